Context: an optimization exercise on an open-source flow, tuned for small area. The choices shown serve that exercise and are no tape-out recipe. In this exercise RTL edits were held to simulation tests only and were not proved equivalent to the original. Order is by start time. A run may have started before the one above it ended, and the first run may already hold edits. Not every run is shown, and edits may drop behaviour that the tests do not exercise. Power figures rest on the tool's default switching activity, not on a simulated workload.

===== flow/run.sh =====
#!/bin/bash
# synth_recipe.tcl (not shown) runs the flow's synth.tcl, then flattens the netlist and writes it again
# the make line also repeats each setting of config.mk as NAME=value (left out here)
make -C /OpenROAD-flow-scripts/flow DESIGN_CONFIG=/design/flow/config.mk WORK_HOME=/design/flow/orfs CLKGATE_MAP_FILE= SYNTH_SCRIPT=/design/flow/synth_recipe.tcl finish

===== flow/config.mk =====
export PLATFORM = sky130hd
export DESIGN_NAME = sdb_pulse_block
export DESIGN_NICKNAME = sdb_pulse_block
export VERILOG_FILES = /design/flow/design.v
export SDC_FILE = /design/flow/constraint.sdc
export NUM_CORES = 4
export LEC_CHECK = 0
export CAP_MARGIN = 20
export CORE_MARGIN = 2
export CORE_UTILIZATION = 40
export SLEW_MARGIN = 20

===== flow/constraint.sdc =====
create_clock -name core_clock -period 50.0 [get_ports {clk}]
set_input_delay 10.0000 -clock core_clock [delete_from_list [all_inputs] [get_ports {clk}]]
set_output_delay 10.0000 -clock core_clock [all_outputs]
set_load 0.01 [all_outputs]

===== flow/design.v =====
module sdb_pulse_block #(
    parameter [7:0]  PWM_BASE_REG     = 8'h06,
    parameter [7:0]  PWM_MODE_REG     = 8'h00,
    parameter [7:0]  PWM_SLEEP_VAL    = 8'h10,
    parameter [7:0]  PWM_WAKE_VAL     = 8'h00,
    parameter [7:0]  PWM_PRESCALE_REG = 8'hFE,
    parameter [7:0]  PWM_PRESCALE_VAL = 8'h65,
    parameter [31:0] STORE_SETTLE_MS  = 32'd5,
    parameter [9:0]  DUTY_T1          = 10'd341,
    parameter [9:0]  DUTY_T2          = 10'd682
) (
    input  wire        clk,
    input  wire        rst,
    input  wire        cmd_valid,
    input  wire [63:0] cmd,
    output wire [31:0] status,
    output wire [31:0] result,
    output wire [31:0] fault,
    output wire        bus_valid,
    output wire [1:0]  bus_op,
    output wire [15:0] bus_addr,
    output wire [7:0]  bus_wdata,
    input  wire        bus_done,
    input  wire        bus_err,
    input  wire [7:0]  bus_rdata,
    output wire        dly_valid,
    output wire [31:0] dly_ms,
    input  wire        dly_done,
    output wire [39:0] duty,
    output wire [3:0]  brake
);
    localparam [1:0] SEQ_IDLE = 2'd0, SEQ_BUSY = 2'd1, SEQ_FAULTED = 2'd2;
    localparam [1:0] INIT_UNINIT = 2'd0, INIT_INITIALIZING = 2'd1, INIT_READY = 2'd2;
    localparam [1:0] ST_OK = 2'd0, ST_ILLEGAL = 2'd1, ST_IO_ERROR = 2'd2, ST_REFUSED = 2'd3;
    localparam [2:0] FK_PWM_WR = 3'd1, FK_STORE_RD = 3'd2, FK_STORE_WR = 3'd3;
    localparam [1:0] OP_PWM_WR = 2'd0, OP_STORE_ADDR = 2'd1, OP_STORE_DATA = 2'd2, OP_STORE_WR = 2'd3;
    localparam [4:0] C_ENCODE = 5'h01, C_SET_OFFSET = 5'h02, C_GET_OFFSET = 5'h03,
                     C_CLEAR = 5'h04, C_PERSIST = 5'h05, C_RESTORE = 5'h06,
                     C_USER_READ = 5'h07, C_USER_WRITE = 5'h08, C_SET_ANGLE = 5'h09,
                     C_ZERO = 5'h0A, C_STEER = 5'h0B, C_SPIN = 5'h0C, C_MOVE = 5'h0D,
                     C_MOVE_TIMED = 5'h0E, C_STOP = 5'h0F, C_DRIVE = 5'h10;
    localparam [3:0] S_IDLE      = 4'd0,
                     S_DISPATCH  = 4'd1,
                     S_SERVO_CHK = 4'd2,
                     S_INIT_PWM  = 4'd3,
                     S_LOAD_ADDR = 4'd4,
                     S_LOAD_DLY  = 4'd5,
                     S_LOAD_DATA = 4'd6,
                     S_SERVO_LO  = 4'd7,
                     S_SERVO_HI  = 4'd8,
                     S_SAVE_WR   = 4'd9,
                     S_SAVE_DLY  = 4'd10,
                     S_UR_ADDR   = 4'd11,
                     S_UR_DLY    = 4'd12,
                     S_UR_DATA   = 4'd13,
                     S_UW_WR     = 4'd14,
                     S_WAIT_DLY  = 4'd15;    
    reg [1:0]  seq_state;
    reg [1:0]  init_state;
    reg [1:0]  freq_tier;
    reg [1:0]  last_status;
    reg [31:0] result_r;
    reg [4:0]  fault_op;
    reg [2:0]  fault_kind;
    reg [15:0] fault_addr;
    reg [9:0]  duty_r [0:3];
    reg [3:0]  brake_r;
    reg [7:0]  offset [0:15];
    reg [63:0] cmd_r;
    reg [3:0]  state;
    reg [6:0]  idx;         
    reg [3:0]  sidx;        
    reg        load_for_init;
    function legal_cmd;
        input [63:0] w;
        reg   [63:0] mask;
        reg          ok;
        begin
            ok = 1'b1;
            case (w[63:59])
                C_ENCODE, C_SET_OFFSET, C_USER_WRITE:    mask = 64'hFFFF0000FFFFFF00;
                C_GET_OFFSET, C_USER_READ:               mask = 64'hFFFF0000FFFFFFFF;
                C_CLEAR, C_PERSIST, C_RESTORE:           mask = 64'hFFFFFFFFFFFFFFFF;
                C_SET_ANGLE:                             mask = 64'hFFFF00000000FFFF;
                C_ZERO:       begin mask = 64'hF9FFFFFFFFFFFFFF; ok = (w[58:57] != 2'd3); end
                C_STEER, C_SPIN, C_MOVE:                 mask = 64'hFEFF0000FFFFFFFF;
                C_MOVE_TIMED:                            mask = 64'hFEFF000000000000;
                C_STOP:                                  mask = 64'hFEFFFFFFFFFFFFFF;
                C_DRIVE:      begin mask = 64'hF8FF0000FFFFFFFF; ok = (w[58:57] != 2'd3); end
                default:      begin mask = 64'hF800000000000000; ok = 1'b0; end
            endcase
            legal_cmd = ok && ((w & mask & 64'h07FFFFFFFFFFFFFF) == 64'd0);
        end
    endfunction
    wire [4:0]         c_op    = cmd_r[63:59];
    wire [1:0]         c_sel   = cmd_r[58:57];
    wire               c_dir   = cmd_r[56];
    wire signed [15:0] c_a     = cmd_r[47:32];
    wire signed [15:0] c_b     = cmd_r[31:16];
    wire signed [7:0]  c_v     = cmd_r[7:0];
    wire [31:0]        c_d     = cmd_r[31:0];
    function [3:0] clamp_ch;
        input signed [15:0] c;
        begin
            if (c < 0)        clamp_ch = 4'd0;
            else if (c > 15)  clamp_ch = 4'd15;
            else              clamp_ch = c[3:0];
        end
    endfunction
    function signed [7:0] clamp_angle;
        input signed [15:0] a;
        begin
            if (a < -90)      clamp_angle = -8'sd90;
            else if (a > 90)  clamp_angle = 8'sd90;
            else              clamp_angle = a[7:0];
        end
    endfunction
    wire [3:0] a_ch  = clamp_ch(c_a);
    wire [7:0] a_off = offset[a_ch];
    wire signed [7:0] steer_m = (c_a < 0) ? 8'sd0 : (c_a > 90) ? 8'sd90 : c_a[7:0];
    wire signed [7:0] steer_s = c_dir ? steer_m : -steer_m;    
    reg [3:0]         sv_ch;
    reg signed [7:0]  sv_angle;
    reg [3:0]         sv_last;
    always @(*) begin
        sv_ch    = 4'd0;
        sv_angle = 8'sd0;
        sv_last  = 4'd0;
        case (c_op)
            C_SET_ANGLE: begin
                sv_ch    = clamp_ch(c_a);
                sv_angle = clamp_angle(c_b);
                sv_last  = 4'd0;
            end
            C_ZERO: begin
                sv_angle = 8'sd0;
                case (c_sel)
                    2'd0: begin sv_ch = 4'd9 + {sidx[1:0], 1'b0}; sv_last = 4'd3; end
                    2'd1: begin sv_ch = 4'd0; sv_last = 4'd0; end
                    default: begin sv_ch = sidx; sv_last = 4'd15; end
                endcase
            end
            C_STEER: begin
                sv_last = 4'd3;
                case (sidx[1:0])
                    2'd0: begin sv_ch = 4'd9;  sv_angle = steer_s;  end
                    2'd1: begin sv_ch = 4'd15; sv_angle = steer_s;  end
                    2'd2: begin sv_ch = 4'd11; sv_angle = -steer_s; end
                    default: begin sv_ch = 4'd13; sv_angle = -steer_s; end
                endcase
            end
            C_SPIN: begin
                sv_last = 4'd3;
                case (sidx[1:0])
                    2'd0: begin sv_ch = 4'd9;  sv_angle = 8'sd45;  end
                    2'd1: begin sv_ch = 4'd15; sv_angle = -8'sd45; end
                    2'd2: begin sv_ch = 4'd11; sv_angle = -8'sd45; end
                    default: begin sv_ch = 4'd13; sv_angle = 8'sd45; end
                endcase
            end
            default: ;
        endcase
    end
    wire signed [7:0]  cur_off   = offset[sv_ch];
    wire signed [16:0] servo_s   = sv_angle + cur_off;
    wire signed [16:0] encode_s  = c_a + c_v;
    wire signed [16:0] enc_s     = (state == S_DISPATCH) ? encode_s : servo_s;
    wire signed [25:0] enc_num   = enc_s * 26'sd223 + 26'sd33255 + 26'sd7372800;
    wire [23:0]        enc_quot  = enc_num[23:0] / 24'd90;
    wire signed [31:0] enc_stop  = $signed({8'd0, enc_quot}) - 32'sd81920;
    wire [6:0]  speed    = (c_a < 0) ? 7'd0 : (c_a > 100) ? 7'd100 : c_a[6:0];
    wire [16:0] duty_num = speed * 17'd1023;
    wire [9:0]  duty_val = duty_num / 17'd100;
    wire [1:0]  tier     = (duty_val < DUTY_T1) ? 2'd1 : (duty_val < DUTY_T2) ? 2'd2 : 2'd3;
    reg        bus_valid_c;
    reg [1:0]  bus_op_c;
    reg [15:0] bus_addr_c;
    reg [7:0]  bus_wdata_c;
    reg        dly_valid_c;
    reg [31:0] dly_ms_c;
    wire [15:0] user_addr = cmd_r[47:32] + 16'd16;
    wire [7:0]  init_reg  = (idx == 7'd0) ? PWM_MODE_REG :
                            (idx == 7'd1) ? PWM_PRESCALE_REG :
                            (idx == 7'd2) ? PWM_MODE_REG :
                            PWM_BASE_REG + (idx[6:0] - 7'd3);
    wire [7:0]  init_val  = (idx == 7'd0) ? PWM_SLEEP_VAL :
                            (idx == 7'd1) ? PWM_PRESCALE_VAL :
                            (idx == 7'd2) ? PWM_WAKE_VAL : 8'h00;
    wire [7:0]  servo_reg = PWM_BASE_REG + {2'b00, sv_ch, 2'b10};
    always @(*) begin
        bus_valid_c = 1'b0;
        bus_op_c    = OP_PWM_WR;
        bus_addr_c  = 16'd0;
        bus_wdata_c = 8'd0;
        dly_valid_c = 1'b0;
        dly_ms_c    = 32'd0;
        case (state)
            S_INIT_PWM: begin
                bus_valid_c = 1'b1; bus_op_c = OP_PWM_WR;
                bus_addr_c = {8'd0, init_reg}; bus_wdata_c = init_val;
            end
            S_LOAD_ADDR: begin
                bus_valid_c = 1'b1; bus_op_c = OP_STORE_ADDR; bus_addr_c = {12'd0, idx[3:0]};
            end
            S_LOAD_DATA: begin
                bus_valid_c = 1'b1; bus_op_c = OP_STORE_DATA; bus_addr_c = {12'd0, idx[3:0]};
            end
            S_SERVO_LO: begin
                bus_valid_c = 1'b1; bus_op_c = OP_PWM_WR;
                bus_addr_c = {8'd0, servo_reg}; bus_wdata_c = enc_stop[7:0];
            end
            S_SERVO_HI: begin
                bus_valid_c = 1'b1; bus_op_c = OP_PWM_WR;
                bus_addr_c = {8'd0, servo_reg + 8'd1}; bus_wdata_c = enc_stop[15:8];
            end
            S_SAVE_WR: begin
                bus_valid_c = 1'b1; bus_op_c = OP_STORE_WR;
                bus_addr_c = {12'd0, idx[3:0]}; bus_wdata_c = offset[idx[3:0]];
            end
            S_UR_ADDR: begin
                bus_valid_c = 1'b1; bus_op_c = OP_STORE_ADDR; bus_addr_c = user_addr;
            end
            S_UR_DATA: begin
                bus_valid_c = 1'b1; bus_op_c = OP_STORE_DATA; bus_addr_c = user_addr;
            end
            S_UW_WR: begin
                bus_valid_c = 1'b1; bus_op_c = OP_STORE_WR;
                bus_addr_c = user_addr; bus_wdata_c = cmd_r[7:0];
            end
            S_LOAD_DLY, S_SAVE_DLY, S_UR_DLY: begin
                dly_valid_c = 1'b1; dly_ms_c = STORE_SETTLE_MS;
            end
            S_WAIT_DLY: begin
                dly_valid_c = 1'b1;
                dly_ms_c = (c_op == C_MOVE_TIMED) ? c_d : STORE_SETTLE_MS;
            end
            default: ;
        endcase
    end
    integer i;
    task finish;
        input [31:0] value;
        begin
            result_r    <= value;
            last_status <= ST_OK;
            seq_state   <= SEQ_IDLE;
            state       <= S_IDLE;
        end
    endtask
    task raise_fault;
        input [2:0]  kind;
        input [15:0] addr;
        begin
            fault_op    <= c_op;
            fault_kind  <= kind;
            fault_addr  <= addr;
            result_r    <= 32'd0;
            last_status <= ST_IO_ERROR;
            seq_state   <= SEQ_FAULTED;
            state       <= S_IDLE;
        end
    endtask
    task drive_sides;
        input drive_left;
        input left_back;
        input drive_right;
        input right_back;
        begin
            freq_tier <= tier;
            if (drive_left) begin
                duty_r[0] <= left_back ? 10'd0 : duty_val;
                duty_r[1] <= left_back ? duty_val : 10'd0;
            end
            if (drive_right) begin
                duty_r[2] <= right_back ? 10'd0 : duty_val;
                duty_r[3] <= right_back ? duty_val : 10'd0;
            end
        end
    endtask
    always @(posedge clk) begin
        if (rst) begin
            seq_state     <= SEQ_IDLE;
            init_state    <= INIT_UNINIT;
            freq_tier     <= 2'd0;
            last_status   <= ST_OK;
            result_r      <= 32'd0;
            fault_op      <= 5'd0;
            fault_kind    <= 3'd0;
            fault_addr    <= 16'd0;
            brake_r       <= 4'd0;
            for (i = 0; i < 4; i = i + 1) duty_r[i] <= 10'd0;
            for (i = 0; i < 16; i = i + 1) offset[i] <= 8'd0;
            state         <= S_IDLE;
        end else begin
            case (state)
                S_IDLE: begin
                    if (cmd_valid) begin
                        if (seq_state == SEQ_FAULTED) begin
                            result_r    <= 32'd0;
                            last_status <= ST_REFUSED;
                        end else if (!legal_cmd(cmd)) begin
                            result_r    <= 32'd0;
                            last_status <= ST_ILLEGAL;
                        end else begin
                            cmd_r     <= cmd;
                            seq_state <= SEQ_BUSY;
                            state     <= S_DISPATCH;
                        end
                    end
                end
                S_DISPATCH: begin
                    idx  <= 7'd0;
                    sidx <= 4'd0;
                    case (c_op)
                        C_ENCODE:     finish(enc_stop);
                        C_SET_OFFSET: begin offset[a_ch] <= c_v; finish(32'd0); end
                        C_GET_OFFSET: finish({{24{a_off[7]}}, a_off});
                        C_CLEAR: begin
                            for (i = 0; i < 16; i = i + 1) offset[i] <= 8'd0;
                            finish(32'd0);
                        end
                        C_PERSIST:    state <= S_SAVE_WR;
                        C_RESTORE:    begin load_for_init <= 1'b0; state <= S_LOAD_ADDR; end
                        C_USER_READ:  state <= S_UR_ADDR;
                        C_USER_WRITE: state <= S_UW_WR;
                        C_SET_ANGLE, C_ZERO, C_STEER, C_SPIN: state <= S_SERVO_CHK;
                        C_MOVE: begin
                            drive_sides(1'b1, c_dir, 1'b1, c_dir);
                            finish(32'd0);
                        end
                        C_MOVE_TIMED: begin
                            drive_sides(1'b1, c_dir, 1'b1, c_dir);
                            state <= S_WAIT_DLY;
                        end
                        C_STOP: begin
                            brake_r <= {4{c_dir}};
                            finish(32'd0);
                        end
                        C_DRIVE: begin
                            drive_sides(c_sel != 2'd1, c_dir, c_sel != 2'd0, c_dir);
                            finish(32'd0);
                        end
                        default: finish(32'd0);
                    endcase
                end
                S_SERVO_CHK: begin
                    if (init_state != INIT_READY) begin
                        init_state <= INIT_INITIALIZING;
                        state      <= S_INIT_PWM;
                    end else begin
                        state <= S_SERVO_LO;
                    end
                end
                S_INIT_PWM: if (bus_done) begin
                    if (bus_err) raise_fault(FK_PWM_WR, {8'd0, init_reg});
                    else if (idx == 7'd66) begin
                        idx           <= 7'd0;
                        load_for_init <= 1'b1;
                        state         <= S_LOAD_ADDR;
                    end else idx <= idx + 7'd1;
                end
                S_LOAD_ADDR: if (bus_done) begin
                    if (bus_err) raise_fault(FK_STORE_RD, {12'd0, idx[3:0]});
                    else state <= S_LOAD_DLY;
                end
                S_LOAD_DLY: if (dly_done) state <= S_LOAD_DATA;
                S_LOAD_DATA: if (bus_done) begin
                    if (bus_err) raise_fault(FK_STORE_RD, {12'd0, idx[3:0]});
                    else begin
                        offset[idx[3:0]] <= bus_rdata;
                        if (idx == 7'd15) begin
                            if (load_for_init) begin
                                init_state <= INIT_READY;
                                state      <= S_SERVO_LO;
                            end else finish(32'd0);
                        end else begin
                            idx   <= idx + 7'd1;
                            state <= S_LOAD_ADDR;
                        end
                    end
                end
                S_SERVO_LO: if (bus_done) begin
                    if (bus_err) raise_fault(FK_PWM_WR, {8'd0, servo_reg});
                    else state <= S_SERVO_HI;
                end
                S_SERVO_HI: if (bus_done) begin
                    if (bus_err) raise_fault(FK_PWM_WR, {8'd0, servo_reg + 8'd1});
                    else if (sidx == sv_last) begin
                        if (c_op == C_SPIN) drive_sides(1'b1, !c_dir, 1'b1, c_dir);
                        finish(32'd0);
                    end else begin
                        sidx  <= sidx + 4'd1;
                        state <= S_SERVO_LO;
                    end
                end
                S_SAVE_WR: if (bus_done) begin
                    if (bus_err) raise_fault(FK_STORE_WR, {12'd0, idx[3:0]});
                    else state <= S_SAVE_DLY;
                end
                S_SAVE_DLY: if (dly_done) begin
                    if (idx == 7'd15) finish(32'd0);
                    else begin
                        idx   <= idx + 7'd1;
                        state <= S_SAVE_WR;
                    end
                end
                S_UR_ADDR: if (bus_done) begin
                    if (bus_err) raise_fault(FK_STORE_RD, user_addr);
                    else state <= S_UR_DLY;
                end
                S_UR_DLY: if (dly_done) state <= S_UR_DATA;
                S_UR_DATA: if (bus_done) begin
                    if (bus_err) raise_fault(FK_STORE_RD, user_addr);
                    else finish({{24{bus_rdata[7]}}, bus_rdata});
                end
                S_UW_WR: if (bus_done) begin
                    if (bus_err) raise_fault(FK_STORE_WR, user_addr);
                    else state <= S_WAIT_DLY;
                end
                S_WAIT_DLY: if (dly_done) begin
                    if (c_op == C_MOVE_TIMED) brake_r <= 4'd0;    
                    finish(32'd0);
                end
                default: state <= S_IDLE;
            endcase
        end
    end
    assign status    = {20'd0, brake_r, last_status, freq_tier, init_state, seq_state};
    assign result    = result_r;
    assign fault     = {fault_addr, 8'd0, fault_kind, fault_op};
    assign bus_valid = bus_valid_c;
    assign bus_op    = bus_op_c;
    assign bus_addr  = bus_addr_c;
    assign bus_wdata = bus_wdata_c;
    assign dly_valid = dly_valid_c;
    assign dly_ms    = dly_ms_c;
    assign duty      = {duty_r[3], duty_r[2], duty_r[1], duty_r[0]};
    assign brake     = brake_r;
endmodule

==> results of run 1 <==
==> routing by layer <==
| metal | wire (µm) | vias to the layer above | share of wire, % | global-route usage, % |
|---|---|---|---|---|
| met5 | 17 | - | 0.012 | 0 |
| met4 | 5125 | 4 | 3.8 | 9.450 |
| met3 | 12670 | 253 | 9.3 | 4.356 |
| met2 | 60130 | 1849 | 44 | 43.76 |
| met1 | 58330 | 17750 | 43 | 38.77 |
| li1 | - | 17000 | - | - |
==> synthesized netlist by cell type, drive strengths merged, types with 38 or more instances <==
master	instances
a211oi	78
a21o	59
a21oi	272
a311oi	38
a31oi	79
and2	87
and3	78
buf	125
clkbuf	160
dfxtp	101
edfxtp	196
fa	101
ha	164
inv	226
mux2i	61
mux4	72
nand2	477
nand2b	42
nand3	108
nand4	46
nor2	512
nor3	123
nor4	60
o211ai	43
o21ai	247
or2	45
or3	53
xnor2	178
xor2	88
==> state kept, by name, indices dropped and copies added, names as in the netlist, 2 cells and up, named ones only <==
signal / count
cmd_r: 56
sidx: 4
fault_op: 5
state: 4
seq_state: 2
fault_addr: 16
fault_kind: 2
result_r: 21
duty_r: 40
freq_tier: 2
offset: 128
last_status: 2
init_state: 2
idx: 7
==> path summary, 6_finish.rpt <==
kind | startpoint | end | cells after the start
hold / removal | fault_addr[9]$_SDFFE_PP0P_ | fault_addr[9]$_SDFFE_PP0P_ | 2
setup / recovery | cmd_r[39]$_DFFE_PP_ | bus_wdata[0] | 98
setup reg to reg | cmd_r[39]$_DFFE_PP_ | result_r[0]$_SDFFE_PP0P_ | 97
hold reg to reg | fault_addr[9]$_SDFFE_PP0P_ | fault_addr[9]$_SDFFE_PP0P_ | 2
==> critical path, delay by kind of cell, from the launching register on <==
family	cells	cell delay, ns
buf+inv	7	2.03
flops	1	0.48
simple gates	35	12.42
xor+xnor	6	3.14
mux	1	0.42
compound gates	42	12.94
fa+ha+maj	7	3.38
==> area by class of cell <==
type | count | area, µm² | share of cell area, %
multi-input cells | 3754 | 26810 | 64.90
flip-flops and latches | 297 | 7909 | 19.15
repair buffers | 331 | 3103 | 7.512
well taps | 1186 | 1484 | 3.592
clock buffers | 40 | 904.6 | 2.190
inverters | 227 | 852.1 | 2.063
clock inverters | 22 | 237.7 | 0.5755
diodes | 4 | 10.01 | 0.02423
==> through the flow <==
step                      hold slack, ns  utilization (%)
final                             0.4552            45.20
after detailed placement          0.4482            43.93
after CTS                         0.4567            45.18
after global routing              0.4717            45.19
after floorplan                   0.4761                -
after global placement            0.4420            43.93
==> cell families after synthesis <==
group	synth area share [%]
mux	6.706
buf+inv	6.295
other cells	0.01019
xor+xnor	6.564
simple gates	23.18
fa+ha+maj	11.23
compound gates	24.53
flops	21.48
==> cells in the final DEF, fill, tap and decap left out, types with 118 or more instances in the layout <==
cell               n
nor3_1           118
ha_1             164
xnor2_1          175
clkdlybuf4s50_1  247
a21oi_1          267
nand2_1          475
nor2_1           509
edfxtp_1         196
inv_1            223
o21ai_0          199
==> flow_metrics.env, run 1 <==
export IMPL_maxCapViolations=0
export IMPL_dpl_hpwl_mm=106.7
export IMPL_synthToLayoutAreaGrowth_pct=12.22
export IMPL_crit_type="reg -> out"
export IMPL_worstMarginPinSlew_ns=1.195
export IMPL_hp_class="reg -> reg"
export IMPL_cts_buffers=34
export IMPL_ant_nets=0
export IMPL_synthCells=4537
export IMPL_die_width_um=307.4
export IMPL_period_needed_ns=45.50
export IMPL_rsz0062_at_grt="no"
export IMPL_synth_edf_count=196
export IMPL_start_kind="flop"
export IMPL_antenna_found_initial=8
export IMPL_setup_tns_ns=0
export IMPL_nets=4988
export IMPL_clock_root_buffer="clkbuf_16"
export IMPL_ys_ff_latch=297
export IMPL_h_tree_depth=2
export IMPL_grt_pass1_wl_mm=206.3
export IMPL_finalClockSkew_ns=0.02243
export IMPL_ctsHoldBuffers=0
export IMPL_required_ns=40.00
export IMPL_drt_vias_per_instance=6.290
export IMPL_postPlaceCellArea_um2=40150
export IMPL_core_area_um2=91390
export IMPL_yosysSeqAreaShare_pct=21.48
export IMPL_die_h_um=307.4
export IMPL_wl_mm=136.3
export IMPL_io_pins=278
export IMPL_drv_slew=0
export IMPL_grt_max_degree=65
export IMPL_critPathCaptureType="output pin"
export IMPL_synth_main_ff_cell="edfxtp_1"
export IMPL_grtUsageTotal_pct=27.81
export IMPL_pre_cts_slack_ns=5.671
export IMPL_clk_pin_slew_ns=0.06
export IMPL_stdcell_count=5861
export IMPL_fin_area_um2=41310
export IMPL_fmax_mhz=21.98
export IMPL_io_buffers=248
export IMPL_async_flop_share_pct=0
export IMPL_clockBufferDepth=3
export IMPL_synth_area_um2=36810
export IMPL_relSlewSlack_pct=20.08
export IMPL_nFillCells=9111
export IMPL_drc=0
export IMPL_syn_avg_cell_area_um2=8.113
export IMPL_cp_common_cell="a21oi_1"
export IMPL_vias=36860
export IMPL_rows=111
export IMPL_synth_warnings=2
export IMPL_synth_top_cells_by_area="edfxtp_1 16%, ha_1 5.6%, dfxtp_1 5.5%, fa_1 5.5%, nor2_1 5.2%"
export IMPL_cts_resized_gates=0
export IMPL_cts_tree="built"
export IMPL_dp_cells=5795
export IMPL_grt_pass1_vias=33820
export IMPL_post_drt_wl_per_cell_um=23.25
export IMPL_insertion_delay_ns=0.57
export IMPL_hold_viol=0
export IMPL_fin_ws_ns=4.505
export IMPL_max_stage_delay_ns=0.84
export IMPL_drt_pass1_iter_count=7
export IMPL_period_share_pct=90.99
export IMPL_crit_arrival_ns=35.50
export IMPL_rrSetupSlack_ns=15.37
export IMPL_die_area_um2=94470
export IMPL_path_max_fanout=64
export IMPL_drt_first_iter_violations=4118
export IMPL_yosysTopAreaCell="edfxtp_1"
export IMPL_overflow=0
export IMPL_synth_cell_types=150
export IMPL_initial_utilization_pct=40.28
export IMPL_synth_top_cell_area_share_pct=15.99
export IMPL_status="no timing/DRC/antenna violations"
export IMPL_crit_path_top_delay_cell="xnor2_1"
export IMPL_clock_sinks=297
export IMPL_cts_setup_buffers=0
export IMPL_place_congestion=0.9883
export IMPL_drive_gt1_share_pct=8.328
export IMPL_setup_viol=0
Power of run 1 is not shown: default switching activity piles up to over one toggle a cycle in this logic, so the estimate is an artifact.
==> inputs of run 2 (changes only) <==
==> flow/design.v (replaced) <==
module sdb_pulse_block (
    input  wire        clk,
    input  wire        rst,
    input  wire        cmd_valid,
    input  wire [63:0] cmd,
    output wire [31:0] status,
    output wire [31:0] result,
    output wire [31:0] fault,
    output wire        bus_valid,
    output wire [1:0]  bus_op,
    output wire [15:0] bus_addr,
    output wire [7:0]  bus_wdata,
    input  wire        bus_done,
    input  wire        bus_err,
    input  wire [7:0]  bus_rdata,
    output wire        dly_valid,
    output wire [31:0] dly_ms,
    input  wire        dly_done,
    output wire [39:0] duty,
    output wire [3:0]  brake
);
    localparam [4:0] C_ENCODE = 5'h01, C_SET_OFFSET = 5'h02, C_GET_OFFSET = 5'h03,
                     C_CLEAR = 5'h04, C_PERSIST = 5'h05, C_RESTORE = 5'h06,
                     C_USER_READ = 5'h07, C_USER_WRITE = 5'h08, C_SET_ANGLE = 5'h09,
                     C_ZERO = 5'h0A, C_STEER = 5'h0B, C_SPIN = 5'h0C, C_MOVE = 5'h0D,
                     C_MOVE_TIMED = 5'h0E, C_STOP = 5'h0F, C_DRIVE = 5'h10;
    localparam [4:0] S_E_INIT = 5'd0,  S_E_CALC = 5'd1,  S_SETOFF = 5'd2,  S_GETOFF = 5'd3,
                     S_CLEAR  = 5'd4,  S_SV_ST  = 5'd5,  S_BUP    = 5'd6,  S_MR_A   = 5'd7,
                     S_MR_W   = 5'd8,  S_MR_D   = 5'd9,  S_LD_WR  = 5'd10, S_SV_RD  = 5'd11,
                     S_S_INIT = 5'd12, S_S_CALC = 5'd13, S_SV_LO  = 5'd14, S_SV_HI  = 5'd15,
                     S_PER_RD = 5'd16, S_MW     = 5'd17, S_MW_W   = 5'd18, S_D_INIT = 5'd19,
                     S_D_CALC = 5'd20, S_D_APP  = 5'd21, S_TWAIT  = 5'd22, S_FIN    = 5'd23;
    reg        busy, flt, rdy;
    reg [1:0]  tier, last;
    reg [3:0]  brk;
    reg [17:0] res;
    reg [9:0]  valL, valR;
    reg        hdL, hdR;
    reg [4:0]  op;
    reg        dir;
    reg [1:0]  sel;
    reg [15:0] X;           
    reg [15:0] L;           
    reg [6:0]  ic;          
    reg [4:0]  state;
    reg [17:0] Q;
    reg [6:0]  r;
    reg [3:0]  pos;
    reg        clr;
    reg [7:0]  ring [0:15];
    wire [4:0] c_op  = cmd[63:59];
    wire [1:0] c_sel = cmd[58:57];
    wire       c_dir = cmd[56];
    wire z58  = (cmd[58:56] == 3'd0);
    wire z57  = (cmd[58:57] == 2'd0);
    wire s3   = (cmd[58:57] == 2'd3);
    wire zhi  = (cmd[55:48] == 8'd0);
    wire zA   = (cmd[47:32] == 16'd0);
    wire zB   = (cmd[31:16] == 16'd0);
    wire zH   = (cmd[15:8] == 8'd0);
    wire zV   = (cmd[7:0] == 8'd0);
    reg legal;
    always @(*) begin
        case (c_op)
            C_ENCODE, C_SET_OFFSET, C_USER_WRITE: legal = z58 & zB & zH;
            C_GET_OFFSET, C_USER_READ:            legal = z58 & zB & zH & zV;
            C_CLEAR, C_PERSIST, C_RESTORE:        legal = z58 & zA & zB & zH & zV;
            C_SET_ANGLE:                          legal = z58 & zH & zV;
            C_ZERO:                               legal = ~s3 & ~cmd[56] & zA & zB & zH & zV;
            C_STEER, C_SPIN, C_MOVE:              legal = z57 & zB & zH & zV;
            C_MOVE_TIMED:                         legal = z57;
            C_STOP:                               legal = z57 & zA & zB & zH & zV;
            C_DRIVE:                              legal = ~s3 & zB & zH & zV;
            default:                              legal = 1'b0;
        endcase
        legal = legal & zhi;
    end
    wire [15:0] cA = cmd[47:32];
    wire [3:0]  cA_ch = cA[15] ? 4'd0 : (|cA[14:4]) ? 4'd15 : cA[3:0];
    wire        c_chop = (c_op == C_SET_OFFSET) | (c_op == C_GET_OFFSET) | (c_op == C_SET_ANGLE);
    wire o_enc   = (op == C_ENCODE);
    wire o_rest  = (op == C_RESTORE);
    wire o_user  = (op == C_USER_READ) | (op == C_USER_WRITE);
    wire o_sa    = (op == C_SET_ANGLE);
    wire o_zero  = (op == C_ZERO);
    wire o_steer = (op == C_STEER);
    wire o_spin  = (op == C_SPIN);
    wire o_drive = (op == C_DRIVE);
    wire o_mt    = (op == C_MOVE_TIMED);
    wire o_ch    = (op == C_SET_OFFSET) | (op == C_GET_OFFSET) | o_sa;
    wire o_servo = o_sa | o_zero | o_steer | o_spin;
    reg [3:0] sv_ch;
    reg       sv_last;
    always @(*) begin
        if (o_ch) begin
            sv_ch = L[11:8];
            sv_last = 1'b1;
        end else if (o_zero) begin
            case (sel)
                2'd0:    begin sv_ch = {1'b1, ic[1:0], 1'b1}; sv_last = (ic[1:0] == 2'd3); end
                2'd1:    begin sv_ch = 4'd0;                  sv_last = 1'b1; end
                default: begin sv_ch = ic[3:0];               sv_last = (ic[3:0] == 4'd15); end
            endcase
        end else begin
            sv_ch = {1'b1, ic[0], ic[0] ^ ic[1], 1'b1};
            sv_last = (ic[1:0] == 2'd3);
        end
    end
    wire neg = (o_steer & (~dir ^ ic[1])) | (o_spin & (ic[0] ^ ic[1]));
    wire idx_st = (state == S_LD_WR) | (state == S_PER_RD);
    wire [3:0] tgt = idx_st ? ic[3:0] : (state == S_CLEAR) ? 4'd15 : sv_ch;
    wire at_tgt = (pos == tgt);
    wire [7:0] head = ring[0];
    wire [7:0] hl   = clr ? 8'd0 : head;
    wire st_e = (state == S_E_INIT) | (state == S_E_CALC);
    wire st_d = (state == S_D_INIT) | (state == S_D_CALC);
    wire [3:0] k = st_e ? ~pos : {1'b0, ~pos[2:0]};
    wire xk = X[k];
    wire lk = L[k[2:0]];
    wire k7 = (k == 4'd7);
    wire x_big7  = |X[14:7];
    wire hi90    = ~X[15] & (x_big7 | (X[6:0] > 7'd90));
    wire lo90    = X[15] & (~(&X[14:7]) | (X[6:0] < 7'd38));
    wire hi100   = ~X[15] & (x_big7 | (X[6:0] > 7'd100));
    localparam [7:0] K90 = 8'd90, KM90 = 8'hA6, K45 = 8'd45, K100 = 8'd100;
    reg mag;
    always @(*) begin
        if (o_zero) mag = 1'b0;
        else if (o_spin) mag = K45[k[2:0]];
        else if (o_steer & X[15]) mag = 1'b0;
        else if (hi90) mag = K90[k[2:0]];
        else if (lo90) mag = KM90[k[2:0]];
        else mag = xk;
    end
    wire spk = X[15] ? 1'b0 : hi100 ? K100[k[2:0]] : xk;
    localparam [15:0] CE = 16'h9267;
    localparam [7:0]  CP = 8'hE7, CN = 8'hC6;
    wire abit = st_e ? (xk ^ (k == 4'd15)) : (mag ^ neg ^ k7);
    wire bbit = k[3] ? 1'b0 : (lk ^ k7);
    wire cbit = st_e ? CE[k] : (neg ? CN[k[2:0]] : CP[k[2:0]]);
    wire [1:0] m = {1'b0, abit} + {1'b0, bbit};
    reg [8:0] t;
    reg [1:0] e;
    reg [6:0] rn;
    reg [2:0] dd;
    always @(*) begin
        if (st_d) begin
            t = {1'b0, r, 1'b0} + (spk ? 9'd23 : 9'd0);
            e = (t >= 9'd200) ? 2'd2 : (t >= 9'd100) ? 2'd1 : 2'd0;
            rn = (e == 2'd2) ? t - 9'd200 : (e == 2'd1) ? t - 9'd100 : t;
            dd = (spk ? 3'd5 : 3'd0) + {2'b0, e[1]};
        end else begin
            t = {1'b0, r, cbit} + m * 9'd43;
            e = (t >= 9'd180) ? 2'd2 : (t >= 9'd90) ? 2'd1 : 2'd0;
            rn = (e == 2'd2) ? t - 9'd180 : (e == 2'd1) ? t - 9'd90 : t;
            dd = {1'b0, m} + {2'b0, e[1]};
        end
    end
    wire [17:0] q_step = {Q[16:0] + {14'd0, dd}, e[0]};
    wire [6:0]  r_init = st_e ? 7'd68 : st_d ? 7'd0 : (neg ? 7'd87 : 7'd86);
    wire [17:0] q_init = st_d ? 18'd0 : 18'h3FFFE;
    wire [9:0] dq = Q[9:0];
    wire [1:0] dq_tier = (dq < 10'd341) ? 2'd1 : (dq < 10'd682) ? 2'd2 : 2'd3;
    wire [15:0] user_addr = X + 16'd16;
    wire [15:0] mem_addr  = o_user ? user_addr : {12'd0, ic[3:0]};
    wire [7:0]  bup_addr  = (ic == 7'd4) ? 8'hFE : ((ic[6:3] == 4'd0) & ~(ic[2] & ic[1])) ? 8'h00 : {1'b0, ic};
    wire [7:0]  bup_data  = (ic == 7'd3) ? 8'h10 : (ic == 7'd4) ? 8'h65 : 8'h00;
    wire [5:0]  sv_rb     = {2'b00, sv_ch} + 6'd2;
    reg        bv;
    reg [1:0]  bop;
    reg [15:0] badr;
    reg [7:0]  bwd;
    reg        dv;
    always @(*) begin
        bv = 1'b0; bop = 2'd0; badr = 16'd0; bwd = 8'd0; dv = 1'b0;
        case (state)
            S_BUP:   begin bv = 1'b1; badr = {8'd0, bup_addr}; bwd = bup_data; end
            S_SV_LO: begin bv = 1'b1; badr = {8'd0, sv_rb, 2'b00}; bwd = Q[7:0]; end
            S_SV_HI: begin bv = 1'b1; badr = {8'd0, sv_rb, 2'b01}; bwd = Q[15:8]; end
            S_MR_A:  begin bv = 1'b1; bop = 2'd1; badr = mem_addr; end
            S_MR_D:  begin bv = 1'b1; bop = 2'd2; badr = mem_addr; end
            S_MW:    begin bv = 1'b1; bop = 2'd3; badr = mem_addr; bwd = L[7:0]; end
            S_MR_W, S_MW_W, S_TWAIT: dv = 1'b1;
            default: ;
        endcase
    end
    wire [31:0] dms = (state == S_TWAIT) ? {Q[15:0], L} : 32'd5;
    assign bus_valid = busy & bv;
    assign bus_op    = bus_valid ? bop  : 2'd0;
    assign bus_addr  = bus_valid ? badr : 16'd0;
    assign bus_wdata = bus_valid ? bwd  : 8'd0;
    assign dly_valid = busy & dv;
    assign dly_ms    = dly_valid ? dms : 32'd0;
    wire [1:0] fkind = (bop == 2'd0) ? 2'd1 : (bop == 2'd3) ? 2'd3 : 2'd2;
    wire init_mid = flt & o_servo & ((state == S_BUP) | (state == S_MR_A) | (state == S_MR_D));
    assign status = {20'd0, brk, last, tier, rdy, init_mid, flt, busy};
    assign result = {{14{res[17]}}, res};
    assign fault  = flt ? {badr, 8'd0, 1'b0, fkind, op} : 32'd0;
    assign duty   = {hdR ? valR : 10'd0, hdR ? 10'd0 : valR, hdL ? valL : 10'd0, hdL ? 10'd0 : valL};
    assign brake  = brk;
    wire wen = busy & ((state == S_SETOFF) | (state == S_LD_WR)) & at_tgt;
    wire [7:0] ring_in = wen ? L[7:0] : hl;
    integer i;
    always @(posedge clk) begin
        for (i = 0; i < 15; i = i + 1) ring[i] <= ring[i + 1];
        ring[15] <= ring_in;
    end
    wire bd = bus_done & ~bus_err;
    wire be = bus_done & bus_err;
    task finish;
        input [17:0] value;
        begin
            res  <= value;
            last <= 2'd0;
            busy <= 1'b0;
        end
    endtask
    always @(posedge clk) begin
        if (rst) begin
            pos <= 4'd0;
            clr <= 1'b1;
        end else begin
            pos <= pos + 4'd1;
            if (busy & (state == S_CLEAR) & at_tgt) clr <= 1'b1;
            else if (pos == 4'd15) clr <= 1'b0;
        end
    end
    always @(posedge clk) begin
        if (rst) begin
            busy <= 1'b0;
            flt  <= 1'b0;
            rdy  <= 1'b0;
            tier <= 2'd0;
            last <= 2'd0;
            brk  <= 4'd0;
            res  <= 18'd0;
            valL <= 10'd0;
            valR <= 10'd0;
        end else if (!busy) begin
            if (cmd_valid) begin
                if (flt) begin
                    res <= 18'd0; last <= 2'd3;
                end else if (!legal) begin
                    res <= 18'd0; last <= 2'd1;
                end else if (c_op == C_STOP) begin
                    brk <= {4{c_dir}}; res <= 18'd0; last <= 2'd0;
                end else begin
                    busy <= 1'b1;
                    op   <= c_op;
                    dir  <= c_dir;
                    sel  <= c_sel;
                    X    <= (c_op == C_SET_ANGLE) ? cmd[31:16] : cA;
                    L    <= {cmd[15:12], cmd[11:8] | (c_chop ? cA_ch : 4'd0), cmd[7:0]};
                    Q[15:0] <= cmd[31:16];
                    ic   <= 7'd0;
                    case (c_op)
                        C_ENCODE:     state <= S_E_INIT;
                        C_SET_OFFSET: state <= S_SETOFF;
                        C_GET_OFFSET: state <= S_GETOFF;
                        C_CLEAR:      state <= S_CLEAR;
                        C_PERSIST:    state <= S_PER_RD;
                        C_RESTORE, C_USER_READ: state <= S_MR_A;
                        C_USER_WRITE: state <= S_MW;
                        C_MOVE_TIMED: state <= S_TWAIT;
                        C_MOVE, C_DRIVE: state <= S_D_INIT;
                        default:      state <= S_SV_ST;
                    endcase
                end
            end
        end else begin
            case (state)
                S_E_INIT, S_S_INIT, S_D_INIT: begin
                    Q <= q_init;
                    r <= r_init;
                    if (st_e ? (pos == 4'd15) : (pos[2:0] == 3'd7))
                        state <= (state == S_E_INIT) ? S_E_CALC : (state == S_S_INIT) ? S_S_CALC : S_D_CALC;
                end
                S_E_CALC, S_S_CALC, S_D_CALC: begin
                    Q <= q_step;
                    r <= rn;
                    if (st_e ? (pos == 4'd15) : (pos[2:0] == 3'd7))
                        state <= (state == S_E_CALC) ? S_FIN : (state == S_S_CALC) ? S_SV_LO : S_D_APP;
                end
                S_FIN: finish(o_enc ? Q : {{10{L[7]}}, L[7:0]});
                S_SETOFF: if (at_tgt) finish(18'd0);
                S_GETOFF: if (at_tgt) begin L[7:0] <= hl; state <= S_FIN; end
                S_CLEAR:  if (at_tgt) finish(18'd0);
                S_SV_ST: begin
                    if (!rdy) begin ic <= 7'd3; state <= S_BUP; end
                    else state <= S_SV_RD;
                end
                S_BUP: if (bd) begin
                    if (ic == 7'd69) begin ic <= 7'd0; state <= S_MR_A; end
                    else ic <= ic + 7'd1;
                end
                S_MR_A: if (bd) state <= S_MR_W;
                S_MR_W: if (dly_done) state <= S_MR_D;
                S_MR_D: if (bd) begin
                    L[7:0] <= bus_rdata;
                    state <= o_user ? S_FIN : S_LD_WR;
                end
                S_LD_WR: if (at_tgt) begin
                    if (ic[3:0] == 4'd15) begin
                        ic <= 7'd0;
                        if (o_rest) finish(18'd0);
                        else begin rdy <= 1'b1; state <= S_SV_RD; end
                    end else begin
                        ic <= ic + 7'd1;
                        state <= S_MR_A;
                    end
                end
                S_SV_RD: if (at_tgt) begin L[7:0] <= hl; state <= S_S_INIT; end
                S_SV_LO: if (bd) state <= S_SV_HI;
                S_SV_HI: if (bd) begin
                    if (sv_last) begin
                        if (o_spin) state <= S_D_INIT;
                        else finish(18'd0);
                    end else begin
                        ic <= ic + 7'd1;
                        state <= S_SV_RD;
                    end
                end
                S_PER_RD: if (at_tgt) begin L[7:0] <= hl; state <= S_MW; end
                S_MW: if (bd) state <= S_MW_W;
                S_MW_W: if (dly_done) begin
                    if (o_user | (ic[3:0] == 4'd15)) finish(18'd0);
                    else begin ic <= ic + 7'd1; state <= S_PER_RD; end
                end
                S_TWAIT: if (dly_done) state <= S_D_INIT;
                S_D_APP: begin
                    tier <= dq_tier;
                    if (o_mt) brk <= 4'd0;
                    if (~o_drive | (sel != 2'd1)) begin
                        valL <= dq;
                        hdL  <= o_spin ? ~dir : dir;
                    end
                    if (~o_drive | (sel != 2'd0)) begin
                        valR <= dq;
                        hdR  <= dir;
                    end
                    finish(18'd0);
                end
                default: ;
            endcase
            if (be) begin
                busy <= 1'b0;
                flt  <= 1'b1;
                res  <= 18'd0;
                last <= 2'd2;
                state <= state;
                ic   <= ic;
            end
        end
    end
endmodule
--- a/flow/config.mk
+++ b/flow/config.mk
@@ -6,4 +6,5 @@
 export NUM_CORES = 4
 export LEC_CHECK = 0
+export ABC_AREA = 1
 export CAP_MARGIN = 20
 export CORE_MARGIN = 2
==> flow_metrics.env, run 2 <==
export IMPL_status="no timing/DRC/antenna violations"
export IMPL_synth_cell_types=55
export IMPL_crit_arrival_ns=4.53
export IMPL_min_path_cells=0
export IMPL_synth_warnings=2
export IMPL_wl_mm=48.33
export IMPL_switching_share_pct=27.77
export IMPL_hp_class="reg -> reg"
export IMPL_clock_root_buffer="clkbuf_16"
export IMPL_hold_end="ring[0][2]$_DFF_P_"
export IMPL_die_h_um=194.1
export IMPL_drt_vias_per_instance=5.184
export IMPL_multi_input_area_um2=6882
export IMPL_reg_top3="ring (128), Q (18), res (18)"
export IMPL_h_tree_depth=1
export IMPL_clockBufferDepth=3
export IMPL_met2WireLength_mm=20.92
export IMPL_regToRegStartpoint="state[4]$_DFFE_PP_"
export IMPL_yosysTopAreaCell="dfxtp_1"
export IMPL_core_area_um2=35570
export IMPL_largest_register="ring"
export IMPL_synth_area_um2=14460
export IMPL_syn_avg_cell_area_um2=7.370
export IMPL_grt_max_degree=46
export IMPL_cts_tree="built"
export IMPL_ir_drop_uv=48.49
export IMPL_place_congestion=0.9337
export IMPL_synth_top_cell_area_share_pct=24.78
export IMPL_ant_nets=0
export IMPL_clkPwrFrac_pct=40.7
export IMPL_drc=0
export IMPL_wl_met3_mm=4.560
export IMPL_drt_met1_wl_mm=21.60
export IMPL_async_flop_share_pct=0
export IMPL_reg2reg_depth=44
export IMPL_path_max_fanout=12
export IMPL_power_density_nw_per_um2=28.80
export IMPL_cts_buffers=28
export IMPL_worstMarginPinSlew_ns=1.064
export IMPL_drive_gt1_share_pct=5.355
export IMPL_nFillCells=3515
export IMPL_p_sw_uw=143.9
export IMPL_yosysSeqAreaShare_pct=41.19
export IMPL_synth_top_cells_by_area="dfxtp_1 25%, edfxtp_1 16%, nand2_1 10%, inv_1 7.0%, nor2_1 6.1%"
export IMPL_internal_power_uw=374.4
export IMPL_setup_viol=0
export IMPL_grt_pass1_vias=13320
export IMPL_synth_common_cells="397 x nand2_1, 269 x inv_1, 236 x nor2_1"
export IMPL_clock_sinks=258
export IMPL_layout_common_cells="397 x nand2_1, 269 x inv_1, 248 x clkdlybuf4s50_1"
export IMPL_largest_reg_flops=128
export IMPL_area_sequential_um2=5956
export IMPL_io_pins=278
export IMPL_layout_commonest_cell="nand2_1"
export IMPL_grtUsageTotal_pct=25.08
export IMPL_leakage_uw=0.007758
export IMPL_drv_slew=0
export IMPL_insertion_delay_ns=0.58
export IMPL_post_drt_wl_per_cell_um=18.27
export IMPL_start_kind="flop"
export IMPL_nets=2300
export IMPL_synth_main_ff_cell="dfxtp_1"
export IMPL_crit_type="reg -> out"
export IMPL_hold_viol=0
export IMPL_hp_start="ring[1][2]$_DFF_P_"
export IMPL_drt_first_iter_violations=1282
export IMPL_cts_setup_buffers=0
export IMPL_synthCells=1962
export IMPL_overflow=0
export IMPL_ys_ff_latch=258
export IMPL_cts_resized_gates=0
export IMPL_clk_pin_slew_ns=0.06
export IMPL_r2r_end="Q[17]$_DFFE_PP_"
export IMPL_period_share_pct=29.05
export IMPL_rrSetupSlack_ns=41.00
export IMPL_die_area_um2=37690
export IMPL_critPathCaptureType="output pin"
export IMPL_required_ns=40.00
export IMPL_die_width_um=194.1
export IMPL_pwr_share_seq_pct=41.9
export IMPL_grt_pass1_wl_mm=74.87
export IMPL_setup_tns_ns=0
export IMPL_insertedDiodeCount=0
export IMPL_rsz0062_at_grt="no"
export IMPL_finalClockSkew_ns=0.02194
export IMPL_ctsHoldBuffers=0
export IMPL_maxCapViolations=0
export IMPL_drt_pass1_iter_count=6
export IMPL_relSlewSlack_pct=28.89
export IMPL_pre_cts_slack_ns=35.60
export IMPL_fmax_mhz=68.84
export IMPL_dpl_hpwl_mm=37.54
export IMPL_rows=69
export IMPL_synth_edf_count=79
export IMPL_io_buffers=248
export IMPL_antenna_found_initial=0
export IMPL_fin_ws_ns=35.47
export IMPL_synthToLayoutAreaGrowth_pct=24.45
export IMPL_dr_max_layer_used="met4"
export IMPL_period_needed_ns=14.53
export IMPL_p_comb_share_pct=17.4
export IMPL_vias=13720
export IMPL_initial_utilization_pct=40.65
export IMPL_synth_most_common_cell="nand2_1"
[run 2: cell types whose count changed in the layout (fill, tap and decap cells not counted), sizes merged, moves of 78 or more]
cell | previous run | this run
ha | 164 | 53
dfxtp | 101 | 179
nor2 | 512 | 248
fa | 101 | 4
xnor2 | 178 | 5
edfxtp | 196 | 79
and3 | 78 | 0
a21oi | 272 | 117
o21ai | 247 | 127
and2 | 87 | 0
[run 2: per-layer routing]
layer / up-vias / track usage, %
met5: - / 0
met4: 0 / 6.790
met3: 87 / 6.053
met2: 601 / 39.44
met1: 6304 / 34.42
li1: 6726 / -
[run 2: area by class of cell]
cell class,instances,share of cell area (%)
timing repair buffer,257,14.17
multi-input combinational,1332,38.24
clock inverter,9,0.5493
inverter,288,6.007
tap,461,3.205
sequential,258,33.09
clock buffer,41,4.735
[run 2: logic make-up after synthesis]
| group | Yosys count | share of synthesized area [%] |
|---|---|---|
| AND/OR/NAND/NOR | 895 | 27.17 |
| adder cells (fa/ha/maj) | 57 | 5.140 |
| other | 1 | 0.02593 |
| XOR/XNOR | 25 | 1.514 |
| flip-flops | 258 | 41.19 |
| AO/OA/AOI/OAI | 326 | 12.86 |
| buffers and inverters | 400 | 12.11 |
[run 2: worst max-delay path, cell delays in order (launching register included)]
cell             delay, ns
edfxtp_1              0.68
inv_1                 0.30
nor3_4                0.48
nor2_1                0.24
nand2_1               0.17
inv_1                 0.08
nor2_1                0.65
inv_2                 0.19
o211ai_1              0.38
nand2_1               0.13
inv_1                 0.08
clkdlybuf4s50_1       0.53
[run 2: metrics by stage]
stage,utilization (%),area (µm²),total power [µW],cells,hold slack (ns)
6_report,50.59,18000,518.3,2646,0.3232
5_1_grt,50.59,18000,542.7,2646,0.3320
4_1_cts,50.56,17980,520.9,2646,0.3266
3_5_place_dp,47.89,17030,310.6,2596,0.3121
3_3_place_gp,47.89,17030,309.5,2596,0.3104
2_1_floorplan,-,14570,286.4,1990,0.3096
[run 2: power groups by stage]
stage                     Sequential [µW]  Clock, µW  Combinational [µW]
after floorplan                       222          0                64.5
after global placement                222          0                87.6
after detailed placement              222          0                88.7
after CTS                             217        214                89.2
after global routing                  217        222                 104
final                                 217        211                90.2
[run 2: how the worst max path moves through the flow]
stage	to	startpoint
global placement	L[1]$_DFFE_PP_	cmd[60]
floorplan	L[10]$_DFFE_PP_	cmd[60]
CTS	fault[23]	state[4]$_DFFE_PP_
detailed placement	L[5]$_DFFE_PP_	cmd[60]
finish	bus_addr[0]	state[4]$_DFFE_PP_
global route	fault[23]	state[4]$_DFFE_PP_
==> inputs of run 3 (changes only) <==
==> flow/design.v (replaced) <==
module sdb_pulse_block (
    input  wire        clk,
    input  wire        rst,
    input  wire        cmd_valid,
    input  wire [63:0] cmd,
    output wire [31:0] status,
    output wire [31:0] result,
    output wire [31:0] fault,
    output wire        bus_valid,
    output wire [1:0]  bus_op,
    output wire [15:0] bus_addr,
    output wire [7:0]  bus_wdata,
    input  wire        bus_done,
    input  wire        bus_err,
    input  wire [7:0]  bus_rdata,
    output wire        dly_valid,
    output wire [31:0] dly_ms,
    input  wire        dly_done,
    output wire [39:0] duty,
    output wire [3:0]  brake
);
    localparam [3:0] C_ENCODE = 4'h1, C_SET_OFFSET = 4'h2, C_GET_OFFSET = 4'h3,
                     C_CLEAR = 4'h4, C_PERSIST = 4'h5, C_RESTORE = 4'h6,
                     C_USER_READ = 4'h7, C_USER_WRITE = 4'h8, C_SET_ANGLE = 4'h9,
                     C_ZERO = 4'hA, C_STEER = 4'hB, C_SPIN = 4'hC, C_MOVE = 4'hD,
                     C_MOVE_TIMED = 4'hE, C_STOP = 4'hF, C_DRIVE = 4'h0;
    localparam [3:0] S_CINIT = 4'b0000, S_CALC  = 4'b0001, S_RD    = 4'b0010, S_WR    = 4'b0011,
                     S_CLEAR = 4'b0100, S_D_APP = 4'b0101, S_FIN   = 4'b0110, S_TWAIT = 4'b0111,
                     S_BUP   = 4'b1000, S_MR_A  = 4'b1001, S_MR_D  = 4'b1010, S_MW    = 4'b1011,
                     S_SV_LO = 4'b1100, S_SV_HI = 4'b1101, S_MR_W  = 4'b1110, S_MW_W  = 4'b1111;
    reg        busy, flt, rdy;
    reg [1:0]  tier, last;
    reg [3:0]  brk;
    reg [17:0] res;
    reg [9:0]  valL, valR;
    reg        hdL, hdR;
    reg [3:0]  op;
    reg        dir;
    reg [1:0]  sel;
    reg [15:0] X;           
    reg [15:0] L;           
    reg [6:0]  ic;          
    reg [3:0]  state;
    reg [17:0] Q;           
    reg [6:0]  r;           
    reg [3:0]  pos;
    reg        clr;
    reg [7:0]  ring [0:15];
    wire [4:0] c_op  = cmd[63:59];
    wire [1:0] c_sel = cmd[58:57];
    wire       c_dir = cmd[56];
    wire z58  = (cmd[58:56] == 3'd0);
    wire z57  = (cmd[58:57] == 2'd0);
    wire s3   = (cmd[58:57] == 2'd3);
    wire zhi  = (cmd[55:48] == 8'd0);
    wire zA   = (cmd[47:32] == 16'd0);
    wire zB   = (cmd[31:16] == 16'd0);
    wire zH   = (cmd[15:8] == 8'd0);
    wire zV   = (cmd[7:0] == 8'd0);
    reg legal;
    always @(*) begin
        case (c_op)
            5'h01, 5'h02, 5'h08: legal = z58 & zB & zH;
            5'h03, 5'h07:        legal = z58 & zB & zH & zV;
            5'h04, 5'h05, 5'h06: legal = z58 & zA & zB & zH & zV;
            5'h09:               legal = z58 & zH & zV;
            5'h0A:               legal = ~s3 & ~cmd[56] & zA & zB & zH & zV;
            5'h0B, 5'h0C, 5'h0D: legal = z57 & zB & zH & zV;
            5'h0E:               legal = z57;
            5'h0F:               legal = z57 & zA & zB & zH & zV;
            5'h10:               legal = ~s3 & zB & zH & zV;
            default:             legal = 1'b0;
        endcase
        legal = legal & zhi;
    end
    wire [15:0] cA = cmd[47:32];
    wire [3:0]  cA_ch = cA[15] ? 4'd0 : (|cA[14:4]) ? 4'd15 : cA[3:0];
    wire        c_chop = (c_op == 5'h02) | (c_op == 5'h03) | (c_op == 5'h09);
    wire        c_servo = (c_op == 5'h09) | (c_op == 5'h0A) | (c_op == 5'h0B) | (c_op == 5'h0C);
    wire o_enc   = (op == C_ENCODE);
    wire o_setof = (op == C_SET_OFFSET);
    wire o_get   = (op == C_GET_OFFSET);
    wire o_pers  = (op == C_PERSIST);
    wire o_rest  = (op == C_RESTORE);
    wire o_user  = (op == C_USER_READ) | (op == C_USER_WRITE);
    wire o_sa    = (op == C_SET_ANGLE);
    wire o_zero  = (op == C_ZERO);
    wire o_steer = (op == C_STEER);
    wire o_spin  = (op == C_SPIN);
    wire o_drive = (op == C_DRIVE);
    wire o_mt    = (op == C_MOVE_TIMED);
    wire o_ch    = o_setof | o_get | o_sa;
    wire o_servo = o_sa | o_zero | o_steer | o_spin;
    wire o_dops  = o_drive | o_mt | (op == C_MOVE);
    reg [3:0] sv_ch;
    reg       sv_last;
    always @(*) begin
        if (o_ch) begin
            sv_ch = L[11:8];
            sv_last = 1'b1;
        end else if (o_zero) begin
            case (sel)
                2'd0:    begin sv_ch = {1'b1, ic[1:0], 1'b1}; sv_last = (ic[1:0] == 2'd3); end
                2'd1:    begin sv_ch = 4'd0;                  sv_last = 1'b1; end
                default: begin sv_ch = ic[3:0];               sv_last = (ic[3:0] == 4'd15); end
            endcase
        end else begin
            sv_ch = {1'b1, ic[0], ic[0] ^ ic[1], 1'b1};
            sv_last = (ic[1:0] == 2'd3);
        end
    end
    wire neg = (o_steer & (~dir ^ ic[1])) | (o_spin & (ic[0] ^ ic[1]));
    wire use_ic = o_pers | o_rest | ((state == S_WR) & o_servo);
    wire [3:0] tgt = use_ic ? ic[3:0] : sv_ch;
    wire at_tgt = (pos == tgt);
    wire at15   = (pos == 4'd15);
    wire at7    = (pos[2:0] == 3'd7);
    wire [7:0] head = ring[0];
    wire [7:0] hl   = clr ? 8'd0 : head;
    wire md_e = o_enc;
    wire md_d = o_dops | (o_spin & ic[2]);
    wire [3:0] k = md_e ? ~pos : {1'b0, ~pos[2:0]};
    wire xk = X[k];
    wire lk = L[k[2:0]];
    wire k7 = (k == 4'd7);
    wire x_big7  = |X[14:7];
    wire hi90    = ~X[15] & (x_big7 | (X[6:0] > 7'd90));
    wire lo90    = X[15] & (~(&X[14:7]) | (X[6:0] < 7'd38));
    wire hi100   = ~X[15] & (x_big7 | (X[6:0] > 7'd100));
    localparam [7:0] K90 = 8'd90, KM90 = 8'hA6, K45 = 8'd45, K100 = 8'd100;
    reg mag;
    always @(*) begin
        if (o_zero) mag = 1'b0;
        else if (o_spin) mag = K45[k[2:0]];
        else if (o_steer & X[15]) mag = 1'b0;
        else if (hi90) mag = K90[k[2:0]];
        else if (lo90) mag = KM90[k[2:0]];
        else mag = xk;
    end
    wire spk = X[15] ? 1'b0 : hi100 ? K100[k[2:0]] : xk;
    localparam [15:0] CE = 16'h9267;
    localparam [7:0]  CP = 8'hE7, CN = 8'hC6;
    wire abit = md_e ? (xk ^ (k == 4'd15)) : (mag ^ neg ^ k7);
    wire bbit = k[3] ? 1'b0 : (lk ^ k7);
    wire cbit = md_e ? CE[k] : (neg ? CN[k[2:0]] : CP[k[2:0]]);
    wire [1:0] m = {1'b0, abit} + {1'b0, bbit};
    reg ge1, ge2;
    always @(*) begin
        if (md_d) begin
            ge1 = spk ? (r >= 7'd39) : (r >= 7'd50);
            ge2 = spk & (r >= 7'd89);
        end else begin
            case (m)
                2'd0: begin ge1 = (r >= 7'd45); ge2 = 1'b0; end
                2'd1: begin ge1 = cbit ? (r >= 7'd23) : (r >= 7'd24); ge2 = cbit ? (r >= 7'd68) : (r >= 7'd69); end
                default: begin ge1 = (r >= 7'd2); ge2 = (r >= 7'd47); end
            endcase
        end
    end
    reg [8:0] kc;
    always @(*) begin
        if (md_d) kc = (spk ? 9'd23 : 9'd0) - (ge2 ? 9'd200 : ge1 ? 9'd100 : 9'd0);
        else kc = {8'd0, cbit} + (m == 2'd2 ? 9'd86 : m == 2'd1 ? 9'd43 : 9'd0) - (ge2 ? 9'd180 : ge1 ? 9'd90 : 9'd0);
    end
    wire [8:0] t  = {1'b0, r, 1'b0} + kc;
    wire [6:0] rn = t[6:0];
    wire       e0 = ge1 & ~ge2;
    wire [2:0] dd = md_d ? ((spk ? 3'd5 : 3'd0) + {2'b0, ge2}) : ({1'b0, m} + {2'b0, ge2});
    wire [17:0] q_step = {Q[16:0] + {14'd0, dd}, e0};
    wire [6:0]  r_init = md_e ? 7'd68 : md_d ? 7'd0 : (neg ? 7'd87 : 7'd86);
    wire [17:0] q_init = md_d ? 18'd0 : 18'h3FFFE;
    wire aligned = md_e ? at15 : at7;
    wire [9:0] dq = Q[9:0];
    wire [1:0] dq_tier = (dq < 10'd341) ? 2'd1 : (dq < 10'd682) ? 2'd2 : 2'd3;
    wire [15:0] user_addr = X + 16'd16;
    wire [15:0] mem_addr  = o_user ? user_addr : {12'd0, ic[3:0]};
    wire [7:0]  bup_addr  = (ic == 7'd4) ? 8'hFE : ((ic[6:3] == 4'd0) & ~(ic[2] & ic[1])) ? 8'h00 : {1'b0, ic};
    wire [7:0]  bup_data  = (ic == 7'd3) ? 8'h10 : (ic == 7'd4) ? 8'h65 : 8'h00;
    wire [5:0]  sv_rb     = {2'b00, sv_ch} + 6'd2;
    reg [15:0] badr;
    reg [7:0]  bwd;
    always @(*) begin
        badr = 16'd0; bwd = 8'd0;
        case (state)
            S_BUP:   begin badr = {8'd0, bup_addr}; bwd = bup_data; end
            S_SV_LO: begin badr = {8'd0, sv_rb, 2'b00}; bwd = Q[7:0]; end
            S_SV_HI: begin badr = {8'd0, sv_rb, 2'b01}; bwd = Q[15:8]; end
            S_MR_A, S_MR_D: badr = mem_addr;
            S_MW:    begin badr = mem_addr; bwd = L[7:0]; end
            default: ;
        endcase
    end
    wire bv = state[3] & ~(state[2] & state[1]);
    wire [1:0] bop = state[2] ? 2'd0 : state[1:0];
    wire dv = state[2] & state[1] & (state[3] | state[0]);
    wire [31:0] dms = state[3] ? 32'd5 : {Q[15:0], L};
    assign bus_valid = busy & bv;
    assign bus_op    = bus_valid ? bop  : 2'd0;
    assign bus_addr  = bus_valid ? badr : 16'd0;
    assign bus_wdata = bus_valid ? bwd  : 8'd0;
    assign dly_valid = busy & dv;
    assign dly_ms    = dly_valid ? dms : 32'd0;
    wire [1:0] fkind = (bop == 2'd0) ? 2'd1 : (bop == 2'd3) ? 2'd3 : 2'd2;
    wire init_mid = flt & o_servo & ((state == S_BUP) | (state == S_MR_A) | (state == S_MR_D));
    assign status = {20'd0, brk, last, tier, rdy, init_mid, flt, busy};
    assign result = {{14{res[17]}}, res};
    assign fault  = flt ? {badr, 8'd0, 1'b0, fkind, 1'b0, op} : 32'd0;
    assign duty   = {hdR ? valR : 10'd0, hdR ? 10'd0 : valR, hdL ? valL : 10'd0, hdL ? 10'd0 : valL};
    assign brake  = brk;
    wire wen = busy & (state == S_WR) & at_tgt;
    wire [7:0] ring_in = wen ? L[7:0] : hl;
    integer i;
    always @(posedge clk) begin
        for (i = 0; i < 15; i = i + 1) ring[i] <= ring[i + 1];
        ring[15] <= ring_in;
    end
    always @(posedge clk) begin
        if (rst) begin
            pos <= 4'd0;
            clr <= 1'b1;
        end else begin
            pos <= pos + 4'd1;
            if (busy & (state == S_CLEAR) & at15) clr <= 1'b1;
            else if (at15) clr <= 1'b0;
        end
    end
    wire bd = bus_done & ~bus_err;
    wire be = bus_done & bus_err;
    task finish;
        input [17:0] value;
        begin
            res  <= value;
            last <= 2'd0;
            busy <= 1'b0;
        end
    endtask
    always @(posedge clk) begin
        if (rst) begin
            busy <= 1'b0;
            flt  <= 1'b0;
            rdy  <= 1'b0;
            tier <= 2'd0;
            last <= 2'd0;
            brk  <= 4'd0;
            res  <= 18'd0;
            valL <= 10'd0;
            valR <= 10'd0;
        end else if (!busy) begin
            if (cmd_valid) begin
                if (flt) begin
                    res <= 18'd0; last <= 2'd3;
                end else if (!legal) begin
                    res <= 18'd0; last <= 2'd1;
                end else if (c_op == 5'h0F) begin
                    brk <= {4{c_dir}}; res <= 18'd0; last <= 2'd0;
                end else begin
                    busy <= 1'b1;
                    op   <= c_op[3:0];
                    dir  <= c_dir;
                    sel  <= c_sel;
                    X    <= (c_op == 5'h09) ? cmd[31:16] : cA;
                    L    <= {cmd[15:12], cmd[11:8] | (c_chop ? cA_ch : 4'd0), cmd[7:0]};
                    Q[15:0] <= cmd[31:16];
                    ic   <= {5'd0, {2{c_servo & ~rdy}}};
                    case (c_op)
                        5'h01, 5'h0D, 5'h10: state <= S_CINIT;
                        5'h02:               state <= S_WR;
                        5'h03, 5'h05:        state <= S_RD;
                        5'h04:               state <= S_CLEAR;
                        5'h06, 5'h07:        state <= S_MR_A;
                        5'h08:               state <= S_MW;
                        5'h0E:               state <= S_TWAIT;
                        default:             state <= rdy ? S_RD : S_BUP;
                    endcase
                end
            end
        end else begin
            case (state)
                S_CINIT: begin
                    Q <= q_init;
                    r <= r_init;
                    if (aligned) state <= S_CALC;
                end
                S_CALC: begin
                    Q <= q_step;
                    r <= rn;
                    if (aligned) state <= md_e ? S_FIN : md_d ? S_D_APP : S_SV_LO;
                end
                S_FIN: finish(o_enc ? Q : {{10{L[7]}}, L[7:0]});
                S_RD: if (at_tgt) begin
                    L[7:0] <= hl;
                    state <= o_get ? S_FIN : o_pers ? S_MW : S_CINIT;
                end
                S_WR: if (at_tgt) begin
                    if (o_setof) finish(18'd0);
                    else if (ic[3:0] == 4'd15) begin
                        ic <= 7'd0;
                        if (o_rest) finish(18'd0);
                        else begin rdy <= 1'b1; state <= S_RD; end
                    end else begin
                        ic <= ic + 7'd1;
                        state <= S_MR_A;
                    end
                end
                S_CLEAR: if (at15) finish(18'd0);
                S_BUP: if (bd) begin
                    if (ic == 7'd69) begin ic <= 7'd0; state <= S_MR_A; end
                    else ic <= ic + 7'd1;
                end
                S_MR_A: if (bd) state <= S_MR_W;
                S_MR_W: if (dly_done) state <= S_MR_D;
                S_MR_D: if (bd) begin
                    L[7:0] <= bus_rdata;
                    state <= o_user ? S_FIN : S_WR;
                end
                S_SV_LO: if (bd) state <= S_SV_HI;
                S_SV_HI: if (bd) begin
                    ic <= ic + 7'd1;
                    if (sv_last) begin
                        if (o_spin) state <= S_CINIT;
                        else finish(18'd0);
                    end else state <= S_RD;
                end
                S_MW: if (bd) state <= S_MW_W;
                S_MW_W: if (dly_done) begin
                    if (o_user | (ic[3:0] == 4'd15)) finish(18'd0);
                    else begin ic <= ic + 7'd1; state <= S_RD; end
                end
                S_TWAIT: if (dly_done) state <= S_CINIT;
                S_D_APP: begin
                    tier <= dq_tier;
                    if (o_mt) brk <= 4'd0;
                    if (~o_drive | (sel != 2'd1)) begin
                        valL <= dq;
                        hdL  <= o_spin ? ~dir : dir;
                    end
                    if (~o_drive | (sel != 2'd0)) begin
                        valR <= dq;
                        hdR  <= dir;
                    end
                    finish(18'd0);
                end
                default: ;
            endcase
            if (be) begin
                busy <= 1'b0;
                flt  <= 1'b1;
                res  <= 18'd0;
                last <= 2'd2;
                state <= state;
                ic   <= ic;
            end
        end
    end
endmodule
--- a/flow/config.mk
+++ b/flow/config.mk
@@ -10,3 +10,6 @@
 export CORE_MARGIN = 2
 export CORE_UTILIZATION = 40
+export CTS_BUF_LIST = sky130_fd_sc_hd__clkbuf_4
+export CTS_CLUSTER_DIAMETER = 40
+export CTS_CLUSTER_SIZE = 10
 export SLEW_MARGIN = 20
==> flow_metrics.env, run 3 <==
export IMPL_status="no timing/DRC/antenna violations"
export IMPL_path_max_fanout=9
export IMPL_rsz0062_at_grt="no"
export IMPL_layout_common_cells="343 x nand2_1, 275 x nor2_1, 254 x inv_1"
export IMPL_grt_pass1_vias=12080
export IMPL_worstMarginPinSlew_ns=1.070
export IMPL_relSlewSlack_pct=28.11
export IMPL_crit_arrival_ns=4.20
export IMPL_synth_top_cells_by_area="dfxtp_1 27%, edfxtp_1 17%, nand2_1 9.6%, nor2_1 7.7%, inv_1 7.1%"
export IMPL_hp_class="reg -> reg"
export IMPL_h_tree_depth=2
export IMPL_hold_viol=0
export IMPL_synth_cell_types=57
export IMPL_yosysSeqAreaShare_pct=43.84
export IMPL_vias=13030
export IMPL_cts_setup_buffers=0
export IMPL_die_area_um2=35100
export IMPL_dp_cells=2447
export IMPL_clock_sinks=256
export IMPL_internal_power_uw=337.1
export IMPL_io_buffers=247
export IMPL_crit_buf_inv=5
export IMPL_ant_nets=0
export IMPL_synth_top_cell_area_share_pct=26.65
export IMPL_required_ns=40.00
export IMPL_ctsHoldBuffers=0
export IMPL_place_congestion=0.9619
export IMPL_power_density_nw_per_um2=28.05
export IMPL_period_share_pct=28.40
export IMPL_ys_ff_latch=256
export IMPL_clk_pin_slew_ns=0.10
export IMPL_initial_utilization_pct=40.41
export IMPL_wl_met3_mm=3.946
export IMPL_async_flop_share_pct=0
export IMPL_largest_register="ring"
export IMPL_p_sw_uw=131.8
export IMPL_leakage_uw=0.007213
export IMPL_finalClockSkew_ns=0.03295
export IMPL_clockBufferDepth=3
export IMPL_stdcell_count=2516
export IMPL_critPathCaptureType="output pin"
export IMPL_crit_path_top_delay_cell="clkdlybuf4s50_1"
export IMPL_drc=0
export IMPL_start_kind="flop"
export IMPL_grt_max_degree=45
export IMPL_maxCapViolations=0
export IMPL_path_cells="nor2_1, inv_1, nor2_1, inv_1, nor2_1, inv_1, o21ai_0, a21oi_1, o21ai_0, inv_1, nor2_1, clkdlybuf4s50_1"
export IMPL_die_width_um=187.4
export IMPL_total_power_uw=468.9
export IMPL_synth_edf_count=77
export IMPL_core_area_um2=33280
export IMPL_layout_commonest_cell="nand2_1"
export IMPL_setup_tns_ns=0
export IMPL_cts_buffers=40
export IMPL_clkPwrFrac_pct=35.4
export IMPL_rows=67
export IMPL_grt_pass1_wl_mm=68.19
export IMPL_drt_met1_wl_mm=19.94
export IMPL_yosysTopAreaCell="dfxtp_1"
export IMPL_max_stage_delay_ns=0.57
export IMPL_p_comb_share_pct=18.6
export IMPL_ir_drop_uv=20.21
export IMPL_synthToLayoutAreaGrowth_pct=24.32
export IMPL_setup_viol=0
export IMPL_dr_max_layer_used="met4"
export IMPL_drt_pass1_iter_count=6
export IMPL_insertion_delay_ns=0.68
export IMPL_pwr_share_seq_pct=46.0
export IMPL_overflow=0
export IMPL_switching_share_pct=28.10
export IMPL_drt_first_iter_violations=1339
export IMPL_postPlaceCellArea_um2=16040
export IMPL_synth_main_ff_cell="dfxtp_1"
export IMPL_cts_resized_gates=0
export IMPL_synthCells=1819
export IMPL_drv_slew=0
export IMPL_clock_root_buffer="clkbuf_4"
export IMPL_crit_family="buffers and inverters"
export IMPL_fin_area_um2=16720
export IMPL_period_needed_ns=14.20
export IMPL_crit_type="reg -> out"
export IMPL_nets=2161
export IMPL_drt_vias_per_instance=5.179
export IMPL_syn_avg_cell_area_um2=7.393
export IMPL_antenna_found_initial=1
export IMPL_synth_common_cells="343 x nand2_1, 276 x nor2_1, 254 x inv_1"
export IMPL_io_pins=278
export IMPL_largest_reg_flops=128
export IMPL_met2WireLength_mm=20.13
export IMPL_post_drt_wl_per_cell_um=17.86
export IMPL_cts_tree="built"
export IMPL_wl_mm=44.94
export IMPL_nFillCells=3354
export IMPL_drive_gt1_share_pct=5.273
export IMPL_fmax_mhz=70.44
export IMPL_reg_top3="ring (128), Q (18), res (18)"
export IMPL_synth_warnings=2
export IMPL_synth_area_um2=13450
export IMPL_dpl_hpwl_mm=34.84
export IMPL_die_h_um=187.4
export IMPL_grtUsageTotal_pct=24.81
export IMPL_synth_most_common_cell="nand2_1"
-- run 3: cell count changes in the layout (fill, tap and decap cells not counted), sizes merged, moves of 13 or more --
| cell | before | now |
|---|---|---|
| nand3 | 136 | 102 |
| ha | 53 | 40 |
| nor2 | 248 | 279 |
| nand2 | 408 | 350 |
| o21ai | 127 | 144 |
| nor3 | 63 | 24 |
| inv | 282 | 268 |
-- run 3: final timing paths --
check	startpoint	end	slack, ns	depth (start not counted)
max	state[1]$_DFFE_PP_	bus_addr[5]	35.80	12
min	ring[5][4]$_DFF_P_	ring[4][4]$_DFF_P_	0.31	0
max reg2reg	op[1]$_DFFE_PP_	r[6]$_DFFE_PP_	43.39	39
min reg2reg	ring[5][4]$_DFF_P_	ring[4][4]$_DFF_P_	0.31	0
-- run 3: cell families (layout without fill, tap and decap cells) --
group	count (synthesis)	after routing	synth area share [%]
other cells	1	31	0.02789
xor+xnor	18	18	1.172
fa+ha+maj	42	42	4.019
compound gates	332	332	14.11
buf+inv	372	591	12.23
flops	256	256	43.84
simple gates	798	798	24.61
-- run 3: worst register-to-register path, delay by kind of cell (launching register included) --
family | cells | cell delay, ns
flip-flops | 1 | 0.55
AO/OA/AOI/OAI | 4 | 0.78
XOR/XNOR | 3 | 0.52
buffers and inverters | 4 | 0.58
adder cells (fa/ha/maj) | 4 | 1.39
AND/OR/NAND/NOR | 24 | 2.54
-- run 3: layout make-up --
type                            instances  area [µm²]  share of cell area (%)
Antenna cell                            1       2.502                 0.01497
Clock buffer                           43       322.8                   1.931
Clock inverter                         25       345.3                   2.066
Inverter                              263       987.2                   5.905
Multi-Input combinational cell       1220        6035                   36.09
Sequential cell                       256        5896                   35.26
Tap cell                              448       560.5                   3.353
Timing Repair Buffer                  260        2570                   15.37
-- run 3: power by group through the flow --
stage | combinational [µW] | clock, µW | sequential, µW
finish | 87.3 | 166 | 216
detailed placement | 86.2 | 0 | 220
CTS | 87.0 | 170 | 216
global route | 98.8 | 179 | 216
global placement | 83.8 | 0 | 220
floorplan | 62.1 | 0 | 220
-- run 3: per-stage QoR --
step / setup WS [ns] / hold slack [ns] / util (%)
6_report: 35.80 / 0.3121 / 50.24
2_1_floorplan: 36.26 / 0.3096 / -
3_3_place_gp: 36.18 / 0.3102 / 48.19
4_1_cts: 35.90 / 0.3140 / 50.21
3_5_place_dp: 36.07 / 0.3121 / 48.20
5_1_grt: 35.59 / 0.3057 / 50.24
-- run 3: metal layers --
metal | GRT usage, % | vias to the layer above
met5 | 0 | -
met4 | 6.319 | 0
met3 | 4.615 | 79
met2 | 40.69 | 647
met1 | 33.69 | 6000
li1 | - | 6305
==> inputs of run 4 (changes only) <==
--- a/flow/config.mk
+++ b/flow/config.mk
@@ -10,6 +10,6 @@
 export CORE_MARGIN = 2
 export CORE_UTILIZATION = 40
-export CTS_BUF_LIST = sky130_fd_sc_hd__clkbuf_4
-export CTS_CLUSTER_DIAMETER = 40
-export CTS_CLUSTER_SIZE = 10
+export CTS_BUF_LIST = sky130_fd_sc_hd__clkbuf_8
+export CTS_CLUSTER_DIAMETER = 60
+export CTS_CLUSTER_SIZE = 20
 export SLEW_MARGIN = 20
==> flow_metrics.env, run 4 <==
export IMPL_setup_tns_ns=0
export IMPL_status="no timing/DRC/antenna violations"
export IMPL_internal_power_uw=306.5
export IMPL_synth_cell_types=57
export IMPL_rows=67
export IMPL_synth_most_common_cell="nand2_1"
export IMPL_clk_pin_slew_ns=0.11
export IMPL_cts_buffers=22
export IMPL_hp_class="reg -> reg"
export IMPL_largest_register="ring"
export IMPL_ant_nets=0
export IMPL_die_area_um2=35100
export IMPL_period_needed_ns=13.97
export IMPL_synth_main_ff_cell="dfxtp_1"
export IMPL_place_congestion=0.9619
export IMPL_clock_sinks=256
export IMPL_grtUsageTotal_pct=24.53
export IMPL_period_share_pct=27.93
export IMPL_ys_ff_latch=256
export IMPL_overflow=0
export IMPL_core_area_um2=33280
export IMPL_insertion_delay_ns=0.59
export IMPL_synth_area_um2=13450
export IMPL_synth_xor_area_share_pct=1.172
export IMPL_die_h_um=187.4
export IMPL_drt_vias_per_instance=5.209
export IMPL_grt_max_degree=45
export IMPL_syn_avg_cell_area_um2=7.393
export IMPL_worstMarginPinSlew_ns=1.068
export IMPL_antenna_found_initial=0
export IMPL_grt_pass1_wl_mm=67.62
export IMPL_cp_startpoint="state[1]$_DFFE_PP_"
export IMPL_wl_mm=44.48
export IMPL_grt_pass1_vias=11890
export IMPL_regToRegStartpoint="op[1]$_DFFE_PP_"
export IMPL_clockBufferDepth=3
export IMPL_drive_gt1_share_pct=4.073
export IMPL_leakage_uw=0.007110
export IMPL_crit_type="reg -> out"
export IMPL_yosys_area_share_simple_pct=24.61
export IMPL_yosysSeqAreaShare_pct=43.84
export IMPL_reg_top3="ring (128), Q (18), res (18)"
export IMPL_finalClockSkew_ns=0.03971
export IMPL_setup_viol=0
export IMPL_vias=12950
export IMPL_p_comb_share_pct=19.9
export IMPL_synth_top_cell_area_share_pct=26.65
export IMPL_io_pins=278
export IMPL_async_flop_share_pct=0
export IMPL_layout_commonest_cell="nand2_1"
export IMPL_io_buffers=247
export IMPL_relSlewSlack_pct=28.52
export IMPL_drc=0
export IMPL_ir_drop_uv=20.52
export IMPL_synthToLayoutAreaGrowth_pct=23.09
export IMPL_critPathCaptureType="output pin"
export IMPL_hold_viol=0
export IMPL_pwr_share_seq_pct=49.3
export IMPL_ctsHoldBuffers=0
export IMPL_drv_slew=0
export IMPL_synth_top_cells_by_area="dfxtp_1 27%, edfxtp_1 17%, nand2_1 9.6%, nor2_1 7.7%, inv_1 7.1%"
export IMPL_wl_met3_mm=3.980
export IMPL_rsz0062_at_grt="no"
export IMPL_h_tree_depth=1
export IMPL_dr_max_layer_used="met4"
export IMPL_required_ns=40.00
export IMPL_fmax_mhz=71.60
export IMPL_cts_tree="built"
export IMPL_nets=2144
export IMPL_reg2reg_depth=39
export IMPL_hp_start="ring[15][4]$_DFF_P_"
export IMPL_cts_setup_buffers=0
export IMPL_met2WireLength_mm=19.91
export IMPL_clock_root_buffer="clkbuf_8"
export IMPL_path_max_fanout=9
export IMPL_synth_common_cells="343 x nand2_1, 276 x nor2_1, 254 x inv_1"
export IMPL_synth_comb_area_leader="simple AND/OR/NAND/NOR gates"
export IMPL_die_width_um=187.4
export IMPL_switching_share_pct=29.84
export IMPL_largest_reg_flops=128
export IMPL_synthCells=1819
export IMPL_insertedDiodeCount=0
export IMPL_crit_arrival_ns=3.97
export IMPL_maxCapViolations=0
export IMPL_yosys_mux_area_fraction_pct=0
export IMPL_initial_utilization_pct=40.41
export IMPL_synth_compound_area_share_pct=14.10
export IMPL_min_path_cells=0
export IMPL_post_drt_wl_per_cell_um=17.89
export IMPL_yosysTopAreaCell="dfxtp_1"
export IMPL_clkPwrFrac_pct=30.8
export IMPL_drt_first_iter_violations=1275
export IMPL_drt_pass1_iter_count=9
export IMPL_drt_met1_wl_mm=19.72
export IMPL_p_sw_uw=130.4
export IMPL_cts_resized_gates=0
export IMPL_layout_common_cells="343 x nand2_1, 275 x nor2_1, 255 x inv_1"
export IMPL_power_density_nw_per_um2=26.39
export IMPL_synth_warnings=2
export IMPL_dpl_hpwl_mm=34.84
export IMPL_synth_adder_area_share_pct=4.019
export IMPL_synth_edf_count=77
export IMPL_start_kind="flop"
export IMPL_nFillCells=3363
export IMPL_hold_ws_ns=0.3089
export IMPL_rrSetupSlack_ns=43.44
-- run 4: cell count changes in the layout (fill, tap and decap cells not counted), sizes merged --
cell	delta
inv	+4
clkinvlp	-1
bufinv	-7
diode	-1
clkinv	-7
clkbuf	-18
-- run 4: per-stage QoR --
step / total power, µW / utilization [%] / cell area [µm²] / instances / setup WS (ns)
CTS: 440.8 / 49.71 / 16540 / 2485 / 36.02
finish: 436.8 / 49.74 / 16550 / 2486 / 36.03
detailed placement: 306.5 / 48.20 / 16040 / 2447 / 36.07
floorplan: 282.2 / - / 13560 / 1848 / 36.26
global route: 460.2 / 49.74 / 16550 / 2486 / 35.74
global placement: 304.0 / 48.19 / 16040 / 2447 / 36.18
-- run 4: logic make-up (layout without fill, tap and decap cells) --
| logic type | count (synthesis) | in the layout |
|---|---|---|
| buffers and inverters | 372 | 562 |
| AOI/OAI and AO/OA | 332 | 332 |
| and+or+nand+nor | 798 | 798 |
| xor gates and xnor gates | 18 | 18 |
| DFF | 256 | 256 |
| adders and majority gates | 42 | 42 |
| other | 1 | 30 |
-- run 4: power by group through the flow --
stage	Sequential [µW]	Combinational, µW	Clock (µW)
after CTS	216	87.0	138
after detailed placement	220	86.2	0
final	216	86.8	134
after floorplan	220	62.1	0
after global routing	216	98.8	146
after global placement	220	83.8	0
-- run 4: final cells by class --
class	instances	area, µm²	share of cell area (%)
Clock inverter	14	170.2	1.028
Tap cell	448	560.5	3.386
Multi-Input combinational cell	1220	6035	36.45
Sequential cell	256	5896	35.62
Clock buffer	24	330.3	1.995
Timing Repair Buffer	261	2575	15.56
Inverter	263	987.2	5.964
-- run 4: worst paths after layout --
check / endpoint
setup reg to reg: r[6]$_DFFE_PP_
setup / recovery: bus_addr[5]
hold / removal: ring[14][4]$_DFF_P_
hold reg to reg: ring[14][4]$_DFF_P_
-- run 4: worst max-delay path, stage by stage, from the launching register on --
cell             delay (ns)
edfxtp_1               0.53
nor2_1                 0.23
inv_1                  0.12
nor2_1                 0.43
inv_1                  0.30
nor2_1                 0.36
inv_1                  0.28
o21ai_0                0.16
a21oi_1                0.06
o21ai_0                0.13
inv_1                  0.12
nor2_1                 0.11
clkdlybuf4s50_1        0.57
-- run 4: per-layer routing --
metal	global-route usage (%)	vias up
met3	3.696	65
li1	-	6254
met1	34.09	5988
met4	5.830	0
met2	40.15	642
met5	0	-
==> inputs of run 5 (changes only) <==
==> flow/flow/run.sh (new file) <==
#!/bin/bash
# Own layout flow: the standard flow (standard.sh), with one change in synthesis:
# the technology-mapping ABC call uses flow/area.abc (deeper AIG optimisation and
# area-oriented mapping) instead of ORFS's abc script. Everything else, including
# every register and its cell type, is exactly the standard synthesis.
# Clock tree synthesis runs without dummy loads.
set -euo pipefail
W=$(pwd)
F="$W/flow"
{
  head -n 1 "$W/synth_recipe.tcl"
  cat <<TCL
proc abc {args} {
  set i [lsearch -exact \$args -script]
  if {\$i >= 0} { set args [lreplace \$args [expr {\$i + 1}] [expr {\$i + 1}] $F/area.abc] }
  yosys abc {*}\$args
}
TCL
  tail -n +2 "$W/synth_recipe.tcl"
} > "$W/own_synth.tcl"
bash "$W/standard.sh" "SYNTH_SCRIPT=$W/own_synth.tcl" \
  "CTS_ARGS=-sink_clustering_enable -repair_clock_nets -buf_list sky130_fd_sc_hd__clkbuf_8 -sink_clustering_size 16 -sink_clustering_max_diameter 50 -dont_use_dummy_load" \
  finish > "$W/standard_flow.log" 2>&1
==> flow/flow/area.abc (new file) <==
strash
ifraig
dc2
&get -n
&deepsyn -T 60
&put
dch -f
amap -m
topo
==> flow/standard.sh (new file) <==
#!/bin/bash
# synth_recipe.tcl (not shown) runs the flow's synth.tcl, then flattens the netlist and writes it again
# the make line also repeats each setting of config.mk as NAME=value (left out here)
make -C /OpenROAD-flow-scripts/flow DESIGN_CONFIG=/design/flow/config.mk WORK_HOME=/design/flow/orfs CLKGATE_MAP_FILE= SYNTH_SCRIPT=/design/flow/synth_recipe.tcl "${@:-finish}"
removed: flow/run.sh
==> flow_metrics.env, run 5 <==
export IMPL_hold_viol=0
export IMPL_yosys_mux_area_fraction_pct=0
export IMPL_synthToLayoutAreaGrowth_pct=26.15
export IMPL_die_width_um=176.7
export IMPL_critPathCaptureType="flop"
export IMPL_grt_pass1_wl_mm=62.29
export IMPL_worstMarginPinSlew_ns=1.094
export IMPL_cts_setup_buffers=0
export IMPL_status="no timing/DRC/antenna violations"
export IMPL_ir_drop_uv=23.40
export IMPL_insertedDiodeCount=0
export IMPL_fin_area_um2=15050
export IMPL_clk_pin_slew_ns=0.09
export IMPL_relSlewSlack_pct=26.89
export IMPL_r2r_end="r[6]$_DFFE_PP_"
export IMPL_core_area_um2=29480
export IMPL_synth_warnings=2
export IMPL_vias=11170
export IMPL_synth_comb_area_leader="simple AND/OR/NAND/NOR gates"
export IMPL_drc=0
export IMPL_ctsHoldBuffers=0
export IMPL_cts_tree="built"
export IMPL_synth_top_cell_area_share_pct=30.03
export IMPL_crit_arrival_ns=14.74
export IMPL_synth_compound_area_share_pct=17.95
export IMPL_wl_mm=41.31
export IMPL_io_buffers=247
export IMPL_ys_ff_latch=256
export IMPL_nets=1771
export IMPL_clock_sinks=256
export IMPL_drive_gt1_share_pct=2.486
export IMPL_syn_avg_cell_area_um2=8.584
export IMPL_reg2reg_depth=38
export IMPL_layout_commonest_cell="nor2_1"
export IMPL_synth_adder_area_share_pct=4.530
export IMPL_rrSetupSlack_ns=41.66
export IMPL_hp_class="reg -> reg"
export IMPL_rows=63
export IMPL_reg_top3="ring (128), Q (18), res (18)"
export IMPL_die_h_um=176.7
export IMPL_drt_first_iter_violations=1047
export IMPL_crit_path_top_delay_cell="nor3b_1"
export IMPL_total_power_uw=400.1
export IMPL_regToRegStartpoint="pos[2]$_SDFF_PP0_"
export IMPL_antenna_found_initial=0
export IMPL_place_congestion=0.9641
export IMPL_cts_buffers=26
export IMPL_h_tree_depth=1
export IMPL_rsz0062_at_grt="no"
export IMPL_cp_startpoint="cmd[63]"
export IMPL_period_needed_ns=14.58
export IMPL_largest_reg_flops=128
export IMPL_io_pins=278
export IMPL_crit_type="in -> reg"
export IMPL_initial_utilization_pct=40.47
export IMPL_drt_vias_per_instance=5.480
export IMPL_grtUsageTotal_pct=25.97
export IMPL_synth_xor_area_share_pct=0
export IMPL_die_area_um2=31230
export IMPL_path_max_fanout=18
export IMPL_synth_cell_types=46
export IMPL_start_kind="input port"
export IMPL_ant_nets=0
export IMPL_synth_area_um2=11930
export IMPL_clockBufferDepth=3
export IMPL_yosys_area_share_simple_pct=18.76
export IMPL_path_cells="clkdlybuf4s50_1, or2_0, or3_1, nor2_1, buf_4, clkinv_1, a31oi_1, or2_0, a32oi_1, nor4_1, nor2_1, nor3_1, nor3b_1"
export IMPL_synth_common_cells="313 x nor2_1, 186 x clkinv_1, 179 x dfxtp_1"
export IMPL_synthCells=1390
export IMPL_setup_viol=0
export IMPL_insertion_delay_ns=0.58
export IMPL_cts_resized_gates=0
export IMPL_post_drt_wl_per_cell_um=20.26
export IMPL_fmax_mhz=68.57
export IMPL_drv_slew=0
export IMPL_largest_register="ring"
export IMPL_grt_max_degree=32
export IMPL_synth_most_common_cell="nor2_1"
export IMPL_power_density_nw_per_um2=26.58
export IMPL_clock_root_buffer="clkbuf_8"
export IMPL_setup_tns_ns=0
export IMPL_layout_common_cells="313 x nor2_1, 247 x clkdlybuf4s50_1, 186 x clkinv_1"
export IMPL_endpoint="ic[3]$_SDFFCE_PN0P_"
export IMPL_overflow=0
export IMPL_async_flop_share_pct=0
export IMPL_stdcell_count=2039
export IMPL_drt_pass1_iter_count=5
export IMPL_dpl_hpwl_mm=31.99
export IMPL_synth_main_ff_cell="dfxtp_1"
export IMPL_leakage_uw=0.005266
export IMPL_finalClockSkew_ns=0.04897
export IMPL_required_ns=50.16
export IMPL_max_stage_delay_ns=0.93
export IMPL_synth_top_cells_by_area="dfxtp_1 30%, edfxtp_1 19%, nor2_1 9.8%, clkinv_1 5.9%, ha_1 4.2%"
export IMPL_synth_edf_count=77
export IMPL_grt_pass1_vias=10410
export IMPL_period_share_pct=29.17
export IMPL_yosysTopAreaCell="dfxtp_1"
export IMPL_postPlaceCellArea_um2=14690
export IMPL_maxCapViolations=0
export IMPL_dp_cells=2013
export IMPL_yosysSeqAreaShare_pct=49.41
[run 5: metal layers]
metal | track usage (%) | part of all wire (%)
met2 | 42.92 | 46
met4 | 6.302 | 2.3
met5 | 0 | 0
met3 | 5.477 | 9.5
met1 | 34.78 | 43
[run 5: layout make-up]
cell class,count,area [µm²]
flip-flops and latches,256,5896
inverters,186,698.2
fillers,2847,14430
clock buffers,26,357.8
repair buffers,259,2562
well taps,390,488.0
multi-input cells,922,5050
[run 5: how the worst min path moves through the flow]
stage / start / slack [ns] / cells past startpoint / to
finish: ring[13][3]$_DFF_P_ / 0.31 / 0 / ring[12][3]$_DFF_P_
global route: ring[13][3]$_DFF_P_ / 0.31 / 0 / ring[12][3]$_DFF_P_
CTS: ring[13][3]$_DFF_P_ / 0.31 / 0 / ring[12][3]$_DFF_P_
detailed placement: ring[6][7]$_DFF_P_ / 0.31 / 0 / ring[5][7]$_DFF_P_
global placement: ring[9][0]$_DFF_P_ / 0.31 / 0 / ring[8][0]$_DFF_P_
floorplan: ring[1][0]$_DFF_P_ / 0.31 / 0 / ring[0][0]$_DFF_P_
[run 5: kinds of logic (layout without fill, tap and decap cells)]
| logic type | count (synthesis) | in the layout |
|---|---|---|
| and+or+nand+nor | 525 | 525 |
| AOI/OAI and AO/OA | 325 | 325 |
| adders and majority gates | 42 | 42 |
| other | 1 | 30 |
| buffers and inverters | 241 | 471 |
| DFF | 256 | 256 |
[run 5: where the power goes]
group / total, µW / switching [µW] / internal (µW) / leakage, µW
Combinational: 72.2 / 42.5 / 29.7 / 0.00294
Clock: 111 / 65.3 / 46.0 / 0.000187
Sequential: 217 / 1.66 / 215 / 0.00214
[run 5: critical path, delay by kind of cell]
kind / cells / cell delay [ns]
AND/OR/NAND/NOR: 8 / 2.93
buffers and inverters: 3 / 1.32
AO/OA/AOI/OAI: 2 / 0.48
[run 5: through the flow]
| stage | hold slack [ns] | utilization, % | setup WS, ns |
|---|---|---|---|
| after floorplan | 0.3096 | - | 35.98 |
| after global placement | 0.3110 | 49.84 | 35.06 |
| after detailed placement | 0.3121 | 49.84 | 34.91 |
| after CTS | 0.3066 | 51.06 | 35.48 |
| after global routing | 0.3130 | 51.06 | 35.11 |
| final | 0.3053 | 51.06 | 35.42 |
==> inputs of run 6 (changes only) <==
--- a/flow/flow/run.sh
+++ b/flow/flow/run.sh
@@ -20,4 +20,4 @@
 } > "$W/own_synth.tcl"
 bash "$W/standard.sh" "SYNTH_SCRIPT=$W/own_synth.tcl" \
-  "CTS_ARGS=-sink_clustering_enable -repair_clock_nets -buf_list sky130_fd_sc_hd__clkbuf_8 -sink_clustering_size 16 -sink_clustering_max_diameter 50 -dont_use_dummy_load" \
+  "CTS_ARGS=-sink_clustering_enable -repair_clock_nets -buf_list sky130_fd_sc_hd__clkbuf_8 -sink_clustering_size 20 -sink_clustering_max_diameter 60 -dont_use_dummy_load" \
   finish > "$W/standard_flow.log" 2>&1
==> flow_metrics.env, run 6 <==
export IMPL_synth_cell_types=47
export IMPL_largest_register="ring"
export IMPL_status="no timing/DRC/antenna violations"
export IMPL_initial_utilization_pct=40.35
export IMPL_yosysSeqAreaShare_pct=49.56
export IMPL_reg2reg_depth=40
export IMPL_crit_type="reg -> out"
export IMPL_ir_drop_uv=28.46
export IMPL_nets=1759
export IMPL_h_tree_depth=1
export IMPL_dpl_hpwl_mm=31.96
export IMPL_hp_class="reg -> reg"
export IMPL_largest_reg_flops=128
export IMPL_synth_comb_area_leader="simple AND/OR/NAND/NOR gates"
export IMPL_layout_common_cells="302 x nor2_1, 247 x clkdlybuf4s50_1, 192 x clkinv_1"
export IMPL_critPathCaptureType="output pin"
export IMPL_hp_start="ring[15][7]$_DFF_P_"
export IMPL_syn_avg_cell_area_um2=8.595
export IMPL_synth_adder_area_share_pct=4.544
export IMPL_fmax_mhz=68.19
export IMPL_utilization_pct=50.71
export IMPL_ctsHoldBuffers=0
export IMPL_endpoint="fault[21]"
export IMPL_vias=11110
export IMPL_cts_buffers=22
export IMPL_drt_first_iter_violations=1000
export IMPL_synth_compound_area_share_pct=18.14
export IMPL_overflow=0
export IMPL_core_area_um2=29480
export IMPL_power_density_nw_per_um2=26.11
export IMPL_cts_tree="built"
export IMPL_hold_viol=0
export IMPL_cts_resized_gates=0
export IMPL_clock_root_buffer="clkbuf_8"
export IMPL_rows=63
export IMPL_clock_sinks=256
export IMPL_io_pins=278
export IMPL_drc=0
export IMPL_required_ns=40.00
export IMPL_period_needed_ns=14.66
export IMPL_regToRegStartpoint="pos[2]$_SDFF_PP0_"
export IMPL_worstMarginPinSlew_ns=1.095
export IMPL_die_h_um=176.4
export IMPL_insertion_delay_ns=0.59
export IMPL_cp_startpoint="op[3]$_DFFE_PP_"
export IMPL_grtUsageTotal_pct=25.63
export IMPL_clk_pin_slew_ns=0.11
export IMPL_fin_area_um2=14950
export IMPL_drt_pass1_iter_count=6
export IMPL_cts_setup_buffers=0
export IMPL_path_max_fanout=8
export IMPL_synth_top_cells_by_area="dfxtp_1 30%, edfxtp_1 19%, nor2_1 9.5%, clkinv_1 6.1%, ha_1 4.2%"
export IMPL_die_width_um=176.4
export IMPL_period_share_pct=29.33
export IMPL_yosys_area_share_simple_pct=18.19
export IMPL_post_drt_wl_per_cell_um=20.20
export IMPL_start_kind="flop"
export IMPL_maxCapViolations=0
export IMPL_reg_top3="ring (128), Q (18), res (18)"
export IMPL_setup_viol=0
export IMPL_relSlewSlack_pct=26.35
export IMPL_nFillCells=2840
export IMPL_multi_input_area_um2=4996
export IMPL_synth_common_cells="302 x nor2_1, 192 x clkinv_1, 179 x dfxtp_1"
export IMPL_yosysTopAreaCell="dfxtp_1"
export IMPL_grt_max_degree=32
export IMPL_rsz0062_at_grt="no"
export IMPL_synth_most_common_cell="nor2_1"
export IMPL_drive_gt1_share_pct=2.199
export IMPL_antenna_found_initial=0
export IMPL_ant_nets=0
export IMPL_grt_pass1_wl_mm=61.00
export IMPL_leakage_uw=0.005172
export IMPL_grt_util_met3_pct=3.510
export IMPL_drt_vias_per_instance=5.480
export IMPL_synth_warnings=2
export IMPL_io_buffers=247
export IMPL_crit_arrival_ns=4.66
export IMPL_setup_tns_ns=0
export IMPL_synth_main_ff_cell="dfxtp_1"
export IMPL_postPlaceCellArea_um2=14640
export IMPL_grt_pass1_vias=10280
export IMPL_grt_use_met2_pct=43.04
export IMPL_synth_edf_count=77
export IMPL_place_congestion=0.9790
export IMPL_finalClockSkew_ns=0.1159
export IMPL_grt_use_met1_pct=34.30
export IMPL_synthToLayoutAreaGrowth_pct=25.69
export IMPL_wl_mm=40.94
export IMPL_layout_commonest_cell="nor2_1"
export IMPL_die_area_um2=31130
export IMPL_synthCells=1384
export IMPL_r2r_end="r[6]$_DFFE_PP_"
export IMPL_async_flop_share_pct=0
export IMPL_synth_top_cell_area_share_pct=30.13
export IMPL_busiest_layer="met2"
export IMPL_synth_area_um2=11900
export IMPL_yosys_mux_area_fraction_pct=0
export IMPL_rrSetupSlack_ns=40.80
export IMPL_clockBufferDepth=3
export IMPL_insertedDiodeCount=0
export IMPL_ys_ff_latch=256
export IMPL_drv_slew=0
export IMPL_area_sequential_um2=5896
export IMPL_synth_xor_area_share_pct=0
## run 6: cell types whose count changed in the layout (fill, tap and decap cells not counted), moves of 8 or more
cell,change
nor3_1,-20
nand2_1,+19
a22oi_1,-17
nor2_1,-11
o22a_1,-9
a222oi_1,+8
## run 6: report_power, final
part | leakage [µW] | total (µW) | switching (µW) | internal [µW]
combinational | 0.00288 | 70.8 | 42.6 | 28.2
sequential | 0.00214 | 217 | 1.68 | 215
clock | 0.000158 | 103 | 63.7 | 39.3
## run 6: worst min-delay path by stage
stage / endpoint / slack (ns) / cells past startpoint
3_3_place_gp: ring[14][4]$_DFF_P_ / 0.31 / 0
5_1_grt: ring[14][7]$_DFF_P_ / 0.31 / 0
3_5_place_dp: ring[14][2]$_DFF_P_ / 0.31 / 0
4_1_cts: ring[14][7]$_DFF_P_ / 0.31 / 0
6_report: ring[14][7]$_DFF_P_ / 0.31 / 0
2_1_floorplan: ring[0][0]$_DFF_P_ / 0.31 / 0
## run 6: per-stage QoR
step           std cells  power, µW  setup slack [ns]  hold WS (ns)
2_1_floorplan       1413      269.1             35.49        0.3096
4_1_cts             2027      391.9             35.38        0.3096
3_5_place_dp        2005      291.2             35.05        0.3121
5_1_grt             2027      409.4             34.92        0.3084
6_report            2027      390.3             35.34        0.3112
3_3_place_gp        2005      290.6             35.18        0.3103
## run 6: layout make-up
| class | count | share of cell area (%) |
|---|---|---|
| Inverter | 192 | 4.820 |
| Tap cell | 390 | 3.264 |
| Timing Repair Buffer | 257 | 17.04 |
| Multi-Input combinational cell | 910 | 33.42 |
| Clock buffer | 22 | 2.025 |
| Sequential cell | 256 | 39.43 |
## run 6: layer usage
metal,vias to the layer above,share of wire (%)
met5,-,0
met2,524,47
met3,76,7.4
li1,5272,-
met4,0,3.2
met1,5236,42
## run 6: worst max-delay path, stage by stage (launching register included)
cell             delay (ns)
edfxtp_1               0.50
clkinv_1               0.23
o31ai_1                0.88
clkinv_1               0.16
a222oi_1               0.58
clkinv_1               0.22
ha_1                   0.24
o21ai_0                0.15
a21oi_1                0.06
a2111oi_0              0.48
nor2_1                 0.08
clkdlybuf4s50_1        0.50
## run 6: cells by family after synthesis
group / count (synthesis)
and+or+nand+nor: 512
AOI/OAI and AO/OA: 326
adders and majority gates: 42
DFF: 256
buffers and inverters: 247
other: 1
==> inputs of run 7 (changes only) <==
--- a/flow/flow/run.sh
+++ b/flow/flow/run.sh
@@ -20,4 +20,4 @@
 } > "$W/own_synth.tcl"
 bash "$W/standard.sh" "SYNTH_SCRIPT=$W/own_synth.tcl" \
-  "CTS_ARGS=-sink_clustering_enable -repair_clock_nets -buf_list sky130_fd_sc_hd__clkbuf_8 -sink_clustering_size 20 -sink_clustering_max_diameter 60 -dont_use_dummy_load" \
+  "CTS_ARGS=-sink_clustering_enable -repair_clock_nets -buf_list sky130_fd_sc_hd__clkbuf_16 -sink_clustering_size 32 -sink_clustering_max_diameter 80 -dont_use_dummy_load" \
   finish > "$W/standard_flow.log" 2>&1
==> flow_metrics.env, run 7 <==
export IMPL_drive_gt1_share_pct=1.743
export IMPL_die_width_um=176.4
export IMPL_status="no timing/DRC/antenna violations"
export IMPL_synthToLayoutAreaGrowth_pct=26.13
export IMPL_maxCapViolations=0
export IMPL_p_sw_uw=105.5
export IMPL_clk_pin_slew_ns=0.11
export IMPL_r2r_end="Q[17]$_DFFE_PP_"
export IMPL_synth_top_cell_area_share_pct=30.14
export IMPL_io_buffers=247
export IMPL_reg2reg_depth=35
export IMPL_wl_mm=40.71
export IMPL_regToRegStartpoint="pos[2]$_SDFF_PP0_"
export IMPL_synth_common_cells="277 x nor2_1, 183 x clkinv_1, 179 x dfxtp_1"
export IMPL_hold_viol=0
export IMPL_endpoint="res[16]$_SDFFE_PP0P_"
export IMPL_layout_commonest_cell="nor2_1"
export IMPL_grt_pass1_vias=10230
export IMPL_max_stage_delay_ns=0.64
export IMPL_synth_top_cells_by_area="dfxtp_1 30%, edfxtp_1 19%, nor2_1 8.7%, clkinv_1 5.8%, ha_1 4.2%"
export IMPL_vias=10990
export IMPL_power_density_nw_per_um2=26.62
export IMPL_die_h_um=176.4
export IMPL_h_tree_depth=1
export IMPL_path_cells="clkdlybuf4s50_1, clkinv_1, o21ai_0, nor3_2, buf_4, clkinv_1, nand2_1, a31oi_1, a31oi_1, o32ai_1, nand4_1, a2111oi_0, buf_4, and2_0, nor2_1, nand2_1, or4_1, or2_0, nor2_1, a31oi_1, o21ai_0"
export IMPL_drv_slew=0
export IMPL_clock_sinks=256
export IMPL_drt_first_iter_violations=964
export IMPL_pwr_share_seq_pct=54.2
export IMPL_drc=0
export IMPL_cts_setup_buffers=0
export IMPL_yosysSeqAreaShare_pct=49.58
export IMPL_cts_tree="built"
export IMPL_io_pins=278
export IMPL_nets=1728
export IMPL_crit_path_top_delay_cell="nor2_1"
export IMPL_insertedDiodeCount=0
export IMPL_ir_drop_uv=31.14
export IMPL_cts_buffers=14
export IMPL_syn_avg_cell_area_um2=8.749
export IMPL_antenna_found_initial=0
export IMPL_period_needed_ns=14.57
export IMPL_internal_power_uw=293.8
export IMPL_setup_viol=0
export IMPL_ys_ff_latch=256
export IMPL_path_max_fanout=18
export IMPL_path_depth=21
export IMPL_crit_buf_inv=5
export IMPL_period_share_pct=29.13
export IMPL_die_area_um2=31120
export IMPL_largest_register="ring"
export IMPL_hold_ws_ns=0.3296
export IMPL_initial_utilization_pct=40.33
export IMPL_synth_main_ff_cell="dfxtp_1"
export IMPL_rrSetupSlack_ns=41.32
export IMPL_yosysTopAreaCell="dfxtp_1"
export IMPL_synth_area_um2=11890
export IMPL_grt_pass1_wl_mm=60.59
export IMPL_cp_startpoint="cmd[61]"
export IMPL_worstMarginPinSlew_ns=1.032
export IMPL_nFillCells=2870
export IMPL_finalClockSkew_ns=0.07010
export IMPL_overflow=0
export IMPL_fmax_mhz=68.65
export IMPL_p_comb_share_pct=17.4
export IMPL_rsz0062_at_grt="no"
export IMPL_async_flop_share_pct=0
export IMPL_drt_vias_per_instance=5.508
export IMPL_clkPwrFrac_pct=28.4
export IMPL_rows=63
export IMPL_place_congestion=0.9395
export IMPL_synth_most_common_cell="nor2_1"
export IMPL_clock_root_buffer="clkbuf_16"
export IMPL_layout_common_cells="277 x nor2_1, 247 x clkdlybuf4s50_1, 183 x clkinv_1"
export IMPL_synth_warnings=2
export IMPL_synth_edf_count=77
export IMPL_relSlewSlack_pct=29.45
export IMPL_synthCells=1359
export IMPL_hp_class="reg -> reg"
export IMPL_cts_resized_gates=0
export IMPL_core_area_um2=29480
export IMPL_critPathCaptureType="flop"
export IMPL_switching_share_pct=26.41
export IMPL_drt_pass1_iter_count=5
export IMPL_grt_max_degree=33
export IMPL_crit_type="in -> reg"
export IMPL_post_drt_wl_per_cell_um=20.39
export IMPL_start_kind="input port"
export IMPL_ctsHoldBuffers=0
export IMPL_setup_tns_ns=0
export IMPL_cp_common_cell="a31oi_1"
export IMPL_clockBufferDepth=3
export IMPL_largest_reg_flops=128
export IMPL_grtUsageTotal_pct=25.62
export IMPL_insertion_delay_ns=0.51
export IMPL_dpl_hpwl_mm=31.95
export IMPL_crit_arrival_ns=14.95
export IMPL_ant_nets=0
export IMPL_required_ns=50.38
export IMPL_leakage_uw=0.005214
export IMPL_crit_family="simple AND/OR/NAND/NOR gates"
export IMPL_reg_top3="ring (128), Q (18), res (18)"
export IMPL_synth_cell_types=49
==> run 7: changes by cell type in the layout (fill, tap and decap cells not counted), moves of 5 or more <==
cell,before,now
nor2_1,302,277
clkbuf_8,22,0
clkbuf_16,0,14
a22oi_1,6,18
o21ai_0,80,68
o221a_1,1,13
nor3_1,40,51
o22a_1,10,20
a222oi_1,9,0
clkinv_1,192,183
o221ai_1,20,14
a221oi_1,7,12
o31ai_1,8,3
==> run 7: worst min path at each step <==
| stage | from | endpoint | slack (ns) | depth (start not counted) |
|---|---|---|---|---|
| after floorplan | ring[1][0]$_DFF_P_ | ring[0][0]$_DFF_P_ | 0.31 | 0 |
| after global placement | ring[2][7]$_DFF_P_ | ring[1][7]$_DFF_P_ | 0.31 | 0 |
| after detailed placement | ring[13][4]$_DFF_P_ | ring[12][4]$_DFF_P_ | 0.31 | 0 |
| after CTS | ring[15][0]$_DFF_P_ | ring[14][0]$_DFF_P_ | 0.33 | 0 |
| after global routing | ring[12][4]$_DFF_P_ | ring[11][4]$_DFF_P_ | 0.34 | 0 |
| final | ring[15][0]$_DFF_P_ | ring[14][0]$_DFF_P_ | 0.33 | 0 |
==> run 7: power by group through the flow <==
stage,sequential (µW),clock [µW],combinational [µW]
final,216,113,69.6
after CTS,216,116,69.0
after floorplan,221,0,47.7
after detailed placement,221,0,68.5
after global routing,217,123,78.9
after global placement,221,0,67.5
==> run 7: worst register-to-register path: cells and delay by family, from the launching register on <==
| kind | cells | cell delay [ns] |
|---|---|---|
| compound gates | 10 | 2.69 |
| simple gates | 12 | 2.33 |
| buf+inv | 9 | 1.57 |
| fa+ha+maj | 3 | 0.95 |
| flops | 1 | 0.63 |
| xor+xnor | 1 | 0.26 |
==> run 7: cell type report <==
type,instances,area (µm²),area share [%]
well taps,390,488.0,3.254
flip-flops and latches,256,5896,39.31
repair buffers,259,2562,17.09
inverters,183,686.9,4.580
clock buffers,14,350.3,2.336
multi-input cells,894,5014,33.43
==> run 7: metal layers <==
layer	routed length, µm	track usage, %	part of all wire, %
met1	17640	35.27	43
met2	18830	42.21	46
met4	1143	7.059	2.8
met3	3095	3.618	7.6
met5	0	0	0
==> run 7: cell families (layout without fill, tap and decap cells) <==
| family | Yosys count | count (layout) | share of synthesized area (%) |
|---|---|---|---|
| simple gates | 493 | 493 | 17.66 |
| flops | 256 | 256 | 49.58 |
| compound gates | 328 | 328 | 18.86 |
| fa+ha+maj | 42 | 42 | 4.546 |
| other cells | 1 | 30 | 0.03154 |
| xor+xnor | 1 | 1 | 0.07367 |
| buf+inv | 238 | 456 | 9.250 |
==> run 7: stage by stage <==
stage	utilization (%)	area, µm²	cells	setup WS (ns)	total power [µW]
floorplan	-	12000	1388	35.45	268.6
global route	50.87	15000	1996	35.04	418.3
global placement	49.66	14640	1982	35.20	288.6
detailed placement	49.66	14640	1982	35.06	289.6
CTS	50.85	14990	1996	35.54	401.4
finish	50.87	15000	1996	35.43	399.3
==> inputs of run 8 (changes only) <==
--- a/flow/flow/run.sh
+++ b/flow/flow/run.sh
@@ -4,5 +4,5 @@
 # area-oriented mapping) instead of ORFS's abc script. Everything else, including
 # every register and its cell type, is exactly the standard synthesis.
-# Clock tree synthesis runs without dummy loads.
+# Clock tree synthesis runs without dummy loads, and the port buffers are buf_1.
 set -euo pipefail
 W=$(pwd)
@@ -20,4 +20,5 @@
 } > "$W/own_synth.tcl"
 bash "$W/standard.sh" "SYNTH_SCRIPT=$W/own_synth.tcl" \
-  "CTS_ARGS=-sink_clustering_enable -repair_clock_nets -buf_list sky130_fd_sc_hd__clkbuf_16 -sink_clustering_size 32 -sink_clustering_max_diameter 80 -dont_use_dummy_load" \
+  "CTS_ARGS=-sink_clustering_enable -repair_clock_nets -buf_list sky130_fd_sc_hd__clkbuf_8 -sink_clustering_size 20 -sink_clustering_max_diameter 60 -dont_use_dummy_load" \
+  "BUFFER_PORTS_ARGS=-buffer_cell sky130_fd_sc_hd__buf_1" \
   finish > "$W/standard_flow.log" 2>&1
==> flow_metrics.env, run 8 <==
export IMPL_p_sw_uw=106.5
export IMPL_power_density_nw_per_um2=28.46
export IMPL_drv_slew=0
export IMPL_insertion_delay_ns=0.59
export IMPL_synth_top_cells_by_area="dfxtp_1 30%, edfxtp_1 19%, nor2_1 9.5%, clkinv_1 6.1%, ha_1 4.2%"
export IMPL_hold_end="ring[5][0]$_DFF_P_"
export IMPL_maxCapViolations=0
export IMPL_internal_power_uw=274.4
export IMPL_grt_pass1_wl_mm=58.53
export IMPL_total_power_uw=380.9
export IMPL_synth_area_um2=11900
export IMPL_clock_root_buffer="clkbuf_8"
export IMPL_die_width_um=176.4
export IMPL_wl_mm=39.20
export IMPL_p_comb_share_pct=17.3
export IMPL_rsz0062_at_grt="no"
export IMPL_largest_register="ring"
export IMPL_relSlewSlack_pct=34.45
export IMPL_clk_pin_slew_ns=0.11
export IMPL_ir_drop_uv=22.95
export IMPL_cts_resized_gates=0
export IMPL_syn_avg_cell_area_um2=8.595
export IMPL_drc=0
export IMPL_synth_most_common_cell="nor2_1"
export IMPL_clock_sinks=256
export IMPL_regToRegStartpoint="pos[2]$_SDFF_PP0_"
export IMPL_antenna_found_initial=2
export IMPL_post_drt_wl_per_cell_um=19.35
export IMPL_io_buffers=247
export IMPL_yosysSeqAreaShare_pct=49.56
export IMPL_layout_commonest_cell="nor2_1"
export IMPL_drt_pass1_iter_count=7
export IMPL_h_tree_depth=1
export IMPL_hp_class="reg -> reg"
export IMPL_fmax_mhz=70.74
export IMPL_grt_max_degree=32
export IMPL_start_kind="input port"
export IMPL_layout_common_cells="302 x nor2_1, 247 x buf_1, 192 x clkinv_1"
export IMPL_yosysTopAreaCell="dfxtp_1"
export IMPL_die_h_um=176.4
export IMPL_required_ns=50.37
export IMPL_clockBufferDepth=3
export IMPL_r2r_end="r[6]$_DFFE_PP_"
export IMPL_io_pins=278
export IMPL_pwr_share_seq_pct=56.8
export IMPL_clkPwrFrac_pct=25.8
export IMPL_place_congestion=1.027
export IMPL_insertedDiodeCount=0
export IMPL_min_path_cells=0
export IMPL_hold_viol=0
export IMPL_synth_cell_types=47
export IMPL_synthToLayoutAreaGrowth_pct=12.49
export IMPL_overflow=0
export IMPL_critPathCaptureType="flop"
export IMPL_worstMarginPinSlew_ns=0.9750
export IMPL_dp_cells=2006
export IMPL_initial_utilization_pct=40.35
export IMPL_synth_warnings=2
export IMPL_nets=1758
export IMPL_core_area_um2=29480
export IMPL_utilization_pct=45.39
export IMPL_reg_top3="ring (128), Q (18), res (18)"
export IMPL_reg2reg_depth=40
export IMPL_grtUsageTotal_pct=24.38
export IMPL_period_needed_ns=14.14
export IMPL_cts_buffers=20
export IMPL_rrSetupSlack_ns=40.80
export IMPL_drt_vias_per_instance=5.507
export IMPL_synth_top_cell_area_share_pct=30.13
export IMPL_hold_ws_ns=0.3038
export IMPL_grt_pass1_vias=10080
export IMPL_drt_first_iter_violations=1073
export IMPL_cts_tree="built"
export IMPL_crit_type="in -> reg"
export IMPL_path_max_fanout=11
export IMPL_synth_common_cells="302 x nor2_1, 192 x clkinv_1, 179 x dfxtp_1"
export IMPL_hp_start="ring[6][0]$_DFF_P_"
export IMPL_switching_share_pct=27.96
export IMPL_cts_setup_buffers=0
export IMPL_synthCells=1384
export IMPL_rows=63
export IMPL_largest_reg_flops=128
export IMPL_synth_main_ff_cell="dfxtp_1"
export IMPL_synth_edf_count=77
export IMPL_crit_arrival_ns=14.51
export IMPL_vias=11160
export IMPL_setup_tns_ns=0
export IMPL_setup_viol=0
export IMPL_finalClockSkew_ns=0.1207
export IMPL_ant_nets=0
export IMPL_period_share_pct=28.27
export IMPL_drive_gt1_share_pct=2.078
export IMPL_ctsHoldBuffers=0
export IMPL_stdcell_count=2026
export IMPL_status="no timing/DRC/antenna violations"
export IMPL_die_area_um2=31130
export IMPL_ys_ff_latch=256
export IMPL_dpl_hpwl_mm=30.42
export IMPL_leakage_uw=0.004575
export IMPL_async_flop_share_pct=0
==> run 8: changes by cell type after synthesis, sizes merged, moves of 5 or more <==
| cell | previous run | this run |
|---|---|---|
| a221oi | 12 | 7 |
| a222oi | 0 | 9 |
| a22oi | 18 | 6 |
| clkinv | 183 | 192 |
| nor2 | 277 | 302 |
| nor3 | 52 | 43 |
| o21ai | 68 | 81 |
| o221a | 13 | 1 |
| o221ai | 14 | 20 |
| o22a | 20 | 10 |
| o31ai | 3 | 8 |
==> run 8: area by class of cell <==
class	count	area, µm²
fill	2996	16100
clock buffer	20	275.3
sequential	256	5896
multi-input combinational	910	4991
tap	390	488.0
inverter	192	720.7
timing repair buffer	258	1010
==> run 8: routing by layer <==
layer	vias to the layer above	GRT usage [%]	share of wire (%)
met4	4	9.711	4.3
met1	5234	32.03	42
met5	-	0	0.084
li1	5300	-	-
met2	519	39.40	45
met3	100	4.953	8.6
==> run 8: worst max path at each step <==
stage / from / to / slack [ns]
2_1_floorplan: cmd[62] / res[10]$_SDFFE_PP0P_ / 35.49
4_1_cts: op[1]$_DFFE_PP_ / bus_addr[5] / 35.94
3_5_place_dp: cmd[37] / res[13]$_SDFFE_PP0P_ / 35.41
5_1_grt: op[1]$_DFFE_PP_ / bus_addr[5] / 35.43
3_3_place_gp: cmd[37] / ic[2]$_SDFFCE_PN0P_ / 35.68
6_report: cmd[37] / res[10]$_SDFFE_PP0P_ / 35.86
==> run 8: critical path, cell delays in order <==
cell and delay [ns]:
buf_1 0.10, or4_1 0.52, or3_1 0.50, nor2_1 0.31, a41oi_1 0.16, a2111oi_0 0.31, a31oi_1 0.10, o41a_1 0.13
nor4_1 0.21, o21ai_0 0.13, o21ai_0 0.09, a22oi_1 0.13, nor4_1 0.37, nor2_1 0.12, nand2_1 0.10, nand4b_1 0.17
or2_0 0.43, nor2_1 0.30, a31oi_1 0.21, o21ai_0 0.11
==> run 8: kinds of logic (layout without fill, tap and decap cells) <==
family	count (synthesis)	count (layout)	share of synthesized area, %
AND/OR/NAND/NOR	512	512	18.19
AO/OA/AOI/OAI	326	326	18.14
flip-flops	256	256	49.56
buffers and inverters	247	470	9.530
adder cells (fa/ha/maj)	42	42	4.544
other	1	30	0.03153
==> run 8: power groups by stage <==
stage / logic (µW) / registers (µW) / clock network [µW]
2_1_floorplan: 48.3 / 221 / 0
3_3_place_gp: 63.6 / 221 / 0
3_5_place_dp: 64.8 / 221 / 0
4_1_cts: 65.3 / 216 / 101
5_1_grt: 75.1 / 217 / 107
6_report: 66.0 / 216 / 98.4
==> run 8: through the flow <==
stage                     cell area, µm²  worst slack (ns)
after floorplan                    12000             35.49
after global placement             13100             35.68
after detailed placement           13110             35.41
after CTS                          13380             35.94
after global routing               13380             35.43
final                              13380             35.86
==> inputs of run 9 (changes only) <==
--- a/flow/design.v
+++ b/flow/design.v
@@ -37,7 +37,7 @@
     reg [3:0]  op;
     reg        dir;
-    reg [1:0]  sel;
     reg [15:0] X;           
-    reg [15:0] L;           
+    reg [11:0] L;           
+    wire [1:0] sel = L[9:8];
     reg [6:0]  ic;          
     reg [3:0]  state;
@@ -77,4 +77,5 @@
     wire [3:0]  cA_ch = cA[15] ? 4'd0 : (|cA[14:4]) ? 4'd15 : cA[3:0];
     wire        c_chop = (c_op == 5'h02) | (c_op == 5'h03) | (c_op == 5'h09);
+    wire        c_zd    = (c_op == 5'h0A) | (c_op == 5'h10);
     wire        c_servo = (c_op == 5'h09) | (c_op == 5'h0A) | (c_op == 5'h0B) | (c_op == 5'h0C);
     wire o_enc   = (op == C_ENCODE);
@@ -194,5 +195,5 @@
     wire [1:0] bop = state[2] ? 2'd0 : state[1:0];
     wire dv = state[2] & state[1] & (state[3] | state[0]);
-    wire [31:0] dms = state[3] ? 32'd5 : {Q[15:0], L};
+    wire [31:0] dms = state[3] ? 32'd5 : {Q[15:0], brk, L};    
     assign bus_valid = busy & bv;
     assign bus_op    = bus_valid ? bop  : 2'd0;
@@ -215,4 +216,5 @@
         ring[15] <= ring_in;
     end
+    always @(posedge clk) r <= (state == S_CINIT) ? r_init : rn;
     always @(posedge clk) begin
         if (rst) begin
@@ -255,10 +257,10 @@
                     brk <= {4{c_dir}}; res <= 18'd0; last <= 2'd0;
                 end else begin
+                    if (c_op == 5'h0E) brk <= cmd[15:12];
                     busy <= 1'b1;
                     op   <= c_op[3:0];
                     dir  <= c_dir;
-                    sel  <= c_sel;
                     X    <= (c_op == 5'h09) ? cmd[31:16] : cA;
-                    L    <= {cmd[15:12], cmd[11:8] | (c_chop ? cA_ch : 4'd0), cmd[7:0]};
+                    L    <= {cmd[11:10], cmd[9:8] | (c_zd ? c_sel : 2'd0), cmd[7:0]} | {c_chop ? cA_ch : 4'd0, 8'd0};
                     Q[15:0] <= cmd[31:16];
                     ic   <= {5'd0, {2{c_servo & ~rdy}}};
@@ -279,10 +281,8 @@
                 S_CINIT: begin
                     Q <= q_init;
-                    r <= r_init;
                     if (aligned) state <= S_CALC;
                 end
                 S_CALC: begin
                     Q <= q_step;
-                    r <= rn;
                     if (aligned) state <= md_e ? S_FIN : md_d ? S_D_APP : S_SV_LO;
                 end
==> flow_metrics.env, run 9 <==
export IMPL_async_flop_share_pct=0
export IMPL_crit_type="reg -> out"
export IMPL_wl_mm=39.21
export IMPL_ir_drop_uv=16.92
export IMPL_p_comb_share_pct=26.5
export IMPL_yosysSeqAreaShare_pct=48.56
export IMPL_drt_first_iter_violations=996
export IMPL_grt_pass1_vias=10210
export IMPL_insertion_delay_ns=0.60
export IMPL_worstMarginPinSlew_ns=1.094
export IMPL_pre_cts_slack_ns=35.53
export IMPL_maxCapViolations=0
export IMPL_drt_pass1_iter_count=5
export IMPL_synth_top_cell_area_share_pct=32.20
export IMPL_antenna_found_initial=0
export IMPL_die_h_um=175.4
export IMPL_grt_max_degree=33
export IMPL_ant_nets=0
export IMPL_clockBufferDepth=3
export IMPL_utilization_pct=46.19
export IMPL_synth_edf_count=64
export IMPL_post_drt_wl_per_cell_um=19.32
export IMPL_synth_cell_types=48
export IMPL_path_max_fanout=6
export IMPL_synth_main_ff_cell="dfxtp_1"
export IMPL_die_area_um2=30760
export IMPL_grt_pass1_wl_mm=59.22
export IMPL_switching_share_pct=30.97
export IMPL_reg_top3="ring (128), Q (18), res (18)"
export IMPL_grt_util_met3_pct=3.268
export IMPL_fin_ws_ns=35.84
export IMPL_setup_tns_ns=0
export IMPL_layout_common_cells="303 x nor2_1, 247 x buf_1, 190 x clkinv_1"
export IMPL_relSlewSlack_pct=26.50
export IMPL_cts_buffers=22
export IMPL_synth_warnings=2
export IMPL_layout_commonest_cell="nor2_1"
export IMPL_cts_setup_buffers=0
export IMPL_grt_use_met2_pct=39.62
export IMPL_place_congestion=0.9620
export IMPL_power_density_nw_per_um2=32.79
export IMPL_busiest_layer="met2"
export IMPL_io_pins=278
export IMPL_drt_vias_per_instance=5.472
export IMPL_insertedDiodeCount=0
export IMPL_synth_area_um2=11750
export IMPL_crit_arrival_ns=4.16
export IMPL_period_share_pct=28.33
export IMPL_status="no timing/DRC/antenna violations"
export IMPL_initial_utilization_pct=40.83
export IMPL_period_needed_ns=14.16
export IMPL_setup_viol=0
export IMPL_finalClockSkew_ns=0.1217
export IMPL_syn_avg_cell_area_um2=8.478
export IMPL_nets=1767
export IMPL_hp_class="reg -> reg"
export IMPL_clock_root_buffer="clkbuf_8"
export IMPL_critPathCaptureType="output pin"
export IMPL_io_buffers=247
export IMPL_internal_power_uw=300.9
export IMPL_clkPwrFrac_pct=23.3
export IMPL_cts_resized_gates=0
export IMPL_hold_viol=0
export IMPL_drv_slew=0
export IMPL_dpl_hpwl_mm=30.63
export IMPL_drc=0
export IMPL_h_tree_depth=1
export IMPL_vias=11100
export IMPL_die_width_um=175.4
export IMPL_p_sw_uw=135.0
export IMPL_synth_common_cells="303 x nor2_1, 190 x clkinv_1, 189 x dfxtp_1"
export IMPL_pwr_share_seq_pct=50.2
export IMPL_clock_sinks=253
export IMPL_ys_ff_latch=253
export IMPL_grt_use_met1_pct=35.04
export IMPL_core_area_um2=28780
export IMPL_leakage_uw=0.004608
export IMPL_cts_tree="built"
export IMPL_overflow=0
export IMPL_required_ns=40.00
export IMPL_synth_most_common_cell="nor2_1"
export IMPL_grtUsageTotal_pct=24.94
export IMPL_total_power_uw=435.9
export IMPL_synthCells=1386
export IMPL_largest_register="ring"
export IMPL_synthToLayoutAreaGrowth_pct=13.14
export IMPL_ctsHoldBuffers=0
export IMPL_rows=62
export IMPL_clk_pin_slew_ns=0.10
export IMPL_synth_top_cells_by_area="dfxtp_1 32%, edfxtp_1 16%, nor2_1 9.7%, clkinv_1 6.1%, ha_1 4.3%"
export IMPL_largest_reg_flops=128
export IMPL_rsz0062_at_grt="no"
export IMPL_yosysTopAreaCell="dfxtp_1"
export IMPL_drive_gt1_share_pct=2.310
export IMPL_start_kind="flop"
export IMPL_fmax_mhz=70.60
## run 9: cell count changes after synthesis, moves of 7 or more
cell | before | now
o221ai_1 | 20 | 12
o22a_1 | 10 | 19
a31oi_1 | 23 | 30
a22oi_1 | 6 | 15
edfxtp_1 | 77 | 64
nor3_1 | 43 | 60
nand2_1 | 81 | 67
dfxtp_1 | 179 | 189
o22ai_1 | 49 | 56
## run 9: cell type report
type,count,area (µm²)
tap,384,480.5
multi-input combinational,920,5067
inverter,190,713.2
timing repair buffer,260,1025
sequential,253,5705
clock buffer,22,302.8
fill,2910,15490
## run 9: cells by family after synthesis
family	after synthesis	share of synthesized area, %
simple gates	512	18.54
compound gates	335	18.81
flops	253	48.56
buf+inv	242	9.392
fa+ha+maj	42	4.600
xor+xnor	1	0.07455
other cells	1	0.03191
## run 9: worst max-delay path, stage by stage (launching register included)
cell,delay [ns]
edfxtp_1,0.43
clkinv_1,0.18
nor2_1,0.16
clkinv_1,0.12
nor2_1,0.26
clkinv_1,0.20
nor2_1,0.20
clkinv_1,0.14
o22ai_1,0.17
nor3_1,0.06
a21oi_1,0.33
ha_1,0.31
a2111oi_1,0.75
nor2_1,0.11
buf_1,0.16
## run 9: power by group through the flow
stage / clock network, µW / logic [µW] / registers (µW)
final: 102 / 115 / 219
after global routing: 113 / 136 / 220
after CTS: 106 / 116 / 219
after detailed placement: 0 / 114 / 223
after global placement: 0 / 111 / 223
after floorplan: 0 / 90.5 / 222
## run 9: worst paths after layout
path | startpoint | endpoint | slack, ns | cells past startpoint
setup / recovery | op[3]$_DFFE_PP_ | bus_addr[4] | 35.84 | 14
hold / removal | ring[13][4]$_DFF_P_ | ring[12][4]$_DFF_P_ | 0.28 | 0
setup reg to reg | pos[2]$_SDFF_PP0_ | Q[16]$_DFFE_PP_ | 42.29 | 37
hold reg to reg | ring[13][4]$_DFF_P_ | ring[12][4]$_DFF_P_ | 0.28 | 0
## run 9: per-layer routing
layer,vias up,wire [µm]
met5,-,0
met4,0,1288
met3,73,3195
met2,585,17340
met1,5134,17380
li1,5310,-
## run 9: through the flow
stage | std cells | instance area, µm² | hold slack (ns)
floorplan | 1415 | 11860 | 0.3096
global placement | 2007 | 12990 | 0.3102
detailed placement | 2007 | 12990 | 0.3121
CTS | 2029 | 13290 | 0.2791
global route | 2029 | 13290 | 0.2871
finish | 2029 | 13290 | 0.2828
==> inputs of run 10 (changes only) <==
--- a/flow/flow/run.sh
+++ b/flow/flow/run.sh
@@ -4,5 +4,5 @@
 # area-oriented mapping) instead of ORFS's abc script. Everything else, including
 # every register and its cell type, is exactly the standard synthesis.
-# Clock tree synthesis runs without dummy loads, and the port buffers are buf_1.
+# Clock tree synthesis runs without dummy loads.
 set -euo pipefail
 W=$(pwd)
@@ -21,4 +21,3 @@
 bash "$W/standard.sh" "SYNTH_SCRIPT=$W/own_synth.tcl" \
   "CTS_ARGS=-sink_clustering_enable -repair_clock_nets -buf_list sky130_fd_sc_hd__clkbuf_8 -sink_clustering_size 20 -sink_clustering_max_diameter 60 -dont_use_dummy_load" \
-  "BUFFER_PORTS_ARGS=-buffer_cell sky130_fd_sc_hd__buf_1" \
   finish > "$W/standard_flow.log" 2>&1
==> flow_metrics.env, run 10 <==
export IMPL_synth_main_ff_cell="dfxtp_1"
export IMPL_grt_max_degree=33
export IMPL_antenna_found_initial=0
export IMPL_io_pins=278
export IMPL_rsz0062_at_grt="no"
export IMPL_path_max_fanout=6
export IMPL_p_sw_uw=136.6
export IMPL_place_congestion=0.9750
export IMPL_finalClockSkew_ns=0.09649
export IMPL_largest_reg_flops=128
export IMPL_yosysSeqAreaShare_pct=48.56
export IMPL_p_comb_share_pct=27.5
export IMPL_status="no timing/DRC/antenna violations"
export IMPL_fmax_mhz=68.09
export IMPL_ctsHoldBuffers=0
export IMPL_synth_top_cells_by_area="dfxtp_1 32%, edfxtp_1 16%, nor2_1 9.7%, clkinv_1 6.1%, ha_1 4.3%"
export IMPL_drv_slew=0
export IMPL_relSlewSlack_pct=24.70
export IMPL_insertion_delay_ns=0.57
export IMPL_layout_commonest_cell="nor2_1"
export IMPL_start_kind="flop"
export IMPL_postPlaceCellArea_um2=14520
export IMPL_synth_cell_types=48
export IMPL_clkPwrFrac_pct=22.7
export IMPL_rows=62
export IMPL_hp_class="reg -> reg"
export IMPL_clock_root_buffer="clkbuf_8"
export IMPL_ys_ff_latch=253
export IMPL_ir_drop_uv=19.74
export IMPL_synth_edf_count=64
export IMPL_multi_input_area_um2=5066
export IMPL_dpl_hpwl_mm=31.77
export IMPL_maxCapViolations=0
export IMPL_crit_arrival_ns=4.69
export IMPL_reg_top3="ring (128), Q (18), res (18)"
export IMPL_utilization_pct=51.46
export IMPL_required_ns=40.00
export IMPL_yosysTopAreaCell="dfxtp_1"
export IMPL_grt_pass1_wl_mm=61.48
export IMPL_period_needed_ns=14.69
export IMPL_drt_first_iter_violations=778
export IMPL_synthToLayoutAreaGrowth_pct=26.04
export IMPL_drt_pass1_iter_count=8
export IMPL_period_share_pct=29.37
export IMPL_regToRegStartpoint="pos[2]$_SDFF_PP0_"
export IMPL_ant_nets=0
export IMPL_grt_pass1_vias=10400
export IMPL_die_width_um=175.4
export IMPL_largest_register="ring"
export IMPL_pwr_share_seq_pct=49.7
export IMPL_hold_viol=0
export IMPL_drive_gt1_share_pct=2.132
export IMPL_cp_startpoint="op[3]$_DFFE_PP_"
export IMPL_drt_vias_per_instance=5.441
export IMPL_post_drt_wl_per_cell_um=20.15
export IMPL_fin_area_um2=14810
export IMPL_vias=11020
export IMPL_overflow=0
export IMPL_initial_utilization_pct=40.83
export IMPL_synthCells=1386
export IMPL_clk_pin_slew_ns=0.10
export IMPL_setup_viol=0
export IMPL_hold_ws_ns=0.3306
export IMPL_nets=1764
export IMPL_insertedDiodeCount=0
export IMPL_total_power_uw=440.5
export IMPL_synth_top_cell_area_share_pct=32.20
export IMPL_cts_resized_gates=0
export IMPL_nFillCells=2726
export IMPL_core_area_um2=28780
export IMPL_synth_most_common_cell="nor2_1"
export IMPL_rrSetupSlack_ns=42.22
export IMPL_hp_start="ring[10][2]$_DFF_P_"
export IMPL_die_area_um2=30760
export IMPL_h_tree_depth=1
export IMPL_cts_buffers=21
export IMPL_critPathCaptureType="output pin"
export IMPL_crit_type="reg -> out"
export IMPL_setup_tns_ns=0
export IMPL_switching_share_pct=31.00
export IMPL_power_density_nw_per_um2=29.75
export IMPL_synth_common_cells="303 x nor2_1, 190 x clkinv_1, 189 x dfxtp_1"
export IMPL_worstMarginPinSlew_ns=1.101
export IMPL_wl_mm=40.82
export IMPL_area_sequential_um2=5705
export IMPL_cts_tree="built"
export IMPL_syn_avg_cell_area_um2=8.478
export IMPL_grtUsageTotal_pct=25.93
export IMPL_synth_warnings=2
export IMPL_cts_setup_buffers=0
export IMPL_die_h_um=175.4
export IMPL_layout_common_cells="303 x nor2_1, 247 x clkdlybuf4s50_1, 190 x clkinv_1"
export IMPL_drc=0
export IMPL_io_buffers=247
export IMPL_synth_area_um2=11750
export IMPL_leakage_uw=0.005178
export IMPL_internal_power_uw=303.9
export IMPL_async_flop_share_pct=0
export IMPL_clockBufferDepth=3
export IMPL_clock_sinks=253
run 10: cell families (layout without fill, tap and decap cells):
logic type	count (synthesis)	after routing	share of synthesized area (%)
simple gates	512	512	18.54
compound gates	335	335	18.81
flops	253	253	48.56
buf+inv	242	469	9.392
fa+ha+maj	42	42	4.600
other cells	1	30	0.03191
xor+xnor	1	1	0.07455
run 10: power by group through the flow:
stage | Sequential, µW | Clock (µW) | Combinational [µW]
finish | 219 | 100 | 121
global route | 220 | 110 | 141
CTS | 219 | 103 | 121
detailed placement | 223 | 0 | 119
global placement | 224 | 0 | 117
floorplan | 222 | 0 | 90.5
run 10: layout make-up:
class / count / share of cell area, %
Tap cell: 384 / 3.244
Inverter: 190 / 4.816
Timing Repair Buffer: 258 / 17.25
Sequential cell: 253 / 38.53
Multi-Input combinational cell: 920 / 34.21
Clock buffer: 21 / 1.952
run 10: metal layers:
| layer | up-vias | share of wire [%] | GRT usage, % |
|---|---|---|---|
| met3 | 80 | 8.8 | 4.459 |
| li1 | 5314 | - | - |
| met4 | 0 | 3.4 | 8.854 |
| met2 | 581 | 44 | 41.62 |
| met5 | - | 0 | 0 |
| met1 | 5049 | 44 | 35.37 |
run 10: path summary, 6_finish.rpt:
path / to / cells after the start
setup / recovery: bus_addr[4] / 14
hold reg to reg: ring[9][2]$_DFF_P_ / 0
hold / removal: ring[9][2]$_DFF_P_ / 0
setup reg to reg: Q[16]$_DFFE_PP_ / 37
run 10: critical path: stages, from the launching register on:
cell and delay (ns):
edfxtp_1 0.39, clkinv_1 0.16, nor2_1 0.19, clkinv_1 0.13, nor2_1 0.28, clkinv_1 0.21
nor2_1 0.21, clkinv_1 0.13, o22ai_1 0.18, nor3_1 0.07, a21oi_1 0.31, ha_1 0.29
a2111oi_0 0.93, nor2_1 0.13, clkdlybuf4s50_1 0.53
run 10: per-stage QoR:
stage,instances,setup slack (ns)
finish,2026,35.31
global placement,2005,35.31
global route,2026,34.98
detailed placement,2005,35.23
floorplan,1415,34.96
CTS,2026,35.41
==> inputs of run 11 (changes only) <==
--- a/flow/flow/run.sh
+++ b/flow/flow/run.sh
@@ -4,5 +4,5 @@
 # area-oriented mapping) instead of ORFS's abc script. Everything else, including
 # every register and its cell type, is exactly the standard synthesis.
-# Clock tree synthesis runs without dummy loads.
+# Clock tree synthesis runs without dummy loads, and the port buffers are buf_1.
 set -euo pipefail
 W=$(pwd)
@@ -21,3 +21,4 @@
 bash "$W/standard.sh" "SYNTH_SCRIPT=$W/own_synth.tcl" \
   "CTS_ARGS=-sink_clustering_enable -repair_clock_nets -buf_list sky130_fd_sc_hd__clkbuf_8 -sink_clustering_size 20 -sink_clustering_max_diameter 60 -dont_use_dummy_load" \
+  "BUFFER_PORTS_ARGS=-buffer_cell sky130_fd_sc_hd__buf_1" \
   finish > "$W/standard_flow.log" 2>&1
==> flow/flow/area.abc (replaced) <==
strash
ifraig
dc2
&get -n
&deepsyn -T 120
&put
dch -f
amap -m
topo
==> flow/config.mk (replaced) <==
export PLATFORM = sky130hd
export DESIGN_NAME = sdb_pulse_block
export DESIGN_NICKNAME = sdb_pulse_block
export VERILOG_FILES = /design/flow/design.v
export SDC_FILE = /design/flow/constraint.sdc
export NUM_CORES = 4
export LEC_CHECK = 0
export ABC_AREA = 1
export CAP_MARGIN = 0
export CORE_MARGIN = 2
export CORE_UTILIZATION = 40
export SLEW_MARGIN = 0
==> flow_metrics.env, run 11 <==
export IMPL_status="no timing/DRC/antenna violations"
export IMPL_core_area_um2=28780
export IMPL_reg_top3="ring (128), Q (18), res (18)"
export IMPL_finalClockSkew_ns=0.1232
export IMPL_synth_top_cells_by_area="dfxtp_1 32%, edfxtp_1 16%, nor2_1 9.1%, clkinv_1 6.3%, ha_1 4.3%"
export IMPL_synth_edf_count=64
export IMPL_layout_common_cells="286 x nor2_1, 247 x buf_1, 196 x clkinv_1"
export IMPL_nFillCells=2945
export IMPL_worstMarginPinSlew_ns=1.190
export IMPL_async_flop_share_pct=0
export IMPL_hp_class="reg -> reg"
export IMPL_drc=0
export IMPL_dpl_hpwl_mm=32.00
export IMPL_vias=11120
export IMPL_ys_ff_latch=253
export IMPL_grtUsageTotal_pct=25.72
export IMPL_ant_nets=0
export IMPL_pre_cts_slack_ns=34.72
export IMPL_post_drt_wl_per_cell_um=19.98
export IMPL_clock_sinks=253
export IMPL_cts_resized_gates=0
export IMPL_grt_pass1_vias=10270
export IMPL_hold_viol=0
export IMPL_synth_main_ff_cell="dfxtp_1"
export IMPL_power_density_nw_per_um2=32.79
export IMPL_place_congestion=0.9533
export IMPL_ctsHoldBuffers=0
export IMPL_grt_pass1_wl_mm=60.70
export IMPL_clk_pin_slew_ns=0.11
export IMPL_h_tree_depth=1
export IMPL_synth_common_cells="286 x nor2_1, 196 x clkinv_1, 189 x dfxtp_1"
export IMPL_crit_path_top_delay_cell="nor2_1"
export IMPL_cts_buffers=24
export IMPL_period_share_pct=29.63
export IMPL_crit_arrival_ns=14.95
export IMPL_overflow=0
export IMPL_drt_vias_per_instance=5.499
export IMPL_die_width_um=175.4
export IMPL_rsz0062_at_grt="no"
export IMPL_insertion_delay_ns=0.60
export IMPL_cts_tree="built"
export IMPL_initial_utilization_pct=40.83
export IMPL_synth_most_common_cell="nor2_1"
export IMPL_fmax_mhz=67.49
export IMPL_relSlewSlack_pct=20.38
export IMPL_io_buffers=247
export IMPL_io_pins=278
export IMPL_drive_gt1_share_pct=2.259
export IMPL_path_max_fanout=18
export IMPL_crit_type="in -> reg"
export IMPL_grt_max_degree=27
export IMPL_synthToLayoutAreaGrowth_pct=13.18
export IMPL_setup_tns_ns=0
export IMPL_synth_area_um2=11750
export IMPL_rows=62
export IMPL_maxCapViolations=0
export IMPL_cp_common_cell="nor2_1"
export IMPL_cts_setup_buffers=0
export IMPL_antenna_found_initial=0
export IMPL_syn_avg_cell_area_um2=8.527
export IMPL_clock_root_buffer="clkbuf_8"
export IMPL_ir_drop_uv=16.81
export IMPL_path_cells="buf_1, clkinv_1, nor2_1, clkinv_1, nor2_1, clkinv_1, a2111oi_0, a32oi_1, or3_1, a21oi_1, o21ai_0, a21o_1, a2111oi_0, nor2_1, nor2_1"
export IMPL_yosysSeqAreaShare_pct=48.56
export IMPL_utilization_pct=46.21
export IMPL_synth_warnings=2
export IMPL_start_kind="input port"
export IMPL_period_needed_ns=14.82
export IMPL_critPathCaptureType="flop"
export IMPL_drv_slew=0
export IMPL_fin_ws_ns=35.18
export IMPL_setup_viol=0
export IMPL_largest_register="ring"
export IMPL_nets=1760
export IMPL_clockBufferDepth=3
export IMPL_synthCells=1378
export IMPL_die_area_um2=30760
export IMPL_leakage_uw=0.004572
export IMPL_total_power_uw=436.0
export IMPL_synth_top_cell_area_share_pct=32.20
export IMPL_die_h_um=175.4
export IMPL_drt_pass1_iter_count=5
export IMPL_layout_commonest_cell="nor2_1"
export IMPL_drt_first_iter_violations=1118
export IMPL_stdcell_count=2022
export IMPL_dp_cells=1998
export IMPL_insertedDiodeCount=0
export IMPL_synth_cell_types=46
export IMPL_required_ns=50.14
export IMPL_largest_reg_flops=128
export IMPL_yosysTopAreaCell="dfxtp_1"
export IMPL_max_stage_delay_ns=0.91
export IMPL_wl_mm=40.40
-- run 11: cell count changes after synthesis, moves of 3 or more --
cell | previous run | this run
o221a_1 | 2 | 13
o22ai_1 | 56 | 49
o221ai_1 | 12 | 18
or2_0 | 11 | 6
clkinv_1 | 190 | 196
nor2_1 | 303 | 286
o21ai_0 | 79 | 87
a21oi_1 | 45 | 61
nor4_1 | 11 | 8
nor3_1 | 60 | 42
a31oi_1 | 30 | 35
a222oi_1 | 4 | 1
-- run 11: layer usage --
metal | track usage (%) | wire (µm) | part of all wire, %
met5 | 0 | 0 | 0
met4 | 7.639 | 1236 | 3.1
met3 | 3.571 | 3447 | 8.5
met2 | 40.88 | 17620 | 44
met1 | 36.41 | 18100 | 45
-- run 11: path summary, 6_finish.rpt --
check | start | endpoint | slack [ns] | depth (start not counted)
setup / recovery | cmd[62] | ic[3]$_SDFFCE_PN0P_ | 35.18 | 15
setup reg to reg | pos[2]$_SDFF_PP0_ | r[6]$_DFF_P_ | 41.52 | 42
hold reg to reg | ring[14][1]$_DFF_P_ | ring[13][1]$_DFF_P_ | 0.29 | 0
hold / removal | ring[14][1]$_DFF_P_ | ring[13][1]$_DFF_P_ | 0.29 | 0
-- run 11: metrics by stage --
step	cell area [µm²]	hold slack (ns)
2_1_floorplan	11860	0.3096
3_3_place_gp	12970	0.3104
3_5_place_dp	12970	0.3121
4_1_cts	13300	0.2816
5_1_grt	13300	0.2826
6_report	13300	0.2864
-- run 11: report_power, final --
group          leakage, µW  internal (µW)  switching (µW)
Sequential         0.00211            213            4.59
Combinational      0.00229           46.3            66.0
Clock             0.000173           42.6            63.4
Total              0.00457            302             134
-- run 11: critical path: cells and delay by family --
family	cells	cell delay, ns
and+or+nand+nor	5	2.09
AOI/OAI and AO/OA	6	1.53
buffers and inverters	4	1.28
-- run 11: layout make-up --
type,count,area [µm²],share of cell area (%)
Clock buffer,24,330.3,2.484
Inverter,196,735.7,5.532
Multi-Input combinational cell,906,5030,37.82
Sequential cell,253,5705,42.90
Tap cell,384,480.5,3.613
Timing Repair Buffer,259,1017,7.649
-- run 11: cells by family after synthesis --
logic type      Yosys count  share of synthesized area, %
simple gates            471                         16.87
compound gates          363                         20.36
flops                   253                         48.56
buf+inv                 248                         9.584
fa+ha+maj                42                         4.600
other cells               1                       0.03191
==> inputs of run 12 (changes only) <==
--- a/flow/flow/run.sh
+++ b/flow/flow/run.sh
@@ -20,5 +20,5 @@
 } > "$W/own_synth.tcl"
 bash "$W/standard.sh" "SYNTH_SCRIPT=$W/own_synth.tcl" \
-  "CTS_ARGS=-sink_clustering_enable -repair_clock_nets -buf_list sky130_fd_sc_hd__clkbuf_8 -sink_clustering_size 20 -sink_clustering_max_diameter 60 -dont_use_dummy_load" \
+  "CTS_ARGS=-sink_clustering_enable -repair_clock_nets -buf_list {sky130_fd_sc_hd__clkbuf_4 sky130_fd_sc_hd__clkbuf_8} -sink_clustering_size 16 -sink_clustering_max_diameter 50 -dont_use_dummy_load" \
   "BUFFER_PORTS_ARGS=-buffer_cell sky130_fd_sc_hd__buf_1" \
   finish > "$W/standard_flow.log" 2>&1
==> flow_metrics.env, run 12 <==
export IMPL_worstMarginPinSlew_ns=1.196
export IMPL_finalClockSkew_ns=0.09701
export IMPL_io_pins=278
export IMPL_drt_first_iter_violations=1063
export IMPL_synth_most_common_cell="nor2_1"
export IMPL_layout_common_cells="286 x nor2_1, 247 x buf_1, 196 x clkinv_1"
export IMPL_ys_ff_latch=253
export IMPL_drv_slew=0
export IMPL_yosysSeqAreaShare_pct=48.56
export IMPL_synth_edf_count=64
export IMPL_cts_resized_gates=0
export IMPL_largest_register="ring"
export IMPL_crit_arrival_ns=15.01
export IMPL_leakage_uw=0.004608
export IMPL_nFillCells=2936
export IMPL_synth_area_um2=11750
export IMPL_ir_drop_uv=16.43
export IMPL_antenna_found_initial=0
export IMPL_insertion_delay_ns=0.61
export IMPL_overflow=0
export IMPL_synth_main_ff_cell="dfxtp_1"
export IMPL_critPathCaptureType="flop"
export IMPL_status="no timing/DRC/antenna violations"
export IMPL_grtUsageTotal_pct=25.72
export IMPL_relSlewSlack_pct=19.99
export IMPL_wl_mm=40.48
export IMPL_cts_setup_buffers=0
export IMPL_yosysTopAreaCell="dfxtp_1"
export IMPL_die_area_um2=30760
export IMPL_vias=11160
export IMPL_drive_gt1_share_pct=2.556
export IMPL_area_sequential_um2=5705
export IMPL_drt_vias_per_instance=5.503
export IMPL_synthToLayoutAreaGrowth_pct=13.77
export IMPL_synth_warnings=2
export IMPL_regToRegStartpoint="pos[2]$_SDFF_PP0_"
export IMPL_ctsHoldBuffers=0
export IMPL_drt_pass1_iter_count=6
export IMPL_grt_pass1_wl_mm=60.70
export IMPL_die_width_um=175.4
export IMPL_hold_viol=0
export IMPL_initial_utilization_pct=40.83
export IMPL_maxCapViolations=0
export IMPL_clock_root_buffer="clkbuf_8"
export IMPL_hp_class="reg -> reg"
export IMPL_reg_top3="ring (128), Q (18), res (18)"
export IMPL_cp_startpoint="cmd[62]"
export IMPL_rsz0062_at_grt="no"
export IMPL_nets=1765
export IMPL_h_tree_depth=1
export IMPL_async_flop_share_pct=0
export IMPL_dp_cells=1998
export IMPL_clockBufferDepth=3
export IMPL_stdcell_count=2027
export IMPL_crit_type="in -> reg"
export IMPL_die_h_um=175.4
export IMPL_hp_start="ring[10][7]$_DFF_P_"
export IMPL_clk_pin_slew_ns=0.09
export IMPL_multi_input_area_um2=5030
export IMPL_clock_sinks=253
export IMPL_post_drt_wl_per_cell_um=19.97
export IMPL_synth_top_cell_area_share_pct=32.20
export IMPL_drc=0
export IMPL_power_density_nw_per_um2=33.37
export IMPL_synth_common_cells="286 x nor2_1, 196 x clkinv_1, 189 x dfxtp_1"
export IMPL_period_needed_ns=14.85
export IMPL_synthCells=1378
export IMPL_cts_tree="built"
export IMPL_grt_pass1_vias=10360
export IMPL_rows=62
export IMPL_period_share_pct=29.71
export IMPL_fmax_mhz=67.32
export IMPL_dpl_hpwl_mm=32.00
export IMPL_cts_buffers=29
export IMPL_start_kind="input port"
export IMPL_place_congestion=0.9533
export IMPL_synth_top_cells_by_area="dfxtp_1 32%, edfxtp_1 16%, nor2_1 9.1%, clkinv_1 6.3%, ha_1 4.3%"
export IMPL_path_max_fanout=18
export IMPL_layout_commonest_cell="nor2_1"
export IMPL_ant_nets=0
export IMPL_io_buffers=247
export IMPL_setup_tns_ns=0
export IMPL_setup_viol=0
export IMPL_syn_avg_cell_area_um2=8.527
export IMPL_core_area_um2=28780
export IMPL_grt_max_degree=27
export IMPL_required_ns=50.15
export IMPL_largest_reg_flops=128
export IMPL_insertedDiodeCount=0
export IMPL_synth_cell_types=46
run 12: changes by cell type in the layout (fill, tap and decap cells not counted):
| cell | previous run | this run |
|---|---|---|
| clkbuf_8 | 24 | 29 |
run 12: worst max-delay path, cell delays in order:
cell and delay, ns:
buf_1 0.22, clkinv_1 0.20, nor2_1 0.21, clkinv_1 0.11, nor2_1 0.92, clkinv_1 0.77, a2111oi_0 0.56, a32oi_1 0.15
or3_1 0.35, a21oi_1 0.18, o21ai_0 0.14, a21o_1 0.23, a2111oi_0 0.31, nor2_1 0.12, nor2_1 0.52
run 12: final cells by class:
class                      count  area share, %
inverter                     196          5.504
tap                          384          3.594
multi-input combinational    906          37.63
sequential                   253          42.68
timing repair buffer         259          7.610
clock buffer                  29          2.986
run 12: worst paths after layout:
path | to | slack (ns) | depth (start not counted)
worst max-delay path | ic[3]$_SDFFCE_PN0P_ | 35.15 | 15
worst min-delay path | ring[9][7]$_DFF_P_ | 0.29 | 0
worst max register to register | r[6]$_DFF_P_ | 41.47 | 42
worst min register to register | ring[9][7]$_DFF_P_ | 0.29 | 0
run 12: logic make-up after synthesis:
| logic type | share of synthesized area (%) |
|---|---|
| buffers and inverters | 9.584 |
| AND/OR/NAND/NOR | 16.87 |
| adder cells (fa/ha/maj) | 4.600 |
| flip-flops | 48.56 |
| other | 0.03191 |
| AO/OA/AOI/OAI | 20.36 |
run 12: routing by layer:
layer  GRT usage [%]  routed length, µm
met5               0                  0
met4           8.576               1366
met3           4.113               3709
met2           40.81              17660
met1           35.75              17750
run 12: through the flow:
| stage | instance area (µm²) | utilization [%] | power (µW) | setup slack (ns) | hold WS [ns] |
|---|---|---|---|---|---|
| final | 13370 | 46.45 | 446.1 | 35.15 | 0.2947 |
| after global routing | 13370 | 46.45 | 475.3 | 34.54 | 0.3004 |
| after CTS | 13370 | 46.45 | 449.6 | 35.27 | 0.2991 |
| after detailed placement | 12970 | 45.06 | 334.7 | 34.72 | 0.3121 |
| after global placement | 12970 | 45.06 | 330.2 | 34.83 | 0.3104 |
| after floorplan | 11860 | - | 309.2 | 34.75 | 0.3096 |
run 12: power by group:
part | total, µW | internal, µW | switching [µW] | leakage [µW]
clock network | 116 | 50.8 | 65.2 | 0.000209
registers | 218 | 213 | 4.61 | 0.00211
logic | 112 | 46.3 | 65.9 | 0.00229
total | 446 | 310 | 136 | 0.00461
==> inputs of run 13 (changes only) <==
--- a/flow/flow/run.sh
+++ b/flow/flow/run.sh
@@ -20,5 +20,5 @@
 } > "$W/own_synth.tcl"
 bash "$W/standard.sh" "SYNTH_SCRIPT=$W/own_synth.tcl" \
-  "CTS_ARGS=-sink_clustering_enable -repair_clock_nets -buf_list {sky130_fd_sc_hd__clkbuf_4 sky130_fd_sc_hd__clkbuf_8} -sink_clustering_size 16 -sink_clustering_max_diameter 50 -dont_use_dummy_load" \
+  "CTS_ARGS=-sink_clustering_enable -repair_clock_nets -buf_list sky130_fd_sc_hd__clkbuf_8 -sink_clustering_size 18 -sink_clustering_max_diameter 70 -dont_use_dummy_load" \
   "BUFFER_PORTS_ARGS=-buffer_cell sky130_fd_sc_hd__buf_1" \
   finish > "$W/standard_flow.log" 2>&1
==> flow/flow/area.abc (replaced) <==
strash
ifraig
dc2
&get -n
&deepsyn -T 60
&put
dch -f
amap -m
topo
--- a/flow/config.mk
+++ b/flow/config.mk
@@ -7,6 +7,9 @@
 export LEC_CHECK = 0
 export ABC_AREA = 1
-export CAP_MARGIN = 0
+export CAP_MARGIN = 20
 export CORE_MARGIN = 2
 export CORE_UTILIZATION = 40
-export SLEW_MARGIN = 0
+export CTS_BUF_LIST = sky130_fd_sc_hd__clkbuf_8
+export CTS_CLUSTER_DIAMETER = 60
+export CTS_CLUSTER_SIZE = 20
+export SLEW_MARGIN = 20
==> flow_metrics.env, run 13 <==
export IMPL_die_width_um=175.4
export IMPL_crit_arrival_ns=4.10
export IMPL_synth_edf_count=64
export IMPL_setup_viol=0
export IMPL_layout_common_cells="303 x nor2_1, 247 x buf_1, 190 x clkinv_1"
export IMPL_reg_top3="ring (128), Q (18), res (18)"
export IMPL_synth_main_ff_cell="dfxtp_1"
export IMPL_setup_tns_ns=0
export IMPL_h_tree_depth=1
export IMPL_cts_tree="built"
export IMPL_initial_utilization_pct=40.83
export IMPL_ir_drop_uv=16.84
export IMPL_post_drt_wl_per_cell_um=19.32
export IMPL_maxCapViolations=0
export IMPL_yosysSeqAreaShare_pct=48.56
export IMPL_async_flop_share_pct=0
export IMPL_synthToLayoutAreaGrowth_pct=12.79
export IMPL_core_area_um2=28780
export IMPL_finalClockSkew_ns=0.05328
export IMPL_clock_sinks=253
export IMPL_status="no timing/DRC/antenna violations"
export IMPL_drive_gt1_share_pct=2.132
export IMPL_synth_area_um2=11750
export IMPL_cts_setup_buffers=0
export IMPL_ctsHoldBuffers=0
export IMPL_hold_viol=0
export IMPL_overflow=0
export IMPL_insertedDiodeCount=0
export IMPL_total_power_uw=429.3
export IMPL_synth_most_common_cell="nor2_1"
export IMPL_syn_avg_cell_area_um2=8.478
export IMPL_synth_top_cell_area_share_pct=32.20
export IMPL_grt_use_met1_pct=34.72
export IMPL_grtUsageTotal_pct=24.78
export IMPL_required_ns=40.00
export IMPL_reg2reg_depth=37
export IMPL_die_h_um=175.4
export IMPL_ys_ff_latch=253
export IMPL_wl_mm=39.15
export IMPL_synth_top_cells_by_area="dfxtp_1 32%, edfxtp_1 16%, nor2_1 9.7%, clkinv_1 6.1%, ha_1 4.3%"
export IMPL_synth_cell_types=48
export IMPL_clk_pin_slew_ns=0.11
export IMPL_vias=11090
export IMPL_grt_pass1_vias=10190
export IMPL_leakage_uw=0.004587
export IMPL_path_max_fanout=11
export IMPL_place_congestion=0.9620
export IMPL_synth_common_cells="303 x nor2_1, 190 x clkinv_1, 189 x dfxtp_1"
export IMPL_grt_util_met3_pct=3.074
export IMPL_drv_slew=0
export IMPL_layout_commonest_cell="nor2_1"
export IMPL_synthCells=1386
export IMPL_ant_nets=0
export IMPL_power_density_nw_per_um2=32.39
export IMPL_largest_reg_flops=128
export IMPL_start_kind="flop"
export IMPL_regToRegStartpoint="pos[2]$_SDFF_PP0_"
export IMPL_grt_max_degree=33
export IMPL_utilization_pct=46.05
export IMPL_clock_root_buffer="clkbuf_8"
export IMPL_hp_class="reg -> reg"
export IMPL_insertion_delay_ns=0.54
export IMPL_cts_buffers=19
export IMPL_yosysTopAreaCell="dfxtp_1"
export IMPL_rrSetupSlack_ns=42.24
export IMPL_synth_warnings=2
export IMPL_fin_area_um2=13250
export IMPL_cp_startpoint="state[3]$_DFFE_PP_"
export IMPL_clockBufferDepth=3
export IMPL_endpoint="bus_wdata[6]"
export IMPL_period_share_pct=28.21
export IMPL_worstMarginPinSlew_ns=1.138
export IMPL_antenna_found_initial=0
export IMPL_r2r_end="Q[16]$_DFFE_PP_"
export IMPL_fmax_mhz=70.90
export IMPL_io_pins=278
export IMPL_relSlewSlack_pct=23.54
export IMPL_io_buffers=247
export IMPL_crit_type="reg -> out"
export IMPL_grt_pass1_wl_mm=58.95
export IMPL_drt_vias_per_instance=5.475
export IMPL_rsz0062_at_grt="no"
export IMPL_critPathCaptureType="output pin"
export IMPL_period_needed_ns=14.10
export IMPL_nets=1764
export IMPL_drt_first_iter_violations=1013
export IMPL_grt_use_met2_pct=39.99
export IMPL_drt_pass1_iter_count=5
export IMPL_die_area_um2=30760
export IMPL_largest_register="ring"
export IMPL_cts_resized_gates=0
export IMPL_dpl_hpwl_mm=30.63
export IMPL_postPlaceCellArea_um2=12990
export IMPL_drc=0
export IMPL_busiest_layer="met2"
export IMPL_rows=62
[run 13: changes by cell type after synthesis, sizes merged, moves of 3 or more]
| cell | before | now |
|---|---|---|
| o221ai | 18 | 12 |
| a21oi | 61 | 45 |
| o221a | 13 | 2 |
| clkinv | 196 | 190 |
| nor4 | 8 | 11 |
| o22ai | 49 | 56 |
| o21ai | 87 | 79 |
| a31oi | 35 | 30 |
| or2 | 6 | 11 |
| nor2 | 286 | 303 |
| nor3 | 42 | 60 |
| a222oi | 1 | 4 |
[run 13: where the power goes]
group          total (µW)  internal (µW)  switching, µW
Combinational         115           48.0           67.2
Sequential            219            214           5.15
Clock                95.3           34.3           61.0
[run 13: logic make-up after synthesis]
kind of cell | synth area share [%]
flip-flops | 48.56
AO/OA/AOI/OAI | 18.81
other | 0.03191
XOR/XNOR | 0.07455
buffers and inverters | 9.392
AND/OR/NAND/NOR | 18.54
adder cells (fa/ha/maj) | 4.600
[run 13: critical path, cell delays in order, from the launching register on]
cell	delay [ns]
edfxtp_1	0.64
clkinv_1	0.38
nor2_1	0.38
nand3_1	0.18
nor3b_1	0.64
clkinv_1	0.37
nor2_1	0.43
nor2_1	0.09
o21ai_0	0.24
buf_1	0.22
[run 13: layout make-up]
type	count	area, µm²
Timing Repair Buffer	260	1025
Inverter	190	713.2
Clock buffer	19	261.5
Tap cell	384	480.5
Fill cell	2912	15530
Multi-Input combinational cell	920	5067
Sequential cell	253	5705
[run 13: worst min-delay path by stage]
| stage | start | end | depth (start not counted) |
|---|---|---|---|
| after floorplan | ring[1][0]$_DFF_P_ | ring[0][0]$_DFF_P_ | 0 |
| after global placement | ring[6][2]$_DFF_P_ | ring[5][2]$_DFF_P_ | 0 |
| after detailed placement | ring[1][4]$_DFF_P_ | ring[0][4]$_DFF_P_ | 0 |
| after CTS | ring[13][4]$_DFF_P_ | ring[12][4]$_DFF_P_ | 0 |
| after global routing | ring[13][4]$_DFF_P_ | ring[12][4]$_DFF_P_ | 0 |
| final | ring[13][4]$_DFF_P_ | ring[12][4]$_DFF_P_ | 0 |
[run 13: metal layers]
| layer | vias to the layer above | routed length (µm) |
|---|---|---|
| li1 | 5318 | - |
| met1 | 5148 | 17400 |
| met2 | 560 | 17560 |
| met3 | 66 | 2933 |
| met4 | 0 | 1258 |
| met5 | - | 0 |
[run 13: stage by stage]
step | std cells | hold WS (ns) | setup slack (ns)
6_report | 2026 | 0.2950 | 35.90
3_5_place_dp | 2007 | 0.3121 | 35.53
5_1_grt | 2026 | 0.2961 | 35.57
3_3_place_gp | 2007 | 0.3102 | 35.68
4_1_cts | 2026 | 0.2921 | 35.80
2_1_floorplan | 1415 | 0.3096 | 34.96
==> inputs of run 14 (changes only) <==
--- a/flow/flow/run.sh
+++ b/flow/flow/run.sh
@@ -4,5 +4,5 @@
 # area-oriented mapping) instead of ORFS's abc script. Everything else, including
 # every register and its cell type, is exactly the standard synthesis.
-# Clock tree synthesis runs without dummy loads, and the port buffers are buf_1.
+# Clock tree synthesis runs without dummy loads.
 set -euo pipefail
 W=$(pwd)
@@ -21,4 +21,3 @@
 bash "$W/standard.sh" "SYNTH_SCRIPT=$W/own_synth.tcl" \
   "CTS_ARGS=-sink_clustering_enable -repair_clock_nets -buf_list sky130_fd_sc_hd__clkbuf_8 -sink_clustering_size 18 -sink_clustering_max_diameter 70 -dont_use_dummy_load" \
-  "BUFFER_PORTS_ARGS=-buffer_cell sky130_fd_sc_hd__buf_1" \
   finish > "$W/standard_flow.log" 2>&1
==> flow_metrics.env, run 14 <==
export IMPL_fmax_mhz=67.89
export IMPL_ir_drop_uv=20.22
export IMPL_pwr_share_seq_pct=50.0
export IMPL_hold_end="ring[5][6]$_DFF_P_"
export IMPL_yosysTopAreaCell="dfxtp_1"
export IMPL_p_comb_share_pct=27.6
export IMPL_synthCells=1386
export IMPL_synth_top_cells_by_area="dfxtp_1 32%, edfxtp_1 16%, nor2_1 9.7%, clkinv_1 6.1%, ha_1 4.3%"
export IMPL_synth_most_common_cell="nor2_1"
export IMPL_cts_tree="built"
export IMPL_synthToLayoutAreaGrowth_pct=25.92
export IMPL_synth_main_ff_cell="dfxtp_1"
export IMPL_start_kind="flop"
export IMPL_clock_root_buffer="clkbuf_8"
export IMPL_overflow=0
export IMPL_nets=1763
export IMPL_grt_pass1_vias=10400
export IMPL_drc=0
export IMPL_rrSetupSlack_ns=42.23
export IMPL_crit_path_top_delay_cell="a2111oi_0"
export IMPL_status="no timing/DRC/antenna violations"
export IMPL_leakage_uw=0.005171
export IMPL_initial_utilization_pct=40.83
export IMPL_r2r_end="Q[16]$_DFFE_PP_"
export IMPL_required_ns=40.00
export IMPL_p_sw_uw=135.9
export IMPL_drt_pass1_iter_count=6
export IMPL_min_path_cells=0
export IMPL_dp_cells=2005
export IMPL_regToRegStartpoint="op[1]$_DFFE_PP_"
export IMPL_insertedDiodeCount=0
export IMPL_path_max_fanout=6
export IMPL_crit_type="reg -> out"
export IMPL_finalClockSkew_ns=0.1132
export IMPL_cts_buffers=20
export IMPL_synth_warnings=2
export IMPL_cts_setup_buffers=0
export IMPL_grt_pass1_wl_mm=61.60
export IMPL_grtUsageTotal_pct=26.01
export IMPL_dpl_hpwl_mm=31.77
export IMPL_period_needed_ns=14.73
export IMPL_setup_tns_ns=0
export IMPL_pre_cts_slack_ns=35.23
export IMPL_setup_viol=0
export IMPL_ctsHoldBuffers=0
export IMPL_ant_nets=0
export IMPL_cts_resized_gates=0
export IMPL_fin_ws_ns=35.27
export IMPL_place_congestion=0.9750
export IMPL_area_sequential_um2=5705
export IMPL_wl_mm=41.00
export IMPL_antenna_found_initial=0
export IMPL_largest_reg_flops=128
export IMPL_async_flop_share_pct=0
export IMPL_drt_first_iter_violations=777
export IMPL_die_width_um=175.4
export IMPL_insertion_delay_ns=0.57
export IMPL_h_tree_depth=1
export IMPL_synth_cell_types=48
export IMPL_maxCapViolations=0
export IMPL_path_cells="clkinv_1, nor2_1, clkinv_1, nor2_1, clkinv_1, nor2_1, clkinv_1, o22ai_1, nor3_1, a21oi_1, ha_1, a2111oi_0, nor2_1, clkdlybuf4s50_1"
export IMPL_die_area_um2=30760
export IMPL_worstMarginPinSlew_ns=1.126
export IMPL_stdcell_count=2025
export IMPL_synth_edf_count=64
export IMPL_rows=62
export IMPL_io_pins=278
export IMPL_max_stage_delay_ns=0.95
export IMPL_io_buffers=247
export IMPL_period_share_pct=29.46
export IMPL_relSlewSlack_pct=23.00
export IMPL_critPathCaptureType="output pin"
export IMPL_hp_class="reg -> reg"
export IMPL_internal_power_uw=302.2
export IMPL_multi_input_area_um2=5066
export IMPL_hp_start="ring[6][6]$_DFF_P_"
export IMPL_post_drt_wl_per_cell_um=20.25
export IMPL_clkPwrFrac_pct=22.4
export IMPL_core_area_um2=28780
export IMPL_syn_avg_cell_area_um2=8.478
export IMPL_ys_ff_latch=253
export IMPL_grt_max_degree=33
export IMPL_die_h_um=175.4
export IMPL_clk_pin_slew_ns=0.11
export IMPL_nFillCells=2722
export IMPL_reg_top3="ring (128), Q (18), res (18)"
export IMPL_rsz0062_at_grt="no"
export IMPL_reg2reg_depth=36
export IMPL_drt_vias_per_instance=5.468
export IMPL_drv_slew=0
export IMPL_vias=11070
export IMPL_layout_common_cells="303 x nor2_1, 247 x clkdlybuf4s50_1, 190 x clkinv_1"
export IMPL_layout_commonest_cell="nor2_1"
export IMPL_power_density_nw_per_um2=29.61
export IMPL_synth_top_cell_area_share_pct=32.20
export IMPL_drive_gt1_share_pct=2.072
export IMPL_switching_share_pct=31.01
export IMPL_clock_sinks=253
export IMPL_largest_register="ring"
export IMPL_clockBufferDepth=3
export IMPL_crit_arrival_ns=4.73
export IMPL_synth_common_cells="303 x nor2_1, 190 x clkinv_1, 189 x dfxtp_1"
export IMPL_hold_viol=0
export IMPL_yosysSeqAreaShare_pct=48.56
export IMPL_synth_area_um2=11750
==> run 14: area by class of cell <==
class / instances / area share [%]
Sequential cell: 253 / 38.56
Multi-Input combinational cell: 920 / 34.24
Timing Repair Buffer: 258 / 17.27
Inverter: 190 / 4.820
Tap cell: 384 / 3.247
Clock buffer: 20 / 1.860
==> run 14: power groups by stage <==
| stage | Sequential (µW) | Clock [µW] | Combinational, µW |
|---|---|---|---|
| 2_1_floorplan | 222 | 0 | 90.5 |
| 3_3_place_gp | 224 | 0 | 117 |
| 3_5_place_dp | 223 | 0 | 119 |
| 4_1_cts | 219 | 102 | 121 |
| 5_1_grt | 220 | 109 | 141 |
| 6_report | 219 | 98.1 | 121 |
==> run 14: cell families (layout without fill, tap and decap cells) <==
kind of cell,after synthesis,in the layout,share of synthesized area [%]
AND/OR/NAND/NOR,512,512,18.54
AO/OA/AOI/OAI,335,335,18.81
flip-flops,253,253,48.56
buffers and inverters,242,468,9.392
adder cells (fa/ha/maj),42,42,4.600
other,1,30,0.03191
XOR/XNOR,1,1,0.07455
==> run 14: metal layers <==
metal	wire length, µm	vias to the layer above	share of wire, %	GRT usage (%)
met5	0	-	0	0
met4	1019	0	2.5	7.674
met3	3476	57	8.5	3.983
met2	18410	558	45	42.44
met1	18100	5146	44	35.69
li1	-	5311	-	-
==> run 14: worst max-delay path by stage <==
stage,startpoint,endpoint,slack (ns),cells after the start
after CTS,op[3]$_DFFE_PP_,bus_addr[4],35.39,14
final,op[3]$_DFFE_PP_,bus_addr[4],35.27,14
after global routing,op[3]$_DFFE_PP_,bus_addr[4],34.95,14
after global placement,cmd[41],res[16]$_SDFFE_PP0P_,35.31,19
after floorplan,cmd[60],ic[0]$_DFFE_PP_,34.96,11
after detailed placement,cmd[41],res[16]$_SDFFE_PP0P_,35.23,19
==> run 14: metrics by stage <==
| step | power, µW | area (µm²) | util (%) | hold WS (ns) |
|---|---|---|---|---|
| 2_1_floorplan | 312.3 | 11860 | - | 0.3096 |
| 3_3_place_gp | 341.0 | 14520 | 50.45 | 0.3097 |
| 3_5_place_dp | 342.8 | 14520 | 50.45 | 0.3121 |
| 4_1_cts | 441.4 | 14800 | 51.41 | 0.3144 |
| 5_1_grt | 469.1 | 14800 | 51.41 | 0.3172 |
| 6_report | 438.1 | 14800 | 51.41 | 0.3222 |
==> run 14: worst max-delay path, delay by kind of cell (launching register included) <==
kind / cells / cell delay, ns
AO/OA/AOI/OAI: 3 / 1.43
adder cells (fa/ha/maj): 1 / 0.30
buffers and inverters: 5 / 1.16
flip-flops: 1 / 0.39
AND/OR/NAND/NOR: 5 / 0.89

afterwards: timing with drivers on the ports:
No port has a modelled driver above. Below, the same layouts with a new extraction and two added sets of constraints. Step 1: set_driving_cell puts a clkbuf_16 on clk and a buf_2 on each other input, an assumption about the parent block. Step 2, shift: input delay + t, output delay - t, t = (earliest + latest rising clock arrival at the registers) / 2. This alone moves slack from input paths to output paths. Slacks: ideal ports / drivers / drivers and shift; pairs: ideal ports / drivers.
run	t (ns)	setup slack, ns	hold slack, ns	worst setup path after step 2	worst slew at a driven data input, ns
run 1	0.624	4.505 / 4.442 / 5.066	0.455 / 0.455 / 0.455	register to output	0.17
run 2	0.624	35.474 / 35.421 / 35.926	0.323 / 0.323 / 0.323	input to register	0.04
run 3	0.721	35.803 / 35.752 / 36.081	0.312 / 0.312 / 0.312	input to register	0.05
run 4	0.614	36.034 / 35.987 / 36.301	0.309 / 0.309 / 0.309	input to register	0.04
run 5	0.595	35.416 / 35.432 / 34.837	0.305 / 0.305 / 0.305	input to register	0.04
run 6	0.585	35.335 / 35.287 / 34.944	0.311 / 0.311 / 0.311	input to register	0.05
run 7	0.524	35.434 / 35.457 / 34.933	0.330 / 0.330 / 0.330	input to register	0.05
run 8	0.571	35.864 / 35.840 / 35.316	0.304 / 0.304 / 0.304	input to register	0.07
run 9	0.578	35.836 / 35.793 / 35.471	0.283 / 0.283 / 0.283	input to register	0.06
run 10	0.564	35.314 / 35.273 / 35.090	0.331 / 0.331 / 0.331	input to register	0.06
run 11	0.583	35.184 / 35.184 / 34.601	0.286 / 0.286 / 0.286	input to register	0.05
run 12	0.609	35.145 / 35.149 / 34.541	0.295 / 0.295 / 0.295	input to register	0.05
run 13	0.556	35.895 / 35.851 / 35.451	0.295 / 0.295 / 0.295	input to register	0.06
run 14	0.556	35.270 / 35.223 / 35.091	0.322 / 0.322 / 0.322	input to register	0.05
After both steps every run listed still meets setup and hold. For run 12, which loses most, drivers alone change the setup slack by +0.004 ns; drivers and shift together by -0.604 ns.
